What follows belongs to an exercise in optimizing a design on an open flow for a short achievable clock period and few clock cycles; a production flow would make more cautious choices.
RTL that was checked went through simulation tests only; none was proved equivalent to the original.
The runs stand in the order in which they began. Some may have run side by side, so a run need not build on the results above it, and the first need not be the original design.
Some runs may be left out. An edit can pass the tests and still lose a function that they never use.
Only the layout flow was run in run 2; the RTL was not checked for function there.
Power figures rest on the tool's default switching activity, not on a simulated workload.

==> flow/design.v <==
module msop_core (
    input  wire        clk,
    input  wire        rst,
    output wire [7:0]  imem_addr,
    input  wire [63:0] imem_data,
    output wire        dmem_re,
    output wire        dmem_we,
    output wire [7:0]  dmem_addr,
    output wire [31:0] dmem_wdata,
    input  wire [31:0] dmem_rdata,
    output wire        halted,
    output wire        aborted,
    output wire [1:0]  abort_cause,
    input  wire [3:0]  dbg_sel,
    output wire [31:0] dbg_val
);
    localparam OP_MUL  = 5'd0,  OP_ADD  = 5'd1,  OP_SUB  = 5'd2,  OP_DIV  = 5'd3;
    localparam OP_MULL = 5'd4,  OP_ADDL = 5'd5,  OP_SUBL = 5'd6,  OP_DIVL = 5'd7;
    localparam OP_LDI  = 5'd8,  OP_STI  = 5'd9,  OP_LDR  = 5'd10, OP_STR  = 5'd11;
    localparam OP_SET  = 5'd12, OP_BEZ  = 5'd13, OP_BGEZ = 5'd14, OP_BLEZ = 5'd15;
    localparam OP_BGTZ = 5'd16, OP_BLTZ = 5'd17, OP_RET  = 5'd18;
    localparam CAUSE_DIV0 = 2'd1, CAUSE_MEM = 2'd2;
    integer i;
    reg [31:0] regs [0:15];
    reg        halt_r;
    reg        abort_r;
    reg [1:0]  cause_r;
    wire       stop_r = halt_r | abort_r;
    reg        bht_taken [0:255];
    reg [7:0]  bht_tgt   [0:255];
    reg        d_valid;
    reg [7:0]  d_pc;
    reg        d_pred;           
    reg [7:0]  d_ptgt;           
    reg        skid_valid;       
    reg [63:0] skid_ir;
    reg        e_valid;
    reg [7:0]  e_pc;
    reg        e_pred;
    reg [3:0]  e_dst;
    reg [31:0] e_v1;             
    reg [31:0] e_v2;             
    reg [31:0] e_v3;             
    reg [7:0]  e_target;         
    reg        e_add, e_sub, e_set;           
    reg        e_mul, e_div, e_ld, e_st;
    reg        e_br, e_ret;
    reg [2:0]  e_cond;           
    reg        dv_busy;          
    reg [3:0]  dv_cnt;           
    reg [31:0] dv_r;             
    reg [31:0] dv_s;             
    reg [33:0] dv_b1, dv_b2, dv_b3;    
    reg        dv_neg;
    reg        m_valid;
    reg        m_ld;
    reg [3:0]  m_dst;
    reg [31:0] m_x, m_y;
    wire [31:0] m_res = m_ld ? dmem_rdata : (m_x + m_y);
    wire [31:0] sum  = e_v1 + e_v2;
    wire [31:0] diff = e_v1 - e_v2;
    wire [31:0] e_res = e_set ? e_v2 : e_sub ? diff : sum;
    wire        e_alu = e_add | e_sub | e_set;    
    wire        ea_bad = |sum[31:10];
    wire        e_mem  = e_ld | e_st;
    wire        t_zero = (e_v3 == 32'd0);
    wire        t_neg  = e_v3[31];
    reg         taken;
    always @(*) begin
        case (e_cond)
            3'd0:    taken = t_zero;
            3'd1:    taken = !t_neg;
            3'd2:    taken = t_neg | t_zero;
            3'd3:    taken = !t_neg & !t_zero;
            default: taken = t_neg;
        endcase
    end
    wire        br_taken = e_br & taken;
    wire        mispredict = e_valid & (br_taken != e_pred) & !stop_r;
    wire [7:0]  e_pc1 = e_pc + 8'd1;
    wire [7:0]  redirect_pc = br_taken ? e_target : e_pc1;
    wire [31:0] mul_s, mul_c;
    msop_mul_csa u_mul (.a(e_v1), .b(e_v2), .s(mul_s), .c(mul_c));
    wire        div0   = (e_v2 == 32'd0);
    wire        sa     = e_v1[31];
    wire        sb     = e_v2[31];
    wire [32:0] xa     = {sa, e_v1};
    wire [32:0] xb     = {sb, e_v2};
    wire [32:0] dsub   = xa - xb;
    wire [32:0] dadd   = xa + xb;
    wire [32:0] dsel   = (sa == sb) ? dsub : dadd;
    wire        dsel_pos = !dsel[32] && (dsel != 33'd0);
    wire        qzero  = sa ? dsel_pos : dsel[32];
    wire        div_start_long = e_valid & e_div & !dv_busy & !div0 & !qzero;
    wire [31:0] abs_a  = sa ? -e_v1 : e_v1;
    wire [31:0] abs_b  = sb ? -e_v2 : e_v2;
    wire [31:0] ma     = e_v1 ^ {32{sa}};
    wire [31:0] mb     = e_v2 ^ {32{sb}};
    reg  [5:0]  la, lb;
    always @(*) begin
        la = 6'd0;
        for (i = 0; i < 32; i = i + 1)
            if (ma[i]) la = i + 1;
        if (sa) la = la + 6'd1;
        lb = 6'd0;
        for (i = 0; i < 32; i = i + 1)
            if (mb[i]) lb = i + 1;
        if (lb == 6'd0) lb = 6'd1;
    end
    wire [5:0]  nq     = la - lb + 6'd1;            
    wire [3:0]  nit    = (nq + 6'd3) >> 2;           
    wire [5:0]  nbits  = {nit, 2'b00};               
    wire [31:0] dv_r0  = (nbits == 6'd32) ? 32'd0 : (abs_a >> nbits);
    wire [31:0] dv_s0  = abs_a << (6'd32 - nbits);
    function [35:0] r4step;          
        input [31:0] r;
        input [1:0]  d;
        input [33:0] b1, b2, b3;
        reg   [33:0] t;
        reg   [34:0] t1, t2, t3;
        begin
            t  = {r, d};
            t1 = {1'b0, t} - {1'b0, b1};
            t2 = {1'b0, t} - {1'b0, b2};
            t3 = {1'b0, t} - {1'b0, b3};
            if (!t3[34])      r4step = {2'd3, t3[33:0]};
            else if (!t2[34]) r4step = {2'd2, t2[33:0]};
            else if (!t1[34]) r4step = {2'd1, t1[33:0]};
            else              r4step = {2'd0, t};
        end
    endfunction
    wire [35:0] st1 = r4step(dv_r, dv_s[31:30], dv_b1, dv_b2, dv_b3);
    wire [35:0] st2 = r4step(st1[31:0], dv_s[29:28], dv_b1, dv_b2, dv_b3);
    wire [31:0] dv_s_next = {dv_s[27:0], st1[35:34], st2[35:34]};
    wire [31:0] dv_r_next = st2[31:0];
    wire        dv_last = dv_busy & (dv_cnt == 4'd1);
    wire        e_hold = e_valid & (div_start_long | (dv_busy & !dv_last) | e_ret);
    wire        e_late = e_ld | e_mul | e_div;    
    wire        abort_now = e_valid & !stop_r & !dv_busy &
                            ((e_div & div0) | (e_mem & ea_bad));
    wire        halt_now  = e_valid & !stop_r & e_ret & !m_valid;
    wire [63:0] ir  = skid_valid ? skid_ir : imem_data;
    wire [4:0]  op  = ir[63:59];
    wire [3:0]  fa  = ir[57:54];
    wire [3:0]  fb  = ir[52:49];
    wire [3:0]  fc  = ir[47:44];
    wire [31:0] imm = ir[31:0];
    wire d_uses_b = (op <= OP_STR);
    wire d_uses_c = (op == OP_MULL) || (op == OP_ADDL) || (op == OP_SUBL) ||
                    (op == OP_DIVL) || (op == OP_LDR)  || (op == OP_STR);
    wire d_is_br  = (op >= OP_BEZ) && (op <= OP_BLTZ);
    wire d_uses_a = (op == OP_STI) || (op == OP_STR) || d_is_br;
    wire e_fwd = e_valid & e_alu;
    wire [31:0] rA = (e_fwd && e_dst == fa) ? e_res :
                     (m_valid && m_dst == fa) ? m_res : regs[fa];
    wire [31:0] rB = (e_fwd && e_dst == fb) ? e_res :
                     (m_valid && m_dst == fb) ? m_res : regs[fb];
    wire [31:0] rC = (e_fwd && e_dst == fc) ? e_res :
                     (m_valid && m_dst == fc) ? m_res : regs[fc];
    wire hazard = e_valid & e_late &
                  ((d_uses_a & (fa == e_dst)) | (d_uses_b & (fb == e_dst)) |
                   (d_uses_c & (fc == e_dst)));
    wire d_adv = d_valid & !e_hold & !hazard & !mispredict & !stop_r & !abort_now;
    wire [7:0] d_pc1   = d_pc + 8'd1;
    wire [7:0] d_pnext = d_pred ? d_ptgt : d_pc1;
    wire [7:0] fetch   = mispredict ? redirect_pc : d_pnext;
    always @(posedge clk) begin
        if (rst) begin
            halt_r     <= 1'b0;
            abort_r    <= 1'b0;
            cause_r    <= 2'd0;
            d_valid    <= 1'b0;
            d_pc       <= 8'hff;
            d_pred     <= 1'b0;
            skid_valid <= 1'b0;
            e_valid    <= 1'b0;
            dv_busy    <= 1'b0;
            m_valid    <= 1'b0;
            for (i = 0; i < 16; i = i + 1)
                regs[i] <= 32'd0;
            for (i = 0; i < 256; i = i + 1)
                bht_taken[i] <= 1'b0;
        end else if (!stop_r) begin
            if (m_valid)
                regs[m_dst] <= m_res;
            if (e_valid & e_alu)
                regs[e_dst] <= e_res;
            if (halt_now)
                halt_r <= 1'b1;
            if (abort_now) begin
                abort_r <= 1'b1;
                cause_r <= (e_div & div0) ? CAUSE_DIV0 : CAUSE_MEM;
            end
            if (e_valid & e_br) begin
                bht_taken[e_pc] <= taken;
                bht_tgt[e_pc]   <= e_target;
            end
            if (div_start_long) begin
                dv_busy <= 1'b1;
                dv_cnt  <= nit;
                dv_r    <= dv_r0;
                dv_s    <= dv_s0;
                dv_b1   <= {2'b00, abs_b};
                dv_b2   <= {1'b0, abs_b, 1'b0};
                dv_b3   <= {2'b00, abs_b} + {1'b0, abs_b, 1'b0};
                dv_neg  <= sa ^ sb;
            end else if (dv_busy) begin
                dv_cnt <= dv_cnt - 4'd1;
                dv_r   <= dv_r_next;
                dv_s   <= dv_s_next;
                if (dv_last)
                    dv_busy <= 1'b0;
            end
            m_valid <= 1'b0;
            if (e_valid & !abort_now & e_late & (!e_hold)) begin
                m_valid <= 1'b1;
                m_dst   <= e_dst;
                m_ld    <= e_ld;
                if (e_mul) begin
                    m_x <= mul_s;
                    m_y <= mul_c;
                end else if (dv_busy) begin
                    m_x <= dv_s_next ^ {32{dv_neg}};
                    m_y <= {31'd0, dv_neg};
                end else begin
                    m_x <= 32'd0;
                    m_y <= 32'd0;
                end
            end
            if (!e_hold & !abort_now) begin
                e_valid <= d_adv;
                if (d_adv) begin
                    e_pc     <= d_pc;
                    e_pred   <= d_pred;
                    e_dst    <= fa;
                    e_v1     <= rB;
                    e_v2     <= d_uses_c ? rC : imm;
                    e_v3     <= rA;
                    e_target <= imm[31] ? 8'd0 : imm[9:2];
                    e_add    <= (op == OP_ADD) || (op == OP_ADDL);
                    e_sub    <= (op == OP_SUB) || (op == OP_SUBL);
                    e_set    <= (op == OP_SET);
                    e_mul    <= (op == OP_MUL) || (op == OP_MULL);
                    e_div    <= (op == OP_DIV) || (op == OP_DIVL);
                    e_ld     <= (op == OP_LDI) || (op == OP_LDR);
                    e_st     <= (op == OP_STI) || (op == OP_STR);
                    e_br     <= d_is_br;
                    e_ret    <= (op == OP_RET);
                    e_cond   <= op - OP_BEZ;
                end
            end
            if (!abort_now) begin
                if (mispredict || !d_valid || d_adv) begin
                    d_valid    <= 1'b1;
                    d_pc       <= fetch;
                    d_pred     <= bht_taken[fetch];
                    d_ptgt     <= bht_tgt[fetch];
                    skid_valid <= 1'b0;
                end else begin
                    skid_valid <= 1'b1;
                    skid_ir    <= ir;
                end
            end
        end
    end
    wire mem_go = e_valid & e_mem & !ea_bad & !stop_r;
    assign imem_addr   = fetch;
    assign dmem_re     = mem_go & e_ld;
    assign dmem_we     = mem_go & e_st;
    assign dmem_addr   = sum[9:2];
    assign dmem_wdata  = e_v3;
    assign halted      = halt_r | halt_now;
    assign aborted     = abort_r;
    assign abort_cause = cause_r;
    assign dbg_val     = regs[dbg_sel];
endmodule
module msop_mul_csa (
    input  wire [31:0] a,
    input  wire [31:0] b,
    output wire [31:0] s,
    output wire [31:0] c
);
    wire pp0_0 = a[0] & b[0];
    wire pp0_1 = a[0] & b[1];
    wire pp1_0 = a[1] & b[0];
    wire pp0_2 = a[0] & b[2];
    wire pp1_1 = a[1] & b[1];
    wire pp2_0 = a[2] & b[0];
    wire pp0_3 = a[0] & b[3];
    wire pp1_2 = a[1] & b[2];
    wire pp2_1 = a[2] & b[1];
    wire pp3_0 = a[3] & b[0];
    wire pp0_4 = a[0] & b[4];
    wire pp1_3 = a[1] & b[3];
    wire pp2_2 = a[2] & b[2];
    wire pp3_1 = a[3] & b[1];
    wire pp4_0 = a[4] & b[0];
    wire pp0_5 = a[0] & b[5];
    wire pp1_4 = a[1] & b[4];
    wire pp2_3 = a[2] & b[3];
    wire pp3_2 = a[3] & b[2];
    wire pp4_1 = a[4] & b[1];
    wire pp5_0 = a[5] & b[0];
    wire pp0_6 = a[0] & b[6];
    wire pp1_5 = a[1] & b[5];
    wire pp2_4 = a[2] & b[4];
    wire pp3_3 = a[3] & b[3];
    wire pp4_2 = a[4] & b[2];
    wire pp5_1 = a[5] & b[1];
    wire pp6_0 = a[6] & b[0];
    wire pp0_7 = a[0] & b[7];
    wire pp1_6 = a[1] & b[6];
    wire pp2_5 = a[2] & b[5];
    wire pp3_4 = a[3] & b[4];
    wire pp4_3 = a[4] & b[3];
    wire pp5_2 = a[5] & b[2];
    wire pp6_1 = a[6] & b[1];
    wire pp7_0 = a[7] & b[0];
    wire pp0_8 = a[0] & b[8];
    wire pp1_7 = a[1] & b[7];
    wire pp2_6 = a[2] & b[6];
    wire pp3_5 = a[3] & b[5];
    wire pp4_4 = a[4] & b[4];
    wire pp5_3 = a[5] & b[3];
    wire pp6_2 = a[6] & b[2];
    wire pp7_1 = a[7] & b[1];
    wire pp8_0 = a[8] & b[0];
    wire pp0_9 = a[0] & b[9];
    wire pp1_8 = a[1] & b[8];
    wire pp2_7 = a[2] & b[7];
    wire pp3_6 = a[3] & b[6];
    wire pp4_5 = a[4] & b[5];
    wire pp5_4 = a[5] & b[4];
    wire pp6_3 = a[6] & b[3];
    wire pp7_2 = a[7] & b[2];
    wire pp8_1 = a[8] & b[1];
    wire pp9_0 = a[9] & b[0];
    wire pp0_10 = a[0] & b[10];
    wire pp1_9 = a[1] & b[9];
    wire pp2_8 = a[2] & b[8];
    wire pp3_7 = a[3] & b[7];
    wire pp4_6 = a[4] & b[6];
    wire pp5_5 = a[5] & b[5];
    wire pp6_4 = a[6] & b[4];
    wire pp7_3 = a[7] & b[3];
    wire pp8_2 = a[8] & b[2];
    wire pp9_1 = a[9] & b[1];
    wire pp10_0 = a[10] & b[0];
    wire pp0_11 = a[0] & b[11];
    wire pp1_10 = a[1] & b[10];
    wire pp2_9 = a[2] & b[9];
    wire pp3_8 = a[3] & b[8];
    wire pp4_7 = a[4] & b[7];
    wire pp5_6 = a[5] & b[6];
    wire pp6_5 = a[6] & b[5];
    wire pp7_4 = a[7] & b[4];
    wire pp8_3 = a[8] & b[3];
    wire pp9_2 = a[9] & b[2];
    wire pp10_1 = a[10] & b[1];
    wire pp11_0 = a[11] & b[0];
    wire pp0_12 = a[0] & b[12];
    wire pp1_11 = a[1] & b[11];
    wire pp2_10 = a[2] & b[10];
    wire pp3_9 = a[3] & b[9];
    wire pp4_8 = a[4] & b[8];
    wire pp5_7 = a[5] & b[7];
    wire pp6_6 = a[6] & b[6];
    wire pp7_5 = a[7] & b[5];
    wire pp8_4 = a[8] & b[4];
    wire pp9_3 = a[9] & b[3];
    wire pp10_2 = a[10] & b[2];
    wire pp11_1 = a[11] & b[1];
    wire pp12_0 = a[12] & b[0];
    wire pp0_13 = a[0] & b[13];
    wire pp1_12 = a[1] & b[12];
    wire pp2_11 = a[2] & b[11];
    wire pp3_10 = a[3] & b[10];
    wire pp4_9 = a[4] & b[9];
    wire pp5_8 = a[5] & b[8];
    wire pp6_7 = a[6] & b[7];
    wire pp7_6 = a[7] & b[6];
    wire pp8_5 = a[8] & b[5];
    wire pp9_4 = a[9] & b[4];
    wire pp10_3 = a[10] & b[3];
    wire pp11_2 = a[11] & b[2];
    wire pp12_1 = a[12] & b[1];
    wire pp13_0 = a[13] & b[0];
    wire pp0_14 = a[0] & b[14];
    wire pp1_13 = a[1] & b[13];
    wire pp2_12 = a[2] & b[12];
    wire pp3_11 = a[3] & b[11];
    wire pp4_10 = a[4] & b[10];
    wire pp5_9 = a[5] & b[9];
    wire pp6_8 = a[6] & b[8];
    wire pp7_7 = a[7] & b[7];
    wire pp8_6 = a[8] & b[6];
    wire pp9_5 = a[9] & b[5];
    wire pp10_4 = a[10] & b[4];
    wire pp11_3 = a[11] & b[3];
    wire pp12_2 = a[12] & b[2];
    wire pp13_1 = a[13] & b[1];
    wire pp14_0 = a[14] & b[0];
    wire pp0_15 = a[0] & b[15];
    wire pp1_14 = a[1] & b[14];
    wire pp2_13 = a[2] & b[13];
    wire pp3_12 = a[3] & b[12];
    wire pp4_11 = a[4] & b[11];
    wire pp5_10 = a[5] & b[10];
    wire pp6_9 = a[6] & b[9];
    wire pp7_8 = a[7] & b[8];
    wire pp8_7 = a[8] & b[7];
    wire pp9_6 = a[9] & b[6];
    wire pp10_5 = a[10] & b[5];
    wire pp11_4 = a[11] & b[4];
    wire pp12_3 = a[12] & b[3];
    wire pp13_2 = a[13] & b[2];
    wire pp14_1 = a[14] & b[1];
    wire pp15_0 = a[15] & b[0];
    wire pp0_16 = a[0] & b[16];
    wire pp1_15 = a[1] & b[15];
    wire pp2_14 = a[2] & b[14];
    wire pp3_13 = a[3] & b[13];
    wire pp4_12 = a[4] & b[12];
    wire pp5_11 = a[5] & b[11];
    wire pp6_10 = a[6] & b[10];
    wire pp7_9 = a[7] & b[9];
    wire pp8_8 = a[8] & b[8];
    wire pp9_7 = a[9] & b[7];
    wire pp10_6 = a[10] & b[6];
    wire pp11_5 = a[11] & b[5];
    wire pp12_4 = a[12] & b[4];
    wire pp13_3 = a[13] & b[3];
    wire pp14_2 = a[14] & b[2];
    wire pp15_1 = a[15] & b[1];
    wire pp16_0 = a[16] & b[0];
    wire pp0_17 = a[0] & b[17];
    wire pp1_16 = a[1] & b[16];
    wire pp2_15 = a[2] & b[15];
    wire pp3_14 = a[3] & b[14];
    wire pp4_13 = a[4] & b[13];
    wire pp5_12 = a[5] & b[12];
    wire pp6_11 = a[6] & b[11];
    wire pp7_10 = a[7] & b[10];
    wire pp8_9 = a[8] & b[9];
    wire pp9_8 = a[9] & b[8];
    wire pp10_7 = a[10] & b[7];
    wire pp11_6 = a[11] & b[6];
    wire pp12_5 = a[12] & b[5];
    wire pp13_4 = a[13] & b[4];
    wire pp14_3 = a[14] & b[3];
    wire pp15_2 = a[15] & b[2];
    wire pp16_1 = a[16] & b[1];
    wire pp17_0 = a[17] & b[0];
    wire pp0_18 = a[0] & b[18];
    wire pp1_17 = a[1] & b[17];
    wire pp2_16 = a[2] & b[16];
    wire pp3_15 = a[3] & b[15];
    wire pp4_14 = a[4] & b[14];
    wire pp5_13 = a[5] & b[13];
    wire pp6_12 = a[6] & b[12];
    wire pp7_11 = a[7] & b[11];
    wire pp8_10 = a[8] & b[10];
    wire pp9_9 = a[9] & b[9];
    wire pp10_8 = a[10] & b[8];
    wire pp11_7 = a[11] & b[7];
    wire pp12_6 = a[12] & b[6];
    wire pp13_5 = a[13] & b[5];
    wire pp14_4 = a[14] & b[4];
    wire pp15_3 = a[15] & b[3];
    wire pp16_2 = a[16] & b[2];
    wire pp17_1 = a[17] & b[1];
    wire pp18_0 = a[18] & b[0];
    wire pp0_19 = a[0] & b[19];
    wire pp1_18 = a[1] & b[18];
    wire pp2_17 = a[2] & b[17];
    wire pp3_16 = a[3] & b[16];
    wire pp4_15 = a[4] & b[15];
    wire pp5_14 = a[5] & b[14];
    wire pp6_13 = a[6] & b[13];
    wire pp7_12 = a[7] & b[12];
    wire pp8_11 = a[8] & b[11];
    wire pp9_10 = a[9] & b[10];
    wire pp10_9 = a[10] & b[9];
    wire pp11_8 = a[11] & b[8];
    wire pp12_7 = a[12] & b[7];
    wire pp13_6 = a[13] & b[6];
    wire pp14_5 = a[14] & b[5];
    wire pp15_4 = a[15] & b[4];
    wire pp16_3 = a[16] & b[3];
    wire pp17_2 = a[17] & b[2];
    wire pp18_1 = a[18] & b[1];
    wire pp19_0 = a[19] & b[0];
    wire pp0_20 = a[0] & b[20];
    wire pp1_19 = a[1] & b[19];
    wire pp2_18 = a[2] & b[18];
    wire pp3_17 = a[3] & b[17];
    wire pp4_16 = a[4] & b[16];
    wire pp5_15 = a[5] & b[15];
    wire pp6_14 = a[6] & b[14];
    wire pp7_13 = a[7] & b[13];
    wire pp8_12 = a[8] & b[12];
    wire pp9_11 = a[9] & b[11];
    wire pp10_10 = a[10] & b[10];
    wire pp11_9 = a[11] & b[9];
    wire pp12_8 = a[12] & b[8];
    wire pp13_7 = a[13] & b[7];
    wire pp14_6 = a[14] & b[6];
    wire pp15_5 = a[15] & b[5];
    wire pp16_4 = a[16] & b[4];
    wire pp17_3 = a[17] & b[3];
    wire pp18_2 = a[18] & b[2];
    wire pp19_1 = a[19] & b[1];
    wire pp20_0 = a[20] & b[0];
    wire pp0_21 = a[0] & b[21];
    wire pp1_20 = a[1] & b[20];
    wire pp2_19 = a[2] & b[19];
    wire pp3_18 = a[3] & b[18];
    wire pp4_17 = a[4] & b[17];
    wire pp5_16 = a[5] & b[16];
    wire pp6_15 = a[6] & b[15];
    wire pp7_14 = a[7] & b[14];
    wire pp8_13 = a[8] & b[13];
    wire pp9_12 = a[9] & b[12];
    wire pp10_11 = a[10] & b[11];
    wire pp11_10 = a[11] & b[10];
    wire pp12_9 = a[12] & b[9];
    wire pp13_8 = a[13] & b[8];
    wire pp14_7 = a[14] & b[7];
    wire pp15_6 = a[15] & b[6];
    wire pp16_5 = a[16] & b[5];
    wire pp17_4 = a[17] & b[4];
    wire pp18_3 = a[18] & b[3];
    wire pp19_2 = a[19] & b[2];
    wire pp20_1 = a[20] & b[1];
    wire pp21_0 = a[21] & b[0];
    wire pp0_22 = a[0] & b[22];
    wire pp1_21 = a[1] & b[21];
    wire pp2_20 = a[2] & b[20];
    wire pp3_19 = a[3] & b[19];
    wire pp4_18 = a[4] & b[18];
    wire pp5_17 = a[5] & b[17];
    wire pp6_16 = a[6] & b[16];
    wire pp7_15 = a[7] & b[15];
    wire pp8_14 = a[8] & b[14];
    wire pp9_13 = a[9] & b[13];
    wire pp10_12 = a[10] & b[12];
    wire pp11_11 = a[11] & b[11];
    wire pp12_10 = a[12] & b[10];
    wire pp13_9 = a[13] & b[9];
    wire pp14_8 = a[14] & b[8];
    wire pp15_7 = a[15] & b[7];
    wire pp16_6 = a[16] & b[6];
    wire pp17_5 = a[17] & b[5];
    wire pp18_4 = a[18] & b[4];
    wire pp19_3 = a[19] & b[3];
    wire pp20_2 = a[20] & b[2];
    wire pp21_1 = a[21] & b[1];
    wire pp22_0 = a[22] & b[0];
    wire pp0_23 = a[0] & b[23];
    wire pp1_22 = a[1] & b[22];
    wire pp2_21 = a[2] & b[21];
    wire pp3_20 = a[3] & b[20];
    wire pp4_19 = a[4] & b[19];
    wire pp5_18 = a[5] & b[18];
    wire pp6_17 = a[6] & b[17];
    wire pp7_16 = a[7] & b[16];
    wire pp8_15 = a[8] & b[15];
    wire pp9_14 = a[9] & b[14];
    wire pp10_13 = a[10] & b[13];
    wire pp11_12 = a[11] & b[12];
    wire pp12_11 = a[12] & b[11];
    wire pp13_10 = a[13] & b[10];
    wire pp14_9 = a[14] & b[9];
    wire pp15_8 = a[15] & b[8];
    wire pp16_7 = a[16] & b[7];
    wire pp17_6 = a[17] & b[6];
    wire pp18_5 = a[18] & b[5];
    wire pp19_4 = a[19] & b[4];
    wire pp20_3 = a[20] & b[3];
    wire pp21_2 = a[21] & b[2];
    wire pp22_1 = a[22] & b[1];
    wire pp23_0 = a[23] & b[0];
    wire pp0_24 = a[0] & b[24];
    wire pp1_23 = a[1] & b[23];
    wire pp2_22 = a[2] & b[22];
    wire pp3_21 = a[3] & b[21];
    wire pp4_20 = a[4] & b[20];
    wire pp5_19 = a[5] & b[19];
    wire pp6_18 = a[6] & b[18];
    wire pp7_17 = a[7] & b[17];
    wire pp8_16 = a[8] & b[16];
    wire pp9_15 = a[9] & b[15];
    wire pp10_14 = a[10] & b[14];
    wire pp11_13 = a[11] & b[13];
    wire pp12_12 = a[12] & b[12];
    wire pp13_11 = a[13] & b[11];
    wire pp14_10 = a[14] & b[10];
    wire pp15_9 = a[15] & b[9];
    wire pp16_8 = a[16] & b[8];
    wire pp17_7 = a[17] & b[7];
    wire pp18_6 = a[18] & b[6];
    wire pp19_5 = a[19] & b[5];
    wire pp20_4 = a[20] & b[4];
    wire pp21_3 = a[21] & b[3];
    wire pp22_2 = a[22] & b[2];
    wire pp23_1 = a[23] & b[1];
    wire pp24_0 = a[24] & b[0];
    wire pp0_25 = a[0] & b[25];
    wire pp1_24 = a[1] & b[24];
    wire pp2_23 = a[2] & b[23];
    wire pp3_22 = a[3] & b[22];
    wire pp4_21 = a[4] & b[21];
    wire pp5_20 = a[5] & b[20];
    wire pp6_19 = a[6] & b[19];
    wire pp7_18 = a[7] & b[18];
    wire pp8_17 = a[8] & b[17];
    wire pp9_16 = a[9] & b[16];
    wire pp10_15 = a[10] & b[15];
    wire pp11_14 = a[11] & b[14];
    wire pp12_13 = a[12] & b[13];
    wire pp13_12 = a[13] & b[12];
    wire pp14_11 = a[14] & b[11];
    wire pp15_10 = a[15] & b[10];
    wire pp16_9 = a[16] & b[9];
    wire pp17_8 = a[17] & b[8];
    wire pp18_7 = a[18] & b[7];
    wire pp19_6 = a[19] & b[6];
    wire pp20_5 = a[20] & b[5];
    wire pp21_4 = a[21] & b[4];
    wire pp22_3 = a[22] & b[3];
    wire pp23_2 = a[23] & b[2];
    wire pp24_1 = a[24] & b[1];
    wire pp25_0 = a[25] & b[0];
    wire pp0_26 = a[0] & b[26];
    wire pp1_25 = a[1] & b[25];
    wire pp2_24 = a[2] & b[24];
    wire pp3_23 = a[3] & b[23];
    wire pp4_22 = a[4] & b[22];
    wire pp5_21 = a[5] & b[21];
    wire pp6_20 = a[6] & b[20];
    wire pp7_19 = a[7] & b[19];
    wire pp8_18 = a[8] & b[18];
    wire pp9_17 = a[9] & b[17];
    wire pp10_16 = a[10] & b[16];
    wire pp11_15 = a[11] & b[15];
    wire pp12_14 = a[12] & b[14];
    wire pp13_13 = a[13] & b[13];
    wire pp14_12 = a[14] & b[12];
    wire pp15_11 = a[15] & b[11];
    wire pp16_10 = a[16] & b[10];
    wire pp17_9 = a[17] & b[9];
    wire pp18_8 = a[18] & b[8];
    wire pp19_7 = a[19] & b[7];
    wire pp20_6 = a[20] & b[6];
    wire pp21_5 = a[21] & b[5];
    wire pp22_4 = a[22] & b[4];
    wire pp23_3 = a[23] & b[3];
    wire pp24_2 = a[24] & b[2];
    wire pp25_1 = a[25] & b[1];
    wire pp26_0 = a[26] & b[0];
    wire pp0_27 = a[0] & b[27];
    wire pp1_26 = a[1] & b[26];
    wire pp2_25 = a[2] & b[25];
    wire pp3_24 = a[3] & b[24];
    wire pp4_23 = a[4] & b[23];
    wire pp5_22 = a[5] & b[22];
    wire pp6_21 = a[6] & b[21];
    wire pp7_20 = a[7] & b[20];
    wire pp8_19 = a[8] & b[19];
    wire pp9_18 = a[9] & b[18];
    wire pp10_17 = a[10] & b[17];
    wire pp11_16 = a[11] & b[16];
    wire pp12_15 = a[12] & b[15];
    wire pp13_14 = a[13] & b[14];
    wire pp14_13 = a[14] & b[13];
    wire pp15_12 = a[15] & b[12];
    wire pp16_11 = a[16] & b[11];
    wire pp17_10 = a[17] & b[10];
    wire pp18_9 = a[18] & b[9];
    wire pp19_8 = a[19] & b[8];
    wire pp20_7 = a[20] & b[7];
    wire pp21_6 = a[21] & b[6];
    wire pp22_5 = a[22] & b[5];
    wire pp23_4 = a[23] & b[4];
    wire pp24_3 = a[24] & b[3];
    wire pp25_2 = a[25] & b[2];
    wire pp26_1 = a[26] & b[1];
    wire pp27_0 = a[27] & b[0];
    wire pp0_28 = a[0] & b[28];
    wire pp1_27 = a[1] & b[27];
    wire pp2_26 = a[2] & b[26];
    wire pp3_25 = a[3] & b[25];
    wire pp4_24 = a[4] & b[24];
    wire pp5_23 = a[5] & b[23];
    wire pp6_22 = a[6] & b[22];
    wire pp7_21 = a[7] & b[21];
    wire pp8_20 = a[8] & b[20];
    wire pp9_19 = a[9] & b[19];
    wire pp10_18 = a[10] & b[18];
    wire pp11_17 = a[11] & b[17];
    wire pp12_16 = a[12] & b[16];
    wire pp13_15 = a[13] & b[15];
    wire pp14_14 = a[14] & b[14];
    wire pp15_13 = a[15] & b[13];
    wire pp16_12 = a[16] & b[12];
    wire pp17_11 = a[17] & b[11];
    wire pp18_10 = a[18] & b[10];
    wire pp19_9 = a[19] & b[9];
    wire pp20_8 = a[20] & b[8];
    wire pp21_7 = a[21] & b[7];
    wire pp22_6 = a[22] & b[6];
    wire pp23_5 = a[23] & b[5];
    wire pp24_4 = a[24] & b[4];
    wire pp25_3 = a[25] & b[3];
    wire pp26_2 = a[26] & b[2];
    wire pp27_1 = a[27] & b[1];
    wire pp28_0 = a[28] & b[0];
    wire pp0_29 = a[0] & b[29];
    wire pp1_28 = a[1] & b[28];
    wire pp2_27 = a[2] & b[27];
    wire pp3_26 = a[3] & b[26];
    wire pp4_25 = a[4] & b[25];
    wire pp5_24 = a[5] & b[24];
    wire pp6_23 = a[6] & b[23];
    wire pp7_22 = a[7] & b[22];
    wire pp8_21 = a[8] & b[21];
    wire pp9_20 = a[9] & b[20];
    wire pp10_19 = a[10] & b[19];
    wire pp11_18 = a[11] & b[18];
    wire pp12_17 = a[12] & b[17];
    wire pp13_16 = a[13] & b[16];
    wire pp14_15 = a[14] & b[15];
    wire pp15_14 = a[15] & b[14];
    wire pp16_13 = a[16] & b[13];
    wire pp17_12 = a[17] & b[12];
    wire pp18_11 = a[18] & b[11];
    wire pp19_10 = a[19] & b[10];
    wire pp20_9 = a[20] & b[9];
    wire pp21_8 = a[21] & b[8];
    wire pp22_7 = a[22] & b[7];
    wire pp23_6 = a[23] & b[6];
    wire pp24_5 = a[24] & b[5];
    wire pp25_4 = a[25] & b[4];
    wire pp26_3 = a[26] & b[3];
    wire pp27_2 = a[27] & b[2];
    wire pp28_1 = a[28] & b[1];
    wire pp29_0 = a[29] & b[0];
    wire pp0_30 = a[0] & b[30];
    wire pp1_29 = a[1] & b[29];
    wire pp2_28 = a[2] & b[28];
    wire pp3_27 = a[3] & b[27];
    wire pp4_26 = a[4] & b[26];
    wire pp5_25 = a[5] & b[25];
    wire pp6_24 = a[6] & b[24];
    wire pp7_23 = a[7] & b[23];
    wire pp8_22 = a[8] & b[22];
    wire pp9_21 = a[9] & b[21];
    wire pp10_20 = a[10] & b[20];
    wire pp11_19 = a[11] & b[19];
    wire pp12_18 = a[12] & b[18];
    wire pp13_17 = a[13] & b[17];
    wire pp14_16 = a[14] & b[16];
    wire pp15_15 = a[15] & b[15];
    wire pp16_14 = a[16] & b[14];
    wire pp17_13 = a[17] & b[13];
    wire pp18_12 = a[18] & b[12];
    wire pp19_11 = a[19] & b[11];
    wire pp20_10 = a[20] & b[10];
    wire pp21_9 = a[21] & b[9];
    wire pp22_8 = a[22] & b[8];
    wire pp23_7 = a[23] & b[7];
    wire pp24_6 = a[24] & b[6];
    wire pp25_5 = a[25] & b[5];
    wire pp26_4 = a[26] & b[4];
    wire pp27_3 = a[27] & b[3];
    wire pp28_2 = a[28] & b[2];
    wire pp29_1 = a[29] & b[1];
    wire pp30_0 = a[30] & b[0];
    wire pp0_31 = a[0] & b[31];
    wire pp1_30 = a[1] & b[30];
    wire pp2_29 = a[2] & b[29];
    wire pp3_28 = a[3] & b[28];
    wire pp4_27 = a[4] & b[27];
    wire pp5_26 = a[5] & b[26];
    wire pp6_25 = a[6] & b[25];
    wire pp7_24 = a[7] & b[24];
    wire pp8_23 = a[8] & b[23];
    wire pp9_22 = a[9] & b[22];
    wire pp10_21 = a[10] & b[21];
    wire pp11_20 = a[11] & b[20];
    wire pp12_19 = a[12] & b[19];
    wire pp13_18 = a[13] & b[18];
    wire pp14_17 = a[14] & b[17];
    wire pp15_16 = a[15] & b[16];
    wire pp16_15 = a[16] & b[15];
    wire pp17_14 = a[17] & b[14];
    wire pp18_13 = a[18] & b[13];
    wire pp19_12 = a[19] & b[12];
    wire pp20_11 = a[20] & b[11];
    wire pp21_10 = a[21] & b[10];
    wire pp22_9 = a[22] & b[9];
    wire pp23_8 = a[23] & b[8];
    wire pp24_7 = a[24] & b[7];
    wire pp25_6 = a[25] & b[6];
    wire pp26_5 = a[26] & b[5];
    wire pp27_4 = a[27] & b[4];
    wire pp28_3 = a[28] & b[3];
    wire pp29_2 = a[29] & b[2];
    wire pp30_1 = a[30] & b[1];
    wire pp31_0 = a[31] & b[0];
    wire s0 = pp0_28 ^ pp1_27;
    wire c0 = pp0_28 & pp1_27;
    wire s1 = pp0_29 ^ pp1_28 ^ pp2_27;
    wire c1 = (pp0_29 & pp1_28) | (pp0_29 & pp2_27) | (pp1_28 & pp2_27);
    wire s2 = pp3_26 ^ pp4_25;
    wire c2 = pp3_26 & pp4_25;
    wire s3 = pp0_30 ^ pp1_29 ^ pp2_28;
    wire c3 = (pp0_30 & pp1_29) | (pp0_30 & pp2_28) | (pp1_29 & pp2_28);
    wire s4 = pp3_27 ^ pp4_26 ^ pp5_25;
    wire c4 = (pp3_27 & pp4_26) | (pp3_27 & pp5_25) | (pp4_26 & pp5_25);
    wire s5 = pp6_24 ^ pp7_23;
    wire c5 = pp6_24 & pp7_23;
    wire s6 = pp0_31 ^ pp1_30 ^ pp2_29;
    wire s7 = pp3_28 ^ pp4_27 ^ pp5_26;
    wire s8 = pp6_25 ^ pp7_24 ^ pp8_23;
    wire s9 = pp9_22 ^ pp10_21;
    wire s10 = pp0_19 ^ pp1_18;
    wire c10 = pp0_19 & pp1_18;
    wire s11 = pp0_20 ^ pp1_19 ^ pp2_18;
    wire c11 = (pp0_20 & pp1_19) | (pp0_20 & pp2_18) | (pp1_19 & pp2_18);
    wire s12 = pp3_17 ^ pp4_16;
    wire c12 = pp3_17 & pp4_16;
    wire s13 = pp0_21 ^ pp1_20 ^ pp2_19;
    wire c13 = (pp0_21 & pp1_20) | (pp0_21 & pp2_19) | (pp1_20 & pp2_19);
    wire s14 = pp3_18 ^ pp4_17 ^ pp5_16;
    wire c14 = (pp3_18 & pp4_17) | (pp3_18 & pp5_16) | (pp4_17 & pp5_16);
    wire s15 = pp6_15 ^ pp7_14;
    wire c15 = pp6_15 & pp7_14;
    wire s16 = pp0_22 ^ pp1_21 ^ pp2_20;
    wire c16 = (pp0_22 & pp1_21) | (pp0_22 & pp2_20) | (pp1_21 & pp2_20);
    wire s17 = pp3_19 ^ pp4_18 ^ pp5_17;
    wire c17 = (pp3_19 & pp4_18) | (pp3_19 & pp5_17) | (pp4_18 & pp5_17);
    wire s18 = pp6_16 ^ pp7_15 ^ pp8_14;
    wire c18 = (pp6_16 & pp7_15) | (pp6_16 & pp8_14) | (pp7_15 & pp8_14);
    wire s19 = pp9_13 ^ pp10_12;
    wire c19 = pp9_13 & pp10_12;
    wire s20 = pp0_23 ^ pp1_22 ^ pp2_21;
    wire c20 = (pp0_23 & pp1_22) | (pp0_23 & pp2_21) | (pp1_22 & pp2_21);
    wire s21 = pp3_20 ^ pp4_19 ^ pp5_18;
    wire c21 = (pp3_20 & pp4_19) | (pp3_20 & pp5_18) | (pp4_19 & pp5_18);
    wire s22 = pp6_17 ^ pp7_16 ^ pp8_15;
    wire c22 = (pp6_17 & pp7_16) | (pp6_17 & pp8_15) | (pp7_16 & pp8_15);
    wire s23 = pp9_14 ^ pp10_13 ^ pp11_12;
    wire c23 = (pp9_14 & pp10_13) | (pp9_14 & pp11_12) | (pp10_13 & pp11_12);
    wire s24 = pp12_11 ^ pp13_10;
    wire c24 = pp12_11 & pp13_10;
    wire s25 = pp0_24 ^ pp1_23 ^ pp2_22;
    wire c25 = (pp0_24 & pp1_23) | (pp0_24 & pp2_22) | (pp1_23 & pp2_22);
    wire s26 = pp3_21 ^ pp4_20 ^ pp5_19;
    wire c26 = (pp3_21 & pp4_20) | (pp3_21 & pp5_19) | (pp4_20 & pp5_19);
    wire s27 = pp6_18 ^ pp7_17 ^ pp8_16;
    wire c27 = (pp6_18 & pp7_17) | (pp6_18 & pp8_16) | (pp7_17 & pp8_16);
    wire s28 = pp9_15 ^ pp10_14 ^ pp11_13;
    wire c28 = (pp9_15 & pp10_14) | (pp9_15 & pp11_13) | (pp10_14 & pp11_13);
    wire s29 = pp12_12 ^ pp13_11 ^ pp14_10;
    wire c29 = (pp12_12 & pp13_11) | (pp12_12 & pp14_10) | (pp13_11 & pp14_10);
    wire s30 = pp15_9 ^ pp16_8;
    wire c30 = pp15_9 & pp16_8;
    wire s31 = pp0_25 ^ pp1_24 ^ pp2_23;
    wire c31 = (pp0_25 & pp1_24) | (pp0_25 & pp2_23) | (pp1_24 & pp2_23);
    wire s32 = pp3_22 ^ pp4_21 ^ pp5_20;
    wire c32 = (pp3_22 & pp4_21) | (pp3_22 & pp5_20) | (pp4_21 & pp5_20);
    wire s33 = pp6_19 ^ pp7_18 ^ pp8_17;
    wire c33 = (pp6_19 & pp7_18) | (pp6_19 & pp8_17) | (pp7_18 & pp8_17);
    wire s34 = pp9_16 ^ pp10_15 ^ pp11_14;
    wire c34 = (pp9_16 & pp10_15) | (pp9_16 & pp11_14) | (pp10_15 & pp11_14);
    wire s35 = pp12_13 ^ pp13_12 ^ pp14_11;
    wire c35 = (pp12_13 & pp13_12) | (pp12_13 & pp14_11) | (pp13_12 & pp14_11);
    wire s36 = pp15_10 ^ pp16_9 ^ pp17_8;
    wire c36 = (pp15_10 & pp16_9) | (pp15_10 & pp17_8) | (pp16_9 & pp17_8);
    wire s37 = pp18_7 ^ pp19_6;
    wire c37 = pp18_7 & pp19_6;
    wire s38 = pp0_26 ^ pp1_25 ^ pp2_24;
    wire c38 = (pp0_26 & pp1_25) | (pp0_26 & pp2_24) | (pp1_25 & pp2_24);
    wire s39 = pp3_23 ^ pp4_22 ^ pp5_21;
    wire c39 = (pp3_23 & pp4_22) | (pp3_23 & pp5_21) | (pp4_22 & pp5_21);
    wire s40 = pp6_20 ^ pp7_19 ^ pp8_18;
    wire c40 = (pp6_20 & pp7_19) | (pp6_20 & pp8_18) | (pp7_19 & pp8_18);
    wire s41 = pp9_17 ^ pp10_16 ^ pp11_15;
    wire c41 = (pp9_17 & pp10_16) | (pp9_17 & pp11_15) | (pp10_16 & pp11_15);
    wire s42 = pp12_14 ^ pp13_13 ^ pp14_12;
    wire c42 = (pp12_14 & pp13_13) | (pp12_14 & pp14_12) | (pp13_13 & pp14_12);
    wire s43 = pp15_11 ^ pp16_10 ^ pp17_9;
    wire c43 = (pp15_11 & pp16_10) | (pp15_11 & pp17_9) | (pp16_10 & pp17_9);
    wire s44 = pp18_8 ^ pp19_7 ^ pp20_6;
    wire c44 = (pp18_8 & pp19_7) | (pp18_8 & pp20_6) | (pp19_7 & pp20_6);
    wire s45 = pp21_5 ^ pp22_4;
    wire c45 = pp21_5 & pp22_4;
    wire s46 = pp0_27 ^ pp1_26 ^ pp2_25;
    wire c46 = (pp0_27 & pp1_26) | (pp0_27 & pp2_25) | (pp1_26 & pp2_25);
    wire s47 = pp3_24 ^ pp4_23 ^ pp5_22;
    wire c47 = (pp3_24 & pp4_23) | (pp3_24 & pp5_22) | (pp4_23 & pp5_22);
    wire s48 = pp6_21 ^ pp7_20 ^ pp8_19;
    wire c48 = (pp6_21 & pp7_20) | (pp6_21 & pp8_19) | (pp7_20 & pp8_19);
    wire s49 = pp9_18 ^ pp10_17 ^ pp11_16;
    wire c49 = (pp9_18 & pp10_17) | (pp9_18 & pp11_16) | (pp10_17 & pp11_16);
    wire s50 = pp12_15 ^ pp13_14 ^ pp14_13;
    wire c50 = (pp12_15 & pp13_14) | (pp12_15 & pp14_13) | (pp13_14 & pp14_13);
    wire s51 = pp15_12 ^ pp16_11 ^ pp17_10;
    wire c51 = (pp15_12 & pp16_11) | (pp15_12 & pp17_10) | (pp16_11 & pp17_10);
    wire s52 = pp18_9 ^ pp19_8 ^ pp20_7;
    wire c52 = (pp18_9 & pp19_8) | (pp18_9 & pp20_7) | (pp19_8 & pp20_7);
    wire s53 = pp21_6 ^ pp22_5 ^ pp23_4;
    wire c53 = (pp21_6 & pp22_5) | (pp21_6 & pp23_4) | (pp22_5 & pp23_4);
    wire s54 = pp24_3 ^ pp25_2;
    wire c54 = pp24_3 & pp25_2;
    wire s55 = s0 ^ pp2_26 ^ pp3_25;
    wire c55 = (s0 & pp2_26) | (s0 & pp3_25) | (pp2_26 & pp3_25);
    wire s56 = pp4_24 ^ pp5_23 ^ pp6_22;
    wire c56 = (pp4_24 & pp5_23) | (pp4_24 & pp6_22) | (pp5_23 & pp6_22);
    wire s57 = pp7_21 ^ pp8_20 ^ pp9_19;
    wire c57 = (pp7_21 & pp8_20) | (pp7_21 & pp9_19) | (pp8_20 & pp9_19);
    wire s58 = pp10_18 ^ pp11_17 ^ pp12_16;
    wire c58 = (pp10_18 & pp11_17) | (pp10_18 & pp12_16) | (pp11_17 & pp12_16);
    wire s59 = pp13_15 ^ pp14_14 ^ pp15_13;
    wire c59 = (pp13_15 & pp14_14) | (pp13_15 & pp15_13) | (pp14_14 & pp15_13);
    wire s60 = pp16_12 ^ pp17_11 ^ pp18_10;
    wire c60 = (pp16_12 & pp17_11) | (pp16_12 & pp18_10) | (pp17_11 & pp18_10);
    wire s61 = pp19_9 ^ pp20_8 ^ pp21_7;
    wire c61 = (pp19_9 & pp20_8) | (pp19_9 & pp21_7) | (pp20_8 & pp21_7);
    wire s62 = pp22_6 ^ pp23_5 ^ pp24_4;
    wire c62 = (pp22_6 & pp23_5) | (pp22_6 & pp24_4) | (pp23_5 & pp24_4);
    wire s63 = pp25_3 ^ pp26_2 ^ pp27_1;
    wire c63 = (pp25_3 & pp26_2) | (pp25_3 & pp27_1) | (pp26_2 & pp27_1);
    wire s64 = c0 ^ s1 ^ s2;
    wire c64 = (c0 & s1) | (c0 & s2) | (s1 & s2);
    wire s65 = pp5_24 ^ pp6_23 ^ pp7_22;
    wire c65 = (pp5_24 & pp6_23) | (pp5_24 & pp7_22) | (pp6_23 & pp7_22);
    wire s66 = pp8_21 ^ pp9_20 ^ pp10_19;
    wire c66 = (pp8_21 & pp9_20) | (pp8_21 & pp10_19) | (pp9_20 & pp10_19);
    wire s67 = pp11_18 ^ pp12_17 ^ pp13_16;
    wire c67 = (pp11_18 & pp12_17) | (pp11_18 & pp13_16) | (pp12_17 & pp13_16);
    wire s68 = pp14_15 ^ pp15_14 ^ pp16_13;
    wire c68 = (pp14_15 & pp15_14) | (pp14_15 & pp16_13) | (pp15_14 & pp16_13);
    wire s69 = pp17_12 ^ pp18_11 ^ pp19_10;
    wire c69 = (pp17_12 & pp18_11) | (pp17_12 & pp19_10) | (pp18_11 & pp19_10);
    wire s70 = pp20_9 ^ pp21_8 ^ pp22_7;
    wire c70 = (pp20_9 & pp21_8) | (pp20_9 & pp22_7) | (pp21_8 & pp22_7);
    wire s71 = pp23_6 ^ pp24_5 ^ pp25_4;
    wire c71 = (pp23_6 & pp24_5) | (pp23_6 & pp25_4) | (pp24_5 & pp25_4);
    wire s72 = pp26_3 ^ pp27_2 ^ pp28_1;
    wire c72 = (pp26_3 & pp27_2) | (pp26_3 & pp28_1) | (pp27_2 & pp28_1);
    wire s73 = c1 ^ c2 ^ s3;
    wire c73 = (c1 & c2) | (c1 & s3) | (c2 & s3);
    wire s74 = s4 ^ s5 ^ pp8_22;
    wire c74 = (s4 & s5) | (s4 & pp8_22) | (s5 & pp8_22);
    wire s75 = pp9_21 ^ pp10_20 ^ pp11_19;
    wire c75 = (pp9_21 & pp10_20) | (pp9_21 & pp11_19) | (pp10_20 & pp11_19);
    wire s76 = pp12_18 ^ pp13_17 ^ pp14_16;
    wire c76 = (pp12_18 & pp13_17) | (pp12_18 & pp14_16) | (pp13_17 & pp14_16);
    wire s77 = pp15_15 ^ pp16_14 ^ pp17_13;
    wire c77 = (pp15_15 & pp16_14) | (pp15_15 & pp17_13) | (pp16_14 & pp17_13);
    wire s78 = pp18_12 ^ pp19_11 ^ pp20_10;
    wire c78 = (pp18_12 & pp19_11) | (pp18_12 & pp20_10) | (pp19_11 & pp20_10);
    wire s79 = pp21_9 ^ pp22_8 ^ pp23_7;
    wire c79 = (pp21_9 & pp22_8) | (pp21_9 & pp23_7) | (pp22_8 & pp23_7);
    wire s80 = pp24_6 ^ pp25_5 ^ pp26_4;
    wire c80 = (pp24_6 & pp25_5) | (pp24_6 & pp26_4) | (pp25_5 & pp26_4);
    wire s81 = pp27_3 ^ pp28_2 ^ pp29_1;
    wire c81 = (pp27_3 & pp28_2) | (pp27_3 & pp29_1) | (pp28_2 & pp29_1);
    wire s82 = c3 ^ c4 ^ c5;
    wire s83 = s6 ^ s7 ^ s8;
    wire s84 = s9 ^ pp11_20 ^ pp12_19;
    wire s85 = pp13_18 ^ pp14_17 ^ pp15_16;
    wire s86 = pp16_15 ^ pp17_14 ^ pp18_13;
    wire s87 = pp19_12 ^ pp20_11 ^ pp21_10;
    wire s88 = pp22_9 ^ pp23_8 ^ pp24_7;
    wire s89 = pp25_6 ^ pp26_5 ^ pp27_4;
    wire s90 = pp28_3 ^ pp29_2 ^ pp30_1;
    wire s91 = pp0_13 ^ pp1_12;
    wire c91 = pp0_13 & pp1_12;
    wire s92 = pp0_14 ^ pp1_13 ^ pp2_12;
    wire c92 = (pp0_14 & pp1_13) | (pp0_14 & pp2_12) | (pp1_13 & pp2_12);
    wire s93 = pp3_11 ^ pp4_10;
    wire c93 = pp3_11 & pp4_10;
    wire s94 = pp0_15 ^ pp1_14 ^ pp2_13;
    wire c94 = (pp0_15 & pp1_14) | (pp0_15 & pp2_13) | (pp1_14 & pp2_13);
    wire s95 = pp3_12 ^ pp4_11 ^ pp5_10;
    wire c95 = (pp3_12 & pp4_11) | (pp3_12 & pp5_10) | (pp4_11 & pp5_10);
    wire s96 = pp6_9 ^ pp7_8;
    wire c96 = pp6_9 & pp7_8;
    wire s97 = pp0_16 ^ pp1_15 ^ pp2_14;
    wire c97 = (pp0_16 & pp1_15) | (pp0_16 & pp2_14) | (pp1_15 & pp2_14);
    wire s98 = pp3_13 ^ pp4_12 ^ pp5_11;
    wire c98 = (pp3_13 & pp4_12) | (pp3_13 & pp5_11) | (pp4_12 & pp5_11);
    wire s99 = pp6_10 ^ pp7_9 ^ pp8_8;
    wire c99 = (pp6_10 & pp7_9) | (pp6_10 & pp8_8) | (pp7_9 & pp8_8);
    wire s100 = pp9_7 ^ pp10_6;
    wire c100 = pp9_7 & pp10_6;
    wire s101 = pp0_17 ^ pp1_16 ^ pp2_15;
    wire c101 = (pp0_17 & pp1_16) | (pp0_17 & pp2_15) | (pp1_16 & pp2_15);
    wire s102 = pp3_14 ^ pp4_13 ^ pp5_12;
    wire c102 = (pp3_14 & pp4_13) | (pp3_14 & pp5_12) | (pp4_13 & pp5_12);
    wire s103 = pp6_11 ^ pp7_10 ^ pp8_9;
    wire c103 = (pp6_11 & pp7_10) | (pp6_11 & pp8_9) | (pp7_10 & pp8_9);
    wire s104 = pp9_8 ^ pp10_7 ^ pp11_6;
    wire c104 = (pp9_8 & pp10_7) | (pp9_8 & pp11_6) | (pp10_7 & pp11_6);
    wire s105 = pp12_5 ^ pp13_4;
    wire c105 = pp12_5 & pp13_4;
    wire s106 = pp0_18 ^ pp1_17 ^ pp2_16;
    wire c106 = (pp0_18 & pp1_17) | (pp0_18 & pp2_16) | (pp1_17 & pp2_16);
    wire s107 = pp3_15 ^ pp4_14 ^ pp5_13;
    wire c107 = (pp3_15 & pp4_14) | (pp3_15 & pp5_13) | (pp4_14 & pp5_13);
    wire s108 = pp6_12 ^ pp7_11 ^ pp8_10;
    wire c108 = (pp6_12 & pp7_11) | (pp6_12 & pp8_10) | (pp7_11 & pp8_10);
    wire s109 = pp9_9 ^ pp10_8 ^ pp11_7;
    wire c109 = (pp9_9 & pp10_8) | (pp9_9 & pp11_7) | (pp10_8 & pp11_7);
    wire s110 = pp12_6 ^ pp13_5 ^ pp14_4;
    wire c110 = (pp12_6 & pp13_5) | (pp12_6 & pp14_4) | (pp13_5 & pp14_4);
    wire s111 = pp15_3 ^ pp16_2;
    wire c111 = pp15_3 & pp16_2;
    wire s112 = s10 ^ pp2_17 ^ pp3_16;
    wire c112 = (s10 & pp2_17) | (s10 & pp3_16) | (pp2_17 & pp3_16);
    wire s113 = pp4_15 ^ pp5_14 ^ pp6_13;
    wire c113 = (pp4_15 & pp5_14) | (pp4_15 & pp6_13) | (pp5_14 & pp6_13);
    wire s114 = pp7_12 ^ pp8_11 ^ pp9_10;
    wire c114 = (pp7_12 & pp8_11) | (pp7_12 & pp9_10) | (pp8_11 & pp9_10);
    wire s115 = pp10_9 ^ pp11_8 ^ pp12_7;
    wire c115 = (pp10_9 & pp11_8) | (pp10_9 & pp12_7) | (pp11_8 & pp12_7);
    wire s116 = pp13_6 ^ pp14_5 ^ pp15_4;
    wire c116 = (pp13_6 & pp14_5) | (pp13_6 & pp15_4) | (pp14_5 & pp15_4);
    wire s117 = pp16_3 ^ pp17_2 ^ pp18_1;
    wire c117 = (pp16_3 & pp17_2) | (pp16_3 & pp18_1) | (pp17_2 & pp18_1);
    wire s118 = c10 ^ s11 ^ s12;
    wire c118 = (c10 & s11) | (c10 & s12) | (s11 & s12);
    wire s119 = pp5_15 ^ pp6_14 ^ pp7_13;
    wire c119 = (pp5_15 & pp6_14) | (pp5_15 & pp7_13) | (pp6_14 & pp7_13);
    wire s120 = pp8_12 ^ pp9_11 ^ pp10_10;
    wire c120 = (pp8_12 & pp9_11) | (pp8_12 & pp10_10) | (pp9_11 & pp10_10);
    wire s121 = pp11_9 ^ pp12_8 ^ pp13_7;
    wire c121 = (pp11_9 & pp12_8) | (pp11_9 & pp13_7) | (pp12_8 & pp13_7);
    wire s122 = pp14_6 ^ pp15_5 ^ pp16_4;
    wire c122 = (pp14_6 & pp15_5) | (pp14_6 & pp16_4) | (pp15_5 & pp16_4);
    wire s123 = pp17_3 ^ pp18_2 ^ pp19_1;
    wire c123 = (pp17_3 & pp18_2) | (pp17_3 & pp19_1) | (pp18_2 & pp19_1);
    wire s124 = c11 ^ c12 ^ s13;
    wire c124 = (c11 & c12) | (c11 & s13) | (c12 & s13);
    wire s125 = s14 ^ s15 ^ pp8_13;
    wire c125 = (s14 & s15) | (s14 & pp8_13) | (s15 & pp8_13);
    wire s126 = pp9_12 ^ pp10_11 ^ pp11_10;
    wire c126 = (pp9_12 & pp10_11) | (pp9_12 & pp11_10) | (pp10_11 & pp11_10);
    wire s127 = pp12_9 ^ pp13_8 ^ pp14_7;
    wire c127 = (pp12_9 & pp13_8) | (pp12_9 & pp14_7) | (pp13_8 & pp14_7);
    wire s128 = pp15_6 ^ pp16_5 ^ pp17_4;
    wire c128 = (pp15_6 & pp16_5) | (pp15_6 & pp17_4) | (pp16_5 & pp17_4);
    wire s129 = pp18_3 ^ pp19_2 ^ pp20_1;
    wire c129 = (pp18_3 & pp19_2) | (pp18_3 & pp20_1) | (pp19_2 & pp20_1);
    wire s130 = c13 ^ c14 ^ c15;
    wire c130 = (c13 & c14) | (c13 & c15) | (c14 & c15);
    wire s131 = s16 ^ s17 ^ s18;
    wire c131 = (s16 & s17) | (s16 & s18) | (s17 & s18);
    wire s132 = s19 ^ pp11_11 ^ pp12_10;
    wire c132 = (s19 & pp11_11) | (s19 & pp12_10) | (pp11_11 & pp12_10);
    wire s133 = pp13_9 ^ pp14_8 ^ pp15_7;
    wire c133 = (pp13_9 & pp14_8) | (pp13_9 & pp15_7) | (pp14_8 & pp15_7);
    wire s134 = pp16_6 ^ pp17_5 ^ pp18_4;
    wire c134 = (pp16_6 & pp17_5) | (pp16_6 & pp18_4) | (pp17_5 & pp18_4);
    wire s135 = pp19_3 ^ pp20_2 ^ pp21_1;
    wire c135 = (pp19_3 & pp20_2) | (pp19_3 & pp21_1) | (pp20_2 & pp21_1);
    wire s136 = c16 ^ c17 ^ c18;
    wire c136 = (c16 & c17) | (c16 & c18) | (c17 & c18);
    wire s137 = c19 ^ s20 ^ s21;
    wire c137 = (c19 & s20) | (c19 & s21) | (s20 & s21);
    wire s138 = s22 ^ s23 ^ s24;
    wire c138 = (s22 & s23) | (s22 & s24) | (s23 & s24);
    wire s139 = pp14_9 ^ pp15_8 ^ pp16_7;
    wire c139 = (pp14_9 & pp15_8) | (pp14_9 & pp16_7) | (pp15_8 & pp16_7);
    wire s140 = pp17_6 ^ pp18_5 ^ pp19_4;
    wire c140 = (pp17_6 & pp18_5) | (pp17_6 & pp19_4) | (pp18_5 & pp19_4);
    wire s141 = pp20_3 ^ pp21_2 ^ pp22_1;
    wire c141 = (pp20_3 & pp21_2) | (pp20_3 & pp22_1) | (pp21_2 & pp22_1);
    wire s142 = c20 ^ c21 ^ c22;
    wire c142 = (c20 & c21) | (c20 & c22) | (c21 & c22);
    wire s143 = c23 ^ c24 ^ s25;
    wire c143 = (c23 & c24) | (c23 & s25) | (c24 & s25);
    wire s144 = s26 ^ s27 ^ s28;
    wire c144 = (s26 & s27) | (s26 & s28) | (s27 & s28);
    wire s145 = s29 ^ s30 ^ pp17_7;
    wire c145 = (s29 & s30) | (s29 & pp17_7) | (s30 & pp17_7);
    wire s146 = pp18_6 ^ pp19_5 ^ pp20_4;
    wire c146 = (pp18_6 & pp19_5) | (pp18_6 & pp20_4) | (pp19_5 & pp20_4);
    wire s147 = pp21_3 ^ pp22_2 ^ pp23_1;
    wire c147 = (pp21_3 & pp22_2) | (pp21_3 & pp23_1) | (pp22_2 & pp23_1);
    wire s148 = c25 ^ c26 ^ c27;
    wire c148 = (c25 & c26) | (c25 & c27) | (c26 & c27);
    wire s149 = c28 ^ c29 ^ c30;
    wire c149 = (c28 & c29) | (c28 & c30) | (c29 & c30);
    wire s150 = s31 ^ s32 ^ s33;
    wire c150 = (s31 & s32) | (s31 & s33) | (s32 & s33);
    wire s151 = s34 ^ s35 ^ s36;
    wire c151 = (s34 & s35) | (s34 & s36) | (s35 & s36);
    wire s152 = s37 ^ pp20_5 ^ pp21_4;
    wire c152 = (s37 & pp20_5) | (s37 & pp21_4) | (pp20_5 & pp21_4);
    wire s153 = pp22_3 ^ pp23_2 ^ pp24_1;
    wire c153 = (pp22_3 & pp23_2) | (pp22_3 & pp24_1) | (pp23_2 & pp24_1);
    wire s154 = c31 ^ c32 ^ c33;
    wire c154 = (c31 & c32) | (c31 & c33) | (c32 & c33);
    wire s155 = c34 ^ c35 ^ c36;
    wire c155 = (c34 & c35) | (c34 & c36) | (c35 & c36);
    wire s156 = c37 ^ s38 ^ s39;
    wire c156 = (c37 & s38) | (c37 & s39) | (s38 & s39);
    wire s157 = s40 ^ s41 ^ s42;
    wire c157 = (s40 & s41) | (s40 & s42) | (s41 & s42);
    wire s158 = s43 ^ s44 ^ s45;
    wire c158 = (s43 & s44) | (s43 & s45) | (s44 & s45);
    wire s159 = pp23_3 ^ pp24_2 ^ pp25_1;
    wire c159 = (pp23_3 & pp24_2) | (pp23_3 & pp25_1) | (pp24_2 & pp25_1);
    wire s160 = c38 ^ c39 ^ c40;
    wire c160 = (c38 & c39) | (c38 & c40) | (c39 & c40);
    wire s161 = c41 ^ c42 ^ c43;
    wire c161 = (c41 & c42) | (c41 & c43) | (c42 & c43);
    wire s162 = c44 ^ c45 ^ s46;
    wire c162 = (c44 & c45) | (c44 & s46) | (c45 & s46);
    wire s163 = s47 ^ s48 ^ s49;
    wire c163 = (s47 & s48) | (s47 & s49) | (s48 & s49);
    wire s164 = s50 ^ s51 ^ s52;
    wire c164 = (s50 & s51) | (s50 & s52) | (s51 & s52);
    wire s165 = s53 ^ s54 ^ pp26_1;
    wire c165 = (s53 & s54) | (s53 & pp26_1) | (s54 & pp26_1);
    wire s166 = c46 ^ c47 ^ c48;
    wire c166 = (c46 & c47) | (c46 & c48) | (c47 & c48);
    wire s167 = c49 ^ c50 ^ c51;
    wire c167 = (c49 & c50) | (c49 & c51) | (c50 & c51);
    wire s168 = c52 ^ c53 ^ c54;
    wire c168 = (c52 & c53) | (c52 & c54) | (c53 & c54);
    wire s169 = s55 ^ s56 ^ s57;
    wire c169 = (s55 & s56) | (s55 & s57) | (s56 & s57);
    wire s170 = s58 ^ s59 ^ s60;
    wire c170 = (s58 & s59) | (s58 & s60) | (s59 & s60);
    wire s171 = s61 ^ s62 ^ s63;
    wire c171 = (s61 & s62) | (s61 & s63) | (s62 & s63);
    wire s172 = c55 ^ c56 ^ c57;
    wire c172 = (c55 & c56) | (c55 & c57) | (c56 & c57);
    wire s173 = c58 ^ c59 ^ c60;
    wire c173 = (c58 & c59) | (c58 & c60) | (c59 & c60);
    wire s174 = c61 ^ c62 ^ c63;
    wire c174 = (c61 & c62) | (c61 & c63) | (c62 & c63);
    wire s175 = s64 ^ s65 ^ s66;
    wire c175 = (s64 & s65) | (s64 & s66) | (s65 & s66);
    wire s176 = s67 ^ s68 ^ s69;
    wire c176 = (s67 & s68) | (s67 & s69) | (s68 & s69);
    wire s177 = s70 ^ s71 ^ s72;
    wire c177 = (s70 & s71) | (s70 & s72) | (s71 & s72);
    wire s178 = c64 ^ c65 ^ c66;
    wire c178 = (c64 & c65) | (c64 & c66) | (c65 & c66);
    wire s179 = c67 ^ c68 ^ c69;
    wire c179 = (c67 & c68) | (c67 & c69) | (c68 & c69);
    wire s180 = c70 ^ c71 ^ c72;
    wire c180 = (c70 & c71) | (c70 & c72) | (c71 & c72);
    wire s181 = s73 ^ s74 ^ s75;
    wire c181 = (s73 & s74) | (s73 & s75) | (s74 & s75);
    wire s182 = s76 ^ s77 ^ s78;
    wire c182 = (s76 & s77) | (s76 & s78) | (s77 & s78);
    wire s183 = s79 ^ s80 ^ s81;
    wire c183 = (s79 & s80) | (s79 & s81) | (s80 & s81);
    wire s184 = c73 ^ c74 ^ c75;
    wire s185 = c76 ^ c77 ^ c78;
    wire s186 = c79 ^ c80 ^ c81;
    wire s187 = s82 ^ s83 ^ s84;
    wire s188 = s85 ^ s86 ^ s87;
    wire s189 = s88 ^ s89 ^ s90;
    wire s190 = pp0_9 ^ pp1_8;
    wire c190 = pp0_9 & pp1_8;
    wire s191 = pp0_10 ^ pp1_9 ^ pp2_8;
    wire c191 = (pp0_10 & pp1_9) | (pp0_10 & pp2_8) | (pp1_9 & pp2_8);
    wire s192 = pp3_7 ^ pp4_6;
    wire c192 = pp3_7 & pp4_6;
    wire s193 = pp0_11 ^ pp1_10 ^ pp2_9;
    wire c193 = (pp0_11 & pp1_10) | (pp0_11 & pp2_9) | (pp1_10 & pp2_9);
    wire s194 = pp3_8 ^ pp4_7 ^ pp5_6;
    wire c194 = (pp3_8 & pp4_7) | (pp3_8 & pp5_6) | (pp4_7 & pp5_6);
    wire s195 = pp6_5 ^ pp7_4;
    wire c195 = pp6_5 & pp7_4;
    wire s196 = pp0_12 ^ pp1_11 ^ pp2_10;
    wire c196 = (pp0_12 & pp1_11) | (pp0_12 & pp2_10) | (pp1_11 & pp2_10);
    wire s197 = pp3_9 ^ pp4_8 ^ pp5_7;
    wire c197 = (pp3_9 & pp4_8) | (pp3_9 & pp5_7) | (pp4_8 & pp5_7);
    wire s198 = pp6_6 ^ pp7_5 ^ pp8_4;
    wire c198 = (pp6_6 & pp7_5) | (pp6_6 & pp8_4) | (pp7_5 & pp8_4);
    wire s199 = pp9_3 ^ pp10_2;
    wire c199 = pp9_3 & pp10_2;
    wire s200 = s91 ^ pp2_11 ^ pp3_10;
    wire c200 = (s91 & pp2_11) | (s91 & pp3_10) | (pp2_11 & pp3_10);
    wire s201 = pp4_9 ^ pp5_8 ^ pp6_7;
    wire c201 = (pp4_9 & pp5_8) | (pp4_9 & pp6_7) | (pp5_8 & pp6_7);
    wire s202 = pp7_6 ^ pp8_5 ^ pp9_4;
    wire c202 = (pp7_6 & pp8_5) | (pp7_6 & pp9_4) | (pp8_5 & pp9_4);
    wire s203 = pp10_3 ^ pp11_2 ^ pp12_1;
    wire c203 = (pp10_3 & pp11_2) | (pp10_3 & pp12_1) | (pp11_2 & pp12_1);
    wire s204 = c91 ^ s92 ^ s93;
    wire c204 = (c91 & s92) | (c91 & s93) | (s92 & s93);
    wire s205 = pp5_9 ^ pp6_8 ^ pp7_7;
    wire c205 = (pp5_9 & pp6_8) | (pp5_9 & pp7_7) | (pp6_8 & pp7_7);
    wire s206 = pp8_6 ^ pp9_5 ^ pp10_4;
    wire c206 = (pp8_6 & pp9_5) | (pp8_6 & pp10_4) | (pp9_5 & pp10_4);
    wire s207 = pp11_3 ^ pp12_2 ^ pp13_1;
    wire c207 = (pp11_3 & pp12_2) | (pp11_3 & pp13_1) | (pp12_2 & pp13_1);
    wire s208 = c92 ^ c93 ^ s94;
    wire c208 = (c92 & c93) | (c92 & s94) | (c93 & s94);
    wire s209 = s95 ^ s96 ^ pp8_7;
    wire c209 = (s95 & s96) | (s95 & pp8_7) | (s96 & pp8_7);
    wire s210 = pp9_6 ^ pp10_5 ^ pp11_4;
    wire c210 = (pp9_6 & pp10_5) | (pp9_6 & pp11_4) | (pp10_5 & pp11_4);
    wire s211 = pp12_3 ^ pp13_2 ^ pp14_1;
    wire c211 = (pp12_3 & pp13_2) | (pp12_3 & pp14_1) | (pp13_2 & pp14_1);
    wire s212 = c94 ^ c95 ^ c96;
    wire c212 = (c94 & c95) | (c94 & c96) | (c95 & c96);
    wire s213 = s97 ^ s98 ^ s99;
    wire c213 = (s97 & s98) | (s97 & s99) | (s98 & s99);
    wire s214 = s100 ^ pp11_5 ^ pp12_4;
    wire c214 = (s100 & pp11_5) | (s100 & pp12_4) | (pp11_5 & pp12_4);
    wire s215 = pp13_3 ^ pp14_2 ^ pp15_1;
    wire c215 = (pp13_3 & pp14_2) | (pp13_3 & pp15_1) | (pp14_2 & pp15_1);
    wire s216 = c97 ^ c98 ^ c99;
    wire c216 = (c97 & c98) | (c97 & c99) | (c98 & c99);
    wire s217 = c100 ^ s101 ^ s102;
    wire c217 = (c100 & s101) | (c100 & s102) | (s101 & s102);
    wire s218 = s103 ^ s104 ^ s105;
    wire c218 = (s103 & s104) | (s103 & s105) | (s104 & s105);
    wire s219 = pp14_3 ^ pp15_2 ^ pp16_1;
    wire c219 = (pp14_3 & pp15_2) | (pp14_3 & pp16_1) | (pp15_2 & pp16_1);
    wire s220 = c101 ^ c102 ^ c103;
    wire c220 = (c101 & c102) | (c101 & c103) | (c102 & c103);
    wire s221 = c104 ^ c105 ^ s106;
    wire c221 = (c104 & c105) | (c104 & s106) | (c105 & s106);
    wire s222 = s107 ^ s108 ^ s109;
    wire c222 = (s107 & s108) | (s107 & s109) | (s108 & s109);
    wire s223 = s110 ^ s111 ^ pp17_1;
    wire c223 = (s110 & s111) | (s110 & pp17_1) | (s111 & pp17_1);
    wire s224 = c106 ^ c107 ^ c108;
    wire c224 = (c106 & c107) | (c106 & c108) | (c107 & c108);
    wire s225 = c109 ^ c110 ^ c111;
    wire c225 = (c109 & c110) | (c109 & c111) | (c110 & c111);
    wire s226 = s112 ^ s113 ^ s114;
    wire c226 = (s112 & s113) | (s112 & s114) | (s113 & s114);
    wire s227 = s115 ^ s116 ^ s117;
    wire c227 = (s115 & s116) | (s115 & s117) | (s116 & s117);
    wire s228 = c112 ^ c113 ^ c114;
    wire c228 = (c112 & c113) | (c112 & c114) | (c113 & c114);
    wire s229 = c115 ^ c116 ^ c117;
    wire c229 = (c115 & c116) | (c115 & c117) | (c116 & c117);
    wire s230 = s118 ^ s119 ^ s120;
    wire c230 = (s118 & s119) | (s118 & s120) | (s119 & s120);
    wire s231 = s121 ^ s122 ^ s123;
    wire c231 = (s121 & s122) | (s121 & s123) | (s122 & s123);
    wire s232 = c118 ^ c119 ^ c120;
    wire c232 = (c118 & c119) | (c118 & c120) | (c119 & c120);
    wire s233 = c121 ^ c122 ^ c123;
    wire c233 = (c121 & c122) | (c121 & c123) | (c122 & c123);
    wire s234 = s124 ^ s125 ^ s126;
    wire c234 = (s124 & s125) | (s124 & s126) | (s125 & s126);
    wire s235 = s127 ^ s128 ^ s129;
    wire c235 = (s127 & s128) | (s127 & s129) | (s128 & s129);
    wire s236 = c124 ^ c125 ^ c126;
    wire c236 = (c124 & c125) | (c124 & c126) | (c125 & c126);
    wire s237 = c127 ^ c128 ^ c129;
    wire c237 = (c127 & c128) | (c127 & c129) | (c128 & c129);
    wire s238 = s130 ^ s131 ^ s132;
    wire c238 = (s130 & s131) | (s130 & s132) | (s131 & s132);
    wire s239 = s133 ^ s134 ^ s135;
    wire c239 = (s133 & s134) | (s133 & s135) | (s134 & s135);
    wire s240 = c130 ^ c131 ^ c132;
    wire c240 = (c130 & c131) | (c130 & c132) | (c131 & c132);
    wire s241 = c133 ^ c134 ^ c135;
    wire c241 = (c133 & c134) | (c133 & c135) | (c134 & c135);
    wire s242 = s136 ^ s137 ^ s138;
    wire c242 = (s136 & s137) | (s136 & s138) | (s137 & s138);
    wire s243 = s139 ^ s140 ^ s141;
    wire c243 = (s139 & s140) | (s139 & s141) | (s140 & s141);
    wire s244 = c136 ^ c137 ^ c138;
    wire c244 = (c136 & c137) | (c136 & c138) | (c137 & c138);
    wire s245 = c139 ^ c140 ^ c141;
    wire c245 = (c139 & c140) | (c139 & c141) | (c140 & c141);
    wire s246 = s142 ^ s143 ^ s144;
    wire c246 = (s142 & s143) | (s142 & s144) | (s143 & s144);
    wire s247 = s145 ^ s146 ^ s147;
    wire c247 = (s145 & s146) | (s145 & s147) | (s146 & s147);
    wire s248 = c142 ^ c143 ^ c144;
    wire c248 = (c142 & c143) | (c142 & c144) | (c143 & c144);
    wire s249 = c145 ^ c146 ^ c147;
    wire c249 = (c145 & c146) | (c145 & c147) | (c146 & c147);
    wire s250 = s148 ^ s149 ^ s150;
    wire c250 = (s148 & s149) | (s148 & s150) | (s149 & s150);
    wire s251 = s151 ^ s152 ^ s153;
    wire c251 = (s151 & s152) | (s151 & s153) | (s152 & s153);
    wire s252 = c148 ^ c149 ^ c150;
    wire c252 = (c148 & c149) | (c148 & c150) | (c149 & c150);
    wire s253 = c151 ^ c152 ^ c153;
    wire c253 = (c151 & c152) | (c151 & c153) | (c152 & c153);
    wire s254 = s154 ^ s155 ^ s156;
    wire c254 = (s154 & s155) | (s154 & s156) | (s155 & s156);
    wire s255 = s157 ^ s158 ^ s159;
    wire c255 = (s157 & s158) | (s157 & s159) | (s158 & s159);
    wire s256 = c154 ^ c155 ^ c156;
    wire c256 = (c154 & c155) | (c154 & c156) | (c155 & c156);
    wire s257 = c157 ^ c158 ^ c159;
    wire c257 = (c157 & c158) | (c157 & c159) | (c158 & c159);
    wire s258 = s160 ^ s161 ^ s162;
    wire c258 = (s160 & s161) | (s160 & s162) | (s161 & s162);
    wire s259 = s163 ^ s164 ^ s165;
    wire c259 = (s163 & s164) | (s163 & s165) | (s164 & s165);
    wire s260 = c160 ^ c161 ^ c162;
    wire c260 = (c160 & c161) | (c160 & c162) | (c161 & c162);
    wire s261 = c163 ^ c164 ^ c165;
    wire c261 = (c163 & c164) | (c163 & c165) | (c164 & c165);
    wire s262 = s166 ^ s167 ^ s168;
    wire c262 = (s166 & s167) | (s166 & s168) | (s167 & s168);
    wire s263 = s169 ^ s170 ^ s171;
    wire c263 = (s169 & s170) | (s169 & s171) | (s170 & s171);
    wire s264 = c166 ^ c167 ^ c168;
    wire c264 = (c166 & c167) | (c166 & c168) | (c167 & c168);
    wire s265 = c169 ^ c170 ^ c171;
    wire c265 = (c169 & c170) | (c169 & c171) | (c170 & c171);
    wire s266 = s172 ^ s173 ^ s174;
    wire c266 = (s172 & s173) | (s172 & s174) | (s173 & s174);
    wire s267 = s175 ^ s176 ^ s177;
    wire c267 = (s175 & s176) | (s175 & s177) | (s176 & s177);
    wire s268 = c172 ^ c173 ^ c174;
    wire c268 = (c172 & c173) | (c172 & c174) | (c173 & c174);
    wire s269 = c175 ^ c176 ^ c177;
    wire c269 = (c175 & c176) | (c175 & c177) | (c176 & c177);
    wire s270 = s178 ^ s179 ^ s180;
    wire c270 = (s178 & s179) | (s178 & s180) | (s179 & s180);
    wire s271 = s181 ^ s182 ^ s183;
    wire c271 = (s181 & s182) | (s181 & s183) | (s182 & s183);
    wire s272 = c178 ^ c179 ^ c180;
    wire s273 = c181 ^ c182 ^ c183;
    wire s274 = s184 ^ s185 ^ s186;
    wire s275 = s187 ^ s188 ^ s189;
    wire s276 = pp0_6 ^ pp1_5;
    wire c276 = pp0_6 & pp1_5;
    wire s277 = pp0_7 ^ pp1_6 ^ pp2_5;
    wire c277 = (pp0_7 & pp1_6) | (pp0_7 & pp2_5) | (pp1_6 & pp2_5);
    wire s278 = pp3_4 ^ pp4_3;
    wire c278 = pp3_4 & pp4_3;
    wire s279 = pp0_8 ^ pp1_7 ^ pp2_6;
    wire c279 = (pp0_8 & pp1_7) | (pp0_8 & pp2_6) | (pp1_7 & pp2_6);
    wire s280 = pp3_5 ^ pp4_4 ^ pp5_3;
    wire c280 = (pp3_5 & pp4_4) | (pp3_5 & pp5_3) | (pp4_4 & pp5_3);
    wire s281 = pp6_2 ^ pp7_1;
    wire c281 = pp6_2 & pp7_1;
    wire s282 = s190 ^ pp2_7 ^ pp3_6;
    wire c282 = (s190 & pp2_7) | (s190 & pp3_6) | (pp2_7 & pp3_6);
    wire s283 = pp4_5 ^ pp5_4 ^ pp6_3;
    wire c283 = (pp4_5 & pp5_4) | (pp4_5 & pp6_3) | (pp5_4 & pp6_3);
    wire s284 = pp7_2 ^ pp8_1 ^ pp9_0;
    wire c284 = (pp7_2 & pp8_1) | (pp7_2 & pp9_0) | (pp8_1 & pp9_0);
    wire s285 = c190 ^ s191 ^ s192;
    wire c285 = (c190 & s191) | (c190 & s192) | (s191 & s192);
    wire s286 = pp5_5 ^ pp6_4 ^ pp7_3;
    wire c286 = (pp5_5 & pp6_4) | (pp5_5 & pp7_3) | (pp6_4 & pp7_3);
    wire s287 = pp8_2 ^ pp9_1 ^ pp10_0;
    wire c287 = (pp8_2 & pp9_1) | (pp8_2 & pp10_0) | (pp9_1 & pp10_0);
    wire s288 = c191 ^ c192 ^ s193;
    wire c288 = (c191 & c192) | (c191 & s193) | (c192 & s193);
    wire s289 = s194 ^ s195 ^ pp8_3;
    wire c289 = (s194 & s195) | (s194 & pp8_3) | (s195 & pp8_3);
    wire s290 = pp9_2 ^ pp10_1 ^ pp11_0;
    wire c290 = (pp9_2 & pp10_1) | (pp9_2 & pp11_0) | (pp10_1 & pp11_0);
    wire s291 = c193 ^ c194 ^ c195;
    wire c291 = (c193 & c194) | (c193 & c195) | (c194 & c195);
    wire s292 = s196 ^ s197 ^ s198;
    wire c292 = (s196 & s197) | (s196 & s198) | (s197 & s198);
    wire s293 = s199 ^ pp11_1 ^ pp12_0;
    wire c293 = (s199 & pp11_1) | (s199 & pp12_0) | (pp11_1 & pp12_0);
    wire s294 = c196 ^ c197 ^ c198;
    wire c294 = (c196 & c197) | (c196 & c198) | (c197 & c198);
    wire s295 = c199 ^ s200 ^ s201;
    wire c295 = (c199 & s200) | (c199 & s201) | (s200 & s201);
    wire s296 = s202 ^ s203 ^ pp13_0;
    wire c296 = (s202 & s203) | (s202 & pp13_0) | (s203 & pp13_0);
    wire s297 = c200 ^ c201 ^ c202;
    wire c297 = (c200 & c201) | (c200 & c202) | (c201 & c202);
    wire s298 = c203 ^ s204 ^ s205;
    wire c298 = (c203 & s204) | (c203 & s205) | (s204 & s205);
    wire s299 = s206 ^ s207 ^ pp14_0;
    wire c299 = (s206 & s207) | (s206 & pp14_0) | (s207 & pp14_0);
    wire s300 = c204 ^ c205 ^ c206;
    wire c300 = (c204 & c205) | (c204 & c206) | (c205 & c206);
    wire s301 = c207 ^ s208 ^ s209;
    wire c301 = (c207 & s208) | (c207 & s209) | (s208 & s209);
    wire s302 = s210 ^ s211 ^ pp15_0;
    wire c302 = (s210 & s211) | (s210 & pp15_0) | (s211 & pp15_0);
    wire s303 = c208 ^ c209 ^ c210;
    wire c303 = (c208 & c209) | (c208 & c210) | (c209 & c210);
    wire s304 = c211 ^ s212 ^ s213;
    wire c304 = (c211 & s212) | (c211 & s213) | (s212 & s213);
    wire s305 = s214 ^ s215 ^ pp16_0;
    wire c305 = (s214 & s215) | (s214 & pp16_0) | (s215 & pp16_0);
    wire s306 = c212 ^ c213 ^ c214;
    wire c306 = (c212 & c213) | (c212 & c214) | (c213 & c214);
    wire s307 = c215 ^ s216 ^ s217;
    wire c307 = (c215 & s216) | (c215 & s217) | (s216 & s217);
    wire s308 = s218 ^ s219 ^ pp17_0;
    wire c308 = (s218 & s219) | (s218 & pp17_0) | (s219 & pp17_0);
    wire s309 = c216 ^ c217 ^ c218;
    wire c309 = (c216 & c217) | (c216 & c218) | (c217 & c218);
    wire s310 = c219 ^ s220 ^ s221;
    wire c310 = (c219 & s220) | (c219 & s221) | (s220 & s221);
    wire s311 = s222 ^ s223 ^ pp18_0;
    wire c311 = (s222 & s223) | (s222 & pp18_0) | (s223 & pp18_0);
    wire s312 = c220 ^ c221 ^ c222;
    wire c312 = (c220 & c221) | (c220 & c222) | (c221 & c222);
    wire s313 = c223 ^ s224 ^ s225;
    wire c313 = (c223 & s224) | (c223 & s225) | (s224 & s225);
    wire s314 = s226 ^ s227 ^ pp19_0;
    wire c314 = (s226 & s227) | (s226 & pp19_0) | (s227 & pp19_0);
    wire s315 = c224 ^ c225 ^ c226;
    wire c315 = (c224 & c225) | (c224 & c226) | (c225 & c226);
    wire s316 = c227 ^ s228 ^ s229;
    wire c316 = (c227 & s228) | (c227 & s229) | (s228 & s229);
    wire s317 = s230 ^ s231 ^ pp20_0;
    wire c317 = (s230 & s231) | (s230 & pp20_0) | (s231 & pp20_0);
    wire s318 = c228 ^ c229 ^ c230;
    wire c318 = (c228 & c229) | (c228 & c230) | (c229 & c230);
    wire s319 = c231 ^ s232 ^ s233;
    wire c319 = (c231 & s232) | (c231 & s233) | (s232 & s233);
    wire s320 = s234 ^ s235 ^ pp21_0;
    wire c320 = (s234 & s235) | (s234 & pp21_0) | (s235 & pp21_0);
    wire s321 = c232 ^ c233 ^ c234;
    wire c321 = (c232 & c233) | (c232 & c234) | (c233 & c234);
    wire s322 = c235 ^ s236 ^ s237;
    wire c322 = (c235 & s236) | (c235 & s237) | (s236 & s237);
    wire s323 = s238 ^ s239 ^ pp22_0;
    wire c323 = (s238 & s239) | (s238 & pp22_0) | (s239 & pp22_0);
    wire s324 = c236 ^ c237 ^ c238;
    wire c324 = (c236 & c237) | (c236 & c238) | (c237 & c238);
    wire s325 = c239 ^ s240 ^ s241;
    wire c325 = (c239 & s240) | (c239 & s241) | (s240 & s241);
    wire s326 = s242 ^ s243 ^ pp23_0;
    wire c326 = (s242 & s243) | (s242 & pp23_0) | (s243 & pp23_0);
    wire s327 = c240 ^ c241 ^ c242;
    wire c327 = (c240 & c241) | (c240 & c242) | (c241 & c242);
    wire s328 = c243 ^ s244 ^ s245;
    wire c328 = (c243 & s244) | (c243 & s245) | (s244 & s245);
    wire s329 = s246 ^ s247 ^ pp24_0;
    wire c329 = (s246 & s247) | (s246 & pp24_0) | (s247 & pp24_0);
    wire s330 = c244 ^ c245 ^ c246;
    wire c330 = (c244 & c245) | (c244 & c246) | (c245 & c246);
    wire s331 = c247 ^ s248 ^ s249;
    wire c331 = (c247 & s248) | (c247 & s249) | (s248 & s249);
    wire s332 = s250 ^ s251 ^ pp25_0;
    wire c332 = (s250 & s251) | (s250 & pp25_0) | (s251 & pp25_0);
    wire s333 = c248 ^ c249 ^ c250;
    wire c333 = (c248 & c249) | (c248 & c250) | (c249 & c250);
    wire s334 = c251 ^ s252 ^ s253;
    wire c334 = (c251 & s252) | (c251 & s253) | (s252 & s253);
    wire s335 = s254 ^ s255 ^ pp26_0;
    wire c335 = (s254 & s255) | (s254 & pp26_0) | (s255 & pp26_0);
    wire s336 = c252 ^ c253 ^ c254;
    wire c336 = (c252 & c253) | (c252 & c254) | (c253 & c254);
    wire s337 = c255 ^ s256 ^ s257;
    wire c337 = (c255 & s256) | (c255 & s257) | (s256 & s257);
    wire s338 = s258 ^ s259 ^ pp27_0;
    wire c338 = (s258 & s259) | (s258 & pp27_0) | (s259 & pp27_0);
    wire s339 = c256 ^ c257 ^ c258;
    wire c339 = (c256 & c257) | (c256 & c258) | (c257 & c258);
    wire s340 = c259 ^ s260 ^ s261;
    wire c340 = (c259 & s260) | (c259 & s261) | (s260 & s261);
    wire s341 = s262 ^ s263 ^ pp28_0;
    wire c341 = (s262 & s263) | (s262 & pp28_0) | (s263 & pp28_0);
    wire s342 = c260 ^ c261 ^ c262;
    wire c342 = (c260 & c261) | (c260 & c262) | (c261 & c262);
    wire s343 = c263 ^ s264 ^ s265;
    wire c343 = (c263 & s264) | (c263 & s265) | (s264 & s265);
    wire s344 = s266 ^ s267 ^ pp29_0;
    wire c344 = (s266 & s267) | (s266 & pp29_0) | (s267 & pp29_0);
    wire s345 = c264 ^ c265 ^ c266;
    wire c345 = (c264 & c265) | (c264 & c266) | (c265 & c266);
    wire s346 = c267 ^ s268 ^ s269;
    wire c346 = (c267 & s268) | (c267 & s269) | (s268 & s269);
    wire s347 = s270 ^ s271 ^ pp30_0;
    wire c347 = (s270 & s271) | (s270 & pp30_0) | (s271 & pp30_0);
    wire s348 = c268 ^ c269 ^ c270;
    wire s349 = c271 ^ s272 ^ s273;
    wire s350 = s274 ^ s275 ^ pp31_0;
    wire s351 = pp0_4 ^ pp1_3;
    wire c351 = pp0_4 & pp1_3;
    wire s352 = pp0_5 ^ pp1_4 ^ pp2_3;
    wire c352 = (pp0_5 & pp1_4) | (pp0_5 & pp2_3) | (pp1_4 & pp2_3);
    wire s353 = pp3_2 ^ pp4_1;
    wire c353 = pp3_2 & pp4_1;
    wire s354 = s276 ^ pp2_4 ^ pp3_3;
    wire c354 = (s276 & pp2_4) | (s276 & pp3_3) | (pp2_4 & pp3_3);
    wire s355 = pp4_2 ^ pp5_1 ^ pp6_0;
    wire c355 = (pp4_2 & pp5_1) | (pp4_2 & pp6_0) | (pp5_1 & pp6_0);
    wire s356 = c276 ^ s277 ^ s278;
    wire c356 = (c276 & s277) | (c276 & s278) | (s277 & s278);
    wire s357 = pp5_2 ^ pp6_1 ^ pp7_0;
    wire c357 = (pp5_2 & pp6_1) | (pp5_2 & pp7_0) | (pp6_1 & pp7_0);
    wire s358 = c277 ^ c278 ^ s279;
    wire c358 = (c277 & c278) | (c277 & s279) | (c278 & s279);
    wire s359 = s280 ^ s281 ^ pp8_0;
    wire c359 = (s280 & s281) | (s280 & pp8_0) | (s281 & pp8_0);
    wire s360 = c279 ^ c280 ^ c281;
    wire c360 = (c279 & c280) | (c279 & c281) | (c280 & c281);
    wire s361 = s282 ^ s283 ^ s284;
    wire c361 = (s282 & s283) | (s282 & s284) | (s283 & s284);
    wire s362 = c282 ^ c283 ^ c284;
    wire c362 = (c282 & c283) | (c282 & c284) | (c283 & c284);
    wire s363 = s285 ^ s286 ^ s287;
    wire c363 = (s285 & s286) | (s285 & s287) | (s286 & s287);
    wire s364 = c285 ^ c286 ^ c287;
    wire c364 = (c285 & c286) | (c285 & c287) | (c286 & c287);
    wire s365 = s288 ^ s289 ^ s290;
    wire c365 = (s288 & s289) | (s288 & s290) | (s289 & s290);
    wire s366 = c288 ^ c289 ^ c290;
    wire c366 = (c288 & c289) | (c288 & c290) | (c289 & c290);
    wire s367 = s291 ^ s292 ^ s293;
    wire c367 = (s291 & s292) | (s291 & s293) | (s292 & s293);
    wire s368 = c291 ^ c292 ^ c293;
    wire c368 = (c291 & c292) | (c291 & c293) | (c292 & c293);
    wire s369 = s294 ^ s295 ^ s296;
    wire c369 = (s294 & s295) | (s294 & s296) | (s295 & s296);
    wire s370 = c294 ^ c295 ^ c296;
    wire c370 = (c294 & c295) | (c294 & c296) | (c295 & c296);
    wire s371 = s297 ^ s298 ^ s299;
    wire c371 = (s297 & s298) | (s297 & s299) | (s298 & s299);
    wire s372 = c297 ^ c298 ^ c299;
    wire c372 = (c297 & c298) | (c297 & c299) | (c298 & c299);
    wire s373 = s300 ^ s301 ^ s302;
    wire c373 = (s300 & s301) | (s300 & s302) | (s301 & s302);
    wire s374 = c300 ^ c301 ^ c302;
    wire c374 = (c300 & c301) | (c300 & c302) | (c301 & c302);
    wire s375 = s303 ^ s304 ^ s305;
    wire c375 = (s303 & s304) | (s303 & s305) | (s304 & s305);
    wire s376 = c303 ^ c304 ^ c305;
    wire c376 = (c303 & c304) | (c303 & c305) | (c304 & c305);
    wire s377 = s306 ^ s307 ^ s308;
    wire c377 = (s306 & s307) | (s306 & s308) | (s307 & s308);
    wire s378 = c306 ^ c307 ^ c308;
    wire c378 = (c306 & c307) | (c306 & c308) | (c307 & c308);
    wire s379 = s309 ^ s310 ^ s311;
    wire c379 = (s309 & s310) | (s309 & s311) | (s310 & s311);
    wire s380 = c309 ^ c310 ^ c311;
    wire c380 = (c309 & c310) | (c309 & c311) | (c310 & c311);
    wire s381 = s312 ^ s313 ^ s314;
    wire c381 = (s312 & s313) | (s312 & s314) | (s313 & s314);
    wire s382 = c312 ^ c313 ^ c314;
    wire c382 = (c312 & c313) | (c312 & c314) | (c313 & c314);
    wire s383 = s315 ^ s316 ^ s317;
    wire c383 = (s315 & s316) | (s315 & s317) | (s316 & s317);
    wire s384 = c315 ^ c316 ^ c317;
    wire c384 = (c315 & c316) | (c315 & c317) | (c316 & c317);
    wire s385 = s318 ^ s319 ^ s320;
    wire c385 = (s318 & s319) | (s318 & s320) | (s319 & s320);
    wire s386 = c318 ^ c319 ^ c320;
    wire c386 = (c318 & c319) | (c318 & c320) | (c319 & c320);
    wire s387 = s321 ^ s322 ^ s323;
    wire c387 = (s321 & s322) | (s321 & s323) | (s322 & s323);
    wire s388 = c321 ^ c322 ^ c323;
    wire c388 = (c321 & c322) | (c321 & c323) | (c322 & c323);
    wire s389 = s324 ^ s325 ^ s326;
    wire c389 = (s324 & s325) | (s324 & s326) | (s325 & s326);
    wire s390 = c324 ^ c325 ^ c326;
    wire c390 = (c324 & c325) | (c324 & c326) | (c325 & c326);
    wire s391 = s327 ^ s328 ^ s329;
    wire c391 = (s327 & s328) | (s327 & s329) | (s328 & s329);
    wire s392 = c327 ^ c328 ^ c329;
    wire c392 = (c327 & c328) | (c327 & c329) | (c328 & c329);
    wire s393 = s330 ^ s331 ^ s332;
    wire c393 = (s330 & s331) | (s330 & s332) | (s331 & s332);
    wire s394 = c330 ^ c331 ^ c332;
    wire c394 = (c330 & c331) | (c330 & c332) | (c331 & c332);
    wire s395 = s333 ^ s334 ^ s335;
    wire c395 = (s333 & s334) | (s333 & s335) | (s334 & s335);
    wire s396 = c333 ^ c334 ^ c335;
    wire c396 = (c333 & c334) | (c333 & c335) | (c334 & c335);
    wire s397 = s336 ^ s337 ^ s338;
    wire c397 = (s336 & s337) | (s336 & s338) | (s337 & s338);
    wire s398 = c336 ^ c337 ^ c338;
    wire c398 = (c336 & c337) | (c336 & c338) | (c337 & c338);
    wire s399 = s339 ^ s340 ^ s341;
    wire c399 = (s339 & s340) | (s339 & s341) | (s340 & s341);
    wire s400 = c339 ^ c340 ^ c341;
    wire c400 = (c339 & c340) | (c339 & c341) | (c340 & c341);
    wire s401 = s342 ^ s343 ^ s344;
    wire c401 = (s342 & s343) | (s342 & s344) | (s343 & s344);
    wire s402 = c342 ^ c343 ^ c344;
    wire c402 = (c342 & c343) | (c342 & c344) | (c343 & c344);
    wire s403 = s345 ^ s346 ^ s347;
    wire c403 = (s345 & s346) | (s345 & s347) | (s346 & s347);
    wire s404 = c345 ^ c346 ^ c347;
    wire s405 = s348 ^ s349 ^ s350;
    wire s406 = pp0_3 ^ pp1_2;
    wire c406 = pp0_3 & pp1_2;
    wire s407 = s351 ^ pp2_2 ^ pp3_1;
    wire c407 = (s351 & pp2_2) | (s351 & pp3_1) | (pp2_2 & pp3_1);
    wire s408 = c351 ^ s352 ^ s353;
    wire c408 = (c351 & s352) | (c351 & s353) | (s352 & s353);
    wire s409 = c352 ^ c353 ^ s354;
    wire c409 = (c352 & c353) | (c352 & s354) | (c353 & s354);
    wire s410 = c354 ^ c355 ^ s356;
    wire c410 = (c354 & c355) | (c354 & s356) | (c355 & s356);
    wire s411 = c356 ^ c357 ^ s358;
    wire c411 = (c356 & c357) | (c356 & s358) | (c357 & s358);
    wire s412 = c358 ^ c359 ^ s360;
    wire c412 = (c358 & c359) | (c358 & s360) | (c359 & s360);
    wire s413 = c360 ^ c361 ^ s362;
    wire c413 = (c360 & c361) | (c360 & s362) | (c361 & s362);
    wire s414 = c362 ^ c363 ^ s364;
    wire c414 = (c362 & c363) | (c362 & s364) | (c363 & s364);
    wire s415 = c364 ^ c365 ^ s366;
    wire c415 = (c364 & c365) | (c364 & s366) | (c365 & s366);
    wire s416 = c366 ^ c367 ^ s368;
    wire c416 = (c366 & c367) | (c366 & s368) | (c367 & s368);
    wire s417 = c368 ^ c369 ^ s370;
    wire c417 = (c368 & c369) | (c368 & s370) | (c369 & s370);
    wire s418 = c370 ^ c371 ^ s372;
    wire c418 = (c370 & c371) | (c370 & s372) | (c371 & s372);
    wire s419 = c372 ^ c373 ^ s374;
    wire c419 = (c372 & c373) | (c372 & s374) | (c373 & s374);
    wire s420 = c374 ^ c375 ^ s376;
    wire c420 = (c374 & c375) | (c374 & s376) | (c375 & s376);
    wire s421 = c376 ^ c377 ^ s378;
    wire c421 = (c376 & c377) | (c376 & s378) | (c377 & s378);
    wire s422 = c378 ^ c379 ^ s380;
    wire c422 = (c378 & c379) | (c378 & s380) | (c379 & s380);
    wire s423 = c380 ^ c381 ^ s382;
    wire c423 = (c380 & c381) | (c380 & s382) | (c381 & s382);
    wire s424 = c382 ^ c383 ^ s384;
    wire c424 = (c382 & c383) | (c382 & s384) | (c383 & s384);
    wire s425 = c384 ^ c385 ^ s386;
    wire c425 = (c384 & c385) | (c384 & s386) | (c385 & s386);
    wire s426 = c386 ^ c387 ^ s388;
    wire c426 = (c386 & c387) | (c386 & s388) | (c387 & s388);
    wire s427 = c388 ^ c389 ^ s390;
    wire c427 = (c388 & c389) | (c388 & s390) | (c389 & s390);
    wire s428 = c390 ^ c391 ^ s392;
    wire c428 = (c390 & c391) | (c390 & s392) | (c391 & s392);
    wire s429 = c392 ^ c393 ^ s394;
    wire c429 = (c392 & c393) | (c392 & s394) | (c393 & s394);
    wire s430 = c394 ^ c395 ^ s396;
    wire c430 = (c394 & c395) | (c394 & s396) | (c395 & s396);
    wire s431 = c396 ^ c397 ^ s398;
    wire c431 = (c396 & c397) | (c396 & s398) | (c397 & s398);
    wire s432 = c398 ^ c399 ^ s400;
    wire c432 = (c398 & c399) | (c398 & s400) | (c399 & s400);
    wire s433 = c400 ^ c401 ^ s402;
    wire c433 = (c400 & c401) | (c400 & s402) | (c401 & s402);
    wire s434 = c402 ^ c403 ^ s404;
    wire s435 = pp0_2 ^ pp1_1;
    wire c435 = pp0_2 & pp1_1;
    wire s436 = s406 ^ pp2_1 ^ pp3_0;
    wire c436 = (s406 & pp2_1) | (s406 & pp3_0) | (pp2_1 & pp3_0);
    wire s437 = c406 ^ s407 ^ pp4_0;
    wire c437 = (c406 & s407) | (c406 & pp4_0) | (s407 & pp4_0);
    wire s438 = c407 ^ s408 ^ pp5_0;
    wire c438 = (c407 & s408) | (c407 & pp5_0) | (s408 & pp5_0);
    wire s439 = c408 ^ s409 ^ s355;
    wire c439 = (c408 & s409) | (c408 & s355) | (s409 & s355);
    wire s440 = c409 ^ s410 ^ s357;
    wire c440 = (c409 & s410) | (c409 & s357) | (s410 & s357);
    wire s441 = c410 ^ s411 ^ s359;
    wire c441 = (c410 & s411) | (c410 & s359) | (s411 & s359);
    wire s442 = c411 ^ s412 ^ s361;
    wire c442 = (c411 & s412) | (c411 & s361) | (s412 & s361);
    wire s443 = c412 ^ s413 ^ s363;
    wire c443 = (c412 & s413) | (c412 & s363) | (s413 & s363);
    wire s444 = c413 ^ s414 ^ s365;
    wire c444 = (c413 & s414) | (c413 & s365) | (s414 & s365);
    wire s445 = c414 ^ s415 ^ s367;
    wire c445 = (c414 & s415) | (c414 & s367) | (s415 & s367);
    wire s446 = c415 ^ s416 ^ s369;
    wire c446 = (c415 & s416) | (c415 & s369) | (s416 & s369);
    wire s447 = c416 ^ s417 ^ s371;
    wire c447 = (c416 & s417) | (c416 & s371) | (s417 & s371);
    wire s448 = c417 ^ s418 ^ s373;
    wire c448 = (c417 & s418) | (c417 & s373) | (s418 & s373);
    wire s449 = c418 ^ s419 ^ s375;
    wire c449 = (c418 & s419) | (c418 & s375) | (s419 & s375);
    wire s450 = c419 ^ s420 ^ s377;
    wire c450 = (c419 & s420) | (c419 & s377) | (s420 & s377);
    wire s451 = c420 ^ s421 ^ s379;
    wire c451 = (c420 & s421) | (c420 & s379) | (s421 & s379);
    wire s452 = c421 ^ s422 ^ s381;
    wire c452 = (c421 & s422) | (c421 & s381) | (s422 & s381);
    wire s453 = c422 ^ s423 ^ s383;
    wire c453 = (c422 & s423) | (c422 & s383) | (s423 & s383);
    wire s454 = c423 ^ s424 ^ s385;
    wire c454 = (c423 & s424) | (c423 & s385) | (s424 & s385);
    wire s455 = c424 ^ s425 ^ s387;
    wire c455 = (c424 & s425) | (c424 & s387) | (s425 & s387);
    wire s456 = c425 ^ s426 ^ s389;
    wire c456 = (c425 & s426) | (c425 & s389) | (s426 & s389);
    wire s457 = c426 ^ s427 ^ s391;
    wire c457 = (c426 & s427) | (c426 & s391) | (s427 & s391);
    wire s458 = c427 ^ s428 ^ s393;
    wire c458 = (c427 & s428) | (c427 & s393) | (s428 & s393);
    wire s459 = c428 ^ s429 ^ s395;
    wire c459 = (c428 & s429) | (c428 & s395) | (s429 & s395);
    wire s460 = c429 ^ s430 ^ s397;
    wire c460 = (c429 & s430) | (c429 & s397) | (s430 & s397);
    wire s461 = c430 ^ s431 ^ s399;
    wire c461 = (c430 & s431) | (c430 & s399) | (s431 & s399);
    wire s462 = c431 ^ s432 ^ s401;
    wire c462 = (c431 & s432) | (c431 & s401) | (s432 & s401);
    wire s463 = c432 ^ s433 ^ s403;
    wire c463 = (c432 & s433) | (c432 & s403) | (s433 & s403);
    wire s464 = c433 ^ s434 ^ s405;
    assign s[0] = pp0_0;
    assign c[0] = 1'b0;
    assign s[1] = pp0_1;
    assign c[1] = pp1_0;
    assign s[2] = s435;
    assign c[2] = pp2_0;
    assign s[3] = c435;
    assign c[3] = s436;
    assign s[4] = c436;
    assign c[4] = s437;
    assign s[5] = c437;
    assign c[5] = s438;
    assign s[6] = c438;
    assign c[6] = s439;
    assign s[7] = c439;
    assign c[7] = s440;
    assign s[8] = c440;
    assign c[8] = s441;
    assign s[9] = c441;
    assign c[9] = s442;
    assign s[10] = c442;
    assign c[10] = s443;
    assign s[11] = c443;
    assign c[11] = s444;
    assign s[12] = c444;
    assign c[12] = s445;
    assign s[13] = c445;
    assign c[13] = s446;
    assign s[14] = c446;
    assign c[14] = s447;
    assign s[15] = c447;
    assign c[15] = s448;
    assign s[16] = c448;
    assign c[16] = s449;
    assign s[17] = c449;
    assign c[17] = s450;
    assign s[18] = c450;
    assign c[18] = s451;
    assign s[19] = c451;
    assign c[19] = s452;
    assign s[20] = c452;
    assign c[20] = s453;
    assign s[21] = c453;
    assign c[21] = s454;
    assign s[22] = c454;
    assign c[22] = s455;
    assign s[23] = c455;
    assign c[23] = s456;
    assign s[24] = c456;
    assign c[24] = s457;
    assign s[25] = c457;
    assign c[25] = s458;
    assign s[26] = c458;
    assign c[26] = s459;
    assign s[27] = c459;
    assign c[27] = s460;
    assign s[28] = c460;
    assign c[28] = s461;
    assign s[29] = c461;
    assign c[29] = s462;
    assign s[30] = c462;
    assign c[30] = s463;
    assign s[31] = c463;
    assign c[31] = s464;
endmodule
==> flow/run.sh <==
#!/bin/bash
# synth_recipe.tcl (not shown) runs the flow's synth.tcl, then flattens the netlist and writes it again
# the make line also repeats each setting of config.mk as NAME=value (left out here)
make -C /OpenROAD-flow-scripts/flow DESIGN_CONFIG=/design/flow/config.mk WORK_HOME=/design/flow/orfs CLKGATE_MAP_FILE= SYNTH_SCRIPT=/design/flow/synth_recipe.tcl finish
==> flow/config.mk <==
export PLATFORM = sky130hd
export DESIGN_NAME = msop_core
export DESIGN_NICKNAME = msop_core
export VERILOG_FILES = /design/flow/design.v
export SDC_FILE = /design/flow/constraint.sdc
export NUM_CORES = 4
export LEC_CHECK = 0
export CAP_MARGIN = 20
export CORE_MARGIN = 2
export CORE_UTILIZATION = 40
export PLACE_DENSITY = 0.6
export SLEW_MARGIN = 20
==> flow/constraint.sdc <==
create_clock -name core_clock -period 13.0 [get_ports {clk}]
set_input_delay 2.6000 -clock core_clock [delete_from_list [all_inputs] [get_ports {clk}]]
set_output_delay 2.6000 -clock core_clock [all_outputs]
set_load 0.01 [all_outputs]
==> results of run 1 <==
-- stage by stage --
stage	power [W]	hold slack, ps	instance area (sq um)
floorplan	0.03583	406.4	190700
global placement	0.04708	447.1	198500
detailed placement	0.04737	478.3	198500
CTS	0.05736	491.8	209700
global route	0.06126	529.9	209800
finish	0.05787	484.0	209800
-- synth_stat cells, types with 397 or more instances --
library cell / count
a21oi_1: 1137
clkbuf_1: 1101
edfxtp_1: 3205
fa_1: 418
ha_1: 403
inv_1: 675
nand2_1: 4631
nand3_1: 1517
nor2_1: 1049
nor3_1: 397
o21ai_0: 898
o22ai_1: 522
-- worst min-delay path, delay by kind of cell (launching register included) --
| family | cells | cell delay (ps) |
|---|---|---|
| flip-flops | 1 | 330 |
| AND/OR/NAND/NOR | 1 | 80 |
| AO/OA/AOI/OAI | 1 | 40 |
-- state kept, by name, summed over array words and instances (netlist names), 2 cells and up --
register / cells
bht_taken: 256
bht_tgt: 2048
cause_r: 2
d_pc: 8
d_ptgt: 8
dv_b1: 31
dv_b3: 34
dv_cnt: 4
dv_r: 32
dv_s: 32
e_cond: 3
e_dst: 4
e_pc: 8
e_target: 8
e_v1: 32
e_v2: 32
e_v3: 32
m_dst: 4
m_x: 32
m_y: 32
regs: 512
skid_ir: 49
-- cell usage in the layout (no fill, tap or decap), types with 40 or more instances in the layout --
cell type,count
xnor2_1,342
o21ai_1,62
nor2b_1,87
mux2i_1,64
mux2_2,64
nor3_1,396
a21o_1,133
a211oi_1,70
a31oi_1,131
nor2_1,1044
clkbuf_16,354
o21a_1,72
clkbuf_1,67
buf_4,396
o211ai_1,225
nand3_1,1507
nand2_1,4578
mux4_2,163
fa_1,417
clkinv_1,97
a21oi_1,1119
o21ai_0,893
o31ai_1,57
or3_1,76
and2_1,351
xor2_1,116
edfxtp_1,3205
nand2b_1,82
or2_2,271
clkdlybuf4s50_1,167
nand2_2,40
ha_1,403
a311oi_1,208
inv_1,669
clkinv_2,60
nand4_1,56
and3_1,137
o22ai_1,522
-- cell families after synthesis --
family / Yosys count / share of synthesized area [%]
muxes: 322 / 2.802
buffers and inverters: 2221 / 4.585
DFF: 3223 / 50.66
and+or+nand+nor: 8808 / 20.29
xor gates and xnor gates: 461 / 2.133
adders and majority gates: 821 / 7.033
AOI/OAI and AO/OA: 3883 / 12.50
-- worst max-delay path by stage --
stage / end / slack, ps / cells past startpoint
after floorplan: e_add$_DFFE_PP_ / 1670 / 24
after CTS: dv_r[5]$_DFFE_PP_ / 3130 / 30
final: dmem_re / 2950 / 15
after global routing: dv_r[5]$_DFFE_PP_ / 2350 / 30
after detailed placement: dv_r[5]$_DFFE_PP_ / 3190 / 30
after global placement: dv_r[5]$_DFFE_PP_ / 3270 / 30
-- cell type report --
class / count / share of cell area [%]
flip-flops and latches: 3223 / 46.04
diodes: 24 / 0.02862
repair buffers: 593 / 2.481
multi-input cells: 14300 / 41.10
inverters: 702 / 1.281
clock buffers: 421 / 4.342
well taps: 6247 / 3.725
clock inverters: 213 / 0.9989
-- layer usage --
metal  up-vias  routed length, um  track usage (%)  share of wire, %
met5         -                 71                0             0.010
met2      9760             307000            42.57                43
met3      2235              82690            6.490                12
met1     77100             273600            37.96                38
li1      69110                  -                -                 -
met4        10              49270            16.64               6.9
-- report_power, final --
group	switching (W)	total, W	internal, W	leakage [nW]
sequential	0.000311	0.0129	0.0126	30.1
combinational	0.0237	0.0349	0.0112	39.4
clock	0.00440	0.0100	0.00561	5.45
==> impl_metrics.ini, run 1 <==
[run_status]
status = complete, no violations

[synthesis]
synthFlopType = edfxtp_1
netlist-cell-type-count = 100
synth_cells = 19740
syn_area_per_cell_sq_um = 9.660
synth_top_cell_by_area = edfxtp_1
synth_top_area_share_pct = 50.47
ys_ff_latch = 3223
synthArstFlopShare_pct = 0
ys_seq_area_share_pct = 50.66
synth_fp_nets = 20660
ys_top_cells_by_area = edfxtp_1, nand2_1, fa_1
syn_area_sq_um = 190700
synth_edf_count = 3205
yosysWarnings = 1

[worst_hold_path]
hp-class = flip-flop to flip-flop
hold_start = d_valid$_SDFFE_PP0P_
holdPathStages = 2
hold_end = d_valid$_SDFFE_PP0P_

[global_routing]
antenna_found_initial = 29
grt_pass1_vias = 147000
overflow = 0
grt_max_degree = 187
grt_use_total_pct = 28.49
grt_pass1_wl_um = 1023000

[setup_path]
cpPeakStageDelay_ps = 760
arrival_ps = 7450
path_delay_family = simple AND/OR/NAND/NOR gates
rr_endpoint = dv_r[5]$_DFFE_PP_
crit_top_cell = nand4_1
r2r-start = dv_b3[0]$_DFFE_PP_
reg2regPathDepth = 30
path_class = flip-flop to output port
startpoint = e_v2[12]$_DFFE_PP_
start_kind = flip-flop
required_ps = 10400
crit_fanout = 29
crit_chain = buf_4 > clkinv_1 > ha_1 > nor2b_1 > o21ai_0 > a21oi_1 > or2_2 > a221o_1 > a211oi_1 > nand4_1 > nor4_1 > nand4_1 > nor2_1 > and3_1 > clkdlybuf4s50_1
endpoint_kind = output port
cpMaxStageDelayCell = ha_1
reg2reg_slack_ps = 2990
critPathBufInv = 3

[timing]
fin_crit_sh_pct = 77.32
worstMarginPinSlew_ps = 1330
tns_ps = 0
layout_setup_ws_ps = 2948
slew_headroom_pct = 10.92
fin_crit_ps = 10050
hold_viol = 0
rsz0062_at_grt = no
fmax_mhz = 99.49
slew_violations = 0
report.final.setup_viol = 0
skew_ps = 129.0

[detailed_routing]
first_pass_iters = 8
ant_nets = 0
via_per_inst = 6.152
vias = 158200
wl_um = 712600
drc = 0
drtIter0Drc = 22390
post_drt_wl_per_cell_um = 27.71

[clock_tree]
cts.hold.buffers_added = 0
clk_latency_ps = 1080
cts.path.max_buffers = 4
cts_tree = built
clock_sinks = 3223
ctsResizeCount = 0
cts_setup_buffers = 0
htreeDepth = 5
path_clk_slew_ps = 70
cts_buffers = 347
clock-root-buffer = clkbuf_16

[pwr]
p_per_area_nw_per_um2 = 275.8
ir_worst_vdd_uv = 594.8
leakagePower_nw = 74.86

[floorplan]
start_util_pct = 40.16
num_rows = 253
ios = 188
fp.coreArea_sq_um = 474800
die_h_um = 694.4
die_area_sq_um = 482200
die_w_um = 694.4

[finish]
seq_area_sq_um = 96610
fin_util_pct = 44.19
finalNonFillerCells = 25720
area_delta_synth_final_pct = 10.03
drive_gt1_share_pct = 8.413
nets = 20090
fillCellCount = 44950
multi_input_area_sq_um = 86230

[place]
place_inst = 25060
place_ws_ps = 3193
io_buffers = 172
post-dp-hpwl_um = 431900
gp_congestion = 0.9469

[job]
cap_violations = 0
Testbench counts, summed over its fixed seeds: cycles 130,095.
==> run 2, diff against run 1 <==
--- a/flow/design.v
+++ b/flow/design.v
@@ -27,6 +27,6 @@
     reg [1:0]  cause_r;
     wire       stop_r = halt_r | abort_r;
-    reg        bht_taken [0:255];
-    reg [7:0]  bht_tgt   [0:255];
+    reg        bht_taken [0:127];
+    reg [7:0]  bht_tgt   [0:127];
     reg        d_valid;
     reg [7:0]  d_pc;
@@ -37,5 +37,4 @@
     reg        e_valid;
     reg [7:0]  e_pc;
-    reg        e_pred;
     reg [3:0]  e_dst;
     reg [31:0] e_v1;             
@@ -43,4 +42,5 @@
     reg [31:0] e_v3;             
     reg [7:0]  e_target;         
+    reg        e_ok_t, e_ok_n;   
     reg        e_add, e_sub, e_set;           
     reg        e_mul, e_div, e_ld, e_st;
@@ -48,8 +48,13 @@
     reg [2:0]  e_cond;           
     reg        dv_busy;          
+    reg [3:0]  dv_dst;
+    reg        wb_valid;         
+    reg [3:0]  wb_dst;
+    reg [31:0] wb_q;
+    reg        wb_neg;
     reg [3:0]  dv_cnt;           
     reg [31:0] dv_r;             
     reg [31:0] dv_s;             
-    reg [33:0] dv_b1, dv_b2, dv_b3;    
+    reg [35:0] dv_m [1:15];            
     reg        dv_neg;
     reg        m_valid;
@@ -60,6 +65,6 @@
     wire [31:0] sum  = e_v1 + e_v2;
     wire [31:0] diff = e_v1 - e_v2;
-    wire [31:0] e_res = e_set ? e_v2 : e_sub ? diff : sum;
-    wire        e_alu = e_add | e_sub | e_set;    
+    wire [31:0] e_res = e_set ? e_v2 : e_sub ? diff : e_div ? 32'd0 : sum;
+    wire        e_alu = e_add | e_sub | e_set;
     wire        ea_bad = |sum[31:10];
     wire        e_mem  = e_ld | e_st;
@@ -77,5 +82,5 @@
     end
     wire        br_taken = e_br & taken;
-    wire        mispredict = e_valid & (br_taken != e_pred) & !stop_r;
+    wire        mispredict = e_valid & !stop_r & (br_taken ? !e_ok_t : !e_ok_n);
     wire [7:0]  e_pc1 = e_pc + 8'd1;
     wire [7:0]  redirect_pc = br_taken ? e_target : e_pc1;
@@ -92,5 +97,6 @@
     wire        dsel_pos = !dsel[32] && (dsel != 33'd0);
     wire        qzero  = sa ? dsel_pos : dsel[32];
-    wire        div_start_long = e_valid & e_div & !dv_busy & !div0 & !qzero;
+    wire        div_start_long = e_valid & !stop_r & e_div & !div0 & !qzero &
+                                 !(dv_busy & !dv_last);
     wire [31:0] abs_a  = sa ? -e_v1 : e_v1;
     wire [31:0] abs_b  = sb ? -e_v2 : e_v2;
@@ -113,31 +119,57 @@
     wire [31:0] dv_r0  = (nbits == 6'd32) ? 32'd0 : (abs_a >> nbits);
     wire [31:0] dv_s0  = abs_a << (6'd32 - nbits);
-    function [35:0] r4step;          
-        input [31:0] r;
-        input [1:0]  d;
-        input [33:0] b1, b2, b3;
-        reg   [33:0] t;
-        reg   [34:0] t1, t2, t3;
+    function [35:0] mult3;
+        input [35:0] x, y, z;
+        reg   [35:0] s, c;
         begin
-            t  = {r, d};
-            t1 = {1'b0, t} - {1'b0, b1};
-            t2 = {1'b0, t} - {1'b0, b2};
-            t3 = {1'b0, t} - {1'b0, b3};
-            if (!t3[34])      r4step = {2'd3, t3[33:0]};
-            else if (!t2[34]) r4step = {2'd2, t2[33:0]};
-            else if (!t1[34]) r4step = {2'd1, t1[33:0]};
-            else              r4step = {2'd0, t};
+            s = x ^ y ^ z;
+            c = ((x & y) | (x & z) | (y & z)) << 1;
+            mult3 = s + c;
         end
     endfunction
-    wire [35:0] st1 = r4step(dv_r, dv_s[31:30], dv_b1, dv_b2, dv_b3);
-    wire [35:0] st2 = r4step(st1[31:0], dv_s[29:28], dv_b1, dv_b2, dv_b3);
-    wire [31:0] dv_s_next = {dv_s[27:0], st1[35:34], st2[35:34]};
-    wire [31:0] dv_r_next = st2[31:0];
+    wire [35:0] b1 = {4'd0, abs_b};
+    wire [35:0] dv_m0 [1:15];
+    assign dv_m0[1]  = b1;
+    assign dv_m0[2]  = b1 << 1;
+    assign dv_m0[3]  = mult3(b1 << 1, b1, 36'd0);
+    assign dv_m0[4]  = b1 << 2;
+    assign dv_m0[5]  = mult3(b1 << 2, b1, 36'd0);
+    assign dv_m0[6]  = mult3(b1 << 2, b1 << 1, 36'd0);
+    assign dv_m0[7]  = mult3(b1 << 2, b1 << 1, b1);
+    assign dv_m0[8]  = b1 << 3;
+    assign dv_m0[9]  = mult3(b1 << 3, b1, 36'd0);
+    assign dv_m0[10] = mult3(b1 << 3, b1 << 1, 36'd0);
+    assign dv_m0[11] = mult3(b1 << 3, b1 << 1, b1);
+    assign dv_m0[12] = mult3(b1 << 3, b1 << 2, 36'd0);
+    assign dv_m0[13] = mult3(b1 << 3, b1 << 2, b1);
+    assign dv_m0[14] = mult3(b1 << 3, b1 << 2, b1 << 1);
+    assign dv_m0[15] = mult3(b1 << 4, ~b1, 36'd1);       
+    wire [35:0] dv_t = {dv_r, dv_s[31:28]};
+    reg  [36:0] dv_tk [1:15];
+    reg  [3:0]  dv_q;
+    reg  [35:0] dv_rn;
+    always @(*) begin
+        dv_q  = 4'd0;
+        dv_rn = dv_t;
+        for (i = 1; i < 16; i = i + 1) begin
+            dv_tk[i] = {1'b0, dv_t} - {1'b0, dv_m[i]};
+            if (!dv_tk[i][36]) begin
+                dv_q  = i;
+                dv_rn = dv_tk[i][35:0];
+            end
+        end
+    end
+    wire [31:0] dv_s_next = {dv_s[27:0], dv_q};
+    wire [31:0] dv_r_next = dv_rn[31:0];
     wire        dv_last = dv_busy & (dv_cnt == 4'd1);
-    wire        e_hold = e_valid & (div_start_long | (dv_busy & !dv_last) | e_ret);
-    wire        e_late = e_ld | e_mul | e_div;    
-    wire        abort_now = e_valid & !stop_r & !dv_busy &
-                            ((e_div & div0) | (e_mem & ea_bad));
-    wire        halt_now  = e_valid & !stop_r & e_ret & !m_valid;
+    wire        dv_pending = dv_busy | wb_valid;
+    wire [31:0] wb_res = (wb_q ^ {32{wb_neg}}) + {31'd0, wb_neg};
+    wire        e_hold = e_valid & ((e_div & !qzero & !div0 & dv_busy & !dv_last) | e_ret);
+    wire        e_div_q0 = e_div & qzero & !div0;
+    wire        e_wr_e = e_alu | e_div_q0;        
+    wire        e_late = e_ld | e_mul | (e_div & !e_div_q0);    
+    wire        abort_cond = (e_div & div0) | (e_mem & ea_bad);
+    wire        abort_now = e_valid & !stop_r & abort_cond;
+    wire        halt_now  = e_valid & !stop_r & e_ret & !m_valid & !dv_pending;
     wire [63:0] ir  = skid_valid ? skid_ir : imem_data;
     wire [4:0]  op  = ir[63:59];
@@ -146,4 +178,5 @@
     wire [3:0]  fc  = ir[47:44];
     wire [31:0] imm = ir[31:0];
+    wire [7:0]  d_target = imm[31] ? 8'd0 : imm[9:2];    
     wire d_uses_b = (op <= OP_STR);
     wire d_uses_c = (op == OP_MULL) || (op == OP_ADDL) || (op == OP_SUBL) ||
@@ -151,15 +184,28 @@
     wire d_is_br  = (op >= OP_BEZ) && (op <= OP_BLTZ);
     wire d_uses_a = (op == OP_STI) || (op == OP_STR) || d_is_br;
-    wire e_fwd = e_valid & e_alu;
+    wire d_wr_safe   = (op == OP_MUL) || (op == OP_ADD) || (op == OP_SUB) ||
+                       (op == OP_MULL) || (op == OP_ADDL) || (op == OP_SUBL) ||
+                       (op == OP_SET);
+    wire d_wr_unsafe = (op == OP_DIV) || (op == OP_DIVL) || (op == OP_LDI) || (op == OP_LDR);
+    wire e_fwd = e_valid & e_wr_e;
     wire [31:0] rA = (e_fwd && e_dst == fa) ? e_res :
-                     (m_valid && m_dst == fa) ? m_res : regs[fa];
+                     (m_valid && m_dst == fa) ? m_res :
+                     (wb_valid && wb_dst == fa) ? wb_res : regs[fa];
     wire [31:0] rB = (e_fwd && e_dst == fb) ? e_res :
-                     (m_valid && m_dst == fb) ? m_res : regs[fb];
+                     (m_valid && m_dst == fb) ? m_res :
+                     (wb_valid && wb_dst == fb) ? wb_res : regs[fb];
     wire [31:0] rC = (e_fwd && e_dst == fc) ? e_res :
-                     (m_valid && m_dst == fc) ? m_res : regs[fc];
-    wire hazard = e_valid & e_late &
-                  ((d_uses_a & (fa == e_dst)) | (d_uses_b & (fb == e_dst)) |
-                   (d_uses_c & (fc == e_dst)));
-    wire d_adv = d_valid & !e_hold & !hazard & !mispredict & !stop_r & !abort_now;
+                     (m_valid && m_dst == fc) ? m_res :
+                     (wb_valid && wb_dst == fc) ? wb_res : regs[fc];
+    wire hazard = (e_valid & e_late &
+                   ((d_uses_a & (fa == e_dst)) | (d_uses_b & (fb == e_dst)) |
+                    (d_uses_c & (fc == e_dst)))) |
+                  (dv_busy &
+                   ((d_uses_a & (fa == dv_dst)) | (d_uses_b & (fb == dv_dst)) |
+                    (d_uses_c & (fc == dv_dst)))) |
+                  (d_wr_unsafe & e_valid & e_div & (fa == e_dst)) |
+                  (d_wr_unsafe & dv_busy & (fa == dv_dst));
+    wire d_adv = d_valid & !e_hold & !hazard & !mispredict & !stop_r;
+    wire d_kills = d_adv & d_wr_safe & !abort_now;
     wire [7:0] d_pc1   = d_pc + 8'd1;
     wire [7:0] d_pnext = d_pred ? d_ptgt : d_pc1;
@@ -176,66 +222,69 @@
             e_valid    <= 1'b0;
             dv_busy    <= 1'b0;
+            wb_valid   <= 1'b0;
             m_valid    <= 1'b0;
             for (i = 0; i < 16; i = i + 1)
                 regs[i] <= 32'd0;
-            for (i = 0; i < 256; i = i + 1)
+            for (i = 0; i < 128; i = i + 1)
                 bht_taken[i] <= 1'b0;
-        end else if (!stop_r) begin
-            if (m_valid)
-                regs[m_dst] <= m_res;
-            if (e_valid & e_alu)
-                regs[e_dst] <= e_res;
-            if (halt_now)
-                halt_r <= 1'b1;
-            if (abort_now) begin
-                abort_r <= 1'b1;
-                cause_r <= (e_div & div0) ? CAUSE_DIV0 : CAUSE_MEM;
-            end
-            if (e_valid & e_br) begin
-                bht_taken[e_pc] <= taken;
-                bht_tgt[e_pc]   <= e_target;
+        end else begin
+            if (wb_valid)
+                regs[wb_dst] <= wb_res;
+            wb_valid <= 1'b0;
+            if (dv_busy) begin
+                dv_cnt <= dv_cnt - 4'd1;
+                dv_r   <= dv_r_next;
+                dv_s   <= dv_s_next;
+                if (dv_last)
+                    dv_busy <= 1'b0;
+                if (d_kills && fa == dv_dst) begin
+                    dv_busy <= 1'b0;
+                end else if (dv_last) begin
+                    wb_valid <= 1'b1;
+                    wb_dst   <= dv_dst;
+                    wb_q     <= dv_s_next;
+                    wb_neg   <= dv_neg;
+                end
             end
-            if (div_start_long) begin
+            if (div_start_long && !(d_kills && fa == e_dst)) begin
                 dv_busy <= 1'b1;
+                dv_dst  <= e_dst;
                 dv_cnt  <= nit;
                 dv_r    <= dv_r0;
                 dv_s    <= dv_s0;
-                dv_b1   <= {2'b00, abs_b};
-                dv_b2   <= {1'b0, abs_b, 1'b0};
-                dv_b3   <= {2'b00, abs_b} + {1'b0, abs_b, 1'b0};
+                for (i = 1; i < 16; i = i + 1)
+                    dv_m[i] <= dv_m0[i];
                 dv_neg  <= sa ^ sb;
-            end else if (dv_busy) begin
-                dv_cnt <= dv_cnt - 4'd1;
-                dv_r   <= dv_r_next;
-                dv_s   <= dv_s_next;
-                if (dv_last)
-                    dv_busy <= 1'b0;
             end
-            m_valid <= 1'b0;
-            if (e_valid & !abort_now & e_late & (!e_hold)) begin
-                m_valid <= 1'b1;
+            if (!stop_r) begin
+                if (m_valid)
+                    regs[m_dst] <= m_res;
+                if (e_valid & e_wr_e)
+                    regs[e_dst] <= e_res;
+                if (halt_now)
+                    halt_r <= 1'b1;
+                if (abort_now) begin
+                    abort_r <= 1'b1;
+                    cause_r <= (e_div & div0) ? CAUSE_DIV0 : CAUSE_MEM;
+                end
+                if (e_valid & e_br) begin
+                    bht_taken[e_pc[6:0]] <= taken;
+                    bht_tgt[e_pc[6:0]]   <= e_target;
+                end
+                m_valid <= e_valid & (e_ld | e_mul);
                 m_dst   <= e_dst;
                 m_ld    <= e_ld;
-                if (e_mul) begin
-                    m_x <= mul_s;
-                    m_y <= mul_c;
-                end else if (dv_busy) begin
-                    m_x <= dv_s_next ^ {32{dv_neg}};
-                    m_y <= {31'd0, dv_neg};
-                end else begin
-                    m_x <= 32'd0;
-                    m_y <= 32'd0;
-                end
-            end
-            if (!e_hold & !abort_now) begin
-                e_valid <= d_adv;
-                if (d_adv) begin
+                m_x     <= mul_s;        
+                m_y     <= mul_c;
+                if (!e_hold) begin
+                    e_valid  <= d_adv;
                     e_pc     <= d_pc;
-                    e_pred   <= d_pred;
                     e_dst    <= fa;
                     e_v1     <= rB;
                     e_v2     <= d_uses_c ? rC : imm;
                     e_v3     <= rA;
-                    e_target <= imm[31] ? 8'd0 : imm[9:2];
+                    e_target <= d_target;
+                    e_ok_t   <= d_pred ? (d_ptgt == d_target) : (d_pc1 == d_target);
+                    e_ok_n   <= d_pred ? (d_ptgt == d_pc1) : 1'b1;
                     e_add    <= (op == OP_ADD) || (op == OP_ADDL);
                     e_sub    <= (op == OP_SUB) || (op == OP_SUBL);
@@ -249,15 +298,13 @@
                     e_cond   <= op - OP_BEZ;
                 end
-            end
-            if (!abort_now) begin
+                skid_ir <= ir;
                 if (mispredict || !d_valid || d_adv) begin
                     d_valid    <= 1'b1;
                     d_pc       <= fetch;
-                    d_pred     <= bht_taken[fetch];
-                    d_ptgt     <= bht_tgt[fetch];
+                    d_pred     <= bht_taken[fetch[6:0]];
+                    d_ptgt     <= bht_tgt[fetch[6:0]];
                     skid_valid <= 1'b0;
                 end else begin
                     skid_valid <= 1'b1;
-                    skid_ir    <= ir;
                 end
             end
@@ -271,5 +318,5 @@
     assign dmem_wdata  = e_v3;
     assign halted      = halt_r | halt_now;
-    assign aborted     = abort_r;
+    assign aborted     = abort_r & !dv_pending;
     assign abort_cause = cause_r;
     assign dbg_val     = regs[dbg_sel];
==> flow/flow/run.sh (new file) <==
#!/bin/bash
set -euo pipefail
bash standard.sh SETUP_SLACK_MARGIN=6.3 finish > standard_flow.log 2>&1
==> flow/standard.sh (new file) <==
#!/bin/bash
# synth_recipe.tcl (not shown) runs the flow's synth.tcl, then flattens the netlist and writes it again
# the make line also repeats each setting of config.mk as NAME=value (left out here)
make -C /OpenROAD-flow-scripts/flow DESIGN_CONFIG=/design/flow/config.mk WORK_HOME=/design/flow/orfs CLKGATE_MAP_FILE= SYNTH_SCRIPT=/design/flow/synth_recipe.tcl "${@:-finish}"
--- a/flow/config.mk
+++ b/flow/config.mk
@@ -6,7 +6,9 @@
 export NUM_CORES = 4
 export LEC_CHECK = 0
+export ABC_CLOCK_PERIOD_IN_PS = 5000
 export CAP_MARGIN = 20
 export CORE_MARGIN = 2
-export CORE_UTILIZATION = 40
-export PLACE_DENSITY = 0.6
+export CORE_UTILIZATION = 55
+export PLACE_DENSITY = 0.65
+export SETUP_SLACK_MARGIN = 5
 export SLEW_MARGIN = 20
removed: flow/run.sh
==> run 2 against run 1 <==
  * The flow now stops in 5_1_grt
  * Synthesized cell count increased by 4.3%
  * Synthesized area decreased by 3.3%
==> impl_metrics.ini, run 2 <==
[synthesis]
synth_compound_area_share_pct = 17.13
synth_mux_area_share_pct = 3.272
synth_simple_gate_area_share_pct = 20.00
yosysWarnings = 3
synthArstFlopShare_pct = 0
netlist-cell-type-count = 112
synth_edf_count = 2293
ys_ff_latch = 2312
ys_top_cells_by_area = edfxtp_1, nand2_1, ha_1
syn_area_sq_um = 184400
syn_area_per_cell_sq_um = 8.951
synth_comb_area_leader = simple AND/OR/NAND/NOR gates
ys_seq_area_share_pct = 37.55
synthXorXnorAreaFrac_pct = 4.250
synth_fp_nets = 22210
synthAdderAreaFrac_pct = 12.36
synthFlopType = edfxtp_1
synth.most_common_cell = nand2_1
synth_top_cell_by_area = edfxtp_1
synth_top_area_share_pct = 37.35
yosys-top-cells-count = nand2_1, edfxtp_1, nand3_1
synth_cells = 20600

[global_routing]
grt_max_degree = 161
overflow = 1
grt_use_total_pct = 50.65

[run_status]
error_line = [ERROR GRT-0232] Routing congestion too high. Check the congestion heatmap in the GUI.
status = did not finish
stop_stage = 5_1_grt

[place]
io_buffers = 172
placed_area_sq_um = 191700
post-dp-hpwl_um = 542400
place_ws_ps = 4074
gp_congestion = 1.070

[floorplan]
start_util_pct = 55.25
die_w_um = 583.0
num_rows = 212
die_h_um = 583.0
ios = 188

[clock_tree]
cts.hold.buffers_added = 0
clock-root-buffer = clkbuf_16
cts_buffers = 273
clock_sinks = 2312
cts.path.max_buffers = 4
htreeDepth = 5
run 2: through the flow:
| step | power (W) | std cells | utilization, % |
|---|---|---|---|
| 3_5_place_dp | 0.04413 | 24290 | 57.46 |
| 2_1_floorplan | 0.03270 | 20600 | - |
| 4_1_cts | 0.05329 | 25080 | 61.98 |
| 3_3_place_gp | 0.04366 | 24290 | 57.45 |
run 2: routing by layer:
metal,overflow,global-route usage [%]
met1,1,58.09
met2,0,69.85
met3,0,25.35
met4,0,42.05
met5,0,5.656
run 2: kinds of logic after synthesis:
logic type               Yosys count
buffers and inverters           2625
AND/OR/NAND/NOR                 8150
adder cells (fa/ha/maj)         1513
AO/OA/AOI/OAI                   4718
XOR/XNOR                         893
multiplexers                     386
flip-flops                      2312
run 2: what timing repair did:
item,4_1_cts
hold endpoints to repair,0
endpoints found under the setup margin,1830
setup buffers,249
pin swaps,93
resized for setup,760
gates cloned,61
run 2: power groups by stage:
stage | Sequential (W) | Clock [W] | Combinational (W)
2_1_floorplan | 0.0106 | 0 | 0.0221
3_5_place_dp | 0.0105 | 0 | 0.0336
3_3_place_gp | 0.0105 | 0 | 0.0331
4_1_cts | 0.0104 | 0.00774 | 0.0352
run 2: how the worst max path moves through the flow:
stage                             startpoint             endpoint  depth (start not counted)
after floorplan            e_v2[0]$_DFFE_PP_  dv_dst[0]$_DFFE_PP_                         25
after detailed placement  e_v2[18]$_DFFE_PP_              dmem_we                         18
after CTS                  e_v2[0]$_DFFE_PP_              dmem_we                         19
after global placement    e_v2[18]$_DFFE_PP_              dmem_re                         18
==> run 3, diff against run 2 <==
==> flow/design.v: back to that of run 1 <==
==> flow/run.sh (new file) <==
#!/bin/bash
# synth_recipe.tcl (not shown) runs the flow's synth.tcl, then flattens the netlist and writes it again
# the make line also repeats each setting of config.mk as NAME=value (left out here)
make -C /OpenROAD-flow-scripts/flow DESIGN_CONFIG=/design/flow/config.mk WORK_HOME=/design/flow/orfs CLKGATE_MAP_FILE= SYNTH_SCRIPT=/design/flow/synth_recipe.tcl finish
--- a/flow/config.mk
+++ b/flow/config.mk
@@ -9,6 +9,6 @@
 export CAP_MARGIN = 20
 export CORE_MARGIN = 2
-export CORE_UTILIZATION = 55
-export PLACE_DENSITY = 0.65
+export CORE_UTILIZATION = 40
+export PLACE_DENSITY = 0.6
 export SETUP_SLACK_MARGIN = 5
 export SLEW_MARGIN = 20
removed: flow/flow/run.sh
removed: flow/standard.sh
==> run 3 against run 2 <==
  * Synthesized cell count down 4.2%
  * Synthesized area up 3.4%
  * The run now finishes clean
==> impl_metrics.ini, run 3 <==
[run_status]
status = complete, no violations

[synthesis]
ys_seq_area_share_pct = 50.66
synth_top_area_share_pct = 50.47
syn_area_sq_um = 190700
synth_edf_count = 3205
synth.most_common_cell = nand2_1
synthArstFlopShare_pct = 0
yosysWarnings = 1
netlist-cell-type-count = 100
synth_fp_nets = 20660
ys_top_cells_by_area = edfxtp_1, nand2_1, fa_1
yosys-top-cells-count = nand2_1, edfxtp_1, nand3_1
syn_area_per_cell_sq_um = 9.660
synth_cells = 19740
ys_ff_latch = 3223
synth_top_cell_by_area = edfxtp_1
synthFlopType = edfxtp_1

[detailed_routing]
ant_nets = 0
post_drt_wl_per_cell_um = 27.63
wl_um = 711800
drtIter0Drc = 22430
via_per_inst = 6.152
first_pass_iters = 9
drc = 0
vias = 158500

[pwr]
combPwrFrac_pct = 61.0
swShare_pct = 49.03
ir_worst_vdd_uv = 597.4
power_switching_w = 0.02840
p_per_area_nw_per_um2 = 274.2
power_w = 0.05793
p_seq_share_pct = 22.3
p_clk_share_pct = 16.8
leakagePower_nw = 75.35
p_int_w = 0.02953

[worst_hold_path]
holdPathStages = 0
hp-class = flip-flop to flip-flop
hold_start = d_pc[7]$_SDFFE_PP1P_

[setup_path]
path_class = input port to output port
reg2regPathDepth = 33
r2r-start = dv_b3[0]$_DFFE_PP_
endpoint_kind = output port
startpoint = dbg_sel[1]
arrival_ps = 5430
start_kind = input port
crit_fanout = 47
required_ps = 10400

[floorplan]
die_h_um = 694.4
ios = 188
start_util_pct = 40.16
die_w_um = 694.4
num_rows = 253
fp.coreArea_sq_um = 474800
die_area_sq_um = 482200

[timing]
worstMarginPinSlew_ps = 1332
report.final.setup_viol = 0
hold_viol = 0
fin_crit_sh_pct = 61.78
slew_violations = 0
fmax_mhz = 124.5
fin_crit_ps = 8032
rsz0062_at_grt = yes
skew_ps = 129.3
tns_ps = 0
slew_headroom_pct = 10.29

[clock_tree]
clk_latency_ps = 1060
cts_buffers = 346
cts.path.max_buffers = 4
clock_sinks = 3223
cts.hold.buffers_added = 0
path_clk_slew_ps = 60
clock-root-buffer = clkbuf_16
htreeDepth = 5
cts_tree = built

[place]
gp_congestion = 0.9648
io_buffers = 172
post-dp-hpwl_um = 427600
placed_area_sq_um = 198500

[finish]
area_delta_synth_final_pct = 10.79
layout_commonest_cell = nand2_1
nets = 20160
drive_gt1_share_pct = 9.304
layout_common_cells = nand2_1, edfxtp_1, nand3_1
largest_reg_flops = 2048
final_area_sq_um = 211300

[global_routing]
overflow = 0
antenna_found_initial = 26
grt_max_degree = 201
grt_use_total_pct = 28.43
grt_pass1_wl_um = 1019000
grt_pass1_vias = 147900

[job]
cap_violations = 0
-- run 3: path summary, 6_finish.rpt --
path	end	slack (ps)
worst min-delay path	e_pc[7]$_DFFE_PP_	480
worst max register to register	dv_r[0]$_DFFE_PP_	5250
worst min register to register	e_pc[7]$_DFFE_PP_	480
worst max-delay path	dbg_val[16]	4970
-- run 3: routing by layer --
layer | GRT usage, % | vias to the layer above | routed length [um]
li1 | - | 69260 | -
met1 | 37.62 | 76890 | 270300
met2 | 42.16 | 9973 | 305400
met3 | 6.669 | 2335 | 84820
met4 | 17.59 | 14 | 51260
met5 | 0 | - | 87
-- run 3: cell type report --
| type | instances | area, sq um |
|---|---|---|
| tap | 6247 | 7816 |
| fill | 44800 | 263600 |
| clock buffer | 423 | 9096 |
| multi-input combinational | 14300 | 87020 |
| antenna | 13 | 32.53 |
| inverter | 702 | 2775 |
| timing repair buffer | 670 | 6272 |
| clock inverter | 185 | 1645 |
| sequential | 3223 | 96610 |
-- run 3: power groups by stage --
stage / combinational, W / clock [W] / sequential [W]
after floorplan: 0.0226 / 0 / 0.0133
after global placement: 0.0338 / 0 / 0.0131
after detailed placement: 0.0341 / 0 / 0.0131
after CTS: 0.0345 / 0.00978 / 0.0129
after global routing: 0.0383 / 0.0102 / 0.0129
final: 0.0353 / 0.00970 / 0.0129
-- run 3: kinds of logic (layout without fill, tap and decap cells) --
kind of cell | after synthesis | in the layout | synth area share (%)
other | 0 | 13 | 0
and+or+nand+nor | 8808 | 8808 | 20.29
AOI/OAI and AO/OA | 3883 | 3883 | 12.50
DFF | 3223 | 3223 | 50.66
muxes | 322 | 322 | 2.802
adders and majority gates | 821 | 821 | 7.033
buffers and inverters | 2221 | 1980 | 4.585
xor gates and xnor gates | 461 | 461 | 2.133
-- run 3: repair_timing --
item / in CTS / in global routing
cloned: 3 / 3
setup buffers: 34 / 33
pin swaps: 14 / 19
gates resized for setup: 156 / 137
endpoints found under the setup margin: 192 / 225
-- run 3: per-stage QoR --
step | instances | setup slack, ps | util (%) | hold WS [ps]
6_report | 25760 | 4968 | 44.49 | 482.9
4_1_cts | 25710 | 5004 | 44.28 | 481.3
2_1_floorplan | 19740 | 5429 | - | 406.4
5_1_grt | 25750 | 4895 | 44.49 | 498.4
3_5_place_dp | 25060 | 3159 | 41.81 | 467.2
3_3_place_gp | 25060 | 3215 | 41.80 | 444.6
-- run 3: worst max-delay path: stages --
cell and delay (ps):
buf_6 400, buf_4 840, mux4_2 440, mux4_2 590, clkdlybuf4s50_1 520
Testbench counts for the RTL of run 3, summed over its fixed seeds: cycles 130,095.
==> run 4, diff against run 3 <==
--- a/flow/design.v
+++ b/flow/design.v
@@ -27,6 +27,6 @@
     reg [1:0]  cause_r;
     wire       stop_r = halt_r | abort_r;
-    reg        bht_taken [0:255];
-    reg [7:0]  bht_tgt   [0:255];
+    reg        bht_taken [0:127];
+    reg [7:0]  bht_tgt   [0:127];
     reg        d_valid;
     reg [7:0]  d_pc;
@@ -37,5 +37,4 @@
     reg        e_valid;
     reg [7:0]  e_pc;
-    reg        e_pred;
     reg [3:0]  e_dst;
     reg [31:0] e_v1;             
@@ -43,4 +42,5 @@
     reg [31:0] e_v3;             
     reg [7:0]  e_target;         
+    reg        e_ok_t, e_ok_n;   
     reg        e_add, e_sub, e_set;           
     reg        e_mul, e_div, e_ld, e_st;
@@ -48,8 +48,13 @@
     reg [2:0]  e_cond;           
     reg        dv_busy;          
+    reg [3:0]  dv_dst;
+    reg        wb_valid;         
+    reg [3:0]  wb_dst;
+    reg [31:0] wb_q;
+    reg        wb_neg;
     reg [3:0]  dv_cnt;           
     reg [31:0] dv_r;             
     reg [31:0] dv_s;             
-    reg [33:0] dv_b1, dv_b2, dv_b3;    
+    reg [35:0] dv_odd [0:7];           
     reg        dv_neg;
     reg        m_valid;
@@ -60,7 +65,12 @@
     wire [31:0] sum  = e_v1 + e_v2;
     wire [31:0] diff = e_v1 - e_v2;
-    wire [31:0] e_res = e_set ? e_v2 : e_sub ? diff : sum;
-    wire        e_alu = e_add | e_sub | e_set;    
-    wire        ea_bad = |sum[31:10];
+    wire [31:0] e_res = e_set ? e_v2 : e_sub ? diff : e_div ? 32'd0 : sum;
+    wire        e_alu = e_add | e_sub | e_set;
+    wire        c10;
+    wire [9:0]  ea_lo;
+    assign {c10, ea_lo} = {1'b0, e_v1[9:0]} + {1'b0, e_v2[9:0]};
+    wire [31:10] ea_hx = e_v1[31:10] ^ e_v2[31:10];
+    wire [31:10] ea_ho = e_v1[31:10] | e_v2[31:10];
+    wire        ea_bad = (ea_hx[31:11] != ea_ho[30:10]) | (ea_hx[10] != c10);
     wire        e_mem  = e_ld | e_st;
     wire        t_zero = (e_v3 == 32'd0);
@@ -77,7 +87,6 @@
     end
     wire        br_taken = e_br & taken;
-    wire        mispredict = e_valid & (br_taken != e_pred) & !stop_r;
+    wire        mispredict = e_valid & !stop_r & (br_taken ? !e_ok_t : !e_ok_n);
     wire [7:0]  e_pc1 = e_pc + 8'd1;
-    wire [7:0]  redirect_pc = br_taken ? e_target : e_pc1;
     wire [31:0] mul_s, mul_c;
     msop_mul_csa u_mul (.a(e_v1), .b(e_v2), .s(mul_s), .c(mul_c));
@@ -85,16 +94,17 @@
     wire        sa     = e_v1[31];
     wire        sb     = e_v2[31];
-    wire [32:0] xa     = {sa, e_v1};
-    wire [32:0] xb     = {sb, e_v2};
-    wire [32:0] dsub   = xa - xb;
-    wire [32:0] dadd   = xa + xb;
-    wire [32:0] dsel   = (sa == sb) ? dsub : dadd;
-    wire        dsel_pos = !dsel[32] && (dsel != 33'd0);
-    wire        qzero  = sa ? dsel_pos : dsel[32];
-    wire        div_start_long = e_valid & e_div & !dv_busy & !div0 & !qzero;
-    wire [31:0] abs_a  = sa ? -e_v1 : e_v1;
-    wire [31:0] abs_b  = sb ? -e_v2 : e_v2;
     wire [31:0] ma     = e_v1 ^ {32{sa}};
     wire [31:0] mb     = e_v2 ^ {32{sb}};
+    wire [31:0] ab_x  = ma ^ mb;
+    wire [31:0] ab_xu = {1'b0, ab_x[31:1]};
+    wire        ab_lt = ma < mb;
+    wire        ab_eq = ma == mb;
+    wire        ab_inc = ab_x[0] & ~|(ab_xu & ~ab_x) & ~|(ab_x & ab_xu & ~ma) &
+                         ~|(ab_x & ~ab_xu & ma);
+    wire        qzero = (sa == sb) ? ab_lt : sb ? (ab_lt | ab_eq) : (ab_lt & !ab_inc);
+    wire        div_start_long = e_valid & !stop_r & e_div & !div0 & !qzero &
+                                 !(dv_busy & !dv_last);
+    wire [31:0] abs_a  = sa ? -e_v1 : e_v1;
+    wire [31:0] abs_b  = sb ? -e_v2 : e_v2;
     reg  [5:0]  la, lb;
     always @(*) begin
@@ -113,31 +123,66 @@
     wire [31:0] dv_r0  = (nbits == 6'd32) ? 32'd0 : (abs_a >> nbits);
     wire [31:0] dv_s0  = abs_a << (6'd32 - nbits);
-    function [35:0] r4step;          
-        input [31:0] r;
-        input [1:0]  d;
-        input [33:0] b1, b2, b3;
-        reg   [33:0] t;
-        reg   [34:0] t1, t2, t3;
+    function [35:0] mult3;
+        input [35:0] x, y, z;
+        reg   [35:0] s, c;
         begin
-            t  = {r, d};
-            t1 = {1'b0, t} - {1'b0, b1};
-            t2 = {1'b0, t} - {1'b0, b2};
-            t3 = {1'b0, t} - {1'b0, b3};
-            if (!t3[34])      r4step = {2'd3, t3[33:0]};
-            else if (!t2[34]) r4step = {2'd2, t2[33:0]};
-            else if (!t1[34]) r4step = {2'd1, t1[33:0]};
-            else              r4step = {2'd0, t};
+            s = x ^ y ^ z;
+            c = ((x & y) | (x & z) | (y & z)) << 1;
+            mult3 = s + c;
         end
     endfunction
-    wire [35:0] st1 = r4step(dv_r, dv_s[31:30], dv_b1, dv_b2, dv_b3);
-    wire [35:0] st2 = r4step(st1[31:0], dv_s[29:28], dv_b1, dv_b2, dv_b3);
-    wire [31:0] dv_s_next = {dv_s[27:0], st1[35:34], st2[35:34]};
-    wire [31:0] dv_r_next = st2[31:0];
+    wire [35:0] b1 = {4'd0, abs_b};
+    wire [35:0] dv_odd0 [0:7];
+    assign dv_odd0[0] = b1;
+    assign dv_odd0[1] = mult3(b1 << 1, b1, 36'd0);
+    assign dv_odd0[2] = mult3(b1 << 2, b1, 36'd0);
+    assign dv_odd0[3] = mult3(b1 << 2, b1 << 1, b1);
+    assign dv_odd0[4] = mult3(b1 << 3, b1, 36'd0);
+    assign dv_odd0[5] = mult3(b1 << 3, b1 << 1, b1);
+    assign dv_odd0[6] = mult3(b1 << 3, b1 << 2, b1);
+    assign dv_odd0[7] = mult3(b1 << 4, ~b1, 36'd1);       
+    wire [35:0] dv_m [1:15];
+    assign dv_m[1]  = dv_odd[0];
+    assign dv_m[2]  = dv_odd[0] << 1;
+    assign dv_m[3]  = dv_odd[1];
+    assign dv_m[4]  = dv_odd[0] << 2;
+    assign dv_m[5]  = dv_odd[2];
+    assign dv_m[6]  = dv_odd[1] << 1;
+    assign dv_m[7]  = dv_odd[3];
+    assign dv_m[8]  = dv_odd[0] << 3;
+    assign dv_m[9]  = dv_odd[4];
+    assign dv_m[10] = dv_odd[2] << 1;
+    assign dv_m[11] = dv_odd[5];
+    assign dv_m[12] = dv_odd[1] << 2;
+    assign dv_m[13] = dv_odd[6];
+    assign dv_m[14] = dv_odd[3] << 1;
+    assign dv_m[15] = dv_odd[7];
+    wire [35:0] dv_t = {dv_r, dv_s[31:28]};
+    reg  [36:0] dv_tk [1:15];
+    reg  [3:0]  dv_q;
+    reg  [35:0] dv_rn;
+    always @(*) begin
+        dv_q  = 4'd0;
+        dv_rn = dv_t;
+        for (i = 1; i < 16; i = i + 1) begin
+            dv_tk[i] = {1'b0, dv_t} - {1'b0, dv_m[i]};
+            if (!dv_tk[i][36]) begin
+                dv_q  = i;
+                dv_rn = dv_tk[i][35:0];
+            end
+        end
+    end
+    wire [31:0] dv_s_next = {dv_s[27:0], dv_q};
+    wire [31:0] dv_r_next = dv_rn[31:0];
     wire        dv_last = dv_busy & (dv_cnt == 4'd1);
-    wire        e_hold = e_valid & (div_start_long | (dv_busy & !dv_last) | e_ret);
-    wire        e_late = e_ld | e_mul | e_div;    
-    wire        abort_now = e_valid & !stop_r & !dv_busy &
-                            ((e_div & div0) | (e_mem & ea_bad));
-    wire        halt_now  = e_valid & !stop_r & e_ret & !m_valid;
+    wire        dv_pending = dv_busy | wb_valid;
+    wire [31:0] wb_res = (wb_q ^ {32{wb_neg}}) + {31'd0, wb_neg};
+    wire        e_hold = e_valid & ((e_div & !qzero & !div0 & dv_busy & !dv_last) | e_ret);
+    wire        e_wr_e = e_alu | (e_div & !div0);    
+    wire        e_q0   = e_div & qzero & !div0;
+    wire        e_late = e_ld | e_mul | (e_div & !e_q0);    
+    wire        abort_cond = (e_div & div0) | (e_mem & ea_bad);
+    wire        abort_now = e_valid & !stop_r & abort_cond;
+    wire        halt_now  = e_valid & !stop_r & e_ret & !m_valid & !dv_pending;
     wire [63:0] ir  = skid_valid ? skid_ir : imem_data;
     wire [4:0]  op  = ir[63:59];
@@ -146,4 +191,5 @@
     wire [3:0]  fc  = ir[47:44];
     wire [31:0] imm = ir[31:0];
+    wire [7:0]  d_target = imm[31] ? 8'd0 : imm[9:2];    
     wire d_uses_b = (op <= OP_STR);
     wire d_uses_c = (op == OP_MULL) || (op == OP_ADDL) || (op == OP_SUBL) ||
@@ -151,18 +197,33 @@
     wire d_is_br  = (op >= OP_BEZ) && (op <= OP_BLTZ);
     wire d_uses_a = (op == OP_STI) || (op == OP_STR) || d_is_br;
-    wire e_fwd = e_valid & e_alu;
+    wire d_wr_safe   = (op == OP_MUL) || (op == OP_ADD) || (op == OP_SUB) ||
+                       (op == OP_MULL) || (op == OP_ADDL) || (op == OP_SUBL) ||
+                       (op == OP_SET);
+    wire d_wr_unsafe = (op == OP_DIV) || (op == OP_DIVL) || (op == OP_LDI) || (op == OP_LDR);
+    wire e_fwd = e_valid & (e_alu | e_q0);
     wire [31:0] rA = (e_fwd && e_dst == fa) ? e_res :
-                     (m_valid && m_dst == fa) ? m_res : regs[fa];
+                     (m_valid && m_dst == fa) ? m_res :
+                     (wb_valid && wb_dst == fa) ? wb_res : regs[fa];
     wire [31:0] rB = (e_fwd && e_dst == fb) ? e_res :
-                     (m_valid && m_dst == fb) ? m_res : regs[fb];
+                     (m_valid && m_dst == fb) ? m_res :
+                     (wb_valid && wb_dst == fb) ? wb_res : regs[fb];
     wire [31:0] rC = (e_fwd && e_dst == fc) ? e_res :
-                     (m_valid && m_dst == fc) ? m_res : regs[fc];
-    wire hazard = e_valid & e_late &
-                  ((d_uses_a & (fa == e_dst)) | (d_uses_b & (fb == e_dst)) |
-                   (d_uses_c & (fc == e_dst)));
-    wire d_adv = d_valid & !e_hold & !hazard & !mispredict & !stop_r & !abort_now;
+                     (m_valid && m_dst == fc) ? m_res :
+                     (wb_valid && wb_dst == fc) ? wb_res : regs[fc];
+    wire hazard = (e_valid & e_late &
+                   ((d_uses_a & (fa == e_dst)) | (d_uses_b & (fb == e_dst)) |
+                    (d_uses_c & (fc == e_dst)))) |
+                  (dv_busy &
+                   ((d_uses_a & (fa == dv_dst)) | (d_uses_b & (fb == dv_dst)) |
+                    (d_uses_c & (fc == dv_dst)))) |
+                  (d_wr_unsafe & e_valid & e_div & (fa == e_dst)) |
+                  (d_wr_unsafe & dv_busy & (fa == dv_dst));
+    wire d_adv = d_valid & !e_hold & !hazard & !mispredict & !stop_r;
+    wire d_kills = d_adv & d_wr_safe & !abort_now;
     wire [7:0] d_pc1   = d_pc + 8'd1;
     wire [7:0] d_pnext = d_pred ? d_ptgt : d_pc1;
-    wire [7:0] fetch   = mispredict ? redirect_pc : d_pnext;
+    wire [7:0] nx_t    = e_ok_t ? d_pnext : e_target;    
+    wire [7:0] nx_n    = e_ok_n ? d_pnext : e_pc1;       
+    wire [7:0] fetch   = !(e_valid & !stop_r) ? d_pnext : br_taken ? nx_t : nx_n;
     always @(posedge clk) begin
         if (rst) begin
@@ -176,66 +237,69 @@
             e_valid    <= 1'b0;
             dv_busy    <= 1'b0;
+            wb_valid   <= 1'b0;
             m_valid    <= 1'b0;
             for (i = 0; i < 16; i = i + 1)
                 regs[i] <= 32'd0;
-            for (i = 0; i < 256; i = i + 1)
+            for (i = 0; i < 128; i = i + 1)
                 bht_taken[i] <= 1'b0;
-        end else if (!stop_r) begin
-            if (m_valid)
-                regs[m_dst] <= m_res;
-            if (e_valid & e_alu)
-                regs[e_dst] <= e_res;
-            if (halt_now)
-                halt_r <= 1'b1;
-            if (abort_now) begin
-                abort_r <= 1'b1;
-                cause_r <= (e_div & div0) ? CAUSE_DIV0 : CAUSE_MEM;
-            end
-            if (e_valid & e_br) begin
-                bht_taken[e_pc] <= taken;
-                bht_tgt[e_pc]   <= e_target;
+        end else begin
+            if (wb_valid)
+                regs[wb_dst] <= wb_res;
+            wb_valid <= 1'b0;
+            if (dv_busy) begin
+                dv_cnt <= dv_cnt - 4'd1;
+                dv_r   <= dv_r_next;
+                dv_s   <= dv_s_next;
+                if (dv_last)
+                    dv_busy <= 1'b0;
+                if (d_kills && fa == dv_dst) begin
+                    dv_busy <= 1'b0;
+                end else if (dv_last) begin
+                    wb_valid <= 1'b1;
+                    wb_dst   <= dv_dst;
+                    wb_q     <= dv_s_next;
+                    wb_neg   <= dv_neg;
+                end
             end
             if (div_start_long) begin
-                dv_busy <= 1'b1;
+                dv_busy <= !(d_kills && fa == e_dst);
+                dv_dst  <= e_dst;
                 dv_cnt  <= nit;
                 dv_r    <= dv_r0;
                 dv_s    <= dv_s0;
-                dv_b1   <= {2'b00, abs_b};
-                dv_b2   <= {1'b0, abs_b, 1'b0};
-                dv_b3   <= {2'b00, abs_b} + {1'b0, abs_b, 1'b0};
+                for (i = 0; i < 8; i = i + 1)
+                    dv_odd[i] <= dv_odd0[i];
                 dv_neg  <= sa ^ sb;
-            end else if (dv_busy) begin
-                dv_cnt <= dv_cnt - 4'd1;
-                dv_r   <= dv_r_next;
-                dv_s   <= dv_s_next;
-                if (dv_last)
-                    dv_busy <= 1'b0;
             end
-            m_valid <= 1'b0;
-            if (e_valid & !abort_now & e_late & (!e_hold)) begin
-                m_valid <= 1'b1;
+            if (!stop_r) begin
+                if (m_valid)
+                    regs[m_dst] <= m_res;
+                if (e_valid & e_wr_e)
+                    regs[e_dst] <= e_res;
+                if (halt_now)
+                    halt_r <= 1'b1;
+                if (abort_now) begin
+                    abort_r <= 1'b1;
+                    cause_r <= (e_div & div0) ? CAUSE_DIV0 : CAUSE_MEM;
+                end
+                if (e_valid & e_br) begin
+                    bht_taken[e_pc[6:0]] <= taken;
+                    bht_tgt[e_pc[6:0]]   <= e_target;
+                end
+                m_valid <= e_valid & (e_ld | e_mul);
                 m_dst   <= e_dst;
                 m_ld    <= e_ld;
-                if (e_mul) begin
-                    m_x <= mul_s;
-                    m_y <= mul_c;
-                end else if (dv_busy) begin
-                    m_x <= dv_s_next ^ {32{dv_neg}};
-                    m_y <= {31'd0, dv_neg};
-                end else begin
-                    m_x <= 32'd0;
-                    m_y <= 32'd0;
-                end
-            end
-            if (!e_hold & !abort_now) begin
-                e_valid <= d_adv;
-                if (d_adv) begin
+                m_x     <= mul_s;        
+                m_y     <= mul_c;
+                if (!e_hold) begin
+                    e_valid  <= d_adv;
                     e_pc     <= d_pc;
-                    e_pred   <= d_pred;
                     e_dst    <= fa;
                     e_v1     <= rB;
                     e_v2     <= d_uses_c ? rC : imm;
                     e_v3     <= rA;
-                    e_target <= imm[31] ? 8'd0 : imm[9:2];
+                    e_target <= d_target;
+                    e_ok_t   <= d_pred ? (d_ptgt == d_target) : (d_pc1 == d_target);
+                    e_ok_n   <= d_pred ? (d_ptgt == d_pc1) : 1'b1;
                     e_add    <= (op == OP_ADD) || (op == OP_ADDL);
                     e_sub    <= (op == OP_SUB) || (op == OP_SUBL);
@@ -249,15 +313,13 @@
                     e_cond   <= op - OP_BEZ;
                 end
-            end
-            if (!abort_now) begin
+                skid_ir <= ir;
                 if (mispredict || !d_valid || d_adv) begin
                     d_valid    <= 1'b1;
                     d_pc       <= fetch;
-                    d_pred     <= bht_taken[fetch];
-                    d_ptgt     <= bht_tgt[fetch];
+                    d_pred     <= bht_taken[fetch[6:0]];
+                    d_ptgt     <= bht_tgt[fetch[6:0]];
                     skid_valid <= 1'b0;
                 end else begin
                     skid_valid <= 1'b1;
-                    skid_ir    <= ir;
                 end
             end
@@ -271,5 +333,5 @@
     assign dmem_wdata  = e_v3;
     assign halted      = halt_r | halt_now;
-    assign aborted     = abort_r;
+    assign aborted     = abort_r & !dv_pending;
     assign abort_cause = cause_r;
     assign dbg_val     = regs[dbg_sel];
==> run 4 against run 3 <==
  * Global-route usage is 6.4 points higher
  * Clock-buffer cell count is 82 lower
  * Power is 14% lower
  * Critical endpoint is now dbg_val[27]
  * Largest cell class is now multi-input combinational cells
==> impl_metrics.ini, run 4 <==
[setup_path]
crit_fanout = 73
reg2reg_slack_ps = 5150
r2r-start = e_v2[31]$_DFFE_PP_
rr_endpoint = e_v3[11]$_DFFE_PP_
path_class = input port to output port
reg2regPathDepth = 16
required_ps = 10400
startpoint = dbg_sel[1]
arrival_ps = 5510
start_kind = input port
endpoint_kind = output port

[timing]
tns_ps = 0
slew_violations = 0
rsz0062_at_grt = no
hold_viol = 0
layout_setup_ws_ps = 4894
fin_crit_ps = 8106
slew_headroom_pct = 8.522
holdWs_ps = 430.9
skew_ps = 108.3
worstMarginPinSlew_ps = 1372
report.final.setup_viol = 0
fin_crit_sh_pct = 62.35
fmax_mhz = 123.4

[finish]
layout_commonest_cell = nand2_1
multi_input_area_sq_um = 106300
seq_area_sq_um = 69240
fillCellCount = 44450
area_delta_synth_final_pct = 10.37
drive_gt1_share_pct = 7.731
largest_reg_flops = 1024
finalNonFillerCells = 26490
layout_common_cells = nand2_1, edfxtp_1, nor2_1
nets = 21730

[synthesis]
synthArstFlopShare_pct = 0
yosysWarnings = 3
ys_seq_area_share_pct = 37.57
synth.most_common_cell = nand2_1
syn_area_per_cell_sq_um = 8.995
synth_edf_count = 2293
ys_top_cells_by_area = edfxtp_1, ha_1, nand2_1
syn_area_sq_um = 184300
synthFlopType = edfxtp_1
synth_cells = 20490
synth_fp_nets = 22120
ys_ff_latch = 2312
synth_top_area_share_pct = 37.36
yosys-top-cells-count = nand2_1, edfxtp_1, nor2_1
netlist-cell-type-count = 105
synth_top_cell_by_area = edfxtp_1

[clock_tree]
clock-root-buffer = clkbuf_16
clk_latency_ps = 1000
cts.hold.buffers_added = 0
cts_buffers = 281
cts.path.max_buffers = 4
htreeDepth = 5
cts_tree = built
path_clk_slew_ps = 60
clock_sinks = 2312

[worst_hold_path]
holdPathStages = 0
hold_start = dv_neg$_DFFE_PP_
hold_end = wb_neg$_DFFE_PP_
hp-class = flip-flop to flip-flop

[detailed_routing]
vias = 171600
drtIter0Drc = 26270
first_pass_iters = 8
wl_um = 841200
via_per_inst = 6.480
ant_nets = 0
post_drt_wl_per_cell_um = 31.76
drc = 0

[pwr]
p_seq_share_pct = 20.4
power_switching_w = 0.02490
ir_worst_vdd_uv = 446.1
leakagePower_nw = 77.12
swShare_pct = 50.05
p_clk_share_pct = 16.0
p_per_area_nw_per_um2 = 244.6
combPwrFrac_pct = 63.6
p_int_w = 0.02486

[floorplan]
num_rows = 249
die_area_sq_um = 466200
die_w_um = 682.8
die_h_um = 682.8
start_util_pct = 40.13
ios = 188
fp.coreArea_sq_um = 459200

[global_routing]
grt_use_total_pct = 34.78
antenna_found_initial = 50
grt_pass1_wl_um = 1172000
grt_max_degree = 169
overflow = 0
grt_pass1_vias = 160800

[place]
place_ws_ps = 4365
gp_congestion = 1.029
place_inst = 25950
post-dp-hpwl_um = 567800
io_buffers = 172

[job]
cap_violations = 0

[run_status]
status = complete, no violations
[run 4: kinds of logic after synthesis]
kind of cell	Yosys count	share of synthesized area, %
AND/OR/NAND/NOR	7455	18.14
AO/OA/AOI/OAI	5197	18.54
buffers and inverters	2675	5.591
flip-flops	2312	37.57
adder cells (fa/ha/maj)	1533	12.49
XOR/XNOR	949	4.530
multiplexers	368	3.133
[run 4: repair_timing]
item	4_1_cts	5_1_grt
setup buffers	6	4
resized for setup	24	23
cloned	2	0
pin swaps	5	2
setup endpoints to repair	55	64
[run 4: area by class of cell]
cell class,count,share of cell area (%)
inverter,1263,2.358
antenna,30,0.03691
timing repair buffer,730,3.082
clock inverter,159,0.7960
tap,6149,3.782
sequential,2312,34.04
clock buffer,341,3.620
multi-input combinational,15500,52.28
[run 4: worst max-delay path by stage]
stage / end
floorplan: wb_dst[0]$_DFFE_PP_
global placement: imem_addr[7]
detailed placement: imem_addr[7]
CTS: imem_addr[7]
global route: dbg_val[27]
finish: dbg_val[27]
[run 4: worst max-delay path, stage by stage]
cell and delay [ps]:
buf_8 470, buf_16 520, mux4_2 430, mux4_2 570, clkdlybuf4s50_1 810
[run 4: power by group through the flow]
stage          combinational, W  sequential [W]  clock (W)
2_1_floorplan            0.0195          0.0103          0
3_3_place_gp             0.0305          0.0103          0
3_5_place_dp             0.0307          0.0103          0
4_1_cts                  0.0309          0.0101    0.00797
5_1_grt                  0.0341          0.0102    0.00824
6_report                 0.0317          0.0102    0.00794
[run 4: layer usage]
metal | track usage, % | wire length (um)
met3 | 11.73 | 112900
met5 | 0.2990 | 271
met2 | 49.58 | 340700
met4 | 24.15 | 73060
met1 | 44.19 | 314300
[run 4: per-stage QoR]
stage	cell area [sq um]	utilization [%]	total power, W
4_1_cts	203200	44.24	0.04904
3_5_place_dp	194000	42.25	0.04095
3_3_place_gp	194000	42.24	0.04076
6_report	203400	44.29	0.04976
2_1_floorplan	184400	-	0.02980
5_1_grt	203300	44.28	0.05248
Testbench counts for the RTL of run 4, summed over its fixed seeds: cycles 120,507.
==> run 5, diff against run 4 <==
--- a/flow/design.v
+++ b/flow/design.v
@@ -28,4 +28,5 @@
     wire       stop_r = halt_r | abort_r;
     reg        bht_taken [0:127];
+    reg        bht_seen  [0:127];     
     reg [7:0]  bht_tgt   [0:127];
     reg        d_valid;
@@ -33,4 +34,5 @@
     reg        d_pred;           
     reg [7:0]  d_ptgt;           
+    reg        d_seen;           
     reg        skid_valid;       
     reg [63:0] skid_ir;
@@ -223,7 +225,7 @@
     wire [7:0] d_pc1   = d_pc + 8'd1;
     wire [7:0] d_pnext = d_pred ? d_ptgt : d_pc1;
-    wire [7:0] nx_t    = e_ok_t ? d_pnext : e_target;    
-    wire [7:0] nx_n    = e_ok_n ? d_pnext : e_pc1;       
-    wire [7:0] fetch   = !(e_valid & !stop_r) ? d_pnext : br_taken ? nx_t : nx_n;
+    wire       btfn    = d_valid & !d_seen & d_is_br & (d_target <= d_pc);
+    wire [7:0] d_pnx   = btfn ? d_target : d_pnext;
+    wire [7:0] fetch   = mispredict ? (br_taken ? e_target : e_pc1) : d_pnx;
     always @(posedge clk) begin
         if (rst) begin
@@ -241,6 +243,8 @@
             for (i = 0; i < 16; i = i + 1)
                 regs[i] <= 32'd0;
-            for (i = 0; i < 128; i = i + 1)
+            for (i = 0; i < 128; i = i + 1) begin
                 bht_taken[i] <= 1'b0;
+                bht_seen[i]  <= 1'b0;
+            end
         end else begin
             if (wb_valid)
@@ -285,4 +289,5 @@
                 if (e_valid & e_br) begin
                     bht_taken[e_pc[6:0]] <= taken;
+                    bht_seen[e_pc[6:0]]  <= 1'b1;
                     bht_tgt[e_pc[6:0]]   <= e_target;
                 end
@@ -300,6 +305,6 @@
                     e_v3     <= rA;
                     e_target <= d_target;
-                    e_ok_t   <= d_pred ? (d_ptgt == d_target) : (d_pc1 == d_target);
-                    e_ok_n   <= d_pred ? (d_ptgt == d_pc1) : 1'b1;
+                    e_ok_t   <= btfn | (d_pred ? (d_ptgt == d_target) : (d_pc1 == d_target));
+                    e_ok_n   <= btfn ? (d_target == d_pc1) : d_pred ? (d_ptgt == d_pc1) : 1'b1;
                     e_add    <= (op == OP_ADD) || (op == OP_ADDL);
                     e_sub    <= (op == OP_SUB) || (op == OP_SUBL);
@@ -319,4 +324,5 @@
                     d_pred     <= bht_taken[fetch[6:0]];
                     d_ptgt     <= bht_tgt[fetch[6:0]];
+                    d_seen     <= bht_seen[fetch[6:0]];
                     skid_valid <= 1'b0;
                 end else begin
==> run 5 against run 4 <==
  * Register-to-register slack got worse by 70 ps
  * Largest power group unchanged
  * Still clean
  * Power up 14%
  * Global-route usage shrank 2.7 points
  * Clock skew is essentially flat
  * Hold slack worse by 9.0 ps
  * Setup slack gained 21 ps
  * Highest routed layer unchanged
  * Critical endpoint is now dbg_val[22]
==> impl_metrics.ini, run 5 <==
[setup_path]
crit_chain = buf_6 > buf_8 > mux4_2 > mux4_2 > clkdlybuf4s50_1
start_kind = input port
critPathBufInv = 3
endpoint_kind = output port
path_class = input port to output port
reg2reg_slack_ps = 5080
arrival_ps = 5490
required_ps = 10400
crit_top_cell = mux4_2
path_delay_family = buffers and inverters
r2r-start = e_v1[31]$_DFFE_PP_
cpPeakStageDelay_ps = 680
crit_end = dbg_val[22]
rr_endpoint = dv_r[1]$_DFFE_PP_
startpoint = dbg_sel[1]
crit_fanout = 49
crit_cells = 5
reg2regPathDepth = 25
cpMaxStageDelayCell = mux4_2

[synthesis]
synth_simple_gate_area_share_pct = 19.30
synthArstFlopShare_pct = 0
syn_area_per_cell_sq_um = 8.834
synthAdderAreaFrac_pct = 12.21
ys_ff_latch = 2441
synth.most_common_cell = nand2_1
synthFlopType = edfxtp_1
synth_top_cell_by_area = edfxtp_1
yosys-top-cells-count = nand2_1, edfxtp_1, nor2_1
synth_edf_count = 2294
yosysWarnings = 3
synth_fp_nets = 23070
synth_top_area_share_pct = 36.40
ys_top_cells_by_area = edfxtp_1, nand2_1, ha_1
synth_comb_area_leader = simple AND/OR/NAND/NOR gates
synth_mux_area_share_pct = 3.200
synth_cells = 21420
synthXorXnorAreaFrac_pct = 4.479
ys_seq_area_share_pct = 37.95
synth_compound_area_share_pct = 17.12
syn_area_sq_um = 189300
netlist-cell-type-count = 116

[detailed_routing]
vias = 174900
post_drt_wl_per_cell_um = 29.09
first_pass_iters = 13
wl_um = 800300
drtIter0Drc = 27030
ant_nets = 0
drc = 0
via_per_inst = 6.357

[floorplan]
ios = 188
die_w_um = 691.9
die_area_sq_um = 478700
num_rows = 252
fp.coreArea_sq_um = 471100
die_h_um = 691.9
start_util_pct = 40.18

[clock_tree]
clock-root-buffer = clkbuf_16
htreeDepth = 5
clk_latency_ps = 1030
clock_sinks = 2441
path_clk_slew_ps = 60
cts_buffers = 292
cts.hold.buffers_added = 0
cts_tree = built
cts.path.max_buffers = 4

[finish]
area_delta_synth_final_pct = 10.59
drive_gt1_share_pct = 7.870
fin_util_pct = 44.43
largest_reg_flops = 1024
finalNonFillerCells = 27510
layout_common_cells = nand2_1, edfxtp_1, nor2_1
nets = 22670
final_area_sq_um = 209300
layout_commonest_cell = nand2_1

[global_routing]
grt_use_total_pct = 32.04
overflow = 0
grt_max_degree = 191
grt_pass1_vias = 160800
grt_pass1_wl_um = 1136000
antenna_found_initial = 41

[pwr]
swShare_pct = 50.23
p_int_w = 0.02828
leakagePower_nw = 82.29
power_w = 0.05683
power_switching_w = 0.02855
p_clk_share_pct = 14.8
combPwrFrac_pct = 65.9
p_seq_share_pct = 19.3
p_per_area_nw_per_um2 = 271.5
ir_worst_vdd_uv = 664.4

[timing]
fmax_mhz = 123.7
tns_ps = 0
skew_ps = 108.1
fin_crit_ps = 8085
slew_violations = 0
hold_viol = 0
rsz0062_at_grt = yes
slew_headroom_pct = 2.135
fin_crit_sh_pct = 62.20
worstMarginPinSlew_ps = 1461
report.final.setup_viol = 0

[place]
place_inst = 26880
post-dp-hpwl_um = 523300
placed_area_sq_um = 198200
io_buffers = 172
gp_congestion = 1.004

[worst_hold_path]
hp-class = flip-flop to flip-flop

[run_status]
status = complete, no violations

[job]
cap_violations = 0
[run 5: cell types whose count changed after synthesis, moves of 91 or more]
cell | previous run | this run
nor2_1 | 1318 | 1409
dfxtp_1 | 19 | 147
o21ai_0 | 1220 | 1078
and2_1 | 396 | 198
a31oi_1 | 345 | 231
a21oi_1 | 838 | 1045
nand2_1 | 3387 | 4052
and3_1 | 176 | 313
nand3_1 | 986 | 1336
a211oi_1 | 549 | 190
inv_1 | 1232 | 1331
[run 5: timing repair]
item	in CTS	in global routing
setup buffers	28	32
endpoints found under the setup margin	96	91
pin swaps	16	19
gates cloned	9	3
resized for setup	152	84
[run 5: metrics by stage]
step,hold slack [ps],worst slack [ps]
2_1_floorplan,400.3,4328
3_3_place_gp,404.4,3065
3_5_place_dp,409.3,3036
4_1_cts,422.7,5000
5_1_grt,425.6,4783
6_report,422.0,4915
[run 5: cell families (layout without fill, tap and decap cells)]
group | after synthesis | count (layout)
AOI/OAI and AO/OA | 4954 | 4954
xor gates and xnor gates | 959 | 959
adders and majority gates | 1540 | 1540
buffers and inverters | 2813 | 2646
DFF | 2441 | 2441
muxes | 395 | 395
other | 0 | 29
and+or+nand+nor | 8322 | 8322
[run 5: worst min path at each step]
| stage | startpoint | slack (ps) | endpoint | cells past startpoint |
|---|---|---|---|---|
| after floorplan | dv_neg$_DFFE_PP_ | 400 | wb_neg$_DFFE_PP_ | 0 |
| after detailed placement | dv_neg$_DFFE_PP_ | 410 | wb_neg$_DFFE_PP_ | 0 |
| after global routing | dv_neg$_DFFE_PP_ | 430 | wb_neg$_DFFE_PP_ | 0 |
| after global placement | dv_neg$_DFFE_PP_ | 400 | wb_neg$_DFFE_PP_ | 0 |
| final | dv_neg$_DFFE_PP_ | 420 | wb_neg$_DFFE_PP_ | 0 |
| after CTS | dv_neg$_DFFE_PP_ | 420 | wb_neg$_DFFE_PP_ | 0 |
[run 5: worst register-to-register path: stages (launching register included)]
cell	delay, ps
edfxtp_1	560
clkbuf_16	310
xor2_2	360
nor2_1	180
o21ai_0	110
nand2_1	80
a21boi_0	150
o31ai_1	310
a21oi_1	150
o31ai_1	270
a21boi_0	210
o31ai_2	320
ha_1	300
mux2_2	270
ha_1	340
o211a_1	140
a32o_1	300
or2_2	310
fa_2	670
buf_12	250
nor2_1	100
a21oi_1	980
a21oi_2	330
mux2i_1	270
a21oi_1	200
o221ai_1	160
[run 5: power by group through the flow]
| stage | Sequential [W] | Combinational (W) | Clock, W |
|---|---|---|---|
| after floorplan | 0.0111 | 0.0240 | 0 |
| after global placement | 0.0111 | 0.0352 | 0 |
| after detailed placement | 0.0111 | 0.0356 | 0 |
| after CTS | 0.0109 | 0.0361 | 0.00844 |
| after global routing | 0.0110 | 0.0409 | 0.00873 |
| final | 0.0110 | 0.0375 | 0.00839 |
[run 5: final cells by class]
cell class	count	area (sq um)
clock buffers	371	7843
diodes	29	72.57
repair buffers	748	6397
clock inverters	155	1683
repair inverters	8	65.06
multi-input cells	16170	108400
fillers	45460	261800
inverters	1364	5260
flip-flops and latches	2441	71830
well taps	6223	7786
[run 5: metal layers]
metal  track usage (%)  part of all wire [%]  vias up
li1                  -                     -    75970
met1             41.66                    38    83880
met2             45.97                    41    12170
met3             10.19                    14     2837
met4             20.22                   7.6       26
met5            0.1600                 0.034        -
Testbench counts for the RTL of run 5, summed over its fixed seeds: cycles 119,427.

==> static timing again, ports no longer ideal <==
In the flow no input, the clock included, has a driving cell. The finished layouts below were timed again as built, in two steps.
Step 1 sets driving cells, clkbuf_16 on the clock port and buf_2 on the other inputs (assumed; they add their load-dependent delay and slew).
Step 2 adds t to the input delays and takes it off the output delays; t is the mean of the earliest and latest rising clock arrival at the registers after step 1. Input paths then give back, and output paths get back, about the clock's delay inside the block.
Three values: no drivers, after step 1, after step 2; two values: the first two.
run	t, ns	setup WS [ns]	clock arrival spread, ns	worst register clock-pin slew, ns
run 1	1.129	2.948 / 2.834 / 2.988	0.129 / 0.129	0.08 / 0.08
run 3	1.111	4.968 / 4.927 / 4.715	0.154 / 0.154	0.09 / 0.09
run 4	1.060	4.894 / 4.823 / 4.683	0.120 / 0.120	0.07 / 0.07
run 5	1.102	4.915 / 4.795 / 4.119	0.116 / 0.115	0.07 / 0.07
After both steps every run listed still meets setup and hold. The setup slack of run 5, which loses most, moves by -0.120 ns with the drivers and by -0.796 ns with both steps.
